Source: an optimization exercise on an open RTL-to-GDS flow (aim: small area). Production flows keep margins and buffers that such runs may drop. Only simulation tests tie the RTL to the original design; equivalence was not proved. Runs are listed by start time; runs that overlapped did not see each other's results, and the first one shown may already differ from the original design. Not every run is shown, and edits may drop behaviour that the tests do not exercise.

==> design.v <==
module vc8_core (
    input  wire        clk,
    input  wire        rst,           
    output reg         mem_req,
    output reg         mem_we,
    output reg  [18:0] mem_addr,
    output reg  [7:0]  mem_wdata,
    input  wire [7:0]  mem_rdata,
    input  wire        mem_ready,
    input  wire [7:0]  in_key,
    input  wire [15:0] in_mouse_x,
    input  wire [15:0] in_mouse_y,
    input  wire [15:0] in_screen_w,
    input  wire [15:0] in_screen_h,
    output wire        in_take,
    output reg         fault,
    output reg  [3:0]  fault_code,
    output reg  [20:0] fault_pc,
    output reg  [7:0]  fault_opcode
);
    localparam [20:0] MEM_SIZE  = 21'd524288;
    localparam [20:0] CODE_BASE = 21'd65536;
    localparam [7:0]  RET_BYTE  = 8'h34;
    localparam FT_N = 8;     
    localparam CS_N = 16;    
    localparam [3:0] F_REG   = 4'd2,
                     F_UNRES = 4'd3,
                     F_EMPTY = 4'd4,
                     F_DIV0  = 4'd6,
                     F_MEM   = 4'd7,
                     F_UNSUP = 4'd8,
                     F_FULL  = 4'd9;
    localparam [3:0] S_TAKE = 4'd0,
                     S_OP   = 4'd1,
                     S_OPND = 4'd2,
                     S_EXEC = 4'd3,
                     S_RD   = 4'd4,
                     S_WR   = 4'd5,
                     S_POPW = 4'd6,
                     S_SCAN = 4'd7,
                     S_DIV  = 4'd8,
                     S_HALT = 4'd9;
    reg [3:0]  state;
    reg [20:0] pc;             
    reg [19:0] sp;             
    reg        carry;
    reg [7:0]  rf [0:7];
    reg [7:0]  ib [0:6];       
    reg [2:0]  cnt;
    reg [2:0]  len;
    reg [71:0] snap;           
    reg [18:0] ea;             
    reg [7:0]  wdat;
    reg [2:0]  rd_dst;         
    reg        rd_to_mem;      
    reg [18:0] scan_k;
    reg        ft_v  [0:FT_N-1];
    reg [15:0] ft_id [0:FT_N-1];
    reg [18:0] ft_a  [0:FT_N-1];
    reg [18:0] cs    [0:CS_N-1];
    reg [4:0]  cs_n;
    reg [15:0] dv_n, dv_d, dv_q;
    reg [15:0] dv_r;
    reg [4:0]  dv_i;
    integer i;
    function [2:0] op_len(input [7:0] op);
        case (op)
            8'h00: op_len = 3; 8'h01: op_len = 4; 8'h02: op_len = 4; 8'h03: op_len = 3;
            8'h04: op_len = 4; 8'h05: op_len = 4; 8'h06: op_len = 2; 8'h07: op_len = 2;
            8'h08: op_len = 2; 8'h09: op_len = 3; 8'h0A: op_len = 5; 8'h0B: op_len = 5;
            8'h0C: op_len = 4;
            8'h10, 8'h11, 8'h12, 8'h13: op_len = 3;
            8'h14, 8'h15, 8'h16, 8'h17: op_len = 4;
            8'h18, 8'h19, 8'h1A, 8'h1B: op_len = 2;
            8'h30: op_len = 2; 8'h31: op_len = 3; 8'h32: op_len = 3; 8'h33: op_len = 3;
            8'h35: op_len = 3; 8'h36: op_len = 4; 8'h37: op_len = 4;
            8'h40: op_len = 5; 8'h41: op_len = 7;
            8'hFE: op_len = 2;
            default: op_len = 1;
        endcase
    endfunction
    function unsupported(input [7:0] op);
        unsupported = (op >= 8'h60 && op <= 8'h64) || (op >= 8'h80 && op <= 8'h8A);
    endfunction
    function [6:0] reg_mask(input [7:0] op);
        case (op)
            8'h00, 8'h01, 8'h02, 8'h06, 8'h08: reg_mask = 7'b0000010;
            8'h03:                             reg_mask = 7'b0000110;
            8'h04, 8'h05:                      reg_mask = 7'b0001010;
            8'h0A, 8'h0B:                      reg_mask = 7'b0010010;
            8'h10, 8'h12:                      reg_mask = 7'b0000110;
            8'h11, 8'h13:                      reg_mask = 7'b0000010;
            8'h14, 8'h16:                      reg_mask = 7'b0001110;
            8'h15, 8'h17:                      reg_mask = 7'b0001010;
            8'h18, 8'h19, 8'h1A, 8'h1B:        reg_mask = 7'b0000010;
            8'h31, 8'h32:                      reg_mask = 7'b0000100;
            8'h36, 8'h37:                      reg_mask = 7'b0001000;
            8'h40:                             reg_mask = 7'b0011110;
            8'h41:                             reg_mask = 7'b1111110;
            default:                           reg_mask = 7'b0000000;
        endcase
    endfunction
    function is_io(input [18:0] a);
        is_io = (a >= 19'd65527) && (a <= 19'd65535);
    endfunction
    function [7:0] io_byte(input [71:0] s, input [18:0] a);
        case (a[3:0])
            4'h7: io_byte = s[71:64];
            4'h8: io_byte = s[63:56];
            4'h9: io_byte = s[55:48];
            4'hA: io_byte = s[47:40];
            4'hB: io_byte = s[39:32];
            4'hC: io_byte = s[31:24];
            4'hD: io_byte = s[23:16];
            4'hE: io_byte = s[15:8];
            default: io_byte = s[7:0];
        endcase
    endfunction
    assign in_take = (state == S_TAKE);
    reg  [18:0] rd_addr;
    reg         rd_active;
    wire        rd_io   = is_io(rd_addr);
    wire [7:0]  rd_byte = rd_io ? io_byte(snap, rd_addr) : mem_rdata;
    wire        rd_done = rd_active && (rd_io || mem_ready);
    wire        wr_done = mem_ready;
    always @(*) begin
        rd_active = 1'b0;
        rd_addr   = 19'd0;
        case (state)
            S_OP:   begin rd_active = 1'b1; rd_addr = pc[18:0]; end
            S_OPND: begin rd_active = 1'b1; rd_addr = pc[18:0] + {16'd0, cnt}; end
            S_RD:   begin rd_active = 1'b1; rd_addr = ea; end
            S_SCAN: begin rd_active = 1'b1; rd_addr = scan_k; end
            default: ;
        endcase
        mem_req   = 1'b0;
        mem_we    = 1'b0;
        mem_addr  = rd_addr;
        mem_wdata = wdat;
        if (rd_active && !rd_io) mem_req = 1'b1;
        if (state == S_WR || state == S_POPW) begin
            mem_req  = 1'b1;
            mem_we   = 1'b1;
            mem_addr = ea;
        end
    end
    wire [7:0]  op  = ib[0];
    wire [7:0]  b1  = ib[1];
    wire [7:0]  b2  = ib[2];
    wire [7:0]  b3  = ib[3];
    wire [7:0]  b4  = ib[4];
    wire [7:0]  b5  = ib[5];
    wire [7:0]  b6  = ib[6];
    wire [6:0]  rmask = reg_mask(op);
    reg         reg_bad;
    always @(*) begin
        reg_bad = 1'b0;
        for (i = 1; i < 7; i = i + 1)
            if (rmask[i] && ib[i] > 8'd7) reg_bad = 1'b1;
    end
    wire [3:0]  cs_top = cs_n[3:0] - 4'd1;
    reg  [7:0] alu_a, alu_b;
    reg        alu_sub;
    wire [8:0] alu_sum  = {1'b0, alu_a} + {1'b0, alu_b};
    wire [8:0] alu_diff = {1'b0, alu_a} - {1'b0, alu_b};
    wire [7:0] alu_res  = alu_sub ? alu_diff[7:0] : alu_sum[7:0];
    wire       alu_cy   = alu_sub ? alu_diff[8]   : alu_sum[8];
    always @(*) begin
        alu_a   = rf[b1[2:0]];
        alu_b   = rf[b2[2:0]];
        alu_sub = 1'b0;
        case (op)
            8'h10, 8'h14: ;
            8'h11, 8'h15: alu_b = b2;
            8'h12, 8'h16: alu_sub = 1'b1;
            8'h13, 8'h17: begin alu_b = b2; alu_sub = 1'b1; end
            8'h18:        alu_b = 8'd1;
            8'h19:        begin alu_b = 8'd1; alu_sub = 1'b1; end
            default: ;
        endcase
    end
    wire [16:0] dv_sh  = {dv_r, dv_n[15]};
    wire [16:0] dv_sub = dv_sh - {1'b0, dv_d};
    wire [15:0] product = rf[b1[2:0]] * rf[b2[2:0]];
    wire [20:0] next_seq = pc + {18'd0, len};
    wire [20:0] rel_tgt  = pc + {{13{b1[7]}}, b1} + 21'd1;
    reg        ft_hit;
    reg [2:0]  ft_hit_i;
    reg        ft_free;
    reg [2:0]  ft_free_i;
    always @(*) begin
        ft_hit = 1'b0; ft_hit_i = 3'd0;
        ft_free = 1'b0; ft_free_i = 3'd0;
        for (i = FT_N - 1; i >= 0; i = i - 1) begin
            if (ft_v[i] && ft_id[i] == {b1, b2}) begin ft_hit = 1'b1; ft_hit_i = i[2:0]; end
            if (!ft_v[i]) begin ft_free = 1'b1; ft_free_i = i[2:0]; end
        end
    end
    wire call_taken = (op == 8'h35) ||
                      (op == 8'h36 && rf[b3[2:0]] == 8'd0) ||
                      (op == 8'h37 && rf[b3[2:0]] != 8'd0);
    task do_fault(input [3:0] code, input [7:0] opc);
        begin
            fault        <= 1'b1;
            fault_code   <= code;
            fault_pc     <= pc;
            fault_opcode <= opc;
            state        <= S_HALT;
        end
    endtask
    task advance(input [20:0] npc);
        begin
            pc    <= npc;
            state <= S_TAKE;
        end
    endtask
    always @(posedge clk) begin
        if (rst) begin
            state        <= S_TAKE;
            pc           <= CODE_BASE;
            sp           <= MEM_SIZE[19:0];
            carry        <= 1'b0;
            cs_n         <= 5'd0;
            fault        <= 1'b0;
            fault_code   <= 4'd0;
            fault_pc     <= 21'd0;
            fault_opcode <= 8'd0;
            for (i = 0; i < 8; i = i + 1) rf[i] <= 8'd0;
            for (i = 0; i < FT_N; i = i + 1) ft_v[i] <= 1'b0;
        end else begin
            case (state)
            S_TAKE: begin
                snap <= {in_key, in_mouse_x, in_mouse_y, in_screen_w, in_screen_h};
                if (pc[20:19] != 2'b00)
                    do_fault(F_MEM, 8'd0);
                else
                    state <= S_OP;
            end
            S_OP: if (rd_done) begin
                ib[0] <= rd_byte;
                len   <= op_len(rd_byte);
                cnt   <= 3'd1;
                if (unsupported(rd_byte))
                    do_fault(F_UNSUP, rd_byte);
                else if (pc + {18'd0, op_len(rd_byte)} > MEM_SIZE)
                    do_fault(F_MEM, rd_byte);
                else if (op_len(rd_byte) == 3'd1)
                    state <= S_EXEC;
                else
                    state <= S_OPND;
            end
            S_OPND: if (rd_done) begin
                ib[cnt] <= rd_byte;
                cnt     <= cnt + 3'd1;
                if (cnt + 3'd1 == len) state <= S_EXEC;
            end
            S_EXEC: begin
                if (reg_bad) begin
                    do_fault(F_REG, op);
                end else begin
                    case (op)
                    8'h00: begin rf[b1[2:0]] <= b2; advance(next_seq); end
                    8'h01: begin ea <= {3'd0, b2, b3}; rd_dst <= b1[2:0]; rd_to_mem <= 1'b0; state <= S_RD; end
                    8'h02: begin ea <= {3'd0, b2, b3}; wdat <= rf[b1[2:0]]; state <= S_WR; end
                    8'h03: begin rf[b1[2:0]] <= rf[b2[2:0]]; advance(next_seq); end
                    8'h04: begin if (rf[b3[2:0]] == 8'd0) rf[b1[2:0]] <= b2; advance(next_seq); end
                    8'h05: begin if (rf[b3[2:0]] != 8'd0) rf[b1[2:0]] <= b2; advance(next_seq); end
                    8'h06, 8'h07: begin
                        if (sp == 20'd0) do_fault(F_MEM, op);
                        else begin
                            sp   <= sp - 20'd1;
                            ea   <= sp[18:0] - 19'd1;
                            wdat <= (op == 8'h06) ? rf[b1[2:0]] : b1;
                            state <= S_WR;
                        end
                    end
                    8'h08, 8'h09: begin
                        if (sp >= MEM_SIZE[19:0]) do_fault(F_MEM, op);
                        else begin
                            sp        <= sp + 20'd1;
                            ea        <= sp[18:0];
                            rd_dst    <= b1[2:0];
                            rd_to_mem <= (op == 8'h09);
                            state     <= S_RD;
                        end
                    end
                    8'h0A: begin ea <= {3'd0, b2, b3} + {11'd0, rf[b4[2:0]]}; rd_dst <= b1[2:0]; rd_to_mem <= 1'b0; state <= S_RD; end
                    8'h0B: begin ea <= {3'd0, b2, b3} + {11'd0, rf[b4[2:0]]}; wdat <= rf[b1[2:0]]; state <= S_WR; end
                    8'h0C: begin ea <= {3'd0, b2, b3}; wdat <= b1; state <= S_WR; end
                    8'h10, 8'h11, 8'h12, 8'h13, 8'h18, 8'h19: begin
                        rf[b1[2:0]] <= alu_res;
                        if (alu_cy) carry <= 1'b1;
                        advance(next_seq);
                    end
                    8'h14, 8'h15, 8'h16, 8'h17: begin
                        rf[b3[2:0]] <= alu_res;
                        if (alu_cy) carry <= 1'b1;
                        advance(next_seq);
                    end
                    8'h1A: begin if (carry) rf[b1[2:0]] <= rf[b1[2:0]] + 8'd1; advance(next_seq); end
                    8'h1B: begin if (carry) rf[b1[2:0]] <= rf[b1[2:0]] - 8'd1; advance(next_seq); end
                    8'h1C: begin carry <= 1'b0; advance(next_seq); end
                    8'h1D: begin carry <= 1'b1; advance(next_seq); end
                    8'h30: advance(rel_tgt);
                    8'h31: advance(rf[b2[2:0]] == 8'd0 ? rel_tgt : next_seq);
                    8'h32: advance(rf[b2[2:0]] != 8'd0 ? rel_tgt : next_seq);
                    8'h33: begin
                        if (next_seq == MEM_SIZE) do_fault(F_MEM, op);
                        else begin
                            scan_k <= next_seq[18:0];
                            state  <= S_SCAN;
                        end
                    end
                    8'h34: begin
                        if (cs_n == 5'd0) do_fault(F_EMPTY, op);
                        else begin
                            cs_n <= cs_n - 5'd1;
                            advance({2'b00, cs[cs_top]});
                        end
                    end
                    8'h35, 8'h36, 8'h37: begin
                        if (!call_taken) advance(next_seq);
                        else if (!ft_hit) do_fault(F_UNRES, op);
                        else if (cs_n == CS_N) do_fault(F_FULL, op);
                        else begin
                            cs[cs_n[3:0]] <= next_seq[18:0];
                            cs_n <= cs_n + 5'd1;
                            advance({2'b00, ft_a[ft_hit_i]});
                        end
                    end
                    8'h40: begin
                        rf[b3[2:0]] <= product[15:8];
                        rf[b4[2:0]] <= product[7:0];
                        advance(next_seq);
                    end
                    8'h41: begin
                        if ({rf[b3[2:0]], rf[b4[2:0]]} == 16'd0) do_fault(F_DIV0, op);
                        else begin
                            dv_n  <= {rf[b1[2:0]], rf[b2[2:0]]};
                            dv_d  <= {rf[b3[2:0]], rf[b4[2:0]]};
                            dv_r  <= 16'd0;
                            dv_i  <= 5'd0;
                            state <= S_DIV;
                        end
                    end
                    8'hFE: begin rf[7] <= b1; advance(CODE_BASE); end
                    default: advance(next_seq);
                    endcase
                end
            end
            S_RD: if (rd_done) begin
                if (rd_to_mem) begin
                    ea    <= {3'd0, b1, b2};
                    wdat  <= rd_byte;
                    state <= S_POPW;
                end else begin
                    rf[rd_dst] <= rd_byte;
                    advance(next_seq);
                end
            end
            S_WR, S_POPW: if (wr_done) advance(next_seq);
            S_SCAN: if (rd_done) begin
                if (rd_byte == RET_BYTE) begin
                    if (ft_hit) begin
                        ft_a[ft_hit_i] <= pc[18:0] + 19'd3;
                        advance({2'b00, scan_k} + 21'd1);
                    end else if (ft_free) begin
                        ft_v[ft_free_i]  <= 1'b1;
                        ft_id[ft_free_i] <= {b1, b2};
                        ft_a[ft_free_i]  <= pc[18:0] + 19'd3;
                        advance({2'b00, scan_k} + 21'd1);
                    end else
                        do_fault(F_FULL, op);
                end else if (scan_k == 19'h7FFFF) begin
                    do_fault(F_MEM, op);
                end else
                    scan_k <= scan_k + 19'd1;
            end
            S_DIV: begin
                if (dv_i == 5'd16) begin
                    rf[b5[2:0]] <= dv_q[15:8];
                    rf[b6[2:0]] <= dv_q[7:0];
                    advance(next_seq);
                end else begin
                    if (dv_sh >= {1'b0, dv_d}) begin
                        dv_r <= dv_sub[15:0];
                        dv_q <= {dv_q[14:0], 1'b1};
                    end else begin
                        dv_r <= dv_sh[15:0];
                        dv_q <= {dv_q[14:0], 1'b0};
                    end
                    dv_n <= {dv_n[14:0], 1'b0};
                    dv_i <= dv_i + 5'd1;
                end
            end
            default: ;  
            endcase
        end
    end
endmodule
==> run.sh <==
#!/bin/bash
# synth_recipe.tcl (not shown) runs the flow's synth.tcl, then flattens the netlist and writes it again
# the make line also repeats each setting of config.mk as NAME=value (left out here)
make -C /OpenROAD-flow-scripts/flow DESIGN_CONFIG=/design/flow/config.mk WORK_HOME=/design/flow/orfs CLKGATE_MAP_FILE= SYNTH_SCRIPT=/design/flow/synth_recipe.tcl finish
==> config.mk <==
export PLATFORM = sky130hd
export DESIGN_NAME = vc8_core
export DESIGN_NICKNAME = vc8_core
export VERILOG_FILES = /design/flow/design.v
export SDC_FILE = /design/flow/constraint.sdc
export NUM_CORES = 4
export LEC_CHECK = 0
export CAP_MARGIN = 20
export CORE_MARGIN = 2
export CORE_UTILIZATION = 40
export PLACE_DENSITY = 0.6
export SLEW_MARGIN = 20
==> constraint.sdc <==
create_clock -name core_clock -period 10.0 [get_ports {clk}]
set_input_delay 2.0000 -clock core_clock [delete_from_list [all_inputs] [get_ports {clk}]]
set_output_delay 2.0000 -clock core_clock [all_outputs]
set_load 0.01 [all_outputs]
==> flow_summary.yaml, run 1 <==
status:
  status: "no timing/DRC/antenna violations"
clocking:
  clock_tree.root_cell: "clkbuf_16"
  cts_resized: 0
  clk_latency_ns: 0.76
  cts_made_buffers: 108
  h-tree-depth: 3
  clk_pin_slew_ns: 0.06
  postCtsSetupBuffers: 0
  holdBufCountCts: 0
  cts_tree: "built"
  clock_path_buffers: 3
  clock-sinks: 994
synth:
  synth_area_per_cell_sq_um: 11.80
  synth_most_common_cell: "edfxtp_1"
  ys_warn_count: 1
  yosysTopAreaCell: "edfxtp_1"
  ys_seq_area_share_pct: 52.96
  synth_commonest_cells: "901 x edfxtp_1, 393 x nor2_1, 353 x nand2_1"
  synthArstFlopShare_pct: 0
  synth-edff-count: 901
  synth.area.top_cells: "edfxtp_1 50%, mux4_2 5.8%, ha_1 3.7%, dfxtp_1 3.4%, mux2i_1 3.2%"
  synthFlopType: "edfxtp_1"
  syn_inst: 4627
  synth_nets: 4919
  yosysTopAreaCellShare_pct: 49.55
  ys_types: 98
  synth_seq_cells: 994
  syn_area_sq_um: 54600
route:
  drt_iter0_markers: 4505
  vias: 40036
  vias_per_cell: 6.001
  drt-total-wl_mm: 176.5
  drc_errors: 0
  antenna_left: 0
  wl_per_cell_microns: 26.46
  drtPass1Iterations: 8
setup_path:
  worstSetupStartpointType: "flop"
  rrSetupSlack_ns: 0.63
  cp.required_ns: 10.59
  cp_slowest_cell: "or4b_2"
  cp_max_fo: 22
  endpoint_kind: "flop"
  reg2regPathDepth: 32
  r2r_start: "cnt[0]$_SDFFCE_PN1P_"
  cpPeakStageDelay_ns: 0.69
  worstSetupPathType: "reg -> reg"
  rr_endpoint: "fault_opcode[2]$_SDFFE_PP0P_"
  cp.arrival_ns: 9.96
min_path:
  worstHoldEndpoint: "dv_q[8]$_DFFE_PP_"
  whs_path_depth: 0
  worstHoldPathType: "reg -> reg"
  worstHoldStart: "dv_q[7]$_DFFE_PP_"
flow_run:
  drv_cap: 0
die:
  placementRows: 135
  start_util_pct: 40.31
  dieWidth_microns: 373.5
  io_pins: 147
  core-area_sq_um: 135500
  die_h_microns: 373.5
  dieArea_sq_um: 139500
place:
  place_congestion: 0.9445
  port_buffers: 146
  dp_hpwl_mm: 124.2
finish:
  nets: 5087
  drive_gt1_share_pct: 12.91
  syn_to_final_growth_pct: 14.60
sta:
  relSlewSlack_pct: 19.37
  hold_violations: 0
  rsz0062_at_grt: "no"
  worst_clock_skew_ns: 0.08695
  timing.final.crit_share_pct: 93.68
  min_period_ns: 9.368
  fmax_mhz: 106.7
  timing_max_transition_violations_final: 0
  setup_viol: 0
  worstMarginPinSlew_ns: 1.202
  fin_setup_tns_ns: 0
grt:
  antenna_found_initial: 9
  grt_overflow: 0
  grt_usage_pct: 24.75
  met2_usage_pct: 38.40
  grt_pass1_vias: 38540
  grt_max_degree: 73
  met1_usage_pct: 35.24
  busiest_layer: "met2"
  met3_usage_pct: 3.866
  grt_pass1_wl_mm: 259.3
cell type report:
| cell class | instances | area (sq um) |
|---|---|---|
| Antenna cell | 1 | 2.502 |
| Inverter | 191 | 716.9 |
| Clock buffer | 149 | 2989 |
| Tap cell | 1781 | 2228 |
| Fill cell | 12323 | 72890 |
| Timing Repair Buffer | 321 | 2798 |
| Clock inverter | 55 | 696.9 |
| Sequential cell | 994 | 28920 |
| Multi-Input combinational cell | 3179 | 24230 |
logic make-up (layout without fill, tap and decap cells):
logic type | Yosys count | after routing | share of synthesized area (%)
flops | 994 | 994 | 52.96
compound gates | 948 | 948 | 11.57
mux | 369 | 369 | 10.10
simple gates | 1359 | 1359 | 12.04
xor+xnor | 293 | 293 | 4.700
other cells | 0 | 1 | 0
buf+inv | 454 | 716 | 3.192
fa+ha+maj | 210 | 210 | 5.440
sequential cells by signal, summed over array words and instances (netlist names), 16 cells and up:
name and flops:
cs 304, dv_d 16, dv_n 16, dv_q 16, dv_r 16, ea 19
fault_pc 21, ft_a 152, ft_id 128, ib 56, pc 21, rf 64
scan_k 19, snap 72, sp 20
layer usage:
| layer | part of all wire, % | routed length, microns |
|---|---|---|
| met5 | 0.012 | 22 |
| met1 | 44 | 77060 |
| met4 | 3.4 | 5931 |
| met2 | 45 | 79230 |
| met3 | 8.1 | 14300 |
how the worst max path moves through the flow:
stage | from | endpoint | slack (ns)
2_1_floorplan | rst | snap[0]$_DFFE_PP_ | 1.86
3_3_place_gp | cnt[0]$_SDFFCE_PN1P_ | fault_pc[0]$_SDFFE_PP0P_ | 0.99
3_5_place_dp | cnt[0]$_SDFFCE_PN1P_ | fault_pc[2]$_SDFFE_PP0P_ | 0.82
4_1_cts | cnt[0]$_SDFFCE_PN1P_ | fault_opcode[2]$_SDFFE_PP0P_ | 0.77
5_1_grt | cnt[0]$_SDFFCE_PN1P_ | fault_code[3]$_SDFFE_PP0P_ | 0.04
6_report | cnt[0]$_SDFFCE_PN1P_ | fault_opcode[2]$_SDFFE_PP0P_ | 0.63
cells in the final DEF (no fill, tap or decap), drive strengths merged, types with 22 or more instances in the layout:
| master | count |
|---|---|
| or3 | 29 |
| nand2 | 353 |
| o211ai | 38 |
| xor2 | 95 |
| nor2 | 393 |
| and3 | 34 |
| o31ai | 47 |
| nand3 | 117 |
| nor3 | 118 |
| nand4 | 52 |
| dfxtp | 93 |
| ha | 163 |
| o21ai | 215 |
| clkbuf | 149 |
| a221oi | 42 |
| mux2i | 174 |
| and2 | 28 |
| or4 | 25 |
| edfxtp | 901 |
| nand2b | 32 |
| fa | 46 |
| a211oi | 84 |
| a22oi | 22 |
| clkinv | 39 |
| mux4 | 140 |
| xnor2 | 198 |
| a21oi | 221 |
| inv | 194 |
| nor4 | 47 |
| nor2b | 54 |
| clkdlybuf4s50 | 145 |
| mux2 | 55 |
| a21o | 42 |
| buf | 176 |
critical path, delay by kind of cell (launching register included):
family                   cells  cell delay (ns)
AO/OA/AOI/OAI               13             3.32
AND/OR/NAND/NOR             10             3.23
adder cells (fa/ha/maj)      4             1.29
flip-flops                   1             0.51
buffers and inverters        3             0.50
multiplexers                 1             0.20
XOR/XNOR                     1             0.17
per-stage QoR:
step	worst slack (ns)	util (%)	hold slack, ns	cells	instance area, sq um
global placement	0.9883	43.45	0.4336	6464	58860
global route	0.03939	46.19	0.4524	6670	62580
detailed placement	0.8215	43.46	0.4386	6465	58870
finish	0.6316	46.19	0.4532	6671	62580
floorplan	1.862	-	0.4261	4627	54600
CTS	0.7699	46.18	0.4503	6669	62560
Power of run 1 is not shown: the default activity estimate is doubtful for this run.
==> run 2: changes to the inputs <==
==> design.v (replaced) <==
module vc8_core (
    input  wire        clk,
    input  wire        rst,           
    output reg         mem_req,
    output reg         mem_we,
    output wire [18:0] mem_addr,
    output wire [7:0]  mem_wdata,
    input  wire [7:0]  mem_rdata,
    input  wire        mem_ready,
    input  wire [7:0]  in_key,
    input  wire [15:0] in_mouse_x,
    input  wire [15:0] in_mouse_y,
    input  wire [15:0] in_screen_w,
    input  wire [15:0] in_screen_h,
    output wire        in_take,
    output reg         fault,
    output reg  [3:0]  fault_code,
    output wire [20:0] fault_pc,
    output wire [7:0]  fault_opcode
);
    localparam [3:0] F_REG   = 4'd2,
                     F_UNRES = 4'd3,
                     F_EMPTY = 4'd4,
                     F_DIV0  = 4'd6,
                     F_MEM   = 4'd7,
                     F_UNSUP = 4'd8,
                     F_FULL  = 4'd9;
    localparam [3:0] S_INIT  = 4'd0,
                     S_TAKE  = 4'd1,
                     S_FETCH = 4'd2,
                     S_DEC   = 4'd3,
                     S_CHK   = 4'd4,
                     S_EXEC  = 4'd5,
                     S_FAULT = 4'd6,
                     S_HALT  = 4'd7;
    localparam [3:0] K_END   = 4'd0,
                     K_R     = 4'd1,    
                     K_W     = 4'd2,    
                     K_I     = 4'd3,    
                     K_MRD   = 4'd4,    
                     K_MWR   = 4'd5,    
                     K_SPDEC = 4'd6,
                     K_SPINC = 4'd7,
                     K_LOOK  = 4'd8,    
                     K_SCAN  = 4'd9,
                     K_INS   = 4'd10,
                     K_PUSH  = 4'd11,
                     K_POPCS = 4'd12,
                     K_MUL   = 4'd13,
                     K_DIV   = 4'd14;
    reg [3:0]  state;
    reg [20:0] pc;             
    reg [19:0] sp;
    reg        carry;
    reg [7:0]  op;
    reg [18:0] ea;             
    reg [7:0]  th, tl, uh, ul;
    reg [2:0]  idx;
    reg [3:0]  cnt;
    reg [2:0]  stp;
    reg [1:0]  sub;
    reg        skip, flag;
    reg [3:0]  ph;             
    reg [3:0]  ft_n;
    reg [4:0]  cs_n;
    reg [7:0]  rf   [0:7];
    reg [15:0] ftid [0:7];
    reg [18:0] fta  [0:7];
    reg [18:0] cs   [0:15];
    wire [7:0]  rf_tap  = rf[7];
    wire [15:0] ftid_tap = ftid[7];
    wire [18:0] fta_tap  = fta[7];
    wire [18:0] cs_tap   = cs[15];
    assign fault_pc     = pc;
    assign fault_opcode = op;
    assign mem_addr     = ea;
    assign mem_wdata    = tl;
    assign in_take      = (state == S_TAKE) || (state == S_FAULT);
    function [2:0] op_len(input [7:0] o);
        case (o)
            8'h00: op_len = 3; 8'h01: op_len = 4; 8'h02: op_len = 4; 8'h03: op_len = 3;
            8'h04: op_len = 4; 8'h05: op_len = 4; 8'h06: op_len = 2; 8'h07: op_len = 2;
            8'h08: op_len = 2; 8'h09: op_len = 3; 8'h0A: op_len = 5; 8'h0B: op_len = 5;
            8'h0C: op_len = 4;
            8'h10, 8'h11, 8'h12, 8'h13: op_len = 3;
            8'h14, 8'h15, 8'h16, 8'h17: op_len = 4;
            8'h18, 8'h19, 8'h1A, 8'h1B: op_len = 2;
            8'h30: op_len = 2; 8'h31: op_len = 3; 8'h32: op_len = 3; 8'h33: op_len = 3;
            8'h35: op_len = 3; 8'h36: op_len = 4; 8'h37: op_len = 4;
            8'h40: op_len = 5; 8'h41: op_len = 7;
            8'hFE: op_len = 2;
            default: op_len = 1;
        endcase
    endfunction
    function [6:0] reg_mask(input [7:0] o);
        case (o)
            8'h00, 8'h01, 8'h02, 8'h06, 8'h08: reg_mask = 7'b0000010;
            8'h03:                             reg_mask = 7'b0000110;
            8'h04, 8'h05:                      reg_mask = 7'b0001010;
            8'h0A, 8'h0B:                      reg_mask = 7'b0010010;
            8'h10, 8'h12:                      reg_mask = 7'b0000110;
            8'h11, 8'h13:                      reg_mask = 7'b0000010;
            8'h14, 8'h16:                      reg_mask = 7'b0001110;
            8'h15, 8'h17:                      reg_mask = 7'b0001010;
            8'h18, 8'h19, 8'h1A, 8'h1B:        reg_mask = 7'b0000010;
            8'h31, 8'h32:                      reg_mask = 7'b0000100;
            8'h36, 8'h37:                      reg_mask = 7'b0001000;
            8'h40:                             reg_mask = 7'b0011110;
            8'h41:                             reg_mask = 7'b1111110;
            default:                           reg_mask = 7'b0000000;
        endcase
    endfunction
    function [9:0] uop(input [7:0] o, input [2:0] s);
        reg [9:0] u;
        begin
            u = {K_END, 3'd0, 3'd0};
            case (o)
            8'h00: case (s)    
                0: u = {K_I, 3'd2, 3'd0};
                1: u = {K_W, 3'd1, 3'd0};
                default: ; endcase
            8'h01: case (s)    
                0: u = {K_I, 3'd2, 3'd1};
                1: u = {K_I, 3'd3, 3'd2};
                2: u = {K_MRD, 3'd0, 3'd0};
                3: u = {K_W, 3'd1, 3'd0};
                default: ; endcase
            8'h02: case (s)    
                0: u = {K_R, 3'd1, 3'd0};
                1: u = {K_I, 3'd2, 3'd1};
                2: u = {K_I, 3'd3, 3'd2};
                3: u = {K_MWR, 3'd0, 3'd0};
                default: ; endcase
            8'h03: case (s)    
                0: u = {K_R, 3'd2, 3'd0};
                1: u = {K_W, 3'd1, 3'd0};
                default: ; endcase
            8'h04, 8'h05: case (s)    
                0: u = {K_R, 3'd3, 3'd4};
                1: u = {K_I, 3'd2, 3'd0};
                2: u = {K_W, 3'd1, 3'd0};
                default: ; endcase
            8'h06: case (s)    
                0: u = {K_R, 3'd1, 3'd0};
                1: u = {K_SPDEC, 3'd0, 3'd0};
                2: u = {K_MWR, 3'd0, 3'd0};
                default: ; endcase
            8'h07: case (s)    
                0: u = {K_I, 3'd1, 3'd0};
                1: u = {K_SPDEC, 3'd0, 3'd0};
                2: u = {K_MWR, 3'd0, 3'd0};
                default: ; endcase
            8'h08: case (s)    
                0: u = {K_SPINC, 3'd0, 3'd0};
                1: u = {K_MRD, 3'd0, 3'd0};
                2: u = {K_W, 3'd1, 3'd0};
                default: ; endcase
            8'h09: case (s)    
                0: u = {K_SPINC, 3'd0, 3'd0};
                1: u = {K_MRD, 3'd0, 3'd0};
                2: u = {K_I, 3'd1, 3'd1};
                3: u = {K_I, 3'd2, 3'd2};
                4: u = {K_MWR, 3'd0, 3'd0};
                default: ; endcase
            8'h0A: case (s)    
                0: u = {K_R, 3'd4, 3'd2};
                1: u = {K_I, 3'd2, 3'd1};
                2: u = {K_I, 3'd3, 3'd3};
                3: u = {K_MRD, 3'd0, 3'd0};
                4: u = {K_W, 3'd1, 3'd0};
                default: ; endcase
            8'h0B: case (s)    
                0: u = {K_R, 3'd1, 3'd0};
                1: u = {K_R, 3'd4, 3'd2};
                2: u = {K_I, 3'd2, 3'd1};
                3: u = {K_I, 3'd3, 3'd3};
                4: u = {K_MWR, 3'd0, 3'd0};
                default: ; endcase
            8'h0C: case (s)    
                0: u = {K_I, 3'd1, 3'd0};
                1: u = {K_I, 3'd2, 3'd1};
                2: u = {K_I, 3'd3, 3'd2};
                3: u = {K_MWR, 3'd0, 3'd0};
                default: ; endcase
            8'h10, 8'h12: case (s)    
                0: u = {K_R, 3'd2, 3'd0};
                1: u = {K_R, 3'd1, 3'd5};
                default: ; endcase
            8'h11, 8'h13: case (s)    
                0: u = {K_I, 3'd2, 3'd0};
                1: u = {K_R, 3'd1, 3'd5};
                default: ; endcase
            8'h14, 8'h16: case (s)    
                0: u = {K_R, 3'd2, 3'd0};
                1: u = {K_R, 3'd1, 3'd6};
                2: u = {K_W, 3'd3, 3'd0};
                default: ; endcase
            8'h15, 8'h17: case (s)    
                0: u = {K_I, 3'd2, 3'd0};
                1: u = {K_R, 3'd1, 3'd6};
                2: u = {K_W, 3'd3, 3'd0};
                default: ; endcase
            8'h18, 8'h19, 8'h1A, 8'h1B: case (s)    
                0: u = {K_R, 3'd1, 3'd5};
                default: ; endcase
            8'h1C: u = {K_END, 3'd0, 3'd4};
            8'h1D: u = {K_END, 3'd0, 3'd5};
            8'h30: case (s)    
                0: u = {K_I, 3'd1, 3'd0};
                default: u = {K_END, 3'd0, 3'd1}; endcase
            8'h31, 8'h32: case (s)    
                0: u = {K_R, 3'd2, 3'd4};
                1: u = {K_I, 3'd1, 3'd0};
                default: u = {K_END, 3'd0, 3'd1}; endcase
            8'h33: case (s)    
                0: u = {K_I, 3'd1, 3'd1};
                1: u = {K_I, 3'd2, 3'd0};
                2: u = {K_SCAN, 3'd0, 3'd0};
                3: u = {K_LOOK, 3'd0, 3'd0};
                4: u = {K_INS, 3'd0, 3'd0};
                default: u = {K_END, 3'd0, 3'd3}; endcase
            8'h34: case (s)    
                0: u = {K_POPCS, 3'd0, 3'd0};
                default: u = {K_END, 3'd0, 3'd3}; endcase
            8'h35: case (s)    
                0: u = {K_I, 3'd1, 3'd1};
                1: u = {K_I, 3'd2, 3'd0};
                2: u = {K_LOOK, 3'd0, 3'd0};
                3: u = {K_PUSH, 3'd0, 3'd0};
                default: u = {K_END, 3'd0, 3'd3}; endcase
            8'h36, 8'h37: case (s)    
                0: u = {K_R, 3'd3, 3'd4};
                1: u = {K_I, 3'd1, 3'd1};
                2: u = {K_I, 3'd2, 3'd0};
                3: u = {K_LOOK, 3'd0, 3'd0};
                4: u = {K_PUSH, 3'd0, 3'd0};
                default: u = {K_END, 3'd0, 3'd3}; endcase
            8'h40: case (s)    
                0: u = {K_R, 3'd1, 3'd2};
                1: u = {K_R, 3'd2, 3'd7};
                2: u = {K_MUL, 3'd0, 3'd0};
                3: u = {K_W, 3'd3, 3'd1};
                4: u = {K_W, 3'd4, 3'd0};
                default: ; endcase
            8'h41: case (s)    
                0: u = {K_R, 3'd3, 3'd3};
                1: u = {K_R, 3'd4, 3'd2};
                2: u = {K_R, 3'd1, 3'd1};
                3: u = {K_R, 3'd2, 3'd0};
                4: u = {K_DIV, 3'd0, 3'd0};
                5: u = {K_W, 3'd5, 3'd1};
                6: u = {K_W, 3'd6, 3'd0};
                default: ; endcase
            8'hFE: case (s)    
                0: u = {K_I, 3'd1, 3'd0};
                1: u = {K_W, 3'd7, 3'd2};
                default: u = {K_END, 3'd0, 3'd2}; endcase
            default: ;
            endcase
            uop = u;
        end
    endfunction
    wire [2:0] len  = op_len(op);
    wire [6:0] rmask = reg_mask(op);
    wire [9:0] u    = uop(op, stp);
    wire [3:0] kind = u[9:6];
    wire [2:0] pos  = u[5:3];
    wire [2:0] act  = u[2:0];
    wire       is_io = (ea[18:4] == 15'h0FFF) && (ea[3:0] >= 4'h7);
    reg  [7:0] io_b;
    always @(*) begin
        case (ea[3:0])
            4'h7: io_b = in_key;
            4'h8: io_b = in_mouse_x[15:8];
            4'h9: io_b = in_mouse_x[7:0];
            4'hA: io_b = in_mouse_y[15:8];
            4'hB: io_b = in_mouse_y[7:0];
            4'hC: io_b = in_screen_w[15:8];
            4'hD: io_b = in_screen_w[7:0];
            4'hE: io_b = in_screen_h[15:8];
            default: io_b = in_screen_h[7:0];
        endcase
    end
    wire [7:0] rb = is_io ? io_b : mem_rdata;
    reg  [7:0] pc_x;
    reg        pc_ci;
    wire [20:0] pc_sum = pc + {{13{pc_x[7]}}, pc_x} + {20'd0, pc_ci};
    wire        ea_ci  = !(state == S_EXEC && op != 8'h33);
    wire [19:0] ea_inc = {1'b0, ea} + {19'd0, ea_ci};
    wire       alu_sub = op[3] ? op[0] : op[1];
    wire [7:0] alu_y   = op[3] ? 8'd1 : tl;
    wire [8:0] alu_s   = alu_sub ? ({1'b0, rf_tap} - {1'b0, alu_y})
                                 : ({1'b0, rf_tap} + {1'b0, alu_y});
    wire [8:0]  mul_s  = {1'b0, th} + {1'b0, tl[0] ? ul : 8'd0};
    wire [16:0] dv_sh  = {ea[15:0], th[7]};
    wire [17:0] dv_df  = {1'b0, dv_sh} - {2'b00, uh, ul};
    wire        dv_ge  = !dv_df[17];
    wire [16:0] ea_ofs = {1'b0, th, rb} + {9'd0, ul};
    wire rf_hit  = (ph[2:0] == idx);
    wire ft_vld  = ({1'b0, ph[2:0]} < ft_n);
    wire ft_hit  = ft_vld && (ftid_tap == {th, tl});
    reg        rf_we;
    reg [7:0]  rf_wd;
    reg        ft_we;
    reg        cs_we;
    wire rd_ok = mem_ready;
    integer i;
    always @(*) begin
        pc_x  = {5'd0, len};
        pc_ci = 1'b0;
        if (state == S_EXEC) begin
            if (kind == K_R || kind == K_W || kind == K_I) pc_x = {5'd0, pos};
            if (kind == K_END && act == 3'd1 && !skip) begin pc_x = tl; pc_ci = 1'b1; end
        end
    end
    always @(*) begin
        rf_we = 1'b0;
        rf_wd = tl;
        ft_we = 1'b0;
        cs_we = 1'b0;
        if (state == S_INIT) begin
            rf_we = 1'b1;
            rf_wd = 8'd0;
        end else if (state == S_EXEC && !skip) begin
            case (kind)
            K_R: if (sub == 2'd2 && rf_hit && act == 3'd5) begin
                     rf_we = !(op[3] && op[1]) || carry;
                     rf_wd = alu_s[7:0];
                 end
            K_W: if (sub == 2'd2 && rf_hit) begin
                     rf_we = 1'b1;
                     rf_wd = (act == 3'd1) ? th : tl;
                 end
            K_LOOK: ft_we = (op == 8'h33) && ft_hit;
            K_INS:  ft_we = (sub == 2'd1) && (ph[2:0] == ft_n[2:0]);
            K_PUSH: cs_we = (sub == 2'd1) && (ph == cs_n[3:0]);
            default: ;
            endcase
        end
    end
    always @(posedge clk) begin
        for (i = 7; i > 0; i = i - 1) begin
            rf[i]   <= rf[i-1];
            ftid[i] <= ftid[i-1];
            fta[i]  <= fta[i-1];
        end
        for (i = 15; i > 0; i = i - 1) cs[i] <= cs[i-1];
        rf[0]   <= rf_we ? rf_wd : rf_tap;
        ftid[0] <= ft_we ? {th, tl} : ftid_tap;
        fta[0]  <= ft_we ? pc_sum[18:0] : fta_tap;
        cs[0]   <= cs_we ? pc_sum[18:0] : cs_tap;
    end
    task next_step;
        begin
            stp  <= stp + 3'd1;
            sub  <= 2'd0;
            cnt  <= 4'd0;
            flag <= 1'b0;
        end
    endtask
    task do_fault(input [3:0] code);
        begin
            fault_code <= code;
            state      <= S_FAULT;
        end
    endtask
    always @(posedge clk) begin
        if (rst) begin
            state <= S_INIT;
            pc    <= 21'd65536;
            sp    <= 20'd524288;
            carry <= 1'b0;
            ft_n  <= 4'd0;
            cs_n  <= 5'd0;
            fault <= 1'b0;
            ph    <= 4'd0;
        end else begin
            ph <= ph + 4'd1;
            case (state)
            S_INIT: begin
                ea <= pc[18:0];
                if (ph[2:0] == 3'd7) state <= S_FETCH;
            end
            S_TAKE: begin
                ea    <= pc[18:0];
                state <= S_FETCH;
            end
            S_FETCH: begin
                if (pc[20:19] != 2'b00) begin
                    op <= 8'd0;
                    do_fault(F_MEM);
                end else if (rd_ok) begin
                    op    <= rb;
                    state <= S_DEC;
                end
            end
            S_DEC: begin
                stp  <= 3'd0;
                sub  <= 2'd0;
                cnt  <= 4'd1;
                skip <= 1'b0;
                flag <= 1'b0;
                ea   <= ea_inc[18:0];
                if ((op >= 8'h60 && op <= 8'h64) || (op >= 8'h80 && op <= 8'h8A))
                    do_fault(F_UNSUP);
                else if (pc_sum[19] && pc_sum[18:0] != 19'd0)
                    do_fault(F_MEM);
                else if (rmask != 7'd0)
                    state <= S_CHK;
                else
                    state <= S_EXEC;
            end
            S_CHK: if (rd_ok) begin
                if (rmask[cnt[2:0]] && rb[7:3] != 5'd0)
                    do_fault(F_REG);
                else begin
                    ea  <= ea_inc[18:0];
                    cnt <= cnt + 4'd1;
                    if (cnt[2:0] == len - 3'd1) begin
                        cnt   <= 4'd0;
                        state <= S_EXEC;
                    end
                end
            end
            S_EXEC: if (skip && kind != K_END) begin
                next_step;
            end else begin
                case (kind)
                K_END: begin
                    pc    <= pc_sum;
                    state <= S_TAKE;
                    if (!skip) case (act)
                        3'd2: pc <= 21'd65536;
                        3'd3: pc <= {1'b0, ea_inc};
                        3'd4: carry <= 1'b0;
                        3'd5: carry <= 1'b1;
                        default: ;
                    endcase
                end
                K_R, K_W, K_I: case (sub)
                    2'd0: begin ea <= pc_sum[18:0]; sub <= 2'd1; end
                    2'd1: if (rd_ok) begin
                        if (kind == K_I) begin
                            case (act)
                                3'd0: tl <= rb;
                                3'd1: th <= rb;
                                3'd2: ea <= {3'd0, th, rb};
                                default: ea <= {2'd0, ea_ofs};
                            endcase
                            next_step;
                        end else begin
                            idx <= (kind == K_W && act == 3'd2) ? 3'd7 : rb[2:0];
                            sub <= 2'd2;
                        end
                    end
                    default: if (rf_hit) begin
                        if (kind == K_R) case (act)
                            3'd0: tl <= rf_tap;
                            3'd1: th <= rf_tap;
                            3'd2: ul <= rf_tap;
                            3'd3: uh <= rf_tap;
                            3'd4: skip <= (rf_tap == 8'd0) == (op == 8'h05 || op == 8'h32 || op == 8'h37);
                            3'd5: if (alu_s[8] && !(op[3] && op[1])) carry <= 1'b1;
                            3'd6: begin tl <= alu_s[7:0]; if (alu_s[8]) carry <= 1'b1; end
                            default: begin th <= 8'd0; tl <= rf_tap; end
                        endcase
                        next_step;
                    end
                endcase
                K_MRD: if (rd_ok) begin tl <= rb; next_step; end
                K_MWR: if (rd_ok) next_step;
                K_SPDEC: begin
                    if (sp == 20'd0) do_fault(F_MEM);
                    else begin
                        sp <= sp - 20'd1;
                        ea <= sp[18:0] - 19'd1;
                        next_step;
                    end
                end
                K_SPINC: begin
                    if (sp[19]) do_fault(F_MEM);
                    else begin
                        sp <= sp + 20'd1;
                        ea <= sp[18:0];
                        next_step;
                    end
                end
                K_LOOK: begin
                    cnt <= cnt + 4'd1;
                    if (ft_hit) begin
                        flag <= 1'b1;
                        if (op != 8'h33) ea <= fta_tap;
                    end
                    if (cnt[2:0] == 3'd7) begin
                        if (op != 8'h33 && !flag && !ft_hit) do_fault(F_UNRES);
                        else next_step;
                    end
                end
                K_SCAN: case (sub)
                    2'd0: begin
                        ea <= pc_sum[18:0];
                        if (pc_sum[19]) do_fault(F_MEM);
                        else sub <= 2'd1;
                    end
                    default: if (rd_ok) begin
                        if (rb == 8'h34) next_step;
                        else if (ea == 19'h7FFFF) do_fault(F_MEM);
                        else ea <= ea_inc[18:0];
                    end
                endcase
                K_INS: case (sub)
                    2'd0: begin
                        if (flag) next_step;
                        else if (ft_n[3]) do_fault(F_FULL);
                        else sub <= 2'd1;
                    end
                    default: if (ph[2:0] == ft_n[2:0]) begin
                        ft_n <= ft_n + 4'd1;
                        next_step;
                    end
                endcase
                K_PUSH: case (sub)
                    2'd0: begin
                        if (cs_n[4]) do_fault(F_FULL);
                        else sub <= 2'd1;
                    end
                    default: if (ph == cs_n[3:0]) begin
                        cs_n <= cs_n + 5'd1;
                        next_step;
                    end
                endcase
                K_POPCS: case (sub)
                    2'd0: begin
                        if (cs_n == 5'd0) do_fault(F_EMPTY);
                        else sub <= 2'd1;
                    end
                    default: if (ph == cs_n[3:0] - 4'd1) begin
                        ea   <= cs_tap;
                        cs_n <= cs_n - 5'd1;
                        next_step;
                    end
                endcase
                K_MUL: begin
                    th  <= mul_s[8:1];
                    tl  <= {mul_s[0], tl[7:1]};
                    cnt <= cnt + 4'd1;
                    if (cnt[2:0] == 3'd7) next_step;
                end
                K_DIV: case (sub)
                    2'd0: begin
                        if ({uh, ul} == 16'd0) do_fault(F_DIV0);
                        else begin
                            ea[15:0] <= 16'd0;
                            sub <= 2'd1;
                        end
                    end
                    default: begin
                        ea[15:0] <= dv_ge ? dv_df[15:0] : dv_sh[15:0];
                        {th, tl} <= {th[6:0], tl, dv_ge};
                        cnt <= cnt + 4'd1;
                        if (cnt == 4'd15) next_step;
                    end
                endcase
                default: next_step;
                endcase
            end
            S_FAULT: begin
                fault <= 1'b1;
                state <= S_HALT;
            end
            default: ;    
            endcase
        end
    end
    always @(*) begin
        mem_req = 1'b0;
        mem_we  = 1'b0;
        case (state)
            S_FETCH, S_CHK: mem_req = 1'b1;
            S_EXEC: if (!skip) case (kind)
                K_R, K_W, K_I: mem_req = (sub == 2'd1);
                K_MRD: mem_req = 1'b1;
                K_MWR: begin mem_req = 1'b1; mem_we = 1'b1; end
                K_SCAN: mem_req = (sub == 2'd1);
                default: ;
            endcase
            default: ;
        endcase
    end
endmodule
==> flow_summary.yaml, run 2 <==
grt:
  grt_overflow: 0
  antenna_found_initial: 6
  met2_usage_pct: 35.02
  busiest_layer: "met2"
  grt_pass1_wl_mm: 146.2
  met1_usage_pct: 32.87
  grt_pass1_vias: 22785
  grt_max_degree: 66
  met3_usage_pct: 5.362
  grt_usage_pct: 23.71
synth:
  ys_warn_count: 5
  ys_types: 99
  yosysTopAreaCellShare_pct: 45.60
  synthArstFlopShare_pct: 0
  syn_inst: 3081
  synth_seq_cells: 789
  synth.area.top_cells: "dfxtp_1 46%, edfxtp_1 7.4%, ha_1 3.4%, nor2_1 2.8%, a21oi_1 2.6%"
  synth_nets: 3257
  synth_area_per_cell_sq_um: 10.15
  synthFlopType: "dfxtp_1"
  synth_most_common_cell: "dfxtp_1"
  yosysTopAreaCell: "dfxtp_1"
  ys_seq_area_share_pct: 53.00
  synth-edff-count: 77
  synth_commonest_cells: "712 x dfxtp_1, 237 x nor2_1, 191 x nand2_1"
  syn_area_sq_um: 31260
sta:
  timing.hold.ws_ns: 0.3057
  fmax_mhz: 116.6
  worstMarginPinSlew_ns: 1.144
  rsz0062_at_grt: "no"
  relSlewSlack_pct: 23.07
  setup_viol: 0
  hold_violations: 0
  worst_clock_skew_ns: 0.03444
  timing_max_transition_violations_final: 0
  min_period_ns: 8.576
  fin_setup_tns_ns: 0
  timing.final.crit_share_pct: 85.76
die:
  die_h_microns: 283.5
  placementRows: 102
  io_pins: 147
  start_util_pct: 40.35
  dieArea_sq_um: 80390
  dieWidth_microns: 283.5
  core-area_sq_um: 77470
setup_path:
  cpPeakStageDelay_ns: 0.67
  rrSetupSlack_ns: 1.42
  worstSetupStartpointType: "flop"
  endpoint_kind: "flop"
  worst_path_dominant_cell_family: "compound AO/OA/AOI/OAI gates"
  cp.required_ns: 10.26
  worstSetupPathType: "reg -> reg"
  cp_slowest_cell: "nor4b_1"
  path_cells: "inv_1, ha_1, nor2_1, nor3_1, o21ai_0, a31oi_1, nor3_4, a21oi_2, nand2_1, o31ai_1, o21ai_0, fa_1, fa_1, a21o_1, a2111oi_0, buf_4, o21ai_0, a2111o_1, nand3_1, nor4_1, a41oi_1, nor2_1, nor4b_1"
  cp.arrival_ns: 8.84
  worst_path_most_repeated_cell: "o21ai_0"
  cp_max_fo: 14
  path_buf_inv: 2
clocking:
  cts_resized: 0
  holdBufCountCts: 0
  clock_tree.root_cell: "clkbuf_16"
  clk_latency_ns: 0.64
  clk_pin_slew_ns: 0.06
  cts_made_buffers: 76
  h-tree-depth: 3
  postCtsSetupBuffers: 0
  clock-sinks: 789
  clock_path_buffers: 3
  cts_tree: "built"
min_path:
  worstHoldPathType: "reg -> reg"
finish:
  layout.cells.most_common_list: "712 x dfxtp_1, 237 x nor2_1, 191 x nand2_1"
  largest_reg_flops: 304
  drive_gt1_share_pct: 9.852
  syn_to_final_growth_pct: 16.26
  nets: 3360
  fillCellCount: 7229
  layout_commonest_cell: "dfxtp_1"
route:
  wl_per_cell_microns: 22.95
  drtPass1Iterations: 6
  drt_iter0_markers: 2578
  antenna_left: 0
  vias_per_cell: 5.734
  drc_errors: 0
  drt-total-wl_mm: 98.21
  vias: 24537
place:
  port_buffers: 146
  dp_hpwl_mm: 71.05
  place_congestion: 0.9524
status:
  status: "no timing/DRC/antenna violations"
flow_run:
  drv_cap: 0
## run 2: through the flow
stage | utilization [%] | setup WS (ns) | area, sq um | std cells
after floorplan | - | 2.826 | 31260 | 3081
after global placement | 43.49 | 1.906 | 33690 | 4145
after detailed placement | 43.49 | 1.790 | 33690 | 4145
after CTS | 46.88 | 1.731 | 36320 | 4277
after global routing | 46.91 | 0.9359 | 36340 | 4278
final | 46.91 | 1.424 | 36340 | 4279
## run 2: cell type report
type / instances / area, sq um / share of cell area, %
Inverter: 87 / 326.6 / 0.8986
Tap cell: 1040 / 1301 / 3.581
Timing Repair Buffer: 222 / 2027 / 5.578
Antenna cell: 1 / 2.502 / 0.006886
Clock inverter: 35 / 564.3 / 1.553
Multi-Input combinational cell: 2008 / 13490 / 37.13
Clock buffer: 97 / 2061 / 5.671
Sequential cell: 789 / 16570 / 45.59
## run 2: kinds of logic (layout without fill, tap and decap cells)
family / count (synthesis) / count (layout) / synth area share (%)
other cells: 0 / 1 / 0
mux: 117 / 117 / 4.091
simple gates: 919 / 919 / 14.92
buf+inv: 284 / 441 / 4.019
flops: 789 / 789 / 53.00
fa+ha+maj: 93 / 93 / 3.891
xor+xnor: 144 / 144 / 4.035
compound gates: 735 / 735 / 16.05
## run 2: worst reg2reg max path, cell delays in order (launching register included)
cell and delay [ns]:
edfxtp_1 0.61, inv_1 0.16, ha_1 0.64, nor2_1 0.26
nor3_1 0.23, o21ai_0 0.11, a31oi_1 0.65, nor3_4 0.21
a21oi_2 0.48, nand2_1 0.23, o31ai_1 0.53, o21ai_0 0.23
fa_1 0.51, fa_1 0.42, a21o_1 0.22, a2111oi_0 0.38
buf_4 0.20, o21ai_0 0.12, a2111o_1 0.45, nand3_1 0.18
nor4_1 0.12, a41oi_1 0.44, nor2_1 0.12, nor4b_1 0.67
## run 2: final timing paths
path	from	end	depth (start not counted)
hold reg to reg	rf[6][1]$_DFF_P_	rf[7][1]$_DFF_P_	0
hold / removal	rf[6][1]$_DFF_P_	rf[7][1]$_DFF_P_	0
setup reg to reg	stp[1]$_SDFFCE_PN0P_	fault_code[3]$_SDFFCE_PP0P_	23
setup / recovery	stp[1]$_SDFFCE_PN0P_	fault_code[3]$_SDFFCE_PP0P_	23
## run 2: metal layers
metal | wire length [microns] | share of wire [%]
met4 | 4963 | 5.1
met1 | 43100 | 44
met5 | 61 | 0.062
met3 | 8320 | 8.5
met2 | 41760 | 43
Power of run 2 is not shown: the default activity estimate is doubtful for this run.
==> run 3: changes to the inputs <==
--- a/design.v
+++ b/design.v
@@ -20,17 +20,8 @@
 );
-    localparam [3:0] F_REG   = 4'd2,
-                     F_UNRES = 4'd3,
-                     F_EMPTY = 4'd4,
-                     F_DIV0  = 4'd6,
-                     F_MEM   = 4'd7,
-                     F_UNSUP = 4'd8,
-                     F_FULL  = 4'd9;
-    localparam [3:0] S_INIT  = 4'd0,
-                     S_TAKE  = 4'd1,
-                     S_FETCH = 4'd2,
-                     S_DEC   = 4'd3,
-                     S_CHK   = 4'd4,
-                     S_EXEC  = 4'd5,
-                     S_FAULT = 4'd6,
-                     S_HALT  = 4'd7;
+    localparam [2:0] S_INIT  = 3'd0,
+                     S_TAKE  = 3'd1,
+                     S_FETCH = 3'd2,
+                     S_DEC   = 3'd3,
+                     S_CHK   = 3'd4,
+                     S_EXEC  = 3'd5;
     localparam [3:0] K_END   = 4'd0,
@@ -45,8 +36,7 @@
                      K_SCAN  = 4'd9,
-                     K_INS   = 4'd10,
-                     K_PUSH  = 4'd11,
-                     K_POPCS = 4'd12,
-                     K_MUL   = 4'd13,
-                     K_DIV   = 4'd14;
-    reg [3:0]  state;
+                     K_POPCS = 4'd10,
+                     K_MUL   = 4'd11,
+                     K_DIV   = 4'd12;
+    reg [2:0]  state;
+    reg        pend;           
     reg [20:0] pc;             
@@ -62,3 +52,3 @@
     reg        skip, flag;
-    reg [3:0]  ph;             
+    reg [4:0]  ph;             
     reg [3:0]  ft_n;
@@ -67,8 +57,6 @@
     reg [15:0] ftid [0:7];
-    reg [18:0] fta  [0:7];
-    reg [18:0] cs   [0:15];
-    wire [7:0]  rf_tap  = rf[7];
+    reg [18:0] ar   [0:23];
+    wire [7:0]  rf_tap   = rf[7];
     wire [15:0] ftid_tap = ftid[7];
-    wire [18:0] fta_tap  = fta[7];
-    wire [18:0] cs_tap   = cs[15];
+    wire [18:0] ar_tap   = ar[23];
     assign fault_pc     = pc;
@@ -76,4 +64,4 @@
     assign mem_addr     = ea;
-    assign mem_wdata    = tl;
-    assign in_take      = (state == S_TAKE) || (state == S_FAULT);
+    assign mem_wdata    = th;
+    assign in_take      = (state == S_TAKE) || (pend && !fault);
     function [2:0] op_len(input [7:0] o);
@@ -122,4 +110,4 @@
             8'h01: case (s)    
-                0: u = {K_I, 3'd2, 3'd1};
-                1: u = {K_I, 3'd3, 3'd2};
+                0: u = {K_I, 3'd3, 3'd1};
+                1: u = {K_I, 3'd2, 3'd2};
                 2: u = {K_MRD, 3'd0, 3'd0};
@@ -129,4 +117,4 @@
                 0: u = {K_R, 3'd1, 3'd0};
-                1: u = {K_I, 3'd2, 3'd1};
-                2: u = {K_I, 3'd3, 3'd2};
+                1: u = {K_I, 3'd3, 3'd1};
+                2: u = {K_I, 3'd2, 3'd2};
                 3: u = {K_MWR, 3'd0, 3'd0};
@@ -160,4 +148,4 @@
                 1: u = {K_MRD, 3'd0, 3'd0};
-                2: u = {K_I, 3'd1, 3'd1};
-                3: u = {K_I, 3'd2, 3'd2};
+                2: u = {K_I, 3'd2, 3'd1};
+                3: u = {K_I, 3'd1, 3'd2};
                 4: u = {K_MWR, 3'd0, 3'd0};
@@ -165,5 +153,5 @@
             8'h0A: case (s)    
-                0: u = {K_R, 3'd4, 3'd2};
-                1: u = {K_I, 3'd2, 3'd1};
-                2: u = {K_I, 3'd3, 3'd3};
+                0: u = {K_I, 3'd3, 3'd1};
+                1: u = {K_R, 3'd4, 3'd6};
+                2: u = {K_I, 3'd2, 3'd2};
                 3: u = {K_MRD, 3'd0, 3'd0};
@@ -173,5 +161,5 @@
                 0: u = {K_R, 3'd1, 3'd0};
-                1: u = {K_R, 3'd4, 3'd2};
-                2: u = {K_I, 3'd2, 3'd1};
-                3: u = {K_I, 3'd3, 3'd3};
+                1: u = {K_I, 3'd3, 3'd1};
+                2: u = {K_R, 3'd4, 3'd6};
+                3: u = {K_I, 3'd2, 3'd2};
                 4: u = {K_MWR, 3'd0, 3'd0};
@@ -180,4 +168,4 @@
                 0: u = {K_I, 3'd1, 3'd0};
-                1: u = {K_I, 3'd2, 3'd1};
-                2: u = {K_I, 3'd3, 3'd2};
+                1: u = {K_I, 3'd3, 3'd1};
+                2: u = {K_I, 3'd2, 3'd2};
                 3: u = {K_MWR, 3'd0, 3'd0};
@@ -185,3 +173,3 @@
             8'h10, 8'h12: case (s)    
-                0: u = {K_R, 3'd2, 3'd0};
+                0: u = {K_R, 3'd2, 3'd1};
                 1: u = {K_R, 3'd1, 3'd5};
@@ -189,3 +177,3 @@
             8'h11, 8'h13: case (s)    
-                0: u = {K_I, 3'd2, 3'd0};
+                0: u = {K_I, 3'd2, 3'd1};
                 1: u = {K_R, 3'd1, 3'd5};
@@ -193,10 +181,10 @@
             8'h14, 8'h16: case (s)    
-                0: u = {K_R, 3'd2, 3'd0};
+                0: u = {K_R, 3'd2, 3'd1};
                 1: u = {K_R, 3'd1, 3'd6};
-                2: u = {K_W, 3'd3, 3'd0};
+                2: u = {K_W, 3'd3, 3'd1};
                 default: ; endcase
             8'h15, 8'h17: case (s)    
-                0: u = {K_I, 3'd2, 3'd0};
+                0: u = {K_I, 3'd2, 3'd1};
                 1: u = {K_R, 3'd1, 3'd6};
-                2: u = {K_W, 3'd3, 3'd0};
+                2: u = {K_W, 3'd3, 3'd1};
                 default: ; endcase
@@ -208,3 +196,3 @@
             8'h30: case (s)    
-                0: u = {K_I, 3'd1, 3'd0};
+                0: u = {K_I, 3'd1, 3'd1};
                 default: u = {K_END, 3'd0, 3'd1}; endcase
@@ -212,10 +200,9 @@
                 0: u = {K_R, 3'd2, 3'd4};
-                1: u = {K_I, 3'd1, 3'd0};
+                1: u = {K_I, 3'd1, 3'd1};
                 default: u = {K_END, 3'd0, 3'd1}; endcase
             8'h33: case (s)    
-                0: u = {K_I, 3'd1, 3'd1};
-                1: u = {K_I, 3'd2, 3'd0};
+                0: u = {K_I, 3'd1, 3'd0};
+                1: u = {K_I, 3'd2, 3'd1};
                 2: u = {K_SCAN, 3'd0, 3'd0};
                 3: u = {K_LOOK, 3'd0, 3'd0};
-                4: u = {K_INS, 3'd0, 3'd0};
                 default: u = {K_END, 3'd0, 3'd3}; endcase
@@ -225,6 +212,5 @@
             8'h35: case (s)    
-                0: u = {K_I, 3'd1, 3'd1};
-                1: u = {K_I, 3'd2, 3'd0};
+                0: u = {K_I, 3'd1, 3'd0};
+                1: u = {K_I, 3'd2, 3'd1};
                 2: u = {K_LOOK, 3'd0, 3'd0};
-                3: u = {K_PUSH, 3'd0, 3'd0};
                 default: u = {K_END, 3'd0, 3'd3}; endcase
@@ -232,6 +218,5 @@
                 0: u = {K_R, 3'd3, 3'd4};
-                1: u = {K_I, 3'd1, 3'd1};
-                2: u = {K_I, 3'd2, 3'd0};
+                1: u = {K_I, 3'd1, 3'd0};
+                2: u = {K_I, 3'd2, 3'd1};
                 3: u = {K_LOOK, 3'd0, 3'd0};
-                4: u = {K_PUSH, 3'd0, 3'd0};
                 default: u = {K_END, 3'd0, 3'd3}; endcase
@@ -241,4 +226,4 @@
                 2: u = {K_MUL, 3'd0, 3'd0};
-                3: u = {K_W, 3'd3, 3'd1};
-                4: u = {K_W, 3'd4, 3'd0};
+                3: u = {K_W, 3'd3, 3'd0};
+                4: u = {K_W, 3'd4, 3'd1};
                 default: ; endcase
@@ -247,7 +232,7 @@
                 1: u = {K_R, 3'd4, 3'd2};
-                2: u = {K_R, 3'd1, 3'd1};
-                3: u = {K_R, 3'd2, 3'd0};
+                2: u = {K_R, 3'd1, 3'd0};
+                3: u = {K_R, 3'd2, 3'd1};
                 4: u = {K_DIV, 3'd0, 3'd0};
-                5: u = {K_W, 3'd5, 3'd1};
-                6: u = {K_W, 3'd6, 3'd0};
+                5: u = {K_W, 3'd5, 3'd0};
+                6: u = {K_W, 3'd6, 3'd1};
                 default: ; endcase
@@ -262,8 +247,11 @@
     endfunction
-    wire [2:0] len  = op_len(op);
+    wire [2:0] len   = op_len(op);
     wire [6:0] rmask = reg_mask(op);
-    wire [9:0] u    = uop(op, stp);
-    wire [3:0] kind = u[9:6];
-    wire [2:0] pos  = u[5:3];
-    wire [2:0] act  = u[2:0];
+    wire [9:0] u     = uop(op, stp);
+    wire [3:0] kind  = u[9:6];
+    wire [2:0] pos   = u[5:3];
+    wire [2:0] act   = u[2:0];
+    wire       exec  = (state == S_EXEC);
+    wire       unsup = (op >= 8'h60 && op <= 8'h64) || (op >= 8'h80 && op <= 8'h8A);
+    wire       is_fnc = (op == 8'h33);
     wire       is_io = (ea[18:4] == 15'h0FFF) && (ea[3:0] >= 4'h7);
@@ -284,11 +272,15 @@
     wire [7:0] rb = is_io ? io_b : mem_rdata;
-    reg  [7:0] pc_x;
-    reg        pc_ci;
+    wire       rd_ok = mem_ready;
+    reg  [7:0]  pc_x;
+    reg         pc_ci;
     wire [20:0] pc_sum = pc + {{13{pc_x[7]}}, pc_x} + {20'd0, pc_ci};
-    wire        ea_ci  = !(state == S_EXEC && op != 8'h33);
-    wire [19:0] ea_inc = {1'b0, ea} + {19'd0, ea_ci};
-    wire       alu_sub = op[3] ? op[0] : op[1];
-    wire [7:0] alu_y   = op[3] ? 8'd1 : tl;
+    wire        ea_dec = exec && (kind == K_SPDEC);
+    wire        ea_ci  = !(exec && kind == K_END && !is_fnc);
+    wire [19:0] ea_inc = {1'b0, ea} + (ea_dec ? 20'hFFFFF : {19'd0, ea_ci});
+    wire       alu_one = (op[4:3] == 2'b11);
+    wire       alu_sub = op[4] && (op[3] ? op[0] : op[1]);
+    wire [7:0] alu_y   = alu_one ? 8'd1 : tl;
     wire [8:0] alu_s   = alu_sub ? ({1'b0, rf_tap} - {1'b0, alu_y})
                                  : ({1'b0, rf_tap} + {1'b0, alu_y});
+    wire       alu_cw  = alu_s[8] && !(op[3] && op[1]);    
     wire [8:0]  mul_s  = {1'b0, th} + {1'b0, tl[0] ? ul : 8'd0};
@@ -297,11 +289,26 @@
     wire        dv_ge  = !dv_df[17];
-    wire [16:0] ea_ofs = {1'b0, th, rb} + {9'd0, ul};
+    wire [8:0]  ea_hi  = {1'b0, rb} + {8'd0, flag};
     wire rf_hit  = (ph[2:0] == idx);
-    wire ft_vld  = ({1'b0, ph[2:0]} < ft_n);
+    wire ft_slot = (ph[4:3] == 2'b10);
+    wire ft_vld  = ft_slot && ({1'b0, ph[2:0]} < ft_n);
     wire ft_hit  = ft_vld && (ftid_tap == {th, tl});
+    wire ft_ins  = ft_slot && !flag && !ft_hit && (ph[2:0] == ft_n[2:0]) && !ft_n[3];
+    wire cs_slot = !ph[4] && (ph[3:0] == cs_n[3:0]) && !cs_n[4];
+    always @(*) begin
+        case (state)
+            S_DEC:  fault_code = unsup ? 4'd8 : 4'd7;
+            S_CHK:  fault_code = 4'd2;
+            S_EXEC: case (kind)
+                K_LOOK:  fault_code = (is_fnc || flag) ? 4'd9 : 4'd3;
+                K_POPCS: fault_code = 4'd4;
+                K_DIV:   fault_code = 4'd6;
+                default: fault_code = 4'd7;
+            endcase
+            default: fault_code = 4'd7;
+        endcase
+    end
     reg        rf_we;
     reg [7:0]  rf_wd;
-    reg        ft_we;
-    reg        cs_we;
-    wire rd_ok = mem_ready;
+    reg        ar_we;
+    reg        id_we;
     integer i;
@@ -310,3 +317,4 @@
         pc_ci = 1'b0;
-        if (state == S_EXEC) begin
+        if (state == S_TAKE || state == S_INIT) pc_x = 8'd0;
+        if (exec) begin
             if (kind == K_R || kind == K_W || kind == K_I) pc_x = {5'd0, pos};
@@ -317,5 +325,5 @@
         rf_we = 1'b0;
-        rf_wd = tl;
-        ft_we = 1'b0;
-        cs_we = 1'b0;
+        rf_wd = th;
+        ar_we = 1'b0;
+        id_we = 1'b0;
         if (state == S_INIT) begin
@@ -323,3 +331,3 @@
             rf_wd = 8'd0;
-        end else if (state == S_EXEC && !skip) begin
+        end else if (exec && !skip && !pend) begin
             case (kind)
@@ -331,7 +339,8 @@
                      rf_we = 1'b1;
-                     rf_wd = (act == 3'd1) ? th : tl;
+                     rf_wd = (act == 3'd1) ? tl : th;
                  end
-            K_LOOK: ft_we = (op == 8'h33) && ft_hit;
-            K_INS:  ft_we = (sub == 2'd1) && (ph[2:0] == ft_n[2:0]);
-            K_PUSH: cs_we = (sub == 2'd1) && (ph == cs_n[3:0]);
+            K_LOOK: if (sub == 2'd1) begin
+                        id_we = is_fnc && (ft_hit || ft_ins);
+                        ar_we = id_we || (!is_fnc && cs_slot);
+                    end
             default: ;
@@ -344,9 +353,7 @@
             ftid[i] <= ftid[i-1];
-            fta[i]  <= fta[i-1];
         end
-        for (i = 15; i > 0; i = i - 1) cs[i] <= cs[i-1];
+        for (i = 23; i > 0; i = i - 1) ar[i] <= ar[i-1];
         rf[0]   <= rf_we ? rf_wd : rf_tap;
-        ftid[0] <= ft_we ? {th, tl} : ftid_tap;
-        fta[0]  <= ft_we ? pc_sum[18:0] : fta_tap;
-        cs[0]   <= cs_we ? pc_sum[18:0] : cs_tap;
+        ftid[0] <= id_we ? {th, tl} : ftid_tap;
+        ar[0]   <= ar_we ? pc_sum[18:0] : ar_tap;
     end
@@ -360,8 +367,2 @@
     endtask
-    task do_fault(input [3:0] code);
-        begin
-            fault_code <= code;
-            state      <= S_FAULT;
-        end
-    endtask
     always @(posedge clk) begin
@@ -369,2 +370,4 @@
             state <= S_INIT;
+            pend  <= 1'b0;
+            fault <= 1'b0;
             pc    <= 21'd65536;
@@ -374,9 +377,9 @@
             cs_n  <= 5'd0;
-            fault <= 1'b0;
-            ph    <= 4'd0;
+            ph    <= 5'd0;
         end else begin
-            ph <= ph + 4'd1;
-            case (state)
+            ph    <= (ph == 5'd23) ? 5'd0 : ph + 5'd1;
+            fault <= pend;
+            if (!pend) case (state)
             S_INIT: begin
-                ea <= pc[18:0];
+                ea <= pc_sum[18:0];
                 if (ph[2:0] == 3'd7) state <= S_FETCH;
@@ -384,3 +387,3 @@
             S_TAKE: begin
-                ea    <= pc[18:0];
+                ea    <= pc_sum[18:0];
                 state <= S_FETCH;
@@ -389,4 +392,4 @@
                 if (pc[20:19] != 2'b00) begin
-                    op <= 8'd0;
-                    do_fault(F_MEM);
+                    op   <= 8'd0;
+                    pend <= 1'b1;
                 end else if (rd_ok) begin
@@ -403,6 +406,4 @@
                 ea   <= ea_inc[18:0];
-                if ((op >= 8'h60 && op <= 8'h64) || (op >= 8'h80 && op <= 8'h8A))
-                    do_fault(F_UNSUP);
-                else if (pc_sum[19] && pc_sum[18:0] != 19'd0)
-                    do_fault(F_MEM);
+                if (unsup || (pc_sum[19] && pc_sum[18:0] != 19'd0))
+                    pend <= 1'b1;
                 else if (rmask != 7'd0)
@@ -414,3 +415,3 @@
                 if (rmask[cnt[2:0]] && rb[7:3] != 5'd0)
-                    do_fault(F_REG);
+                    pend <= 1'b1;
                 else begin
@@ -424,3 +425,3 @@
             end
-            S_EXEC: if (skip && kind != K_END) begin
+            default: if (skip && kind != K_END) begin    
                 next_step;
@@ -444,6 +445,5 @@
                             case (act)
-                                3'd0: tl <= rb;
-                                3'd1: th <= rb;
-                                3'd2: ea <= {3'd0, th, rb};
-                                default: ea <= {2'd0, ea_ofs};
+                                3'd0: th <= rb;
+                                3'd1: tl <= rb;
+                                default: ea <= {2'd0, ea_hi, tl};
                             endcase
@@ -456,5 +456,6 @@
                     default: if (rf_hit) begin
+                        next_step;
                         if (kind == K_R) case (act)
-                            3'd0: tl <= rf_tap;
-                            3'd1: th <= rf_tap;
+                            3'd0: th <= rf_tap;
+                            3'd1: tl <= rf_tap;
                             3'd2: ul <= rf_tap;
@@ -462,58 +463,34 @@
                             3'd4: skip <= (rf_tap == 8'd0) == (op == 8'h05 || op == 8'h32 || op == 8'h37);
-                            3'd5: if (alu_s[8] && !(op[3] && op[1])) carry <= 1'b1;
-                            3'd6: begin tl <= alu_s[7:0]; if (alu_s[8]) carry <= 1'b1; end
+                            3'd5: if (alu_cw) carry <= 1'b1;
+                            3'd6: begin
+                                tl <= alu_s[7:0];
+                                if (op[4]) begin if (alu_s[8]) carry <= 1'b1; end
+                                else flag <= alu_s[8];
+                            end
                             default: begin th <= 8'd0; tl <= rf_tap; end
                         endcase
-                        next_step;
                     end
                 endcase
-                K_MRD: if (rd_ok) begin tl <= rb; next_step; end
+                K_MRD: if (rd_ok) begin th <= rb; next_step; end
                 K_MWR: if (rd_ok) next_step;
-                K_SPDEC: begin
-                    if (sp == 20'd0) do_fault(F_MEM);
-                    else begin
-                        sp <= sp - 20'd1;
-                        ea <= sp[18:0] - 19'd1;
-                        next_step;
-                    end
-                end
-                K_SPINC: begin
-                    if (sp[19]) do_fault(F_MEM);
-                    else begin
-                        sp <= sp + 20'd1;
-                        ea <= sp[18:0];
-                        next_step;
-                    end
-                end
-                K_LOOK: begin
-                    cnt <= cnt + 4'd1;
-                    if (ft_hit) begin
-                        flag <= 1'b1;
-                        if (op != 8'h33) ea <= fta_tap;
-                    end
-                    if (cnt[2:0] == 3'd7) begin
-                        if (op != 8'h33 && !flag && !ft_hit) do_fault(F_UNRES);
-                        else next_step;
-                    end
-                end
-                K_SCAN: case (sub)
+                K_SPDEC: case (sub)
                     2'd0: begin
-                        ea <= pc_sum[18:0];
-                        if (pc_sum[19]) do_fault(F_MEM);
+                        ea <= sp[18:0];
+                        if (sp == 20'd0) pend <= 1'b1;
                         else sub <= 2'd1;
                     end
-                    default: if (rd_ok) begin
-                        if (rb == 8'h34) next_step;
-                        else if (ea == 19'h7FFFF) do_fault(F_MEM);
-                        else ea <= ea_inc[18:0];
+                    default: begin
+                        ea <= ea_inc[18:0];
+                        sp <= {1'b0, ea_inc[18:0]};
+                        next_step;
                     end
                 endcase
-                K_INS: case (sub)
+                K_SPINC: case (sub)
                     2'd0: begin
-                        if (flag) next_step;
-                        else if (ft_n[3]) do_fault(F_FULL);
+                        ea <= sp[18:0];
+                        if (sp[19]) pend <= 1'b1;
                         else sub <= 2'd1;
                     end
-                    default: if (ph[2:0] == ft_n[2:0]) begin
-                        ft_n <= ft_n + 4'd1;
+                    default: begin
+                        sp <= ea_inc;
                         next_step;
@@ -521,10 +498,30 @@
                 endcase
-                K_PUSH: case (sub)
+                K_LOOK: case (sub)
+                    2'd0: if (ph == 5'd23) sub <= 2'd1;
+                    default: begin
+                        if (ft_hit || (is_fnc && ft_ins)) flag <= 1'b1;
+                        if (ft_hit && !is_fnc) ea <= ar_tap;
+                        if (is_fnc && ft_ins) ft_n <= ft_n + 4'd1;
+                        if (ph == 5'd23) begin
+                            if (is_fnc) begin
+                                if (!flag && !ft_hit && !ft_ins) pend <= 1'b1;
+                                else next_step;
+                            end else if ((!flag && !ft_hit) || cs_n[4]) pend <= 1'b1;
+                            else begin
+                                cs_n <= cs_n + 5'd1;
+                                next_step;
+                            end
+                        end
+                    end
+                endcase
+                K_SCAN: case (sub)
                     2'd0: begin
-                        if (cs_n[4]) do_fault(F_FULL);
+                        ea <= pc_sum[18:0];
+                        if (pc_sum[19]) pend <= 1'b1;
                         else sub <= 2'd1;
                     end
-                    default: if (ph == cs_n[3:0]) begin
-                        cs_n <= cs_n + 5'd1;
-                        next_step;
+                    default: if (rd_ok) begin
+                        if (rb == 8'h34) next_step;
+                        else if (ea == 19'h7FFFF) pend <= 1'b1;
+                        else ea <= ea_inc[18:0];
                     end
@@ -533,7 +530,7 @@
                     2'd0: begin
-                        if (cs_n == 5'd0) do_fault(F_EMPTY);
+                        if (cs_n == 5'd0) pend <= 1'b1;
                         else sub <= 2'd1;
                     end
-                    default: if (ph == cs_n[3:0] - 4'd1) begin
-                        ea   <= cs_tap;
+                    default: if (ph == {1'b0, cs_n[3:0] - 4'd1}) begin
+                        ea   <= ar_tap;
                         cs_n <= cs_n - 5'd1;
@@ -550,3 +547,3 @@
                     2'd0: begin
-                        if ({uh, ul} == 16'd0) do_fault(F_DIV0);
+                        if ({uh, ul} == 16'd0) pend <= 1'b1;
                         else begin
@@ -566,7 +563,2 @@
             end
-            S_FAULT: begin
-                fault <= 1'b1;
-                state <= S_HALT;
-            end
-            default: ;    
             endcase
@@ -577,3 +569,3 @@
         mem_we  = 1'b0;
-        case (state)
+        if (!pend) case (state)
             S_FETCH, S_CHK: mem_req = 1'b1;
--- a/config.mk
+++ b/config.mk
@@ -10,2 +10,3 @@
 export CORE_UTILIZATION = 40
+export CTS_BUF_LIST = sky130_fd_sc_hd__clkbuf_4 sky130_fd_sc_hd__clkbuf_8
 export PLACE_DENSITY = 0.6
==> flow_summary.yaml, run 3 <==
die:
  start_util_pct: 40.45
  core-area_sq_um: 72960
  die_h_microns: 275.6
  io_pins: 147
  placementRows: 99
  dieWidth_microns: 275.6
  dieArea_sq_um: 75970
synth:
  syn_inst: 2808
  synth_area_per_cell_sq_um: 10.51
  yosysTopAreaCell: "dfxtp_1"
  syn_area_sq_um: 29510
  synth.area.top_cells: "dfxtp_1 48%, edfxtp_1 7.4%, ha_1 4.2%, nor2_1 2.7%, nand2_1 2.6%"
  yosysTopAreaCellShare_pct: 48.43
  ys_warn_count: 4
  synth_most_common_cell: "dfxtp_1"
  synthFlopType: "dfxtp_1"
  synth_seq_cells: 787
  synth_commonest_cells: "714 x dfxtp_1, 213 x nor2_1, 205 x nand2_1"
  ys_types: 106
  synth_nets: 2996
  ys_seq_area_share_pct: 55.86
  synthArstFlopShare_pct: 0
  synth-edff-count: 73
clocking:
  clk_latency_ns: 0.79
  clock_path_buffers: 3
  cts_resized: 0
  clock-sinks: 787
  h-tree-depth: 3
  clk_pin_slew_ns: 0.07
  cts_tree: "built"
  clock_tree.root_cell: "clkbuf_8"
  holdBufCountCts: 0
  cts_made_buffers: 117
  postCtsSetupBuffers: 0
finish:
  final_cell_area_sq_um: 34830
  fin_cells: 4067
  syn_to_final_growth_pct: 18.02
  largest_reg_flops: 456
  layout.cells.most_common_list: "714 x dfxtp_1, 211 x nor2_1, 205 x nand2_1"
  drive_gt1_share_pct: 12.23
  nets: 3191
  layout_commonest_cell: "dfxtp_1"
status:
  status: "no timing/DRC/antenna violations"
setup_path:
  path_cells: "inv_1, o211ai_1, a21oi_1, o31ai_1, buf_4, nand3_1, nor3_4, nand4_1, o32a_1, o22ai_1, fa_1, inv_1, fa_1, a211o_1, a2111oi_1, o31a_1, o21ai_1, xor2_1, or3_1, or4_1, o21ai_2, a21oi_1, a311oi_1"
  worstSetupStartpointType: "flop"
  cp.arrival_ns: 9.06
  crit_cells: 23
  critPathLaunch: "op[1]$_SDFFCE_PP0P_"
  worstSetupPathType: "reg -> reg"
  reg2regPathDepth: 23
  rr_endpoint: "state[0]$_SDFFE_PP0P_"
  endpoint: "state[0]$_SDFFE_PP0P_"
  path_buf_inv: 3
  rrSetupSlack_ns: 1.61
  cp_slowest_cell: "edfxtp_1"
  cpPeakStageDelay_ns: 1.08
  cp.required_ns: 10.67
  r2r_start: "op[1]$_SDFFCE_PP0P_"
  cp_max_fo: 29
  worst_path_dominant_cell_family: "compound AO/OA/AOI/OAI gates"
  endpoint_kind: "flop"
grt:
  grt_pass1_vias: 22450
  grt_usage_pct: 25.61
  grt_pass1_wl_mm: 145.3
  antenna_found_initial: 3
  grt_overflow: 0
  grt_max_degree: 68
place:
  pre_cts_ws_ns: 1.892
  dpl-instance-area_sq_um: 32070
  dp_hpwl_mm: 71.91
  port_buffers: 146
  dp.cells: 3843
  place_congestion: 0.9609
sta:
  setup_viol: 0
  fmax_mhz: 119.1
  hold_violations: 0
  rsz0062_at_grt: "no"
  timing.final.crit_share_pct: 83.94
  fin_ws_ns: 1.606
  worstMarginPinSlew_ns: 1.118
  relSlewSlack_pct: 24.77
  min_period_ns: 8.394
  fin_setup_tns_ns: 0
  worst_clock_skew_ns: 0.06180
  timing_max_transition_violations_final: 0
route:
  wl_per_cell_microns: 24.32
  drt_iter0_markers: 2087
  drc_errors: 0
  drt-total-wl_mm: 98.92
  vias: 22745
  antenna_left: 0
  drtPass1Iterations: 8
  vias_per_cell: 5.593
flow_run:
  drv_cap: 0
min_path:
  worstHoldPathType: "reg -> reg"
  worstHoldStart: "ar[14][2]$_DFF_P_"
[run 3: changes by cell type in the layout (fill, tap and decap cells not counted), moves of 28 or more]
| cell | before | now |
|---|---|---|
| a221oi_1 | 15 | 43 |
| clkbuf_16 | 76 | 0 |
| clkbuf_4 | 1 | 42 |
| clkbuf_8 | 8 | 153 |
| mux2_2 | 66 | 26 |
| xor2_1 | 60 | 28 |
[run 3: how the worst min path moves through the flow]
stage	cells after the start	slack, ns	to
floorplan	0	0.31	ar[10][0]$_DFF_P_
global placement	0	0.31	rf[2][0]$_DFF_P_
detailed placement	0	0.31	ar[10][5]$_DFF_P_
CTS	0	0.30	ar[15][2]$_DFF_P_
global route	0	0.31	ar[15][2]$_DFF_P_
finish	0	0.30	ar[15][2]$_DFF_P_
[run 3: cells by family (layout without fill, tap and decap cells)]
logic type,count (synthesis),count (layout),share of synthesized area [%]
xor+xnor,103,103,3.057
flops,787,787,55.86
fa+ha+maj,105,105,4.630
mux,85,85,3.265
buf+inv,217,516,3.086
simple gates,823,823,14.08
other cells,0,1,0
compound gates,688,688,16.02
[run 3: layout make-up]
class	count	area (sq um)
diodes	1	2.502
inverters	84	315.3
repair buffers	209	1929
clock inverters	28	332.8
multi-input cells	1804	12140
well taps	959	1200
fillers	6726	38130
flip-flops and latches	787	16490
clock buffers	195	2421
[run 3: per-layer routing]
layer | share of wire (%) | wire [microns] | global-route usage (%) | vias up
met5 | 0.038 | 38 | 0 | -
met4 | 4.3 | 4215 | 11.47 | 6
met3 | 6.7 | 6652 | 4.637 | 232
met2 | 47 | 46260 | 41.88 | 881
met1 | 42 | 41760 | 33.02 | 11044
li1 | - | - | - | 10582
[run 3: per-stage QoR]
step           hold WS (ns)  util, %
3_5_place_dp         0.3121    43.96
2_1_floorplan        0.3096        -
6_report             0.2999    47.74
3_3_place_gp         0.3100    43.95
5_1_grt              0.3132    47.74
4_1_cts              0.2977    47.73
Power of run 3 is not shown: the default activity estimate is doubtful for this run.
==> run 4: changes to the inputs <==
--- a/config.mk
+++ b/config.mk
@@ -10,3 +10,3 @@
 export CORE_UTILIZATION = 40
-export CTS_BUF_LIST = sky130_fd_sc_hd__clkbuf_4 sky130_fd_sc_hd__clkbuf_8
+export CTS_BUF_LIST = sky130_fd_sc_hd__clkbuf_2 sky130_fd_sc_hd__clkbuf_4
 export PLACE_DENSITY = 0.6
==> flow_summary.yaml, run 4 <==
clocking:
  clock_tree.root_cell: "clkbuf_4"
  holdBufCountCts: 0
  cts_tree: "built"
  cts_resized: 0
  cts_made_buffers: 188
  clk_pin_slew_ns: 0.07
  clk_latency_ns: 1.04
  h-tree-depth: 4
  clock_path_buffers: 3
  postCtsSetupBuffers: 0
  clock-sinks: 787
synth:
  yosysTopAreaCell: "dfxtp_1"
  synthArstFlopShare_pct: 0
  synth_nets: 2996
  synth_seq_cells: 787
  yosysTopAreaCellShare_pct: 48.43
  ys_warn_count: 4
  synth-compound-area-share_pct: 16.02
  syn_area_sq_um: 29510
  synth.area.top_cells: "dfxtp_1 48%, edfxtp_1 7.4%, ha_1 4.2%, nor2_1 2.7%, nand2_1 2.6%"
  synth_commonest_cells: "714 x dfxtp_1, 213 x nor2_1, 205 x nand2_1"
  synth-adder-area-share_pct: 4.630
  synth_simple_gate_area_share_pct: 14.08
  syn_inst: 2808
  synth_area_per_cell_sq_um: 10.51
  synthXorXnorAreaFrac_pct: 3.057
  ys_seq_area_share_pct: 55.86
  synth_comb_area_leader: "compound AO/OA/AOI/OAI gates"
  ys_types: 106
  synth_most_common_cell: "dfxtp_1"
  synth-edff-count: 73
  synthMuxAreaShare_pct: 3.265
  synthFlopType: "dfxtp_1"
route:
  wl_met3_mm: 6.846
  met2_length_mm: 46.73
  top_layer: "met4"
  wl_met1_mm: 41.61
  drc_errors: 0
  drt-total-wl_mm: 99.42
  drtPass1Iterations: 8
  vias: 23244
  wl_per_cell_microns: 23.78
  vias_per_cell: 5.559
  antenna_left: 0
  drt_iter0_markers: 2075
place:
  port_buffers: 146
  place_congestion: 0.9609
  dp.cells: 3843
  dp_hpwl_mm: 71.91
sta:
  rsz0062_at_grt: "no"
  worstMarginPinSlew_ns: 1.107
  timing_max_transition_violations_final: 0
  fmax_mhz: 118.6
  setup_viol: 0
  min_period_ns: 8.432
  fin_setup_tns_ns: 0
  timing.final.crit_share_pct: 84.32
  worst_clock_skew_ns: 0.1192
  hold_violations: 0
  relSlewSlack_pct: 25.51
setup_path:
  worstSetupPathType: "reg -> out"
  cp.arrival_ns: 6.43
  cp_slowest_cell: "or4_1"
  worstSetupStartpointType: "flop"
  cp.required_ns: 8.00
  worst_path_most_repeated_cell: "or4_1"
  endpoint_kind: "output pin"
  path_cells: "or4_1, or4_1, o211ai_1, a221o_1, or2_1, buf_4, nand3_1, nand2_1, a21oi_1, o22ai_1, clkdlybuf4s50_1"
  cp_max_fo: 23
  cpPeakStageDelay_ns: 0.91
finish:
  largest_reg_flops: 456
  nets: 3262
  fin_cells: 4181
  layout_commonest_cell: "dfxtp_1"
  drive_gt1_share_pct: 13.93
  layout.cells.most_common_list: "714 x dfxtp_1, 261 x clkbuf_4, 211 x nor2_1"
  syn_to_final_growth_pct: 17.03
  fillCellCount: 6820
grt:
  grt_max_degree: 68
  grt_usage_pct: 25.81
  grt_pass1_wl_mm: 146.0
  grt_overflow: 0
  antenna_found_initial: 2
  grt_pass1_vias: 23045
die:
  placementRows: 99
  start_util_pct: 40.45
  dieWidth_microns: 275.6
  die_h_microns: 275.6
  core-area_sq_um: 72960
  dieArea_sq_um: 75970
  io_pins: 147
min_path:
  worstHoldPathType: "reg -> reg"
status:
  status: "no timing/DRC/antenna violations"
flow_run:
  drv_cap: 0
-- run 4: kinds of logic after synthesis --
family          after synthesis
compound gates              688
xor+xnor                    103
fa+ha+maj                   105
buf+inv                     217
flops                       787
mux                          85
simple gates                823
-- run 4: area by class of cell --
class / instances / area (sq um) / area share (%)
flip-flops and latches: 787 / 16490 / 47.73
multi-input cells: 1804 / 12140 / 35.16
clock buffers: 261 / 1959 / 5.673
repair buffers: 209 / 1929 / 5.586
well taps: 959 / 1200 / 3.474
clock inverters: 72 / 490.5 / 1.420
inverters: 84 / 315.3 / 0.9129
diodes: 5 / 12.51 / 0.03623
-- run 4: layer usage --
metal | vias to the layer above | GRT usage, %
li1 | 10826 | -
met1 | 11248 | 32.42
met2 | 937 | 42.13
met3 | 233 | 5.646
met4 | 0 | 12.36
met5 | - | 0
-- run 4: through the flow --
step                      setup slack, ns  instance area, sq um  hold WS, ns  util [%]
after floorplan                     3.404                 29510       0.3096         -
after global routing                1.247                 34540       0.2544     47.34
final                               1.568                 34540       0.2545     47.34
after detailed placement            1.892                 32070       0.3121     43.96
after CTS                           1.613                 34520       0.2346     47.31
after global placement              2.075                 32060       0.3100     43.95
-- run 4: final timing paths --
| check | startpoint | endpoint | slack, ns | cells after the start |
|---|---|---|---|---|
| max | op[4]$_SDFFCE_PP0P_ | mem_req | 1.57 | 11 |
| min reg2reg | ftid[5][9]$_DFF_P_ | ftid[6][9]$_DFF_P_ | 0.25 | 0 |
| min | ftid[5][9]$_DFF_P_ | ftid[6][9]$_DFF_P_ | 0.25 | 0 |
| max reg2reg | op[1]$_SDFFCE_PP0P_ | state[0]$_SDFFE_PP0P_ | 1.66 | 23 |
-- run 4: worst max-delay path: cells and delay by family, from the launching register on --
family	cells	cell delay, ns
AND/OR/NAND/NOR	5	2.86
buffers and inverters	2	0.94
AO/OA/AOI/OAI	4	0.91
flip-flops	1	0.71
Power of run 4 is not shown: the default activity estimate is doubtful for this run.
==> run 5: changes to the inputs <==
==> flow/run.sh (new file) <==
#!/bin/bash
# Standard layout with smaller port buffers and a leaner clock tree.
cp standard.sh standard_sh.txt
cat >> config.mk <<'EOF'
export BUFFER_PORTS_ARGS = -buffer_cell sky130_fd_sc_hd__buf_1
export CTS_ARGS = -sink_clustering_enable -repair_clock_nets -dont_use_dummy_load -buf_list sky130_fd_sc_hd__clkbuf_8 -sink_clustering_size 20 -sink_clustering_max_diameter 60
EOF
bash standard.sh > standard.log 2>&1
==> standard.sh (new file) <==
#!/bin/bash
# synth_recipe.tcl (not shown) runs the flow's synth.tcl, then flattens the netlist and writes it again
# the make line also repeats each setting of config.mk as NAME=value (left out here)
make -C /OpenROAD-flow-scripts/flow DESIGN_CONFIG=/design/flow/config.mk WORK_HOME=/design/flow/orfs CLKGATE_MAP_FILE= SYNTH_SCRIPT=/design/flow/synth_recipe.tcl "${@:-finish}"
--- a/config.mk
+++ b/config.mk
@@ -7,2 +7,3 @@
 export LEC_CHECK = 0
+export ABC_AREA = 1
 export CAP_MARGIN = 20
@@ -10,4 +11,5 @@
 export CORE_UTILIZATION = 40
-export CTS_BUF_LIST = sky130_fd_sc_hd__clkbuf_2 sky130_fd_sc_hd__clkbuf_4
 export PLACE_DENSITY = 0.6
 export SLEW_MARGIN = 20
+export BUFFER_PORTS_ARGS = -buffer_cell sky130_fd_sc_hd__buf_1
+export CTS_ARGS = -sink_clustering_enable -repair_clock_nets -dont_use_dummy_load -buf_list sky130_fd_sc_hd__clkbuf_8 -sink_clustering_size 20 -sink_clustering_max_diameter 60
removed: run.sh
==> flow_summary.yaml, run 5 <==
clocking:
  h-tree-depth: 2
  holdBufCountCts: 0
  cts_made_buffers: 55
  clk_latency_ns: 0.70
  clk_pin_slew_ns: 0.11
  clock_path_buffers: 3
  cts_tree: "built"
  cts_resized: 0
  clock-sinks: 787
  postCtsSetupBuffers: 0
  clock_tree.root_cell: "clkbuf_8"
setup_path:
  reg2regPathDepth: 39
  cp.required_ns: 10.51
  endpoint_kind: "flop"
  worstSetupStartpointType: "flop"
  cpPeakStageDelay_ns: 0.61
  cp_max_fo: 15
  cp_slowest_cell: "edfxtp_1"
  cp.arrival_ns: 7.70
  rrSetupSlack_ns: 2.82
  worstSetupPathType: "reg -> reg"
  worst_path_most_repeated_cell: "nand2_1"
die:
  dieWidth_microns: 279.3
  dieArea_sq_um: 77990
  placementRows: 100
  start_util_pct: 40.58
  io_pins: 147
  core-area_sq_um: 74700
  die_h_microns: 279.3
place:
  place_congestion: 1.013
  port_buffers: 146
  dp_hpwl_mm: 77.89
min_path:
  worstHoldPathType: "reg -> reg"
  whs_path_depth: 0
synth:
  ys_types: 65
  synth_area_per_cell_sq_um: 8.576
  synth-edff-count: 73
  syn_area_sq_um: 30310
  syn_inst: 3534
  synthFlopType: "dfxtp_1"
  synth_nets: 3722
  yosysTopAreaCell: "dfxtp_1"
  ys_seq_area_share_pct: 54.39
  synth_commonest_cells: "732 x nand2_1, 714 x dfxtp_1, 368 x inv_1"
  synthArstFlopShare_pct: 0
  synth_seq_cells: 787
  yosysTopAreaCellShare_pct: 47.16
  ys_warn_count: 4
  synth_most_common_cell: "nand2_1"
  synth.area.top_cells: "dfxtp_1 47%, nand2_1 9.1%, edfxtp_1 7.2%, inv_1 4.6%, nor2_1 4.3%"
finish:
  syn_to_final_growth_pct: 7.744
  layout.cells.most_common_list: "732 x nand2_1, 714 x dfxtp_1, 367 x inv_1"
  layout_commonest_cell: "nand2_1"
  nets: 3874
  largest_reg_flops: 456
  fillCellCount: 7526
  drive_gt1_share_pct: 4.777
sta:
  setup_viol: 0
  worst_clock_skew_ns: 0.1016
  relSlewSlack_pct: 25.73
  hold_violations: 0
  timing_max_transition_violations_final: 0
  rsz0062_at_grt: "no"
  worstMarginPinSlew_ns: 1.108
  fmax_mhz: 139.2
  timing.final.crit_share_pct: 71.82
  min_period_ns: 7.182
  fin_setup_tns_ns: 0
grt:
  grt_max_degree: 50
  grt_pass1_vias: 23531
  grt_overflow: 0
  grt_usage_pct: 25.50
  antenna_found_initial: 3
  grt_pass1_wl_mm: 149.3
route:
  vias: 25082
  drc_errors: 0
  antenna_left: 0
  vias_per_cell: 5.387
  drtPass1Iterations: 7
  drt-total-wl_mm: 101.3
  wl_per_cell_microns: 21.76
  drt_iter0_markers: 2666
status:
  status: "no timing/DRC/antenna violations"
flow_run:
  drv_cap: 0
[run 5: through the flow]
step	cells	hold WS, ns	utilization [%]	instance area (sq um)	worst slack [ns]
6_report	4656	0.2851	43.72	32660	2.818
3_3_place_gp	4598	0.3096	42.69	31890	3.315
5_1_grt	4656	0.2844	43.72	32660	2.229
2_1_floorplan	3534	0.3096	-	30310	4.578
3_5_place_dp	4598	0.3121	42.69	31890	3.104
4_1_cts	4653	0.2880	43.70	32640	2.998
[run 5: cells by family after synthesis]
group           count (synthesis)  synth area share (%)
xor+xnor                       68                 1.965
buf+inv                       472                 6.200
compound gates                646                 12.26
fa+ha+maj                     105                 4.508
mux                             1               0.03303
simple gates                 1455                 20.64
flops                         787                 54.39
[run 5: critical path: cells and delay by family, from the launching register on]
kind | cells | cell delay, ns
and+or+nand+nor | 27 | 4.22
AOI/OAI and AO/OA | 5 | 0.88
adders and majority gates | 3 | 0.89
buffers and inverters | 4 | 0.39
DFF | 1 | 0.61
[run 5: area by class of cell]
cell class	instances	area [sq um]	area share, %
sequential	787	16490	50.48
multi-input combinational	2275	11960	36.62
inverter	393	1475	4.517
tap	969	1212	3.713
timing repair buffer	174	758.2	2.322
clock buffer	55	757.0	2.318
antenna	3	7.507	0.02299
[run 5: worst paths after layout]
path	startpoint	endpoint
worst max-delay path	op[3]$_SDFFCE_PP0P_	state[1]$_SDFFE_PP0P_
worst min-delay path	ftid[3][6]$_DFF_P_	ftid[4][6]$_DFF_P_
worst max register to register	op[3]$_SDFFCE_PP0P_	state[1]$_SDFFE_PP0P_
worst min register to register	ftid[3][6]$_DFF_P_	ftid[4][6]$_DFF_P_
[run 5: per-layer routing]
| metal | share of wire [%] | wire [microns] | vias up | GRT usage [%] |
|---|---|---|---|---|
| li1 | - | - | 11915 | - |
| met1 | 42 | 42810 | 11722 | 33.25 |
| met5 | 0.013 | 13 | - | 0 |
| met4 | 5.9 | 6014 | 2 | 13.36 |
| met2 | 44 | 44770 | 1134 | 40.36 |
| met3 | 7.6 | 7695 | 309 | 4.552 |
Power of run 5 is not shown: the default activity estimate is doubtful for this run.
==> run 6: changes to the inputs <==
==> flow/run.sh (replaced) <==
#!/bin/bash
# Standard layout with smaller port buffers and a leaner clock tree.
cp standard.sh standard_sh.txt
cat >> config.mk <<'EOF'
export BUFFER_PORTS_ARGS = -buffer_cell sky130_fd_sc_hd__buf_1
export CTS_ARGS = -sink_clustering_enable -repair_clock_nets -dont_use_dummy_load -buf_list sky130_fd_sc_hd__clkbuf_4 -sink_clustering_size 12 -sink_clustering_max_diameter 40
EOF
bash standard.sh > standard.log 2>&1
--- a/config.mk
+++ b/config.mk
@@ -14,2 +14,2 @@
 export BUFFER_PORTS_ARGS = -buffer_cell sky130_fd_sc_hd__buf_1
-export CTS_ARGS = -sink_clustering_enable -repair_clock_nets -dont_use_dummy_load -buf_list sky130_fd_sc_hd__clkbuf_8 -sink_clustering_size 20 -sink_clustering_max_diameter 60
+export CTS_ARGS = -sink_clustering_enable -repair_clock_nets -dont_use_dummy_load -buf_list sky130_fd_sc_hd__clkbuf_4 -sink_clustering_size 12 -sink_clustering_max_diameter 40
==> flow_summary.yaml, run 6 <==
die:
  die_h_microns: 279.3
  core-area_sq_um: 74700
  io_pins: 147
  start_util_pct: 40.58
  dieArea_sq_um: 77990
  placementRows: 100
  dieWidth_microns: 279.3
route:
  vias: 25336
  drt-total-wl_mm: 101.7
  wl_per_cell_microns: 21.64
  antenna_left: 0
  drt_iter0_markers: 2625
  drc_errors: 0
  vias_per_cell: 5.393
  drtPass1Iterations: 6
clocking:
  postCtsSetupBuffers: 0
  clock_tree.root_cell: "clkbuf_4"
  cts_resized: 0
  cts_tree: "built"
  clk_latency_ns: 0.91
  clock_path_buffers: 3
  clock-sinks: 787
  h-tree-depth: 3
  clk_pin_slew_ns: 0.11
  holdBufCountCts: 0
  cts_made_buffers: 96
sta:
  min_period_ns: 7.108
  fin_setup_tns_ns: 0
  relSlewSlack_pct: 23.76
  timing.final.crit_share_pct: 71.08
  worst_clock_skew_ns: 0.1467
  worstMarginPinSlew_ns: 1.137
  hold_violations: 0
  rsz0062_at_grt: "no"
  fmax_mhz: 140.7
  setup_viol: 0
  timing_max_transition_violations_final: 0
synth:
  synth_most_common_cell: "nand2_1"
  yosysTopAreaCellShare_pct: 47.16
  syn_inst: 3534
  synth_nets: 3722
  syn_area_sq_um: 30310
  synth_area_per_cell_sq_um: 8.576
  synth.area.top_cells: "dfxtp_1 47%, nand2_1 9.1%, edfxtp_1 7.2%, inv_1 4.6%, nor2_1 4.3%"
  synth_commonest_cells: "732 x nand2_1, 714 x dfxtp_1, 368 x inv_1"
  ys_warn_count: 4
  synthFlopType: "dfxtp_1"
  synth-edff-count: 73
  synth_seq_cells: 787
  synthArstFlopShare_pct: 0
  ys_types: 65
  yosysTopAreaCell: "dfxtp_1"
  ys_seq_area_share_pct: 54.39
finish:
  drive_gt1_share_pct: 5.826
  fillCellCount: 7551
  multi_input_area_sq_um: 11960
  syn_to_final_growth_pct: 7.633
  final_cell_area_sq_um: 32620
  fin_cells: 4698
  layout_commonest_cell: "nand2_1"
  seq_area_sq_um: 16490
  largest_reg_flops: 456
  nets: 3915
  layout.cells.most_common_list: "732 x nand2_1, 714 x dfxtp_1, 367 x inv_1"
place:
  place_congestion: 1.013
  dp.cells: 4598
  dpl-instance-area_sq_um: 31890
  port_buffers: 146
  dp_hpwl_mm: 77.89
setup_path:
  endpoint_kind: "flop"
  reg2regPathDepth: 39
  cpPeakStageDelay_ns: 0.62
  cp.arrival_ns: 7.83
  cp.required_ns: 10.72
  worst_path_most_repeated_cell: "nand2_1"
  cp_slowest_cell: "edfxtp_1"
  cp_max_fo: 15
  worstSetupStartpointType: "flop"
  worstSetupPathType: "reg -> reg"
grt:
  antenna_found_initial: 4
  grt_pass1_vias: 23766
  grt_overflow: 0
  grt_usage_pct: 25.68
  grt_max_degree: 50
  grt_pass1_wl_mm: 150.1
status:
  status: "no timing/DRC/antenna violations"
flow_run:
  drv_cap: 0
min_path:
  whs_path_depth: 0
  worstHoldPathType: "reg -> reg"
-- run 6: kinds of logic (layout without fill, tap and decap cells) --
logic type      Yosys count  count (layout)  synth area share (%)
compound gates          646             646                 12.26
buf+inv                 472             663                 6.200
xor+xnor                 68              68                 1.965
other cells               0               4                     0
flops                   787             787                 54.39
simple gates           1455            1455                 20.64
mux                       1               1               0.03303
fa+ha+maj               105             105                 4.508
-- run 6: layer usage --
layer / up-vias / share of wire [%] / track usage [%]
li1: 12033 / - / -
met1: 11883 / 42 / 33.23
met2: 1113 / 45 / 40.96
met3: 307 / 7.7 / 5.154
met4: 0 / 5.4 / 12.54
met5: - / 0 / 0
-- run 6: stage by stage --
step	hold WS [ns]	util, %	setup WS, ns
2_1_floorplan	0.3096	-	4.578
3_3_place_gp	0.3096	42.69	3.315
3_5_place_dp	0.3121	42.69	3.104
4_1_cts	0.2609	43.65	2.945
5_1_grt	0.2635	43.67	2.304
6_report	0.2642	43.67	2.892
-- run 6: final timing paths --
path / startpoint / end / slack (ns)
hold reg to reg: ar[22][9]$_DFF_P_ / ar[23][9]$_DFF_P_ / 0.26
setup / recovery: op[3]$_SDFFCE_PP0P_ / state[0]$_SDFFE_PP0P_ / 2.89
hold / removal: ar[22][9]$_DFF_P_ / ar[23][9]$_DFF_P_ / 0.26
setup reg to reg: op[3]$_SDFFCE_PP0P_ / state[0]$_SDFFE_PP0P_ / 2.89
-- run 6: final cells by class --
| cell class | instances | share of cell area, % |
|---|---|---|
| inverters | 393 | 4.522 |
| well taps | 969 | 3.716 |
| repair buffers | 174 | 2.324 |
| flip-flops and latches | 787 | 50.54 |
| clock buffers | 96 | 2.209 |
| multi-input cells | 2275 | 36.66 |
| diodes | 4 | 0.03068 |
-- run 6: critical path: cells and delay by family (launching register included) --
kind            cells  cell delay [ns]
simple gates       27             4.20
compound gates      5             0.86
fa+ha+maj           3             0.90
flops               1             0.62
buf+inv             4             0.38
Power of run 6 is not shown: the default activity estimate is doubtful for this run.
==> run 7: changes to the inputs <==
==> flow/run.sh (replaced) <==
#!/bin/bash
# The standard layout (standard.sh, unchanged synthesis), with two
# changes made through config.mk: the port buffers use the smallest buffer
# cell, and clock tree synthesis uses clkbuf_8 with larger sink clusters and
# no dummy loads. The full output of the layout goes to standard.log.
cat >> config.mk <<'EOF'
export BUFFER_PORTS_ARGS = -buffer_cell sky130_fd_sc_hd__buf_1
export CTS_ARGS = -sink_clustering_enable -repair_clock_nets -dont_use_dummy_load -buf_list sky130_fd_sc_hd__clkbuf_8 -sink_clustering_size 20 -sink_clustering_max_diameter 60
EOF
bash standard.sh > standard.log 2>&1
--- a/config.mk
+++ b/config.mk
@@ -7,3 +7,2 @@
 export LEC_CHECK = 0
-export ABC_AREA = 1
 export CAP_MARGIN = 20
@@ -14,2 +13,2 @@
 export BUFFER_PORTS_ARGS = -buffer_cell sky130_fd_sc_hd__buf_1
-export CTS_ARGS = -sink_clustering_enable -repair_clock_nets -dont_use_dummy_load -buf_list sky130_fd_sc_hd__clkbuf_4 -sink_clustering_size 12 -sink_clustering_max_diameter 40
+export CTS_ARGS = -sink_clustering_enable -repair_clock_nets -dont_use_dummy_load -buf_list sky130_fd_sc_hd__clkbuf_8 -sink_clustering_size 20 -sink_clustering_max_diameter 60
==> flow_summary.yaml, run 7 <==
synth:
  yosysTopAreaCell: "dfxtp_1"
  ys_warn_count: 4
  synth_area_per_cell_sq_um: 10.51
  ys_seq_area_share_pct: 55.86
  synthFlopType: "dfxtp_1"
  synth_most_common_cell: "dfxtp_1"
  synth-edff-count: 73
  synth.area.top_cells: "dfxtp_1 48%, edfxtp_1 7.4%, ha_1 4.2%, nor2_1 2.7%, nand2_1 2.6%"
  synth-adder-area-share_pct: 4.630
  synth-compound-area-share_pct: 16.02
  synth_simple_gate_area_share_pct: 14.08
  synth_seq_cells: 787
  ys_types: 106
  synth_nets: 2996
  syn_area_sq_um: 29510
  synth_comb_area_leader: "compound AO/OA/AOI/OAI gates"
  yosysTopAreaCellShare_pct: 48.43
  synthXorXnorAreaFrac_pct: 3.057
  synthArstFlopShare_pct: 0
  synthMuxAreaShare_pct: 3.265
  synth_commonest_cells: "714 x dfxtp_1, 213 x nor2_1, 205 x nand2_1"
  syn_inst: 2808
setup_path:
  cp_slowest_cell: "nor4bb_2"
  rr_endpoint: "state[0]$_SDFFE_PP0P_"
  rrSetupSlack_ns: 1.80
  reg2regPathDepth: 21
  worst_path_dominant_cell_family: "compound AO/OA/AOI/OAI gates"
  critPathLaunch: "op[4]$_SDFFCE_PP0P_"
  r2r_start: "op[4]$_SDFFCE_PP0P_"
  cp.arrival_ns: 8.80
  cp.required_ns: 10.60
  cpPeakStageDelay_ns: 0.98
  cp_max_fo: 23
  endpoint_kind: "flop"
  path_cells: "nor4bb_2, a32oi_1, o21ai_0, a221o_1, or2_1, o21ai_4, o32a_1, o22ai_1, fa_1, inv_1, fa_1, a211o_1, a2111oi_1, o31a_1, o21ai_1, xor2_1, or3_1, or4_1, o21ai_2, a21oi_1, a311oi_1"
  worst_path_most_repeated_cell: "fa_1"
  worstSetupStartpointType: "flop"
  path_buf_inv: 1
  endpoint: "state[0]$_SDFFE_PP0P_"
  crit_cells: 21
  worstSetupPathType: "reg -> reg"
finish:
  final_cell_area_sq_um: 31890
  fillCellCount: 7012
  layout_commonest_cell: "dfxtp_1"
  drive_gt1_share_pct: 7.196
  seq_area_sq_um: 16490
  syn_to_final_growth_pct: 8.043
  multi_input_area_sq_um: 12150
  fin_cells: 3894
  nets: 3122
  largest_reg_flops: 456
  layout.cells.most_common_list: "714 x dfxtp_1, 210 x nor2_1, 205 x nand2_1"
sta:
  timing.hold.ws_ns: 0.2683
  rsz0062_at_grt: "no"
  timing.final.crit_share_pct: 82.00
  hold_violations: 0
  fmax_mhz: 122.0
  setup_viol: 0
  fin_setup_tns_ns: 0
  timing_max_transition_violations_final: 0
  worstMarginPinSlew_ns: 1.080
  worst_clock_skew_ns: 0.1337
  min_period_ns: 8.200
  relSlewSlack_pct: 26.97
place:
  dpl-instance-area_sq_um: 31110
  dp.cells: 3836
  place_congestion: 0.9979
  dp_hpwl_mm: 72.26
  port_buffers: 146
status:
  status: "no timing/DRC/antenna violations"
die:
  dieArea_sq_um: 75970
  die_h_microns: 275.6
  core-area_sq_um: 72960
  dieWidth_microns: 275.6
  start_util_pct: 40.45
  io_pins: 147
  placementRows: 99
route:
  drtPass1Iterations: 8
  vias: 22527
  drt_iter0_markers: 2255
  vias_per_cell: 5.785
  antenna_left: 0
  drc_errors: 0
  drt-total-wl_mm: 97.20
  wl_per_cell_microns: 24.96
min_path:
  worstHoldPathType: "reg -> reg"
grt:
  grt_pass1_wl_mm: 142.0
  grt_overflow: 0
  grt_usage_pct: 25.05
  grt_max_degree: 68
  grt_pass1_vias: 21847
  antenna_found_initial: 4
clocking:
  clock-sinks: 787
  cts_resized: 0
  cts_made_buffers: 55
  clock_tree.root_cell: "clkbuf_8"
  clk_pin_slew_ns: 0.11
  h-tree-depth: 2
  postCtsSetupBuffers: 0
  clk_latency_ns: 0.75
  holdBufCountCts: 0
  cts_tree: "built"
  clock_path_buffers: 3
flow_run:
  drv_cap: 0
==> run 7: how the worst min path moves through the flow <==
stage	startpoint	to	depth (start not counted)
3_5_place_dp	ar[13][4]$_DFF_P_	ar[14][4]$_DFF_P_	0
3_3_place_gp	ftid[1][3]$_DFF_P_	ftid[2][3]$_DFF_P_	0
5_1_grt	ftid[0][0]$_DFF_P_	ftid[1][0]$_DFF_P_	0
4_1_cts	ftid[0][0]$_DFF_P_	ftid[1][0]$_DFF_P_	0
2_1_floorplan	ar[9][0]$_DFF_P_	ar[10][0]$_DFF_P_	0
6_report	ftid[0][0]$_DFF_P_	ftid[1][0]$_DFF_P_	0
==> run 7: cells by family (layout without fill, tap and decap cells) <==
logic type / Yosys count / after routing
AO/OA/AOI/OAI: 688 / 688
XOR/XNOR: 103 / 103
adder cells (fa/ha/maj): 105 / 105
buffers and inverters: 217 / 341
flip-flops: 787 / 787
multiplexers: 85 / 85
other: 0 / 3
AND/OR/NAND/NOR: 823 / 823
==> run 7: cell type report <==
type | instances | area share (%)
repair buffers | 202 | 3.041
inverters | 84 | 0.9889
multi-input cells | 1804 | 38.11
clock buffers | 55 | 2.374
diodes | 3 | 0.02354
well taps | 959 | 3.763
flip-flops and latches | 787 | 51.70
==> run 7: layer usage <==
layer,GRT usage (%),share of wire [%]
met2,40.43,46
met5,0,0.013
met4,11.74,5.0
met3,3.610,6.6
met1,33.16,42
==> run 7: worst reg2reg max path, delay by kind of cell (launching register included) <==
kind,cells,cell delay (ns)
adders and majority gates,2,0.76
AOI/OAI and AO/OA,13,3.87
DFF,1,0.77
buffers and inverters,1,0.06
and+or+nand+nor,4,2.48
xor gates and xnor gates,1,0.23
==> run 7: through the flow <==
step,util (%),setup slack (ns)
2_1_floorplan,-,3.404
3_3_place_gp,42.63,1.959
3_5_place_dp,42.64,1.998
4_1_cts,43.68,1.976
5_1_grt,43.70,1.332
6_report,43.70,1.800
Power of run 7 is not shown: the default activity estimate is doubtful for this run.
==> run 8: changes to the inputs <==
--- a/flow/run.sh
+++ b/flow/run.sh
@@ -7,3 +7,3 @@
 export BUFFER_PORTS_ARGS = -buffer_cell sky130_fd_sc_hd__buf_1
-export CTS_ARGS = -sink_clustering_enable -repair_clock_nets -dont_use_dummy_load -buf_list sky130_fd_sc_hd__clkbuf_8 -sink_clustering_size 20 -sink_clustering_max_diameter 60
+export CTS_ARGS = -sink_clustering_enable -repair_clock_nets -dont_use_dummy_load -buf_list sky130_fd_sc_hd__clkbuf_16 -sink_clustering_size 30 -sink_clustering_max_diameter 80
 EOF
--- a/config.mk
+++ b/config.mk
@@ -13,2 +13,2 @@
 export BUFFER_PORTS_ARGS = -buffer_cell sky130_fd_sc_hd__buf_1
-export CTS_ARGS = -sink_clustering_enable -repair_clock_nets -dont_use_dummy_load -buf_list sky130_fd_sc_hd__clkbuf_8 -sink_clustering_size 20 -sink_clustering_max_diameter 60
+export CTS_ARGS = -sink_clustering_enable -repair_clock_nets -dont_use_dummy_load -buf_list sky130_fd_sc_hd__clkbuf_16 -sink_clustering_size 30 -sink_clustering_max_diameter 80
==> flow_summary.yaml, run 8 <==
status:
  status: "no timing/DRC/antenna violations"
synth:
  synth_area_per_cell_sq_um: 10.51
  synthArstFlopShare_pct: 0
  syn_inst: 2808
  yosysTopAreaCell: "dfxtp_1"
  ys_types: 106
  syn_area_sq_um: 29510
  yosysTopAreaCellShare_pct: 48.43
  synth_most_common_cell: "dfxtp_1"
  synth_seq_cells: 787
  ys_warn_count: 4
  synth-edff-count: 73
  synth.area.top_cells: "dfxtp_1 48%, edfxtp_1 7.4%, ha_1 4.2%, nor2_1 2.7%, nand2_1 2.6%"
  synth_nets: 2996
  synthFlopType: "dfxtp_1"
  ys_seq_area_share_pct: 55.86
  synth_commonest_cells: "714 x dfxtp_1, 213 x nor2_1, 205 x nand2_1"
place:
  port_buffers: 146
  place_congestion: 0.9979
  dp_hpwl_mm: 72.26
sta:
  worstMarginPinSlew_ns: 1.091
  hold_violations: 0
  min_period_ns: 8.156
  timing.final.crit_share_pct: 81.56
  worst_clock_skew_ns: 0.1122
  timing_max_transition_violations_final: 0
  fin_setup_tns_ns: 0
  rsz0062_at_grt: "no"
  fmax_mhz: 122.6
  setup_viol: 0
  relSlewSlack_pct: 26.23
clocking:
  clock_path_buffers: 3
  cts_resized: 0
  clk_latency_ns: 0.62
  clk_pin_slew_ns: 0.10
  cts_tree: "built"
  cts_made_buffers: 38
  clock-sinks: 787
  holdBufCountCts: 0
  h-tree-depth: 2
  clock_tree.root_cell: "clkbuf_16"
  postCtsSetupBuffers: 0
finish:
  layout_commonest_cell: "dfxtp_1"
  drive_gt1_share_pct: 6.655
  syn_to_final_growth_pct: 8.691
  largest_reg_flops: 456
  layout.cells.most_common_list: "714 x dfxtp_1, 210 x nor2_1, 205 x nand2_1"
  nets: 3105
setup_path:
  r2r_start: "stp[2]$_SDFFCE_PN0P_"
  reg2regPathDepth: 21
  path_cells: "buf_4, inv_1, ha_1, or3b_1, o221ai_1, o31ai_1, a221o_1, or2_1, nor3_4, nand3_1, ha_1, fa_1, a211oi_1, o21ai_0, a2111oi_0, o31ai_1, a2111oi_0, nor2_1, xnor2_1, o22ai_1, a221oi_1"
  crit_cells: 21
  endpoint: "ea[16]$_DFFE_PP_"
  worst_path_dominant_cell_family: "compound AO/OA/AOI/OAI gates"
  endpoint_kind: "flop"
  cp_slowest_cell: "a2111oi_0"
  path_buf_inv: 2
  worstSetupStartpointType: "flop"
  cp_max_fo: 32
  rrSetupSlack_ns: 1.84
  cp.required_ns: 10.30
  worstSetupPathType: "reg -> reg"
  cpPeakStageDelay_ns: 0.73
  rr_endpoint: "ea[16]$_DFFE_PP_"
  critPathLaunch: "stp[2]$_SDFFCE_PN0P_"
  cp.arrival_ns: 8.45
die:
  die_h_microns: 275.6
  placementRows: 99
  start_util_pct: 40.45
  io_pins: 147
  core-area_sq_um: 72960
  dieArea_sq_um: 75970
  dieWidth_microns: 275.6
route:
  vias_per_cell: 5.801
  drt_iter0_markers: 2265
  drt-total-wl_mm: 96.95
  drtPass1Iterations: 6
  vias: 22483
  antenna_left: 0
  wl_per_cell_microns: 25.01
  drc_errors: 0
grt:
  grt_usage_pct: 24.98
  grt_max_degree: 68
  grt_pass1_vias: 21674
  grt_pass1_wl_mm: 141.5
  grt_overflow: 0
  antenna_found_initial: 2
min_path:
  whs_path_depth: 0
  worstHoldPathType: "reg -> reg"
flow_run:
  drv_cap: 0
==> run 8: cell count changes in the layout (fill, tap and decap cells not counted), sizes merged <==
cell / delta
diode: -1
clkbuf: -17
==> run 8: worst min-delay path by stage <==
stage | endpoint | slack (ns) | startpoint
2_1_floorplan | ar[10][0]$_DFF_P_ | 0.31 | ar[9][0]$_DFF_P_
4_1_cts | ar[22][8]$_DFF_P_ | 0.27 | ar[21][8]$_DFF_P_
6_report | ar[20][13]$_DFF_P_ | 0.28 | ar[19][13]$_DFF_P_
3_5_place_dp | ar[14][4]$_DFF_P_ | 0.31 | ar[13][4]$_DFF_P_
5_1_grt | ar[20][13]$_DFF_P_ | 0.28 | ar[19][13]$_DFF_P_
3_3_place_gp | ftid[2][3]$_DFF_P_ | 0.31 | ftid[1][3]$_DFF_P_
==> run 8: through the flow <==
step | util (%) | setup slack [ns] | hold WS [ns] | std cells | instance area (sq um)
CTS | 43.95 | 1.975 | 0.2677 | 3874 | 32060
global route | 43.96 | 1.336 | 0.2811 | 3874 | 32070
floorplan | - | 3.404 | 0.3096 | 2808 | 29510
finish | 43.97 | 1.844 | 0.2821 | 3876 | 32080
global placement | 42.63 | 1.959 | 0.3097 | 3836 | 31100
detailed placement | 42.64 | 1.998 | 0.3121 | 3836 | 31110
==> run 8: kinds of logic (layout without fill, tap and decap cells) <==
group,Yosys count,count (layout),synth area share (%)
AND/OR/NAND/NOR,823,823,14.08
flip-flops,787,787,55.86
AO/OA/AOI/OAI,688,688,16.02
buffers and inverters,217,324,3.086
adder cells (fa/ha/maj),105,105,4.630
multiplexers,85,85,3.265
other,0,2,0
XOR/XNOR,103,103,3.057
==> run 8: final cells by class <==
class,instances,area [sq um]
Clock buffer,38,950.9
Multi-Input combinational cell,1804,12150
Tap cell,959,1200
Sequential cell,787,16490
Fill cell,6979,40880
Antenna cell,2,5.005
Timing Repair Buffer,202,969.7
Inverter,84,315.3
==> run 8: per-layer routing <==
metal  wire (microns)  track usage (%)  up-vias
met4             5032            11.96        0
met3             5936            3.114      253
li1                 -                -    10306
met1            41250            33.29    10981
met5                0                0        -
met2            44730            40.28      943
==> run 8: worst register-to-register path: cells and delay by family (launching register included) <==
family,cells,cell delay (ns)
AOI/OAI and AO/OA,10,3.64
and+or+nand+nor,5,1.68
adders and majority gates,3,1.18
buffers and inverters,2,0.57
xor gates and xnor gates,1,0.52
DFF,1,0.32
Power of run 8 is not shown: the default activity estimate is doubtful for this run.
==> run 9: changes to the inputs <==
==> design.v (replaced) <==
module vc8_core (
    input  wire        clk,
    input  wire        rst,           
    output reg         mem_req,
    output reg         mem_we,
    output wire [18:0] mem_addr,
    output wire [7:0]  mem_wdata,
    input  wire [7:0]  mem_rdata,
    input  wire        mem_ready,
    input  wire [7:0]  in_key,
    input  wire [15:0] in_mouse_x,
    input  wire [15:0] in_mouse_y,
    input  wire [15:0] in_screen_w,
    input  wire [15:0] in_screen_h,
    output wire        in_take,
    output reg         fault,
    output reg  [3:0]  fault_code,
    output wire [20:0] fault_pc,
    output wire [7:0]  fault_opcode
);
    localparam [1:0] S_INIT  = 2'd0,
                     S_TAKE  = 2'd1,
                     S_FETCH = 2'd2,
                     S_EXEC  = 2'd3;
    localparam [3:0] K_END   = 4'd0,
                     K_I     = 4'd1,    
                     K_R     = 4'd2,    
                     K_W     = 4'd3,    
                     K_EA    = 4'd4,    
                     K_MRD   = 4'd5,    
                     K_MWR   = 4'd6,    
                     K_SPD   = 4'd7,    
                     K_SPI   = 4'd8,    
                     K_LOOK  = 4'd9,    
                     K_SCAN  = 4'd10,
                     K_POPCS = 4'd11,
                     K_MUL   = 4'd12,
                     K_DIV   = 4'd13,
                     K_BACK  = 4'd14,   
                     K_JMP   = 4'd15;
    localparam [1:0] X_BYTE = 2'd0, X_CNT = 2'd1, X_SEVEN = 2'd2;
    reg [1:0]  state;
    reg        pend;           
    reg [20:0] pc;             
    reg [19:0] sp;
    reg        carry;
    reg [7:0]  op;
    reg [19:0] ea;             
    reg [7:0]  th, tl, uh, ul;
    reg [2:0]  idx;
    reg [4:0]  cnt;
    reg [3:0]  stp;
    reg [1:0]  sub;
    reg        skip, flag;
    reg [4:0]  ph;             
    reg [3:0]  ft_n;
    reg [4:0]  cs_n;
    reg [7:0]  rf   [0:7];
    reg [15:0] ftid [0:7];
    reg [18:0] ar   [0:23];
    wire [7:0]  rf_tap   = rf[7];
    wire [15:0] ftid_tap = ftid[7];
    wire [18:0] ar_tap   = ar[23];
    assign fault_pc     = pc;
    assign fault_opcode = op;
    assign mem_addr     = ea[18:0];
    assign mem_wdata    = th;
    assign in_take      = (state == S_TAKE) || (pend && !fault);
    function [2:0] op_len(input [7:0] o);
        case (o)
            8'h00: op_len = 3; 8'h01: op_len = 4; 8'h02: op_len = 4; 8'h03: op_len = 3;
            8'h04: op_len = 4; 8'h05: op_len = 4; 8'h06: op_len = 2; 8'h07: op_len = 2;
            8'h08: op_len = 2; 8'h09: op_len = 3; 8'h0A: op_len = 5; 8'h0B: op_len = 5;
            8'h0C: op_len = 4;
            8'h10, 8'h11, 8'h12, 8'h13: op_len = 3;
            8'h14, 8'h15, 8'h16, 8'h17: op_len = 4;
            8'h18, 8'h19, 8'h1A, 8'h1B: op_len = 2;
            8'h30: op_len = 2; 8'h31: op_len = 3; 8'h32: op_len = 3; 8'h33: op_len = 3;
            8'h35: op_len = 3; 8'h36: op_len = 4; 8'h37: op_len = 4;
            8'h40: op_len = 5; 8'h41: op_len = 7;
            8'hFE: op_len = 2;
            default: op_len = 1;
        endcase
    endfunction
    function [10:0] uop(input [7:0] o, input [3:0] s);
        reg [10:0] u;
        begin
            u = {K_END, X_BYTE, 4'd1, 1'b0};
            case (o)
            8'h00: case (s)    
                0: u = {K_I, X_BYTE, 4'd3, 1'b0};
                1: u = {K_I, X_BYTE, 4'd0, 1'b1};
                2: u = {K_W, X_CNT,  4'd0, 1'b0};
                default: u = {K_END, X_BYTE, 4'd0, 1'b0}; endcase
            8'h01: case (s)    
                0: u = {K_I, X_BYTE, 4'd3, 1'b0};
                1: u = {K_I, X_BYTE, 4'd2, 1'b0};
                2: u = {K_I, X_BYTE, 4'd1, 1'b1};
                3: u = {K_EA, X_BYTE, 4'd0, 1'b0};
                4: u = {K_MRD, X_BYTE, 4'd0, 1'b0};
                5: u = {K_W, X_CNT,  4'd0, 1'b0};
                default: u = {K_END, X_BYTE, 4'd0, 1'b0}; endcase
            8'h02: case (s)    
                0: u = {K_R, X_BYTE, 4'd0, 1'b0};
                1: u = {K_I, X_BYTE, 4'd2, 1'b0};
                2: u = {K_I, X_BYTE, 4'd1, 1'b1};
                3: u = {K_EA, X_BYTE, 4'd0, 1'b0};
                4: u = {K_MWR, X_BYTE, 4'd0, 1'b0};
                default: u = {K_END, X_BYTE, 4'd0, 1'b0}; endcase
            8'h03: case (s)    
                0: u = {K_I, X_BYTE, 4'd3, 1'b0};
                1: u = {K_R, X_BYTE, 4'd0, 1'b1};
                2: u = {K_W, X_CNT,  4'd0, 1'b0};
                default: u = {K_END, X_BYTE, 4'd0, 1'b0}; endcase
            8'h04, 8'h05: case (s)    
                0: u = {K_I, X_BYTE, 4'd3, 1'b0};
                1: u = {K_I, X_BYTE, 4'd0, 1'b0};
                2: u = {K_R, X_BYTE, 4'd4, 1'b1};
                3: u = {K_W, X_CNT,  4'd0, 1'b0};
                default: u = {K_END, X_BYTE, 4'd0, 1'b0}; endcase
            8'h06: case (s)    
                0: u = {K_R, X_BYTE, 4'd0, 1'b0};
                1: u = {K_SPD, X_BYTE, 4'd0, 1'b0};
                2: u = {K_MWR, X_BYTE, 4'd0, 1'b0};
                default: u = {K_END, X_BYTE, 4'd0, 1'b0}; endcase
            8'h07: case (s)    
                0: u = {K_I, X_BYTE, 4'd0, 1'b0};
                1: u = {K_SPD, X_BYTE, 4'd0, 1'b0};
                2: u = {K_MWR, X_BYTE, 4'd0, 1'b0};
                default: u = {K_END, X_BYTE, 4'd0, 1'b0}; endcase
            8'h08: case (s)    
                0: u = {K_I, X_BYTE, 4'd3, 1'b0};
                1: u = {K_SPI, X_BYTE, 4'd0, 1'b0};
                2: u = {K_MRD, X_BYTE, 4'd0, 1'b0};
                3: u = {K_W, X_CNT,  4'd0, 1'b0};
                default: u = {K_END, X_BYTE, 4'd0, 1'b0}; endcase
            8'h09: case (s)    
                0: u = {K_I, X_BYTE, 4'd2, 1'b0};
                1: u = {K_I, X_BYTE, 4'd1, 1'b0};
                2: u = {K_SPI, X_BYTE, 4'd0, 1'b0};
                3: u = {K_MRD, X_BYTE, 4'd0, 1'b0};
                4: u = {K_EA, X_BYTE, 4'd0, 1'b0};
                5: u = {K_MWR, X_BYTE, 4'd0, 1'b0};
                default: u = {K_END, X_BYTE, 4'd0, 1'b0}; endcase
            8'h0A: case (s)    
                0: u = {K_I, X_BYTE, 4'd3, 1'b0};
                1: u = {K_I, X_BYTE, 4'd2, 1'b0};
                2: u = {K_I, X_BYTE, 4'd1, 1'b0};
                3: u = {K_R, X_BYTE, 4'd8, 1'b1};
                4: u = {K_MRD, X_BYTE, 4'd0, 1'b0};
                5: u = {K_W, X_CNT,  4'd0, 1'b0};
                default: u = {K_END, X_BYTE, 4'd0, 1'b0}; endcase
            8'h0B: case (s)    
                0: u = {K_R, X_BYTE, 4'd0, 1'b0};
                1: u = {K_I, X_BYTE, 4'd2, 1'b0};
                2: u = {K_I, X_BYTE, 4'd1, 1'b0};
                3: u = {K_R, X_BYTE, 4'd8, 1'b1};
                4: u = {K_MWR, X_BYTE, 4'd0, 1'b0};
                default: u = {K_END, X_BYTE, 4'd0, 1'b0}; endcase
            8'h0C: case (s)    
                0: u = {K_I, X_BYTE, 4'd0, 1'b0};
                1: u = {K_I, X_BYTE, 4'd2, 1'b0};
                2: u = {K_I, X_BYTE, 4'd1, 1'b1};
                3: u = {K_EA, X_BYTE, 4'd0, 1'b0};
                4: u = {K_MWR, X_BYTE, 4'd0, 1'b0};
                default: u = {K_END, X_BYTE, 4'd0, 1'b0}; endcase
            8'h10, 8'h12: case (s)    
                0: u = {K_I, X_BYTE, 4'd3, 1'b0};
                1: u = {K_R, X_BYTE, 4'd1, 1'b1};
                2: u = {K_R, X_CNT,  4'd5, 1'b0};
                default: u = {K_END, X_BYTE, 4'd0, 1'b0}; endcase
            8'h11, 8'h13: case (s)    
                0: u = {K_I, X_BYTE, 4'd3, 1'b0};
                1: u = {K_I, X_BYTE, 4'd1, 1'b1};
                2: u = {K_R, X_CNT,  4'd5, 1'b0};
                default: u = {K_END, X_BYTE, 4'd0, 1'b0}; endcase
            8'h14, 8'h16: case (s)    
                0: u = {K_I, X_BYTE, 4'd3, 1'b0};
                1: u = {K_R, X_BYTE, 4'd1, 1'b0};
                2: u = {K_R, X_CNT,  4'd6, 1'b0};
                3: u = {K_W, X_BYTE, 4'd1, 1'b1};
                default: u = {K_END, X_BYTE, 4'd0, 1'b0}; endcase
            8'h15, 8'h17: case (s)    
                0: u = {K_I, X_BYTE, 4'd3, 1'b0};
                1: u = {K_I, X_BYTE, 4'd1, 1'b0};
                2: u = {K_R, X_CNT,  4'd6, 1'b0};
                3: u = {K_W, X_BYTE, 4'd1, 1'b1};
                default: u = {K_END, X_BYTE, 4'd0, 1'b0}; endcase
            8'h18, 8'h19, 8'h1A, 8'h1B: case (s)    
                0: u = {K_R, X_BYTE, 4'd5, 1'b1};
                default: u = {K_END, X_BYTE, 4'd0, 1'b0}; endcase
            8'h1C: u = {K_END, X_BYTE, 4'd3, 1'b0};    
            8'h1D: u = {K_END, X_BYTE, 4'd4, 1'b0};    
            8'h30: case (s)    
                0: u = {K_I, X_BYTE, 4'd1, 1'b0};
                1: u = {K_JMP, X_BYTE, 4'd0, 1'b0};
                default: u = {K_END, X_BYTE, 4'd0, 1'b0}; endcase
            8'h31, 8'h32: case (s)    
                0: u = {K_I, X_BYTE, 4'd1, 1'b0};
                1: u = {K_R, X_BYTE, 4'd4, 1'b0};
                2: u = {K_JMP, X_BYTE, 4'd0, 1'b0};
                default: u = {K_END, X_BYTE, 4'd0, 1'b0}; endcase
            8'h33: case (s)    
                0: u = {K_I, X_BYTE, 4'd0, 1'b0};
                1: u = {K_I, X_BYTE, 4'd1, 1'b0};
                2: u = {K_LOOK, X_BYTE, 4'd0, 1'b0};
                3: u = {K_SCAN, X_BYTE, 4'd0, 1'b0};
                default: u = {K_END, X_BYTE, 4'd0, 1'b0}; endcase
            8'h34: case (s)    
                0: u = {K_POPCS, X_BYTE, 4'd0, 1'b0};
                default: u = {K_END, X_BYTE, 4'd1, 1'b0}; endcase
            8'h35: case (s)    
                0: u = {K_I, X_BYTE, 4'd0, 1'b0};
                1: u = {K_I, X_BYTE, 4'd1, 1'b0};
                2: u = {K_LOOK, X_BYTE, 4'd0, 1'b0};
                default: u = {K_END, X_BYTE, 4'd1, 1'b0}; endcase
            8'h36, 8'h37: case (s)    
                0: u = {K_I, X_BYTE, 4'd0, 1'b0};
                1: u = {K_I, X_BYTE, 4'd1, 1'b0};
                2: u = {K_R, X_BYTE, 4'd4, 1'b0};
                3: u = {K_LOOK, X_BYTE, 4'd0, 1'b0};
                default: u = {K_END, X_BYTE, 4'd1, 1'b0}; endcase
            8'h40: case (s)    
                0: u = {K_R, X_BYTE, 4'd3, 1'b0};
                1: u = {K_R, X_BYTE, 4'd7, 1'b0};
                2: u = {K_I, X_BYTE, 4'd4, 1'b0};
                3: u = {K_I, X_BYTE, 4'd4, 1'b1};
                4: u = {K_MUL, X_BYTE, 4'd0, 1'b0};
                5: u = {K_BACK, X_BYTE, 4'd0, 1'b0};
                6: u = {K_W, X_BYTE, 4'd0, 1'b0};
                7: u = {K_W, X_BYTE, 4'd1, 1'b0};
                default: u = {K_END, X_BYTE, 4'd0, 1'b0}; endcase
            8'h41: case (s)    
                0: u = {K_R, X_BYTE, 4'd0, 1'b0};
                1: u = {K_R, X_BYTE, 4'd1, 1'b0};
                2: u = {K_R, X_BYTE, 4'd2, 1'b0};
                3: u = {K_R, X_BYTE, 4'd3, 1'b0};
                4: u = {K_I, X_BYTE, 4'd4, 1'b0};
                5: u = {K_I, X_BYTE, 4'd4, 1'b0};
                6: u = {K_DIV, X_BYTE, 4'd0, 1'b0};
                7: u = {K_BACK, X_BYTE, 4'd0, 1'b0};
                8: u = {K_W, X_BYTE, 4'd0, 1'b0};
                9: u = {K_W, X_BYTE, 4'd1, 1'b0};
                default: u = {K_END, X_BYTE, 4'd0, 1'b0}; endcase
            8'hFE: case (s)    
                0: u = {K_I, X_BYTE, 4'd0, 1'b0};
                1: u = {K_W, X_SEVEN, 4'd0, 1'b0};
                default: u = {K_END, X_BYTE, 4'd2, 1'b0}; endcase
            default: ;         
            endcase
            uop = u;
        end
    endfunction
    wire [2:0]  len   = op_len(op);
    wire [10:0] u     = uop(op, stp);
    wire [3:0]  kind  = u[10:7];
    wire [1:0]  xsrc  = u[6:5];
    wire [3:0]  act   = u[4:1];
    wire        last  = u[0];
    wire        exec  = (state == S_EXEC);
    wire        unsup = (op >= 8'h60 && op <= 8'h64) || (op >= 8'h80 && op <= 8'h8A);
    wire        is_fnc = (op == 8'h33);
    wire [3:0]  oob_lo = {1'b0, pc[2:0]} + {1'b0, len - 3'd1};
    wire        oob    = (&pc[18:3]) && oob_lo[3];      
    wire       is_io = (ea[18:4] == 15'h0FFF) && (ea[3:0] >= 4'h7);
    reg  [7:0] io_b;
    always @(*) begin
        case (ea[3:0])
            4'h7: io_b = in_key;
            4'h8: io_b = in_mouse_x[15:8];
            4'h9: io_b = in_mouse_x[7:0];
            4'hA: io_b = in_mouse_y[15:8];
            4'hB: io_b = in_mouse_y[7:0];
            4'hC: io_b = in_screen_w[15:8];
            4'hD: io_b = in_screen_w[7:0];
            4'hE: io_b = in_screen_h[15:8];
            default: io_b = in_screen_h[7:0];
        endcase
    end
    wire [7:0] rb    = is_io ? io_b : mem_rdata;
    wire       rd_ok = mem_ready;
    wire       rb_bad = (rb[7:3] != 5'd0);
    reg         ea_ci, ea_dec;
    wire [19:0] ea_inc = ea + (ea_dec ? 20'hFFFFF : {19'd0, ea_ci});
    wire       alu_one = (op[4:3] == 2'b11);
    wire       alu_sub = op[4] && (op[3] ? op[0] : op[1]);
    wire [7:0] alu_a   = (kind == K_EA) ? 8'd0 : rf_tap;
    wire [7:0] alu_y   = alu_one ? 8'd1 : tl;
    wire [8:0] alu_s   = alu_sub ? ({1'b0, alu_a} - {1'b0, alu_y})
                                 : ({1'b0, alu_a} + {1'b0, alu_y});
    wire       alu_cw  = alu_s[8] && !(op[3] && op[1]);    
    wire [8:0] ea_hi   = {1'b0, uh} + {8'd0, alu_s[8]};
    wire [19:0] ea_addr = {3'd0, ea_hi, alu_s[7:0]};
    wire [8:0]  mul_s  = {1'b0, th} + {1'b0, tl[0] ? ul : 8'd0};
    wire [16:0] dv_sh  = {ea[15:0], th[7]};
    wire [17:0] dv_df  = {1'b0, dv_sh} - {2'b00, uh, ul};
    wire        dv_ge  = !dv_df[17];
    wire        js     = pc[0] ^ tl[0] ^ flag;
    wire        jc     = (pc[0] & tl[0]) | (pc[0] & flag) | (tl[0] & flag);
    wire rf_hit  = (ph[2:0] == idx);
    wire ft_slot = (ph[4:3] == 2'b10);
    wire ft_vld  = ft_slot && ({1'b0, ph[2:0]} < ft_n);
    wire ft_hit  = ft_vld && (ftid_tap == {th, tl});
    wire ft_ins  = ft_slot && !flag && !ft_hit && (ph[2:0] == ft_n[2:0]) && !ft_n[3];
    wire cs_slot = !ph[4] && (ph[3:0] == cs_n[3:0]) && !cs_n[4];
    always @(*) begin
        case (state)
            S_EXEC: if (stp == 4'd0 && (unsup || oob)) fault_code = unsup ? 4'd8 : 4'd7;
            else case (kind)
                K_I, K_R, K_W: fault_code = 4'd2;
                K_LOOK:  fault_code = flag ? 4'd9 : 4'd3;
                K_SCAN:  fault_code = sub[1] ? 4'd9 : 4'd7;
                K_POPCS: fault_code = 4'd4;
                K_DIV:   fault_code = 4'd6;
                default: fault_code = 4'd7;
            endcase
            default: fault_code = 4'd7;
        endcase
    end
    reg        rf_we;
    reg [7:0]  rf_wd;
    reg        ar_we;
    reg        id_we;
    integer i;
    always @(*) begin
        ea_ci  = 1'b1;
        ea_dec = 1'b0;
        if (exec) case (kind)
            K_END: ea_ci = 1'b0;
            K_SPD: begin ea_ci = (sub != 2'd0); ea_dec = (sub != 2'd0); end
            K_SPI, K_DIV: ea_ci = (sub != 2'd0);
            K_BACK: ea_dec = (sub != 2'd0);
            default: ;
        endcase
    end
    always @(*) begin
        rf_we = 1'b0;
        rf_wd = th;
        ar_we = 1'b0;
        id_we = 1'b0;
        if (state == S_INIT) begin
            rf_we = 1'b1;
            rf_wd = 8'd0;
        end else if (exec && !skip && !pend) begin
            case (kind)
            K_R: if (sub == 2'd1 && rf_hit && act == 4'd5) begin
                     rf_we = !(op[3] && op[1]) || carry;
                     rf_wd = alu_s[7:0];
                 end
            K_W: if (sub == 2'd1 && rf_hit) begin
                     rf_we = 1'b1;
                     rf_wd = act[0] ? tl : th;
                 end
            K_LOOK: if (sub == 2'd1) begin
                        id_we = is_fnc && (ft_hit || ft_ins);
                        ar_we = id_we || (!is_fnc && cs_slot);
                    end
            default: ;
            endcase
        end
    end
    always @(posedge clk) begin
        for (i = 7; i > 0; i = i - 1) begin
            rf[i]   <= rf[i-1];
            ftid[i] <= ftid[i-1];
        end
        for (i = 23; i > 0; i = i - 1) ar[i] <= ar[i-1];
        rf[0]   <= rf_we ? rf_wd : rf_tap;
        ftid[0] <= id_we ? {th, tl} : ftid_tap;
        ar[0]   <= ar_we ? ea[18:0] : ar_tap;
    end
    task next_step;
        begin
            stp <= stp + 4'd1;
            sub <= 2'd0;
        end
    endtask
    always @(posedge clk) begin
        if (rst) begin
            state <= S_INIT;
            pend  <= 1'b0;
            fault <= 1'b0;
            pc    <= 21'd65536;
            sp    <= 20'd524288;
            carry <= 1'b0;
            ft_n  <= 4'd0;
            cs_n  <= 5'd0;
            ph    <= 5'd0;
        end else begin
            ph    <= (ph == 5'd23) ? 5'd0 : ph + 5'd1;
            fault <= pend;
            if (!pend) case (state)
            S_INIT: begin
                ea <= pc[19:0];
                if (ph[2:0] == 3'd7) state <= S_FETCH;
            end
            S_TAKE: begin
                ea    <= pc[19:0];
                state <= S_FETCH;
            end
            S_FETCH: begin
                stp  <= 4'd0;
                sub  <= 2'd0;
                cnt  <= 5'd0;
                skip <= 1'b0;
                if (pc[20:19] != 2'b00) begin
                    op   <= 8'd0;
                    pend <= 1'b1;
                end else if (rd_ok) begin
                    op    <= rb;
                    ea    <= ea_inc;
                    state <= S_EXEC;
                end
            end
            default: if (skip && kind != K_END) begin    
                next_step;
            end else begin
                case (kind)
                K_END: begin
                    if (stp == 4'd0 && (unsup || oob)) pend <= 1'b1;
                    else begin
                        state <= S_TAKE;
                        if (skip) pc <= {1'b0, ea_inc};
                        else case (act[2:0])
                            3'd1: pc <= {1'b0, ea_inc};
                            3'd2: pc <= 21'd65536;
                            3'd3: begin pc <= {1'b0, ea_inc}; carry <= 1'b0; end
                            3'd4: begin pc <= {1'b0, ea_inc}; carry <= 1'b1; end
                            default: ;
                        endcase
                    end
                end
                K_I: if (stp == 4'd0 && (unsup || oob)) pend <= 1'b1;
                else if (rd_ok) begin
                    if ((act == 4'd3 || act == 4'd4) && rb_bad) pend <= 1'b1;
                    else begin
                        case (act[2:0])
                            3'd0: th <= rb;
                            3'd1: tl <= rb;
                            3'd2: uh <= rb;
                            default: ;
                        endcase
                        ea <= ea_inc;
                        if (last) pc <= {1'b0, ea_inc};
                        next_step;
                        if (act == 4'd3) cnt <= {2'd0, rb[2:0]};
                    end
                end
                K_R, K_W: case (sub)
                    2'd0: if (stp == 4'd0 && (unsup || oob)) pend <= 1'b1;
                    else if (xsrc == X_CNT) begin
                        idx <= cnt[2:0];
                        sub <= 2'd1;
                    end else if (xsrc == X_SEVEN) begin
                        idx <= 3'd7;
                        sub <= 2'd1;
                    end else if (rd_ok) begin
                        if (rb_bad) pend <= 1'b1;
                        else begin
                            idx <= rb[2:0];
                            ea  <= ea_inc;
                            if (last) pc <= {1'b0, ea_inc};
                            sub <= 2'd1;
                        end
                    end
                    default: if (rf_hit) begin
                        next_step;
                        if (kind == K_R) case (act)
                            4'd0: th <= rf_tap;
                            4'd1: tl <= rf_tap;
                            4'd2: uh <= rf_tap;
                            4'd3: ul <= rf_tap;
                            4'd4: skip <= (rf_tap == 8'd0) == (op == 8'h05 || op == 8'h32 || op == 8'h37);
                            4'd5: if (alu_cw) carry <= 1'b1;
                            4'd6: begin tl <= alu_s[7:0]; if (alu_s[8]) carry <= 1'b1; end
                            4'd7: begin th <= 8'd0; tl <= rf_tap; end
                            default: ea <= ea_addr;
                        endcase
                    end
                endcase
                K_EA: begin ea <= ea_addr; next_step; end
                K_MRD: if (rd_ok) begin th <= rb; next_step; end
                K_MWR: if (rd_ok) next_step;
                K_SPD: case (sub)
                    2'd0: begin
                        if (sp == 20'd0) pend <= 1'b1;
                        else begin
                            pc  <= {1'b0, ea_inc};
                            ea  <= sp;
                            sub <= 2'd1;
                        end
                    end
                    default: begin
                        ea <= {1'b0, ea_inc[18:0]};
                        sp <= {1'b0, ea_inc[18:0]};
                        next_step;
                    end
                endcase
                K_SPI: case (sub)
                    2'd0: begin
                        if (sp[19]) pend <= 1'b1;
                        else begin
                            pc  <= {1'b0, ea_inc};
                            ea  <= sp;
                            sub <= 2'd1;
                        end
                    end
                    default: begin
                        sp <= ea_inc;
                        next_step;
                    end
                endcase
                K_LOOK: case (sub)
                    2'd0: begin
                        flag <= 1'b0;
                        if (ph == 5'd23) sub <= 2'd1;
                    end
                    default: begin
                        if (ft_hit || (is_fnc && ft_ins)) flag <= 1'b1;
                        if (ft_hit && !is_fnc) ea <= {1'b0, ar_tap};
                        if (is_fnc && ft_ins) ft_n <= ft_n + 4'd1;
                        if (ph == 5'd23) begin
                            if (is_fnc) next_step;
                            else if ((!flag && !ft_hit) || cs_n[4]) pend <= 1'b1;
                            else begin
                                cs_n <= cs_n + 5'd1;
                                next_step;
                            end
                        end
                    end
                endcase
                K_SCAN: case (sub)
                    2'd0: begin
                        if (ea[19]) pend <= 1'b1;
                        else sub <= 2'd1;
                    end
                    default: if (rd_ok) begin
                        if (rb == 8'h34) begin
                            if (!flag) begin
                                sub  <= 2'd2;
                                pend <= 1'b1;
                            end else begin
                                pc <= {1'b0, ea_inc};
                                next_step;
                            end
                        end else if (ea[18:0] == 19'h7FFFF) pend <= 1'b1;
                        else ea <= ea_inc;
                    end
                endcase
                K_POPCS: case (sub)
                    2'd0: begin
                        if (cs_n == 5'd0) pend <= 1'b1;
                        else sub <= 2'd1;
                    end
                    default: if (ph == {1'b0, cs_n[3:0] - 4'd1}) begin
                        ea   <= {1'b0, ar_tap};
                        cs_n <= cs_n - 5'd1;
                        next_step;
                    end
                endcase
                K_MUL: case (sub)
                    2'd0: begin cnt <= 5'd0; sub <= 2'd1; end
                    default: begin
                        th  <= mul_s[8:1];
                        tl  <= {mul_s[0], tl[7:1]};
                        cnt <= cnt + 5'd1;
                        if (cnt[2:0] == 3'd7) next_step;
                    end
                endcase
                K_DIV: case (sub)
                    2'd0: begin
                        if ({uh, ul} == 16'd0) pend <= 1'b1;
                        else begin
                            pc       <= {1'b0, ea_inc};
                            ea[15:0] <= 16'd0;
                            cnt      <= 5'd0;
                            sub      <= 2'd1;
                        end
                    end
                    default: begin
                        ea[15:0] <= dv_ge ? dv_df[15:0] : dv_sh[15:0];
                        {th, tl} <= {th[6:0], tl, dv_ge};
                        cnt <= cnt + 5'd1;
                        if (cnt[3:0] == 4'd15) next_step;
                    end
                endcase
                K_BACK: case (sub)
                    2'd0: begin ea <= pc[19:0]; sub <= 2'd1; end
                    2'd1: begin ea <= ea_inc; sub <= 2'd2; end
                    default: begin ea <= ea_inc; next_step; end
                endcase
                K_JMP: case (sub)
                    2'd0: begin flag <= 1'b1; cnt <= 5'd0; sub <= 2'd1; end
                    default: begin
                        pc   <= {js, pc[20:1]};
                        flag <= jc;
                        tl   <= {tl[7], tl[7:1]};
                        cnt  <= cnt + 5'd1;
                        if (cnt == 5'd20) next_step;
                    end
                endcase
                default: next_step;
                endcase
            end
            endcase
        end
    end
    always @(*) begin
        mem_req = 1'b0;
        mem_we  = 1'b0;
        if (!pend) case (state)
            S_FETCH: mem_req = 1'b1;
            S_EXEC: if (!skip) case (kind)
                K_I: mem_req = 1'b1;
                K_R, K_W: mem_req = (sub == 2'd0) && (xsrc == X_BYTE);
                K_MRD: mem_req = 1'b1;
                K_MWR: begin mem_req = 1'b1; mem_we = 1'b1; end
                K_SCAN: mem_req = (sub == 2'd1);
                default: ;
            endcase
            default: ;
        endcase
    end
endmodule
--- a/flow/run.sh
+++ b/flow/run.sh
@@ -7,3 +7,3 @@
 export BUFFER_PORTS_ARGS = -buffer_cell sky130_fd_sc_hd__buf_1
-export CTS_ARGS = -sink_clustering_enable -repair_clock_nets -dont_use_dummy_load -buf_list sky130_fd_sc_hd__clkbuf_16 -sink_clustering_size 30 -sink_clustering_max_diameter 80
+export CTS_ARGS = -sink_clustering_enable -repair_clock_nets -dont_use_dummy_load -buf_list sky130_fd_sc_hd__clkbuf_8 -sink_clustering_size 20 -sink_clustering_max_diameter 60
 EOF
--- a/config.mk
+++ b/config.mk
@@ -13,2 +13,2 @@
 export BUFFER_PORTS_ARGS = -buffer_cell sky130_fd_sc_hd__buf_1
-export CTS_ARGS = -sink_clustering_enable -repair_clock_nets -dont_use_dummy_load -buf_list sky130_fd_sc_hd__clkbuf_16 -sink_clustering_size 30 -sink_clustering_max_diameter 80
+export CTS_ARGS = -sink_clustering_enable -repair_clock_nets -dont_use_dummy_load -buf_list sky130_fd_sc_hd__clkbuf_8 -sink_clustering_size 20 -sink_clustering_max_diameter 60
==> flow_summary.yaml, run 9 <==
status:
  status: "no timing/DRC/antenna violations"
route:
  drt_iter0_markers: 2166
  wl_per_cell_microns: 23.75
  vias_per_cell: 5.757
  antenna_left: 0
  drtPass1Iterations: 8
  drc_errors: 0
  vias: 21962
  drt-total-wl_mm: 90.59
finish:
  layout_commonest_cell: "dfxtp_1"
  final_cell_area_sq_um: 31480
  seq_area_sq_um: 16720
  syn_to_final_growth_pct: 7.691
  layout.cells.most_common_list: "721 x dfxtp_1, 224 x nor2_1, 206 x nand2_1"
  drive_gt1_share_pct: 8.021
  largest_reg_flops: 456
  multi_input_area_sq_um: 11560
  fillCellCount: 6958
  nets: 3024
synth:
  syn_area_sq_um: 29230
  synth_seq_cells: 797
  synthFlopType: "dfxtp_1"
  syn_inst: 2756
  synth-edff-count: 76
  yosysTopAreaCell: "dfxtp_1"
  ys_warn_count: 4
  synth_commonest_cells: "721 x dfxtp_1, 224 x nor2_1, 206 x nand2_1"
  synthArstFlopShare_pct: 0
  synth_nets: 2923
  synth.area.top_cells: "dfxtp_1 49%, edfxtp_1 7.8%, ha_1 3.3%, nor2_1 2.9%, nand2_1 2.6%"
  ys_seq_area_share_pct: 57.18
  yosysTopAreaCellShare_pct: 49.37
  synth_area_per_cell_sq_um: 10.61
  synth_most_common_cell: "dfxtp_1"
  ys_types: 102
clocking:
  cts_tree: "built"
  clock_tree.root_cell: "clkbuf_8"
  clk_pin_slew_ns: 0.11
  clk_latency_ns: 0.70
  cts_made_buffers: 54
  holdBufCountCts: 0
  h-tree-depth: 2
  cts_resized: 0
  clock_path_buffers: 3
  postCtsSetupBuffers: 0
  clock-sinks: 797
die:
  dieWidth_microns: 274.3
  dieArea_sq_um: 75270
  die_h_microns: 274.3
  start_util_pct: 40.21
  placementRows: 99
  io_pins: 147
  core-area_sq_um: 72710
sta:
  worstMarginPinSlew_ns: 1.192
  timing.hold.ws_ns: 0.2510
  fin_ws_ns: 1.944
  timing_max_transition_violations_final: 0
  rsz0062_at_grt: "no"
  worst_clock_skew_ns: 0.1378
  fin_setup_tns_ns: 0
  hold_violations: 0
  fmax_mhz: 124.1
  min_period_ns: 8.056
  setup_viol: 0
  relSlewSlack_pct: 20.52
  timing.final.crit_share_pct: 80.56
place:
  port_buffers: 146
  dpl-instance-area_sq_um: 30730
  place_congestion: 0.9774
  pre_cts_ws_ns: 2.541
  dp_hpwl_mm: 65.07
setup_path:
  worstSetupStartpointType: "flop"
  cp_max_fo: 29
  cp.arrival_ns: 6.06
  endpoint_kind: "output pin"
  cp.required_ns: 8.00
  worstSetupPathType: "reg -> out"
min_path:
  worstHoldPathType: "reg -> reg"
grt:
  antenna_found_initial: 3
  grt_max_degree: 60
  grt_pass1_wl_mm: 135.8
  grt_pass1_vias: 21308
  grt_usage_pct: 23.77
  grt_overflow: 0
flow_run:
  drv_cap: 0
[run 9: final timing paths]
path / slack (ns) / cells past startpoint / end / start
max: 1.94 / 14 / mem_req / op[1]$_SDFFCE_PN0P_
min: 0.25 / 0 / ar[15][2]$_DFF_P_ / ar[14][2]$_DFF_P_
max reg2reg: 2.46 / 22 / pc[18]$_SDFFE_PP0P_ / op[1]$_SDFFCE_PN0P_
min reg2reg: 0.25 / 0 / ar[15][2]$_DFF_P_ / ar[14][2]$_DFF_P_
[run 9: kinds of logic (layout without fill, tap and decap cells)]
group | count (synthesis) | count (layout) | synth area share, %
AND/OR/NAND/NOR | 817 | 817 | 13.88
flip-flops | 797 | 797 | 57.18
AO/OA/AOI/OAI | 627 | 627 | 14.94
buffers and inverters | 229 | 328 | 3.467
multiplexers | 105 | 105 | 3.869
XOR/XNOR | 95 | 95 | 2.846
adder cells (fa/ha/maj) | 86 | 86 | 3.818
other | 0 | 1 | 0
[run 9: critical path, stage by stage, from the launching register on]
cell and delay, ns:
edfxtp_1 0.97, buf_4 0.35, buf_4 0.21, nor2_1 0.12
and3_1 0.23, o21a_1 0.19, a2111oi_0 0.83, nand2_1 0.72
nand2_1 0.20, buf_4 0.33, nor2_1 0.27, a221oi_1 0.37
o21ai_0 0.15, and3_1 0.29, buf_1 0.15
[run 9: per-stage QoR]
stage	utilization, %	std cells
global route	43.30	3815
global placement	42.25	3759
floorplan	-	2756
CTS	43.29	3814
detailed placement	42.26	3760
finish	43.30	3815
[run 9: area by class of cell]
| class | count | share of cell area (%) |
|---|---|---|
| Tap cell | 959 | 3.811 |
| Antenna cell | 1 | 0.007948 |
| Inverter | 67 | 0.7988 |
| Multi-Input combinational cell | 1730 | 36.73 |
| Clock buffer | 54 | 2.361 |
| Timing Repair Buffer | 207 | 3.199 |
| Sequential cell | 797 | 53.10 |
[run 9: per-layer routing]
metal  share of wire, %  track usage, %  wire length (microns)  vias up
li1                   -               -                      -    10070
met1                 42           31.49                  38500    10592
met2                 44           37.21                  40180     1022
met3                7.7           4.466                   7013      274
met4                5.4           11.74                   4871        4
met5              0.031               0                     28        -
Power of run 9 is not shown: the default activity estimate is doubtful for this run.
==> run 10: changes to the inputs <==
--- a/design.v
+++ b/design.v
@@ -53,3 +53,3 @@
     reg [1:0]  sub;
-    reg        skip, flag;
+    reg        flag;
     reg [4:0]  ph;             
@@ -88,3 +88,3 @@
             u = {K_END, X_BYTE, 4'd1, 1'b0};
-            case (o)
+            if (s != 4'd15) case (o)
             8'h00: case (s)    
@@ -297,4 +297,5 @@
     wire        dv_ge  = !dv_df[17];
-    wire        js     = pc[0] ^ tl[0] ^ flag;
-    wire        jc     = (pc[0] & tl[0]) | (pc[0] & flag) | (tl[0] & flag);
+    wire        jx     = cnt[4:3] != 2'b00 ? tl[7] : tl[cnt[2:0]];
+    wire        js     = pc[0] ^ jx ^ flag;
+    wire        jc     = (pc[0] & jx) | (pc[0] & flag) | (jx & flag);
     wire rf_hit  = (ph[2:0] == idx);
@@ -343,3 +344,3 @@
             rf_wd = 8'd0;
-        end else if (exec && !skip && !pend) begin
+        end else if (exec && !pend) begin
             case (kind)
@@ -404,3 +405,2 @@
                 cnt  <= 5'd0;
-                skip <= 1'b0;
                 if (pc[20:19] != 2'b00) begin
@@ -414,5 +414,3 @@
             end
-            default: if (skip && kind != K_END) begin    
-                next_step;
-            end else begin
+            default: begin    
                 case (kind)
@@ -422,4 +420,3 @@
                         state <= S_TAKE;
-                        if (skip) pc <= {1'b0, ea_inc};
-                        else case (act[2:0])
+                        case (act[2:0])
                             3'd1: pc <= {1'b0, ea_inc};
@@ -472,3 +469,3 @@
                             4'd3: ul <= rf_tap;
-                            4'd4: skip <= (rf_tap == 8'd0) == (op == 8'h05 || op == 8'h32 || op == 8'h37);
+                            4'd4: if ((rf_tap == 8'd0) == (op == 8'h05 || op == 8'h32 || op == 8'h37)) stp <= 4'd15;
                             4'd5: if (alu_cw) carry <= 1'b1;
@@ -596,3 +593,2 @@
                         flag <= jc;
-                        tl   <= {tl[7], tl[7:1]};
                         cnt  <= cnt + 5'd1;
@@ -612,3 +608,3 @@
             S_FETCH: mem_req = 1'b1;
-            S_EXEC: if (!skip) case (kind)
+            S_EXEC: case (kind)
                 K_I: mem_req = 1'b1;
==> flow/run.sh (replaced) <==
#!/bin/bash
# The standard layout (standard.sh, unchanged synthesis), with changes
# made through config.mk: synthesis buffers are removed before global
# placement (which runs without timing-driven buffering), the port buffers
# use the smallest buffer cell, and clock tree synthesis uses clkbuf_8 with
# larger sink clusters and no dummy loads. The layout's full output goes to
# standard.log.
cat >> config.mk <<EOF
export PRE_GLOBAL_PLACE_TCL = $PWD/flow/pre_gp.tcl
export BUFFER_PORTS_ARGS = -buffer_cell sky130_fd_sc_hd__buf_1
export CTS_ARGS = -sink_clustering_enable -repair_clock_nets -dont_use_dummy_load -buf_list sky130_fd_sc_hd__clkbuf_8 -sink_clustering_size 20 -sink_clustering_max_diameter 60
EOF
bash standard.sh > standard.log 2>&1
==> flow/pre_gp.tcl (new file) <==
remove_buffers
--- a/config.mk
+++ b/config.mk
@@ -10,4 +10,6 @@
 export CORE_UTILIZATION = 40
+export GPL_TIMING_DRIVEN = 0
 export PLACE_DENSITY = 0.6
 export SLEW_MARGIN = 20
+export PRE_GLOBAL_PLACE_TCL = /design/flow/flow/pre_gp.tcl
 export BUFFER_PORTS_ARGS = -buffer_cell sky130_fd_sc_hd__buf_1
==> flow_summary.yaml, run 10 <==
flow_run:
  drv_cap: 0
setup_path:
  cp.arrival_ns: 9.32
  cp.required_ns: 10.49
  worst_path_dominant_cell_family: "compound AO/OA/AOI/OAI gates"
  path_cells: "inv_1, ha_1, or3b_1, nor4_1, o21a_1, a2111oi_1, and3_2, nand3_1, a211oi_1, and2_1, ha_1, a21o_1, a21oi_1, o211ai_1, a311oi_1, o31ai_1, nand4_1, a31oi_1, xor2_1, xnor2_1, o21ai_0, o21ai_0, nand2_1"
  critPathLaunch: "stp[1]$_DFFE_PP_"
  cpPeakStageDelay_ns: 0.94
  worstSetupStartpointType: "flop"
  worstSetupPathType: "reg -> reg"
  path_buf_inv: 1
  cp_max_fo: 31
  cp_slowest_cell: "a2111oi_1"
  endpoint_kind: "flop"
  r2r_start: "stp[1]$_DFFE_PP_"
sta:
  hold_violations: 0
  rsz0062_at_grt: "no"
  fin_ws_ns: 1.176
  timing.hold.ws_ns: 0.2562
  setup_viol: 0
  timing_max_transition_violations_final: 0
  worstMarginPinSlew_ns: 1.166
  worst_clock_skew_ns: 0.1585
  fmax_mhz: 113.3
  min_period_ns: 8.824
  relSlewSlack_pct: 22.27
  timing.final.crit_share_pct: 88.24
finish:
  fin_cells: 3755
  multi_input_area_sq_um: 11550
  layout.cells.most_common_list: "720 x dfxtp_1, 194 x nand2_1, 178 x nor2_1"
  nets: 2960
  syn_to_final_growth_pct: 7.459
  largest_reg_flops: 456
  seq_area_sq_um: 16690
  fillCellCount: 6899
  layout_commonest_cell: "dfxtp_1"
  drive_gt1_share_pct: 7.516
route:
  drtPass1Iterations: 8
  vias: 21441
  vias_per_cell: 5.710
  drt-total-wl_mm: 86.25
  antenna_left: 0
  drc_errors: 0
  drt_iter0_markers: 2112
  wl_per_cell_microns: 22.97
place:
  place_congestion: 0.9599
  dp_hpwl_mm: 62.26
  pre_cts_ws_ns: 1.365
  dp.cells: 3698
  port_buffers: 146
die:
  core-area_sq_um: 72710
  placementRows: 99
  dieWidth_microns: 274.4
  io_pins: 147
  start_util_pct: 40.21
  dieArea_sq_um: 75270
  die_h_microns: 274.4
synth:
  synth-edff-count: 75
  syn_area_sq_um: 29240
  ys_seq_area_share_pct: 57.07
  yosysTopAreaCellShare_pct: 49.37
  yosysTopAreaCell: "dfxtp_1"
  ys_warn_count: 4
  synthArstFlopShare_pct: 0
  synth_nets: 2894
  synth_commonest_cells: "721 x dfxtp_1, 194 x nand2_1, 185 x nor2_1"
  synth_seq_cells: 796
  synthFlopType: "dfxtp_1"
  synth_area_per_cell_sq_um: 10.71
  ys_types: 114
  synth.area.top_cells: "dfxtp_1 49%, edfxtp_1 7.7%, ha_1 3.2%, a21oi_1 2.5%, nand2_1 2.5%"
  syn_inst: 2730
  synth_most_common_cell: "dfxtp_1"
grt:
  met3_usage_pct: 3.503
  busiest_layer: "met2"
  grt_overflow: 0
  grt_max_degree: 43
  grt_usage_pct: 22.59
  grt_pass1_vias: 20851
  grt_pass1_wl_mm: 130.2
  antenna_found_initial: 2
  met2_usage_pct: 35.45
  met1_usage_pct: 31.15
clocking:
  clk_latency_ns: 0.72
  cts_made_buffers: 54
  cts_resized: 0
  h-tree-depth: 2
  clock_path_buffers: 3
  postCtsSetupBuffers: 0
  clk_pin_slew_ns: 0.11
  cts_tree: "built"
  clock_tree.root_cell: "clkbuf_8"
  clock-sinks: 796
  holdBufCountCts: 0
min_path:
  worstHoldPathType: "reg -> reg"
  worstHoldStart: "ftid[1][2]$_DFF_P_"
status:
  status: "no timing/DRC/antenna violations"
## run 10: cell types whose count changed after synthesis, sizes merged, moves of 12 or more
cell / change
nor2: -39
o21ai: +28
a211oi: -25
xnor2: -22
and2: +16
xor2: +13
nand2: -12
## run 10: cell families after synthesis
| group | share of synthesized area [%] |
|---|---|
| simple gates | 14.65 |
| flops | 57.07 |
| compound gates | 14.58 |
| buf+inv | 3.971 |
| mux | 3.539 |
| xor+xnor | 2.576 |
| fa+ha+maj | 3.620 |
## run 10: area by class of cell
type	instances	area share, %
diodes	2	0.01593
clock buffers	54	2.365
well taps	959	3.819
inverters	65	0.7845
multi-input cells	1702	36.77
repair buffers	177	3.134
flip-flops and latches	796	53.11
## run 10: path summary, 6_finish.rpt
| path | depth (start not counted) | slack (ns) | to |
|---|---|---|---|
| max reg2reg | 23 | 1.18 | ea[19]$_DFFE_PP_ |
| min reg2reg | 0 | 0.26 | ftid[2][2]$_DFF_P_ |
| max | 23 | 1.18 | ea[19]$_DFFE_PP_ |
| min | 0 | 0.26 | ftid[2][2]$_DFF_P_ |
## run 10: stage by stage
| stage | setup TNS (ns) | area [sq um] | util (%) |
|---|---|---|---|
| 2_1_floorplan | 0 | 29240 | - |
| 3_3_place_gp | -1.533 | 30070 | 41.36 |
| 3_5_place_dp | 0 | 30650 | 42.15 |
| 4_1_cts | 0 | 31390 | 43.17 |
| 5_1_grt | 0 | 31420 | 43.21 |
| 6_report | 0 | 31420 | 43.21 |
## run 10: metal layers
layer,routed length (microns),vias to the layer above,share of wire (%)
met2,38340,848,44
met5,0,-,0
met1,38560,10489,45
li1,-,9914,-
met4,3530,0,4.1
met3,5813,190,6.7
Power of run 10 is not shown: the default activity estimate is doubtful for this run.
==> run 11: changes to the inputs <==
==> flow/run.sh (replaced) <==
#!/bin/bash
# The standard layout (standard.sh, unchanged synthesis), with two
# changes made through config.mk: the port buffers use the smallest buffer
# cell, and clock tree synthesis uses clkbuf_8 with larger sink clusters and
# no dummy loads. The full output of the layout goes to standard.log.
cat >> config.mk <<'EOF'
export BUFFER_PORTS_ARGS = -buffer_cell sky130_fd_sc_hd__buf_1
export CTS_ARGS = -sink_clustering_enable -repair_clock_nets -dont_use_dummy_load -buf_list sky130_fd_sc_hd__clkbuf_8 -sink_clustering_size 20 -sink_clustering_max_diameter 60
EOF
bash standard.sh > standard.log 2>&1
--- a/config.mk
+++ b/config.mk
@@ -10,6 +10,4 @@
 export CORE_UTILIZATION = 40
-export GPL_TIMING_DRIVEN = 0
 export PLACE_DENSITY = 0.6
 export SLEW_MARGIN = 20
-export PRE_GLOBAL_PLACE_TCL = /design/flow/flow/pre_gp.tcl
 export BUFFER_PORTS_ARGS = -buffer_cell sky130_fd_sc_hd__buf_1
removed: flow/pre_gp.tcl
==> flow_summary.yaml, run 11 <==
status:
  status: "no timing/DRC/antenna violations"
finish:
  final_cell_area_sq_um: 31350
  nets: 2984
  syn_to_final_growth_pct: 7.219
  multi_input_area_sq_um: 11480
  drive_gt1_share_pct: 7.700
  seq_area_sq_um: 16690
  layout_commonest_cell: "dfxtp_1"
  fin_util_pct: 43.11
  fin_cells: 3779
  layout.cells.most_common_list: "721 x dfxtp_1, 194 x nand2_1, 184 x nor2_1"
  fillCellCount: 6963
  largest_reg_flops: 456
synth:
  synthArstFlopShare_pct: 0
  synth_commonest_cells: "721 x dfxtp_1, 194 x nand2_1, 185 x nor2_1"
  syn_inst: 2730
  synth_seq_cells: 796
  synthFlopType: "dfxtp_1"
  ys_types: 114
  ys_warn_count: 4
  syn_area_sq_um: 29240
  yosysTopAreaCell: "dfxtp_1"
  yosysTopAreaCellShare_pct: 49.37
  ys_seq_area_share_pct: 57.07
  synth_area_per_cell_sq_um: 10.71
  synth-edff-count: 75
  synth.area.top_cells: "dfxtp_1 49%, edfxtp_1 7.7%, ha_1 3.2%, a21oi_1 2.5%, nand2_1 2.5%"
  synth_most_common_cell: "dfxtp_1"
  synth_nets: 2894
sta:
  min_period_ns: 7.921
  timing_max_transition_violations_final: 0
  timing.final.crit_share_pct: 79.21
  hold_violations: 0
  relSlewSlack_pct: 19.41
  fin_setup_tns_ns: 0
  worst_clock_skew_ns: 0.1036
  worstMarginPinSlew_ns: 1.209
  fmax_mhz: 126.3
  rsz0062_at_grt: "no"
  setup_viol: 0
clocking:
  clock_tree.root_cell: "clkbuf_8"
  clk_pin_slew_ns: 0.11
  h-tree-depth: 2
  clock_path_buffers: 3
  cts_resized: 0
  cts_made_buffers: 58
  clock-sinks: 796
  postCtsSetupBuffers: 0
  clk_latency_ns: 0.72
  cts_tree: "built"
  holdBufCountCts: 0
setup_path:
  endpoint_kind: "flop"
  cp.arrival_ns: 8.32
  worst_path_dominant_cell_family: "compound AO/OA/AOI/OAI gates"
  cp.required_ns: 10.40
  cpPeakStageDelay_ns: 0.91
  path_buf_inv: 1
  worstSetupStartpointType: "flop"
  worstSetupPathType: "reg -> reg"
  cp_slowest_cell: "nor2b_1"
  reg2regPathDepth: 22
  path_cells: "nor2b_1, mux2i_1, a2111oi_0, o31ai_1, and3_1, buf_4, nand3_1, a211oi_1, and2_1, ha_1, a21o_1, a21oi_1, o211ai_1, a311oi_1, o31ai_1, nand4_1, a31oi_1, xor2_1, xnor2_1, o21ai_0, o21ai_0, nand2_1"
  rrSetupSlack_ns: 2.08
  r2r_start: "op[3]$_SDFFCE_PN0P_"
  rr_endpoint: "ea[19]$_DFFE_PP_"
  cp_max_fo: 31
die:
  io_pins: 147
  placementRows: 99
  start_util_pct: 40.21
  dieWidth_microns: 274.4
  die_h_microns: 274.4
  core-area_sq_um: 72710
  dieArea_sq_um: 75270
route:
  vias_per_cell: 5.709
  vias: 21574
  drc_errors: 0
  antenna_left: 0
  drt_iter0_markers: 2330
  drt-total-wl_mm: 91.75
  wl_per_cell_microns: 24.28
  drtPass1Iterations: 9
min_path:
  worstHoldPathType: "reg -> reg"
  worstHoldStart: "ar[20][12]$_DFF_P_"
  whs_path_depth: 0
  worstHoldEndpoint: "ar[21][12]$_DFF_P_"
grt:
  antenna_found_initial: 1
  grt_usage_pct: 24.09
  grt_pass1_vias: 21151
  grt_pass1_wl_mm: 137.5
  grt_max_degree: 63
  grt_overflow: 0
place:
  place_congestion: 0.9364
  port_buffers: 146
  dp_hpwl_mm: 66.16
  dp.cells: 3717
  dpl-instance-area_sq_um: 30510
flow_run:
  drv_cap: 0
-- run 11: changes by cell type in the layout (fill, tap and decap cells not counted), moves of 4 or more --
cell and delta:
buf_16 -4, buf_4 +44, buf_6 -6, buf_8 -10, clkbuf_8 +4, nor2_1 +6
-- run 11: how the worst max path moves through the flow --
stage | start | to | slack (ns) | cells past startpoint
final | op[3]$_SDFFCE_PN0P_ | ea[19]$_DFFE_PP_ | 2.08 | 22
after global routing | op[3]$_SDFFCE_PN0P_ | ea[14]$_DFFE_PP_ | 1.48 | 21
after CTS | op[3]$_SDFFCE_PN0P_ | fault_code[1] | 2.21 | 13
after detailed placement | op[3]$_SDFFCE_PN0P_ | ea[19]$_DFFE_PP_ | 2.27 | 22
after global placement | op[2]$_SDFFCE_PN0P_ | ea[19]$_DFFE_PP_ | 2.31 | 22
after floorplan | in_key[7] | tl[0]$_DFFE_PP_ | 3.66 | 11
-- run 11: per-stage QoR --
step	hold WS, ns	setup slack (ns)
global route	0.2638	1.479
CTS	0.2716	2.207
global placement	0.3101	2.309
finish	0.2708	2.079
detailed placement	0.3121	2.273
floorplan	0.3096	3.657
-- run 11: layer usage --
layer  global-route usage [%]  part of all wire [%]  up-vias
li1                         -                     -     9948
met1                    33.27                    45    10556
met2                    38.09                    45      892
met3                    4.133                   7.2      178
met4                    8.252                   3.7        0
met5                        0                     0        -
-- run 11: layout make-up --
cell class / instances / area share [%]
Multi-Input combinational cell: 1702 / 36.61
Sequential cell: 796 / 53.23
Tap cell: 959 / 3.828
Clock buffer: 58 / 2.546
Antenna cell: 2 / 0.01596
Timing Repair Buffer: 197 / 2.989
Inverter: 65 / 0.7863
-- run 11: logic make-up (layout without fill, tap and decap cells) --
kind of cell | after synthesis | in the layout | synth area share [%]
xor+xnor | 86 | 86 | 2.576
flops | 796 | 796 | 57.07
compound gates | 625 | 625 | 14.58
simple gates | 815 | 815 | 14.65
fa+ha+maj | 81 | 81 | 3.620
buf+inv | 232 | 320 | 3.971
other cells | 0 | 2 | 0
mux | 95 | 95 | 3.539
-- run 11: worst register-to-register path, delay by kind of cell, from the launching register on --
kind | cells | cell delay [ns]
DFF | 1 | 0.78
and+or+nand+nor | 6 | 2.35
adders and majority gates | 1 | 0.38
muxes | 1 | 0.30
buffers and inverters | 1 | 0.39
AOI/OAI and AO/OA | 11 | 3.05
xor gates and xnor gates | 2 | 0.45
Power of run 11 is not shown: the default activity estimate is doubtful for this run.
==> run 12: changes to the inputs <==
--- a/config.mk
+++ b/config.mk
@@ -7,7 +7,7 @@
 export LEC_CHECK = 0
-export CAP_MARGIN = 20
+export CAP_MARGIN = 0
 export CORE_MARGIN = 2
-export CORE_UTILIZATION = 40
-export PLACE_DENSITY = 0.6
-export SLEW_MARGIN = 20
+export CORE_UTILIZATION = 60
+export PLACE_DENSITY = 0.75
+export SLEW_MARGIN = 0
 export BUFFER_PORTS_ARGS = -buffer_cell sky130_fd_sc_hd__buf_1
==> flow_summary.yaml, run 12 <==
synth:
  ys_warn_count: 4
  ys_types: 114
  ys_seq_area_share_pct: 57.07
  synth_nets: 2894
  syn_area_sq_um: 29240
  synthFlopType: "dfxtp_1"
  synth.area.top_cells: "dfxtp_1 49%, edfxtp_1 7.7%, ha_1 3.2%, a21oi_1 2.5%, nand2_1 2.5%"
  synth_seq_cells: 796
  synth_comb_area_leader: "simple AND/OR/NAND/NOR gates"
  yosysTopAreaCell: "dfxtp_1"
  yosysTopAreaCellShare_pct: 49.37
  synth-adder-area-share_pct: 3.620
  synth-edff-count: 75
  synthMuxAreaShare_pct: 3.539
  synth-compound-area-share_pct: 14.58
  synth_most_common_cell: "dfxtp_1"
  synth_area_per_cell_sq_um: 10.71
  synthArstFlopShare_pct: 0
  synth_simple_gate_area_share_pct: 14.65
  syn_inst: 2730
  synth_commonest_cells: "721 x dfxtp_1, 194 x nand2_1, 185 x nor2_1"
  synthXorXnorAreaFrac_pct: 2.576
place:
  dp_hpwl_mm: 63.66
  port_buffers: 146
  place_congestion: 1.003
  pre_cts_ws_ns: 2.785
clocking:
  clk_pin_slew_ns: 0.11
  cts_made_buffers: 52
  holdBufCountCts: 0
  h-tree-depth: 2
  postCtsSetupBuffers: 0
  clk_latency_ns: 0.69
  clock-sinks: 796
  cts_tree: "built"
  cts_resized: 0
  clock_tree.root_cell: "clkbuf_8"
  clock_path_buffers: 3
grt:
  grt_pass1_wl_mm: 133.8
  grt_pass1_vias: 21911
  antenna_found_initial: 2
  grt_overflow: 0
  grt_usage_pct: 35.09
  grt_max_degree: 63
setup_path:
  worstSetupPathType: "reg -> reg"
  endpoint: "ea[16]$_DFFE_PP_"
  cp_slowest_cell: "and2_1"
  critPathLaunch: "stp[1]$_DFFE_PP_"
  cp.arrival_ns: 8.06
  endpoint_kind: "flop"
  cp_max_fo: 31
  r2r_start: "stp[1]$_DFFE_PP_"
  path_cells: "inv_1, ha_1, or3b_1, nor4_1, o21a_1, a2111oi_1, and3_1, buf_4, nand3_1, a211oi_1, and2_1, fa_1, a21oi_1, o21ai_0, a21boi_0, o21ai_0, nand3_1, a31oi_1, a21oi_1, xnor2_1, nor2_1, a21oi_1, o221ai_1, o21ai_0"
  worstSetupStartpointType: "flop"
  reg2regPathDepth: 24
  rrSetupSlack_ns: 2.48
  rr_endpoint: "ea[16]$_DFFE_PP_"
  cp.required_ns: 10.54
  cpPeakStageDelay_ns: 0.87
route:
  antenna_left: 0
  vias_per_cell: 6.507
  drc_errors: 0
  drt_iter0_markers: 2383
  wl_met3_mm: 8.057
  top_layer: "met4"
  drt-total-wl_mm: 88.98
  vias: 22254
  wl_met1_mm: 35.22
  met2_length_mm: 40.13
  drtPass1Iterations: 8
  wl_per_cell_microns: 26.02
sta:
  timing_max_transition_violations_final: 0
  timing.final.crit_share_pct: 75.22
  setup_viol: 0
  hold_violations: 0
  fin_ws_ns: 2.478
  fin_setup_tns_ns: 0
  fmax_mhz: 132.9
  worst_clock_skew_ns: 0.1010
  min_period_ns: 7.522
  worstMarginPinSlew_ns: 1.284
  rsz0062_at_grt: "no"
  relSlewSlack_pct: 12.22
die:
  die_h_microns: 224.8
  placementRows: 80
  start_util_pct: 60.98
  core-area_sq_um: 47950
  io_pins: 147
  dieArea_sq_um: 50510
  dieWidth_microns: 224.8
min_path:
  worstHoldPathType: "reg -> reg"
finish:
  syn_to_final_growth_pct: 5.101
  drive_gt1_share_pct: 7.100
  nets: 2969
  layout_commonest_cell: "dfxtp_1"
  fillCellCount: 3658
  layout.cells.most_common_list: "721 x dfxtp_1, 194 x nand2_1, 185 x nor2_1"
  largest_reg_flops: 456
flow_run:
  drv_cap: 0
status:
  status: "no timing/DRC/antenna violations"
[run 12: changes by cell type in the layout (fill, tap and decap cells not counted)]
cell / previous run / this run
buf_4: 49 / 42
clkbuf_8: 58 / 52
a2111oi_0: 8 / 9
a2111oi_4: 2 / 1
a21oi_1: 146 / 147
a21oi_2: 3 / 2
buf_2: 1 / 0
buf_8: 1 / 0
nor2_1: 184 / 185
nor2_2: 2 / 1
nor4_1: 37 / 36
nor4_2: 1 / 2
nor4bb_1: 2 / 3
nor4bb_4: 1 / 0
[run 12: layout make-up]
cell class / count / area (sq um) / share of cell area, %
timing repair buffer: 188 / 864.6 / 2.814
antenna: 2 / 5.005 / 0.01629
multi-input combinational: 1702 / 11440 / 37.24
clock buffer: 52 / 715.7 / 2.329
inverter: 65 / 246.5 / 0.8021
tap: 615 / 769.5 / 2.504
sequential: 796 / 16690 / 54.30
[run 12: how the worst min path moves through the flow]
stage,cells past startpoint,start,endpoint,slack [ns]
after floorplan,0,ar[9][0]$_DFF_P_,ar[10][0]$_DFF_P_,0.31
after global placement,0,rf[4][4]$_DFF_P_,rf[5][4]$_DFF_P_,0.31
after detailed placement,0,ar[2][1]$_DFF_P_,ar[3][1]$_DFF_P_,0.31
after CTS,0,ftid[1][3]$_DFF_P_,ftid[2][3]$_DFF_P_,0.27
after global routing,0,ftid[1][3]$_DFF_P_,ftid[2][3]$_DFF_P_,0.27
final,0,ftid[1][3]$_DFF_P_,ftid[2][3]$_DFF_P_,0.27
[run 12: worst max-delay path, delay by kind of cell (launching register included)]
kind                       cells  cell delay [ns]
AOI/OAI and AO/OA             12             2.92
xor gates and xnor gates       1             0.39
adders and majority gates      2             0.69
buffers and inverters          2             0.49
DFF                            1             0.53
and+or+nand+nor                7             2.34
[run 12: routing by layer]
metal / track usage, % / vias to the layer above
met5: 0 / -
met4: 19.72 / 0
met3: 7.067 / 372
met2: 55.66 / 1307
met1: 45.06 / 10666
li1: - / 9909
[run 12: cell families (layout without fill, tap and decap cells)]
group | after synthesis | count (layout)
other | 0 | 2
AO/OA/AOI/OAI | 625 | 625
adder cells (fa/ha/maj) | 81 | 81
buffers and inverters | 232 | 305
multiplexers | 95 | 95
XOR/XNOR | 86 | 86
flip-flops | 796 | 796
AND/OR/NAND/NOR | 815 | 815
[run 12: metrics by stage]
stage	hold slack, ns	std cells	instance area [sq um]	utilization (%)
after global placement	0.3098	3366	30010	62.59
final	0.2661	3420	30730	64.09
after global routing	0.2696	3418	30720	64.08
after CTS	0.2693	3418	30720	64.08
after detailed placement	0.3121	3366	30010	62.59
after floorplan	0.3096	2730	29240	-
Power of run 12 is not shown: the default activity estimate is doubtful for this run.
==> run 13: changes to the inputs <==
--- a/config.mk
+++ b/config.mk
@@ -7,3 +7,3 @@
 export LEC_CHECK = 0
-export CAP_MARGIN = 0
+export CAP_MARGIN = 20
 export CORE_MARGIN = 2
@@ -11,3 +11,3 @@
 export PLACE_DENSITY = 0.75
-export SLEW_MARGIN = 0
+export SLEW_MARGIN = 20
 export BUFFER_PORTS_ARGS = -buffer_cell sky130_fd_sc_hd__buf_1
==> flow_summary.yaml, run 13 <==
sta:
  hold_violations: 0
  timing.final.crit_share_pct: 74.91
  relSlewSlack_pct: 27.50
  timing.hold.ws_ns: 0.2688
  timing_max_transition_violations_final: 0
  setup_viol: 0
  rsz0062_at_grt: "no"
  min_period_ns: 7.491
  fin_setup_tns_ns: 0
  fmax_mhz: 133.5
  worstMarginPinSlew_ns: 1.088
  worst_clock_skew_ns: 0.09053
route:
  vias_per_cell: 6.504
  drc_errors: 0
  drt-total-wl_mm: 89.17
  antenna_left: 0
  drt_iter0_markers: 2466
  drtPass1Iterations: 6
  vias: 22242
  wl_per_cell_microns: 26.07
die:
  io_pins: 147
  dieWidth_microns: 224.8
  placementRows: 80
  dieArea_sq_um: 50510
  core-area_sq_um: 47950
  die_h_microns: 224.8
  start_util_pct: 60.98
clocking:
  clk_latency_ns: 0.69
  clock-sinks: 796
  cts_tree: "built"
  clock_tree.root_cell: "clkbuf_8"
  cts_made_buffers: 51
  clk_pin_slew_ns: 0.12
  cts_resized: 0
  holdBufCountCts: 0
  clock_path_buffers: 3
  h-tree-depth: 2
  postCtsSetupBuffers: 0
finish:
  largest_reg_flops: 456
  seq_area_sq_um: 16690
  layout_commonest_cell: "dfxtp_1"
  layout.cells.most_common_list: "721 x dfxtp_1, 193 x nand2_1, 184 x nor2_1"
  nets: 2970
  final_cell_area_sq_um: 30750
  syn_to_final_growth_pct: 5.182
  drive_gt1_share_pct: 7.240
  multi_input_area_sq_um: 11450
  fillCellCount: 3656
synth:
  synth_seq_cells: 796
  ys_seq_area_share_pct: 57.07
  synth_nets: 2894
  ys_types: 114
  synthArstFlopShare_pct: 0
  synth_commonest_cells: "721 x dfxtp_1, 194 x nand2_1, 185 x nor2_1"
  syn_inst: 2730
  synth_area_per_cell_sq_um: 10.71
  ys_warn_count: 4
  yosysTopAreaCell: "dfxtp_1"
  syn_area_sq_um: 29240
  synth.area.top_cells: "dfxtp_1 49%, edfxtp_1 7.7%, ha_1 3.2%, a21oi_1 2.5%, nand2_1 2.5%"
  synthFlopType: "dfxtp_1"
  synth-edff-count: 75
  yosysTopAreaCellShare_pct: 49.37
  synth_most_common_cell: "dfxtp_1"
grt:
  grt_max_degree: 63
  grt_pass1_vias: 21807
  antenna_found_initial: 2
  grt_overflow: 0
  grt_pass1_wl_mm: 134.1
  grt_usage_pct: 35.14
setup_path:
  worstSetupStartpointType: "flop"
  critPathLaunch: "stp[1]$_DFFE_PP_"
  endpoint_kind: "output pin"
  r2r_start: "stp[1]$_DFFE_PP_"
  cp.required_ns: 8.00
  worstSetupPathType: "reg -> out"
  cp.arrival_ns: 5.49
  rrSetupSlack_ns: 2.57
  cp_max_fo: 16
min_path:
  worstHoldStart: "ftid[1][3]$_DFF_P_"
  worstHoldPathType: "reg -> reg"
place:
  dpl-instance-area_sq_um: 30010
  dp_hpwl_mm: 63.65
  place_congestion: 1.003
  port_buffers: 146
flow_run:
  drv_cap: 0
status:
  status: "no timing/DRC/antenna violations"
[run 13: final timing paths]
| check | to | depth (start not counted) |
|---|---|---|
| worst min-delay path | ftid[2][3]$_DFF_P_ | 0 |
| worst max-delay path | fault_code[2] | 12 |
| worst max register to register | ea[14]$_DFFE_PP_ | 29 |
| worst min register to register | ftid[2][3]$_DFF_P_ | 0 |
[run 13: final cells by class]
| class | instances | area share [%] |
|---|---|---|
| diodes | 1 | 0.008137 |
| clock buffers | 51 | 2.282 |
| inverters | 65 | 0.8015 |
| multi-input cells | 1702 | 37.24 |
| flip-flops and latches | 796 | 54.26 |
| well taps | 615 | 2.502 |
| repair buffers | 190 | 2.909 |
[run 13: per-layer routing]
metal | global-route usage [%] | wire (microns) | vias to the layer above
li1 | - | - | 9928
met1 | 45.29 | 35000 | 10716
met2 | 55.69 | 40320 | 1270
met3 | 7.093 | 8414 | 328
met4 | 19.42 | 5431 | 0
met5 | 0 | 0 | -
[run 13: worst max-delay path, cell delays in order (launching register included)]
cell and delay, ns:
edfxtp_1 0.54, inv_1 0.11, ha_1 0.33, or3b_1 0.61, nor4_1 0.14, or3_1 0.44
a2111oi_2 0.38, and3_1 0.68, nand4_1 0.83, nand3_1 0.32, nor2_1 0.06, o21ai_0 0.15
buf_1 0.23
[run 13: metrics by stage]
step                setup WS (ns)  util (%)  cells
floorplan                   3.657         -   2730
global placement            2.846     62.59   3366
detailed placement          2.773     62.59   3366
CTS                         2.663     64.05   3417
global route                1.972     64.14   3419
finish                      2.509     64.14   3420
[run 13: cells by family (layout without fill, tap and decap cells)]
family | Yosys count | in the layout | synth area share (%)
xor+xnor | 86 | 86 | 2.576
simple gates | 815 | 815 | 14.65
other cells | 0 | 1 | 0
fa+ha+maj | 81 | 81 | 3.620
compound gates | 625 | 625 | 14.58
buf+inv | 232 | 306 | 3.971
mux | 95 | 95 | 3.539
flops | 796 | 796 | 57.07
Power of run 13 is not shown: the default activity estimate is doubtful for this run.
==> run 14: changes to the inputs <==
==> flow/run.sh (replaced) <==
#!/bin/bash
# The standard layout (standard.sh, unchanged synthesis), with changes
# made through config.mk: the port buffers use the smallest buffer cell,
# clock tree synthesis uses clkbuf_8 with larger sink clusters and no dummy
# loads, and after global routing gates off the critical paths are
# downsized (RECOVER_POWER). The layout's full output goes to standard.log.
cat >> config.mk <<'EOF'
export BUFFER_PORTS_ARGS = -buffer_cell sky130_fd_sc_hd__buf_1
export CTS_ARGS = -sink_clustering_enable -repair_clock_nets -dont_use_dummy_load -buf_list sky130_fd_sc_hd__clkbuf_8 -sink_clustering_size 20 -sink_clustering_max_diameter 60
export RECOVER_POWER = 100
EOF
bash standard.sh > standard.log 2>&1
--- a/config.mk
+++ b/config.mk
@@ -14 +14,2 @@
 export CTS_ARGS = -sink_clustering_enable -repair_clock_nets -dont_use_dummy_load -buf_list sky130_fd_sc_hd__clkbuf_8 -sink_clustering_size 20 -sink_clustering_max_diameter 60
+export RECOVER_POWER = 100
==> flow_summary.yaml, run 14 <==
grt:
  antenna_found_initial: 2
  grt_pass1_vias: 21807
  grt_max_degree: 63
  grt_usage_pct: 35.14
  grt_overflow: 0
  grt_pass1_wl_mm: 134.1
clocking:
  cts_made_buffers: 51
  clk_pin_slew_ns: 0.12
  cts_tree: "built"
  postCtsSetupBuffers: 0
  h-tree-depth: 2
  clock_tree.root_cell: "clkbuf_8"
  clk_latency_ns: 0.69
  cts_resized: 0
  clock_path_buffers: 3
  clock-sinks: 796
  holdBufCountCts: 0
synth:
  yosysTopAreaCell: "dfxtp_1"
  synth_commonest_cells: "721 x dfxtp_1, 194 x nand2_1, 185 x nor2_1"
  yosysTopAreaCellShare_pct: 49.37
  ys_types: 114
  ys_warn_count: 4
  synth_most_common_cell: "dfxtp_1"
  synthFlopType: "dfxtp_1"
  syn_inst: 2730
  synth-edff-count: 75
  synth.area.top_cells: "dfxtp_1 49%, edfxtp_1 7.7%, ha_1 3.2%, a21oi_1 2.5%, nand2_1 2.5%"
  synth_area_per_cell_sq_um: 10.71
  synth_seq_cells: 796
  syn_area_sq_um: 29240
  synth_nets: 2894
  synthArstFlopShare_pct: 0
  ys_seq_area_share_pct: 57.07
die:
  core-area_sq_um: 47950
  start_util_pct: 60.98
  io_pins: 147
  die_h_microns: 224.8
  placementRows: 80
  dieWidth_microns: 224.8
  dieArea_sq_um: 50510
route:
  antenna_left: 0
  vias_per_cell: 6.495
  drtPass1Iterations: 9
  drt-total-wl_mm: 89.22
  drc_errors: 0
  wl_per_cell_microns: 26.09
  drt_iter0_markers: 2553
  vias: 22207
setup_path:
  endpoint_kind: "output pin"
  worstSetupStartpointType: "flop"
  cp_slowest_cell: "clkbuf_1"
  worst_path_most_repeated_cell: "o21ai_0"
  worstSetupPathType: "reg -> out"
  cp.arrival_ns: 6.46
  cpPeakStageDelay_ns: 1.32
  cp_max_fo: 37
  path_cells: "clkbuf_1, clkinv_1, o21ai_0, o32ai_1, a2111oi_1, buf_4, nor2_2, a211oi_1, clkbuf_1, nor3_1, nand2_1, o21ai_0, nor3_1, o21ai_0, buf_1"
  cp.required_ns: 8.00
finish:
  syn_to_final_growth_pct: 4.793
  layout_commonest_cell: "dfxtp_1"
  drive_gt1_share_pct: 6.170
  fin_cells: 3419
  nets: 2970
  largest_reg_flops: 456
  layout.cells.most_common_list: "721 x dfxtp_1, 194 x nand2_1, 184 x nor2_1"
  diodes: 0
status:
  status: "complete, but fails checks"
  failed_checks: "max-capacitance violations, max-slew violations"
sta:
  min_period_ns: 8.459
  fmax_mhz: 118.2
  timing_max_transition_violations_final: 265
  timing.final.crit_share_pct: 84.59
  worstMarginPinSlew_ns: 3.210
  relSlewSlack_pct: -114.0
  hold_violations: 0
  setup_viol: 0
  rsz0062_at_grt: "no"
  worst_clock_skew_ns: 0.09547
  fin_setup_tns_ns: 0
place:
  dp.cells: 3366
  port_buffers: 146
  place_congestion: 1.003
  dp_hpwl_mm: 63.65
flow_run:
  drv_cap: 7
min_path:
  worstHoldPathType: "reg -> reg"
==> run 14: cell counts after synthesis <==
No cell type changed its count.
==> run 14: cells by family after synthesis <==
group / Yosys count / synth area share (%)
fa+ha+maj: 81 / 3.620
flops: 796 / 57.07
simple gates: 815 / 14.65
xor+xnor: 86 / 2.576
mux: 95 / 3.539
compound gates: 625 / 14.58
buf+inv: 232 / 3.971
==> run 14: area by class of cell <==
cell class / instances / area, sq um
inverter: 65 / 246.5
clock buffer: 51 / 701.9
multi-input combinational: 1702 / 11410
fill: 3669 / 17310
sequential: 796 / 16690
tap: 615 / 769.5
timing repair buffer: 190 / 823.3
==> run 14: stage by stage <==
| stage | setup slack, ns | utilization [%] | instance area, sq um | hold slack [ns] |
|---|---|---|---|---|
| 2_1_floorplan | 3.657 | - | 29240 | 0.3096 |
| 5_1_grt | 1.048 | 63.90 | 30640 | 0.2741 |
| 3_5_place_dp | 2.773 | 62.59 | 30010 | 0.3121 |
| 4_1_cts | 2.663 | 64.05 | 30710 | 0.2730 |
| 6_report | 1.541 | 63.90 | 30640 | 0.2688 |
| 3_3_place_gp | 2.846 | 62.59 | 30010 | 0.3098 |
==> run 14: final timing paths <==
check / from / endpoint / slack [ns] / cells past startpoint
max: op[1]$_SDFFCE_PN0P_ / fault_code[1] / 1.54 / 15
min: ftid[1][3]$_DFF_P_ / ftid[2][3]$_DFF_P_ / 0.27 / 0
min reg2reg: ftid[1][3]$_DFF_P_ / ftid[2][3]$_DFF_P_ / 0.27 / 0
max reg2reg: op[1]$_SDFFCE_PN0P_ / ea[14]$_DFFE_PP_ / 1.56 / 26
==> run 14: critical path, delay by kind of cell (launching register included) <==
kind,cells,cell delay (ns)
buffers and inverters,5,3.29
AOI/OAI and AO/OA,6,1.56
and+or+nand+nor,4,0.63
DFF,1,0.33
==> run 14: metal layers <==
layer  share of wire [%]  track usage (%)
met1                  40            45.29
met2                  45            55.69
met3                 9.1            7.093
met4                 6.2            19.42
met5                   0                0
Power of run 14 is not shown: the default activity estimate is doubtful for this run.
==> run 15: changes to the inputs <==
==> flow/run.sh (replaced) <==
#!/bin/bash
# The standard layout (standard.sh, unchanged synthesis), with two
# changes made through config.mk: the port buffers use the smallest buffer
# cell, and clock tree synthesis uses clkbuf_8 with larger sink clusters and
# no dummy loads. The full output of the layout goes to standard.log.
cat >> config.mk <<'EOF'
export BUFFER_PORTS_ARGS = -buffer_cell sky130_fd_sc_hd__buf_1
export CTS_ARGS = -sink_clustering_enable -repair_clock_nets -dont_use_dummy_load -buf_list sky130_fd_sc_hd__clkbuf_8 -sink_clustering_size 20 -sink_clustering_max_diameter 60
EOF
bash standard.sh > standard.log 2>&1
--- a/config.mk
+++ b/config.mk
@@ -9,4 +9,4 @@
 export CORE_MARGIN = 2
-export CORE_UTILIZATION = 60
-export PLACE_DENSITY = 0.75
+export CORE_UTILIZATION = 65
+export PLACE_DENSITY = 0.8
 export SLEW_MARGIN = 20
@@ -14,2 +14 @@
 export CTS_ARGS = -sink_clustering_enable -repair_clock_nets -dont_use_dummy_load -buf_list sky130_fd_sc_hd__clkbuf_8 -sink_clustering_size 20 -sink_clustering_max_diameter 60
-export RECOVER_POWER = 100
==> flow_summary.yaml, run 15 <==
setup_path:
  rrSetupSlack_ns: 1.72
  cp_slowest_cell: "edfxtp_1"
  cp.arrival_ns: 8.71
  worst_path_most_repeated_cell: "o21ai_0"
  cpPeakStageDelay_ns: 0.82
  worstSetupPathType: "reg -> reg"
  path_cells: "buf_4, nor2b_1, mux2i_1, a2111oi_0, o31ai_1, nand3_1, and3_1, buf_4, nor3_1, o211ai_1, ha_1, fa_1, a21oi_1, o21ai_0, a21boi_0, o21ai_0, nand3_1, nand2_1, o21ai_0, nand2b_1, xor2_1, a2111oi_0, a21oi_1"
  cp_max_fo: 25
  worstSetupStartpointType: "flop"
  endpoint_kind: "flop"
  cp.required_ns: 10.44
synth:
  synth_seq_cells: 796
  synthFlopType: "dfxtp_1"
  synthXorXnorAreaFrac_pct: 2.576
  synthMuxAreaShare_pct: 3.539
  yosysTopAreaCellShare_pct: 49.37
  syn_area_sq_um: 29240
  syn_inst: 2730
  synth_simple_gate_area_share_pct: 14.65
  synth_area_per_cell_sq_um: 10.71
  synth_most_common_cell: "dfxtp_1"
  synth-edff-count: 75
  synth_nets: 2894
  ys_warn_count: 4
  yosysTopAreaCell: "dfxtp_1"
  synth-adder-area-share_pct: 3.620
  synth-compound-area-share_pct: 14.58
  ys_types: 114
  synth_commonest_cells: "721 x dfxtp_1, 194 x nand2_1, 185 x nor2_1"
  synth_comb_area_leader: "simple AND/OR/NAND/NOR gates"
  synth.area.top_cells: "dfxtp_1 49%, edfxtp_1 7.7%, ha_1 3.2%, a21oi_1 2.5%, nand2_1 2.5%"
  synthArstFlopShare_pct: 0
  ys_seq_area_share_pct: 57.07
sta:
  worstMarginPinSlew_ns: 1.233
  timing.final.crit_share_pct: 82.76
  fin_setup_tns_ns: 0
  setup_viol: 0
  rsz0062_at_grt: "no"
  hold_violations: 0
  relSlewSlack_pct: 15.64
  worst_clock_skew_ns: 0.1053
  min_period_ns: 8.276
  fmax_mhz: 120.8
  timing_max_transition_violations_final: 0
finish:
  multi_input_area_sq_um: 11450
  layout.cells.most_common_list: "721 x dfxtp_1, 194 x nand2_1, 184 x nor2_1"
  largest_reg_flops: 456
  nets: 2970
  syn_to_final_growth_pct: 5.041
  drive_gt1_share_pct: 7.168
  fillCellCount: 3177
  seq_area_sq_um: 16690
  layout_commonest_cell: "dfxtp_1"
clocking:
  clock-sinks: 796
  h-tree-depth: 2
  clock_tree.root_cell: "clkbuf_8"
  clock_path_buffers: 3
  cts_resized: 0
  cts_made_buffers: 52
  clk_latency_ns: 0.72
  clk_pin_slew_ns: 0.10
  cts_tree: "built"
  postCtsSetupBuffers: 0
  holdBufCountCts: 0
die:
  dieWidth_microns: 216.1
  placementRows: 77
  start_util_pct: 65.97
  core-area_sq_um: 44320
  dieArea_sq_um: 46690
  die_h_microns: 216.1
  io_pins: 147
flow_run:
  drv_cap: 0
place:
  dp_hpwl_mm: 64.85
  port_buffers: 146
  place_congestion: 1.063
route:
  vias_per_cell: 6.743
  antenna_left: 0
  drt_iter0_markers: 3509
  drc_errors: 0
  drtPass1Iterations: 7
  wl_per_cell_microns: 26.80
  drt-total-wl_mm: 91.05
  vias: 22914
grt:
  antenna_found_initial: 2
  grt_overflow: 0
  grt_usage_pct: 38.44
  grt_pass1_wl_mm: 136.7
  grt_max_degree: 63
  grt_pass1_vias: 22692
status:
  status: "no timing/DRC/antenna violations"
min_path:
  worstHoldPathType: "reg -> reg"
run 15: worst paths after layout:
kind | startpoint | to | depth (start not counted)
worst min register to register | ftid[6][1]$_DFF_P_ | ftid[7][1]$_DFF_P_ | 0
worst max-delay path | op[3]$_SDFFCE_PN0P_ | ea[14]$_DFFE_PP_ | 23
worst max register to register | op[3]$_SDFFCE_PN0P_ | ea[14]$_DFFE_PP_ | 23
worst min-delay path | ftid[6][1]$_DFF_P_ | ftid[7][1]$_DFF_P_ | 0
run 15: cells by family after synthesis:
kind of cell,after synthesis
xor gates and xnor gates,86
buffers and inverters,232
adders and majority gates,81
AOI/OAI and AO/OA,625
DFF,796
muxes,95
and+or+nand+nor,815
run 15: metal layers:
layer | part of all wire, % | routed length [microns] | global-route usage [%] | up-vias
li1 | - | - | - | 9917
met5 | 0.015 | 14 | 0 | -
met1 | 36 | 32950 | 48.22 | 10763
met2 | 45 | 40540 | 59.76 | 1683
met4 | 7.9 | 7172 | 24.82 | 2
met3 | 11 | 10370 | 9.221 | 549
run 15: final cells by class:
cell class / instances / share of cell area (%)
Sequential cell: 796 / 54.33
Antenna cell: 2 / 0.01630
Timing Repair Buffer: 189 / 2.831
Clock buffer: 52 / 2.330
Inverter: 65 / 0.8026
Multi-Input combinational cell: 1702 / 37.28
Tap cell: 592 / 2.412
run 15: critical path: cells and delay by family, from the launching register on:
| family | cells | cell delay (ns) |
|---|---|---|
| multiplexers | 1 | 0.25 |
| adder cells (fa/ha/maj) | 2 | 0.70 |
| AND/OR/NAND/NOR | 7 | 2.76 |
| buffers and inverters | 2 | 0.63 |
| flip-flops | 1 | 0.82 |
| AO/OA/AOI/OAI | 10 | 2.68 |
| XOR/XNOR | 1 | 0.22 |
run 15: stage by stage:
stage / instance area (sq um) / hold WS [ns] / instances / setup slack, ns / utilization [%]
5_1_grt: 30710 / 0.2767 / 3397 / 1.377 / 69.29
6_report: 30710 / 0.2811 / 3398 / 1.724 / 69.30
3_5_place_dp: 29980 / 0.3121 / 3343 / 2.243 / 67.65
2_1_floorplan: 29240 / 0.3096 / 2730 / 3.657 / -
4_1_cts: 30700 / 0.2800 / 3395 / 2.166 / 69.27
3_3_place_gp: 29970 / 0.3097 / 3343 / 2.521 / 67.63
Power of run 15 is not shown: the default activity estimate is doubtful for this run.

## separate check: timing with driven ports
Ports are ideal in the flow. The routed layouts listed here were re-timed in OpenROAD. Step 1 sets driving cells, clkbuf_16 on the clock port and buf_2 on the other inputs (assumed; they add their load-dependent delay and slew). Step 2 adds t to the input delays and takes it off the output delays; t is the mean of the earliest and latest rising clock arrival at the registers after step 1. Input paths then give back, and output paths get back, about the clock's delay inside the block. a / b / c = no drivers / after step 1 / after step 2; a / b = the first two.
run	shift t [ns]	setup slack, ns	latest minus earliest clock arrival (ns)	worst data-port slew with drivers (ns)
run 1	0.792	0.632 / 0.632 / 0.632	0.088 / 0.087	0.08
run 2	0.686	1.424 / 1.424 / 1.424	0.034 / 0.035	0.09
run 3	0.829	1.606 / 1.606 / 1.606	0.062 / 0.062	0.05
run 4	1.037	1.568 / 1.510 / 1.657	0.121 / 0.120	0.05
run 5	0.710	2.818 / 2.818 / 2.818	0.102 / 0.101	0.06
run 6	0.894	2.892 / 2.883 / 2.892	0.155 / 0.154	0.06
run 7	0.748	1.800 / 1.800 / 1.800	0.134 / 0.134	0.09
run 8	0.634	1.844 / 1.844 / 1.844	0.112 / 0.112	0.09
run 9	0.692	1.944 / 1.886 / 2.463	0.139 / 0.138	0.05
run 10	0.705	1.176 / 1.176 / 1.176	0.162 / 0.162	0.11
run 11	0.726	2.079 / 2.079 / 2.079	0.106 / 0.106	0.05
run 12	0.695	2.478 / 2.478 / 2.478	0.102 / 0.102	0.05
run 13	0.697	2.509 / 2.454 / 2.568	0.092 / 0.092	0.05
run 14	0.696	1.541 / 1.486 / 1.561	0.097 / 0.097	0.05
run 15	0.728	1.724 / 1.724 / 1.724	0.106 / 0.106	0.06
